This is an optimization exercise on Yosys and OpenROAD, whose aim is small area, a short achievable clock period and few clock cycles, not a production implementation.
At most, simulation tests tie the RTL to the original design; equivalence was not proved.
Order is by start time. A run may have started before the one above it ended, and the first run may already hold edits.
Not every run is shown, and edits may drop behaviour that the tests do not exercise.
Only the layout flow was run in runs 11 and 12; the RTL was not checked for function there.

===== flow/design.v =====
module s2_codec #(
    parameter [32:0] MEM_SIZE = 33'h0_0001_0000
) (
    input  wire        clk,
    input  wire        rst,
    input  wire        wr_en,
    input  wire [3:0]  wr_addr,
    input  wire [31:0] wr_data,
    input  wire [3:0]  rd_addr,
    output reg  [31:0] rd_data,
    output wire        busy,
    output reg         mem_req,
    output reg         mem_we,
    output wire [31:0] mem_addr,
    output reg  [7:0]  mem_wdata,
    input  wire [7:0]  mem_rdata
);
    localparam [127:0] KEY_ADK = 128'hF42E82F6_F91B9BB4_F84B6730_BDC28CBD;
    localparam [127:0] KEY_DNG = 128'h6BDBE8CB_B8AA00A1_0A4FF0D9_CA4659C9;
    function [31:0] crc_inv(input [31:0] r, input [7:0] d);
        integer k;
        reg [31:0] c;
        begin
            c = ~r ^ {24'd0, d};
            for (k = 0; k < 8; k = k + 1)
                c = c[0] ? ((c >> 1) ^ 32'hEDB88320) : (c >> 1);
            crc_inv = ~c;
        end
    endfunction
    function [30:0] rotl(input [30:0] x, input integer k);
        rotl = (x << k) | (x >> (31 - k));
    endfunction
    function [61:0] csa(input [30:0] x, input [30:0] y, input [30:0] z);
        reg [30:0] s, c;
        begin
            s = x ^ y ^ z;
            c = (x & y) | (x & z) | (y & z);
            csa = {rotl(c, 1), s};
        end
    endfunction
    function [30:0] eac_add(input [30:0] x, input [30:0] y);
        integer l, i;
        reg [30:0] g, p, gg, pp, c;
        begin
            g = x & y;
            p = x ^ y;
            gg = g; pp = p;
            for (l = 0; l < 5; l = l + 1)
                for (i = 0; i < 31; i = i + 1)
                    if ((i >> l) & 1) begin
                        gg[i] = gg[i] | (pp[i] & gg[((i >> l) << l) - 1]);
                        pp[i] = pp[i] & pp[((i >> l) << l) - 1];
                    end
            c[0] = gg[30];
            for (i = 1; i < 31; i = i + 1)
                c[i] = gg[i-1] | (pp[i-1] & gg[30]);
            eac_add = p ^ c;
        end
    endfunction
    function [30:0] pm_next(input [30:0] s);
        reg [61:0] r1, r2, r3, r4;
        begin
            r1 = csa(rotl(s, 14), rotl(s, 9), ~rotl(s, 7));
            r2 = csa(rotl(s, 5), rotl(s, 3), ~s);
            r3 = csa(r1[30:0], r1[61:31], r2[30:0]);
            r4 = csa(r3[30:0], r3[61:31], r2[61:31]);
            pm_next = eac_add(r4[30:0], r4[61:31]);
        end
    endfunction
    function [30:0] condition(input [30:0] s_in);
        integer i;
        reg [30:0] s;
        reg [4:0] p;
        begin
            s = s_in;
            p = 5'd0;
            for (i = 0; i < 31; i = i + 1)
                p = p + {4'd0, s[i]};
            if (p < 5'd8) begin
                s[12] = 1'b1;
                if (p < 5'd7) s[23] = 1'b1;
                if (p < 5'd6) s[10] = 1'b1;
                if (p < 5'd5) s[25] = 1'b1;
                if (p < 5'd4) s[8]  = 1'b1;
                if (p < 5'd3) s[27] = 1'b1;
                if (p < 5'd2) s[6]  = 1'b1;
                if (p < 5'd1) s[29] = 1'b1;
            end
            if (p > 5'd24) begin
                s[12] = 1'b0;
                if (p < 5'd31) s[23] = 1'b0;
                if (p < 5'd30) s[10] = 1'b0;
                if (p < 5'd29) s[25] = 1'b0;
                if (p < 5'd28) s[8]  = 1'b0;
                if (p < 5'd27) s[27] = 1'b0;
                if (p < 5'd26) s[6]  = 1'b0;
            end
            condition = s;
        end
    endfunction
    reg [31:0] r_cmd, r_src, r_slen, r_dst, r_dlen, r_key, r_arg;
    reg [31:0] r_result;
    reg [30:0] r_prng;
    reg        st_busy, st_done;
    reg [1:0]  st_err;
    assign busy = st_busy;
    wire [31:0] status = st_busy ? 32'h0000_0001 :
                         {16'd0, 6'd0, st_err, 5'd0, (st_err != 2'd0), st_done, 1'b0};
    always @(*) begin
        case (rd_addr)
            4'h0: rd_data = r_cmd;
            4'h1: rd_data = status;
            4'h2: rd_data = r_src;
            4'h3: rd_data = r_slen;
            4'h4: rd_data = r_dst;
            4'h5: rd_data = r_dlen;
            4'h6: rd_data = r_key;
            4'h7: rd_data = r_arg;
            4'h8: rd_data = r_result;
            4'hA: rd_data = {1'b0, r_prng};
            default: rd_data = 32'd0;
        endcase
    end
    localparam [4:0]
        S_IDLE  = 5'd0,
        S_DEC   = 5'd1,
        S_CRC   = 5'd2,    
        S_COND  = 5'd3,    
        S_STEP  = 5'd4,    
        S_WB    = 5'd5,    
        S_FILL  = 5'd6,
        S_KGWR  = 5'd7,
        S_L1    = 5'd8,
        S_ARD   = 5'd9,
        S_AWR   = 5'd10,
        S_SKIP  = 5'd11,
        S_L2    = 5'd12,
        S_P2    = 5'd13,
        S_ST    = 5'd14,
        S_STR   = 5'd15,
        S_DIV   = 5'd16,
        S_BCHK  = 5'd17,
        S_BK    = 5'd18,
        S_BMOD  = 5'd19,
        S_BGEN  = 5'd20,
        S_BRD   = 5'd21,
        S_BWR   = 5'd22;
    reg [4:0]  state;
    reg        sub;           
    reg        rv;            
    reg [31:0] acc;
    reg [30:0] gs;
    reg [16:0] off;
    reg [7:0]  j;
    reg [6:0]  l1;            
    reg [3:0]  l2;            
    reg [12:0] stride;        
    wire [7:0] op      = r_cmd[7:0];
    wire       kg_rand = r_cmd[8];
    wire       kg_game = r_cmd[9];
    wire       is_kg   = (op == 8'h05);
    wire       is_obf  = (op == 8'h06);
    wire [30:0] nxt = pm_next(acc[30:0]);
    wire [16:0] n   = r_slen[16:0];
    wire        slen_z  = (r_slen == 32'd0);
    wire        dlen_z  = (r_dlen == 32'd0);
    wire [17:0] src_end = {1'b0, r_src[16:0]} + {1'b0, r_slen[16:0]};
    wire [17:0] dst_end = {1'b0, r_dst[16:0]} + {1'b0, r_dlen[16:0]};
    wire        src_ok  = slen_z || ((r_src[31:17] == 15'd0) && (r_slen[31:17] == 15'd0) &&
                                     (src_end <= 18'h10000));
    wire        dst_ok  = dlen_z || ((r_dst[31:17] == 15'd0) && (r_dlen[31:17] == 15'd0) &&
                                     (dst_end <= 18'h10000));
    wire [31:0] b       = is_kg ? r_dst : r_key;
    wire        b_ok    = (b[31:16] == 16'd0) && (b[15:0] <= 16'hFFF0);
    wire [16:0] b_end   = {1'b0, b[15:0]} + 17'd16;
    wire        ovl     = !slen_z && ({1'b0, r_src[16:0]} < {1'b0, b_end}) &&
                          ({2'b0, b[15:0]} < src_end);
    wire        illegal = (r_cmd[31:10] != 22'd0) || (op > 8'h06) ||
                          ((r_cmd[9:8] != 2'b00) && !is_kg);
    reg  [1:0]  dec_err;
    always @(*) begin
        dec_err = 2'd0;
        if (illegal)
            dec_err = 2'd1;
        else if (op == 8'h01) begin
            if (!src_ok) dec_err = 2'd2;
        end else if (op == 8'h04) begin
            if (!dst_ok) dec_err = 2'd2;
        end else if (is_kg) begin
            if (kg_rand && !src_ok) dec_err = 2'd2;
            else if (!b_ok) dec_err = 2'd2;
            else if (kg_rand && ovl) dec_err = 2'd3;
        end else if (is_obf) begin
            if (!src_ok) dec_err = 2'd2;
            else if (!b_ok) dec_err = 2'd2;
            else if (ovl) dec_err = 2'd3;
        end
    end
    wire        crc_key  = is_obf || sub;               
    wire [16:0] crc_len  = crc_key ? 17'd16 : n;
    wire        crc_iss  = (off != crc_len);
    wire        b_live   = (off < n);
    reg  [15:0] base;
    reg         off4;        
    always @(*) begin
        base = r_src[15:0];
        off4 = 1'b0;
        case (state)
            S_CRC:  base = is_obf ? r_key[15:0] : (sub ? r_dst[15:0] : r_src[15:0]);
            S_FILL, S_KGWR: base = r_dst[15:0];
            S_BCHK: begin base = r_key[15:0]; off4 = 1'b1; end
            default: ;
        endcase
    end
    wire [15:0] addr_off = off4 ? {12'd0, off[3:0]} : off[15:0];
    assign mem_addr = {16'd0, base + addr_off};
    wire [127:0] kconst = kg_game ? KEY_DNG : KEY_ADK;
    wire [7:0]   kbyte  = kconst[{off[3:0], 3'b000} +: 8];
    always @(*) begin
        mem_req   = 1'b0;
        mem_we    = 1'b0;
        mem_wdata = acc[7:0];
        case (state)
            S_CRC:  mem_req = crc_iss;
            S_FILL: begin mem_req = 1'b1; mem_we = 1'b1; end
            S_KGWR: begin
                mem_req = 1'b1; mem_we = 1'b1;
                mem_wdata = kbyte ^ (kg_rand ? acc[7:0] : 8'd0);
            end
            S_ARD, S_BRD: mem_req = 1'b1;
            S_BCHK: mem_req = b_live;
            S_AWR, S_BWR: begin
                mem_req = 1'b1; mem_we = 1'b1;
                mem_wdata = mem_rdata ^ acc[7:0];
            end
            default: ;
        endcase
    end
    wire        lower   = is_kg && !sub;
    wire        up      = (mem_rdata >= 8'h41) && (mem_rdata <= 8'h5A);
    wire [7:0]  crc_d   = mem_rdata | {2'b00, lower && up, 5'd0};
    wire [31:0] crc_nx  = crc_inv(acc, crc_d);
    wire [16:0] off_inc = off + ((state == S_BWR) ? {3'd0, 1'b1, stride} : 17'd1);
    wire [7:0]  l1m     = {1'b0, l1} + 8'h7F;             
    wire        j_l1    = (j == l1m);
    wire [17:0] rsh     = {off, acc[30]};
    wire [17:0] rdiff   = rsh - {1'b0, n};
    wire [5:0]  l2f     = {2'b01, l2} + 6'd1;             
    wire [8:0]  jdiff   = {1'b0, j} - {3'd0, l2f};
    task finish;
        begin
            st_busy <= 1'b0;
            st_done <= 1'b1;
            state   <= S_IDLE;
        end
    endtask
    always @(posedge clk) begin
        if (rst) begin
            r_cmd    <= 32'd0;
            r_src    <= 32'd0;
            r_slen   <= 32'd0;
            r_dst    <= 32'd0;
            r_dlen   <= 32'd0;
            r_key    <= 32'd0;
            r_arg    <= 32'd0;
            r_result <= 32'd0;
            r_prng   <= 31'd1;
            st_busy  <= 1'b0;
            st_done  <= 1'b0;
            st_err   <= 2'd0;
            state    <= S_IDLE;
        end else begin
            if (wr_en && !st_busy) begin
                case (wr_addr)
                    4'h0: begin
                        r_cmd   <= wr_data;
                        st_busy <= 1'b1;
                        st_done <= 1'b0;
                        st_err  <= 2'd0;
                        state   <= S_DEC;
                    end
                    4'h2: r_src  <= wr_data;
                    4'h3: r_slen <= wr_data;
                    4'h4: r_dst  <= wr_data;
                    4'h5: r_dlen <= wr_data;
                    4'h6: r_key  <= wr_data;
                    4'h7: r_arg  <= wr_data;
                    4'hA: r_prng <= (wr_data[30:0] == 31'd0) ? 31'd1 : wr_data[30:0];
                    default: ;
                endcase
            end
            rv <= 1'b0;
            case (state)
                S_IDLE: ;
                S_DEC: begin
                    off <= 17'd0;
                    sub <= 1'b0;
                    acc <= 32'd0;
                    if (dec_err != 2'd0) begin
                        st_err <= dec_err;
                        finish;
                    end else begin
                        case (op[2:0])
                            3'd1: state <= S_CRC;
                            3'd2: begin acc <= r_arg; state <= S_COND; end
                            3'd3: begin acc <= {1'b0, r_prng}; state <= S_STEP; end
                            3'd4: begin
                                acc <= {1'b0, r_prng};
                                if (dlen_z) finish; else state <= S_STEP;
                            end
                            3'd5: state <= kg_rand ? S_CRC : S_KGWR;
                            3'd6: if (slen_z) finish; else state <= S_CRC;
                            default: finish;
                        endcase
                    end
                end
                S_CRC: begin
                    if (crc_iss) off <= off + 17'd1;
                    rv <= crc_iss;
                    if (rv) acc <= crc_nx;
                    if (!crc_iss) begin
                        off <= 17'd0;
                        if (is_obf || (is_kg && !sub)) state <= S_COND;
                        else state <= S_WB;
                    end
                end
                S_COND: begin
                    acc <= {1'b0, condition(acc[30:0])};
                    if (is_obf) state <= S_L1;
                    else if (is_kg) state <= S_STEP;
                    else state <= S_WB;
                end
                S_STEP: begin
                    acc <= {1'b0, nxt};
                    if (op[2:0] == 3'd4) state <= S_FILL;
                    else if (is_kg) state <= S_KGWR;
                    else state <= S_WB;
                end
                S_WB: begin
                    if (op[2:0] != 3'd4) r_result <= acc;
                    if (op[2:0] == 3'd2 || op[2:0] == 3'd3 || op[2:0] == 3'd4) r_prng <= acc[30:0];
                    finish;
                end
                S_FILL: begin
                    off <= off_inc;
                    if (off_inc == r_dlen[16:0]) state <= S_WB;
                    else acc <= {1'b0, nxt};
                end
                S_KGWR: begin
                    off <= off_inc;
                    acc <= {1'b0, nxt};
                    if (off[3:0] == 4'd15) begin
                        off   <= 17'd0;
                        acc   <= 32'd0;
                        sub   <= 1'b1;
                        state <= S_CRC;
                    end
                end
                S_L1: begin
                    acc   <= {1'b0, nxt};
                    gs    <= nxt;
                    l1    <= nxt[6:0];
                    j     <= 8'd0;
                    state <= S_ARD;
                end
                S_ARD: begin
                    acc   <= {1'b0, nxt};
                    state <= S_AWR;
                end
                S_AWR: begin
                    off <= off_inc;
                    if (off_inc == n) begin
                        if (j_l1) state <= S_L2;
                        else begin j <= j + 8'd1; state <= S_SKIP; end
                    end else begin
                        state <= S_ARD;
                        if (j_l1) begin j <= 8'd0; acc <= {1'b0, gs}; end
                        else j <= j + 8'd1;
                    end
                end
                S_SKIP: begin
                    acc <= {1'b0, nxt};
                    j   <= j + 8'd1;
                    if (j_l1) state <= S_L2;
                end
                S_L2: begin
                    acc   <= {1'b0, nxt};
                    gs    <= nxt;
                    l2    <= nxt[3:0];
                    j     <= 8'd0;
                    state <= S_P2;
                end
                S_P2: begin
                    acc <= {1'b0, nxt};
                    j   <= j + 8'd1;
                    if (j[4:0] == {1'b1, l2}) state <= S_ST;
                end
                S_ST: begin
                    acc   <= {1'b0, nxt};
                    state <= S_STR;
                end
                S_STR: begin
                    stride <= nxt[12:0];
                    off    <= 17'd0;
                    j      <= 8'd0;
                    state  <= S_DIV;
                end
                S_DIV: begin
                    acc <= {acc[30:0], 1'b0};
                    off <= rdiff[17] ? rsh[16:0] : rdiff[16:0];
                    j   <= j + 8'd1;
                    if (j[4:0] == 5'd30) state <= S_BCHK;
                end
                S_BCHK: begin
                    if (b_live) state <= S_BK;
                    else finish;
                end
                S_BK: begin
                    j     <= mem_rdata ^ off[7:0];
                    state <= S_BMOD;
                end
                S_BMOD: begin
                    if (!jdiff[8]) j <= jdiff[7:0];
                    else begin
                        acc   <= {1'b0, gs};
                        state <= S_BGEN;
                    end
                end
                S_BGEN: begin
                    acc <= {1'b0, nxt};
                    j   <= j - 8'd1;
                    if (j == 8'd0) state <= S_BRD;
                end
                S_BRD: state <= S_BWR;
                S_BWR: begin
                    off   <= off_inc;
                    state <= S_BCHK;
                end
                default: state <= S_IDLE;
            endcase
        end
    end
endmodule

===== flow/run.sh =====
#!/bin/bash
# synth_recipe.tcl (not shown) runs the flow's synth.tcl, then flattens the netlist and writes it again
# the make line also repeats each setting of config.mk as NAME=value (left out here)
make -C /OpenROAD-flow-scripts/flow DESIGN_CONFIG=/design/flow/config.mk WORK_HOME=/design/flow/orfs CLKGATE_MAP_FILE= SYNTH_SCRIPT=/design/flow/synth_recipe.tcl finish

===== flow/config.mk =====
export PLATFORM = sky130hd
export DESIGN_NAME = s2_codec
export DESIGN_NICKNAME = s2_codec
export VERILOG_FILES = /design/flow/design.v
export SDC_FILE = /design/flow/constraint.sdc
export NUM_CORES = 4
export LEC_CHECK = 0
export CAP_MARGIN = 20
export CORE_MARGIN = 2
export CORE_UTILIZATION = 40
export PLACE_DENSITY = 0.6
export SLEW_MARGIN = 20

===== flow/constraint.sdc =====
create_clock -name core_clock -period 20.0 [get_ports {clk}]
set_input_delay 4.0000 -clock core_clock [delete_from_list [all_inputs] [get_ports {clk}]]
set_output_delay 4.0000 -clock core_clock [all_outputs]
set_load 0.01 [all_outputs]

==> flow_summary.yaml, run 1 <==
critical_path:
  setup.worst_path.start_class: "flip-flop"
  worstSetupPathType: "flip-flop to output pin"
  reg2reg_to: "acc[26]$_DFFE_PP_"
  r2r_slack_ns: 12.36
  reg2regPathDepth: 20
  end_kind: "output pin"
  worstPathRequired_ns: 16.00
  r2r_start: "state[2]$_SDFF_PP0_"
  arrival_ns: 6.77
  cp_max_fo: 18
finish:
  drive_above_1_share: 0.06030
  fin_cells: 5443
  fillers: 8585
  layout_commonest_cell: "nand2_1"
  seqCellArea_um2: 9349
  syn2layout_area_growth_pct: 11.13
  num-nets-final: 4645
  layout.cells.most_common_list: "719 x nand2_1, 439 x a21oi_1, 296 x dfxtp_1, 251 x inv_1, 217 x nor2_1"
  multi_input_area_um2: 23100
worst_hold_path:
  min_path_type: "flip-flop to flip-flop"
  hold-path-cell-count: 2
  hold_start: "r_result[3]$_SDFFE_PP0P_"
  min_to: "r_result[3]$_SDFFE_PP0P_"
grt:
  grt-ovfl-total: 0
  track_usage: 0.3236
  antenna_found_initial: 6
  grt_first_pass_wirelength_um: 217700
  grt_start_max_net_pins: 100
  grt_pass1_vias: 32164
clock_network:
  postCtsHoldBufs: 0
  cts_made_buffers: 48
  clockBufferDepth: 3
  clock_latency_ns: 0.64
  root_buffer: "clkbuf_16"
  post_cts_buffers: 0
  cts_tree: "built"
  h-tree-depth: 2
  clock_sinks: 410
  cts_resized: 0
  path_clk_slew_ns: 0.06
route:
  postRouteAntennaNets: 0
  dr.pass1.iters: 12
  finalWirelength_um: 147900
  post-route-drc-count: 0
  drt_iter0_drc: 4224
  vias_per_cell: 6.315
  wl_per_cell_um: 27.16
  vias: 34374
synth:
  ys_seq_elements: 410
  synth_edf_count: 114
  synth.distinct_cells: 99
  ys_seq_area_frac: 0.2704
  netlist_area_um2: 34570
  netlist_instances: 4292
  async_reset_ff_frac: 0
  ys.flop_type: "dfxtp_1"
  syn_area_per_cell_um2: 8.055
  ys_warn_count: 1
floorplanning:
  core_um2: 85410
  rows: 107
  design.portCount: 126
  die_x_um: 298.0
  dieHeight_um: 298.0
  die_area_um2: 88800
  initial_core_util: 0.4047
place:
  portBuffers: 109
  place.gp.congestion: 1.029
  dp_cells: 5351
  dp_hpwl_um: 110200
timing:
  timing.final.crit_share: 0.5387
  setup_viol_count_final: 0
  hold_viol: 0
  setup_tns_ns: 0
  fin_worst_skew_ns: 0.04666
  max_freq_mhz: 92.82
  tightest_slew_ns: 1.105
  max-slew-margin-rel: 0.2582
  rsz0062_at_grt: "no"
  fin_crit_ns: 10.77
  slew_violations: 0
  hold_slack_ns: 0.4572
run_status:
  status: "complete, no violations"
run:
  maxCapViolCount: 0
[cells by family (layout without fill, tap and decap cells)]
kind of cell,Yosys count,count (layout),share of synthesized area
xor+xnor,246,246,0.06312
compound gates,1236,1236,0.2393
simple gates,1442,1442,0.1899
mux,49,49,0.01473
flops,410,410,0.2704
other cells,1,20,0.0001085
fa+ha+maj,339,339,0.1560
buf+inv,569,557,0.06645
[critical path: stages (launching register included)]
cell             delay (ns)
dfxtp_1                0.71
clkinv_1               0.47
nand2_1                0.25
nor2_1                 0.18
nand2_1                0.42
o21ai_2                0.32
a222oi_1               0.41
inv_1                  0.08
ha_1                   0.22
fa_1                   0.43
a21o_1                 0.19
a21oi_1                0.23
o21bai_1               0.10
a21oi_1                0.24
o21bai_1               0.10
a21oi_1                0.23
o21ai_0                0.16
o41a_1                 0.38
a21o_1                 0.19
a21oi_1                0.16
xnor2_1                0.14
clkdlybuf4s50_1        0.55
[cell type report]
type / count / share of cell area
clock inverters: 18 / 0.006546
diodes: 4 / 0.0002605
multi-input cells: 3328 / 0.6012
well taps: 1144 / 0.03726
repair buffers: 215 / 0.04924
clock buffers: 70 / 0.03732
inverters: 254 / 0.02482
flip-flops and latches: 410 / 0.2433
[synth_stat cells, types with 12 or more instances]
cell / n / share of area
nor4_1: 48 / 0.0087
o21bai_1: 15 / 0.0033
fa_1: 154 / 0.089
inv_1: 251 / 0.027
clkbuf_1: 271 / 0.029
a21oi_1: 439 / 0.064
nand3_1: 105 / 0.015
and2_1: 39 / 0.0071
o211ai_1: 38 / 0.0083
edfxtp_1: 114 / 0.099
and3_1: 27 / 0.0049
a31oi_1: 22 / 0.0040
nor3_1: 77 / 0.011
xnor2_1: 164 / 0.042
or2_2: 12 / 0.0022
nand2b_1: 30 / 0.0054
and4_1: 12 / 0.0030
nor2_1: 225 / 0.024
a222oi_1: 67 / 0.019
nand2_1: 721 / 0.078
or3_1: 15 / 0.0027
buf_4: 18 / 0.0039
xor2_1: 80 / 0.020
a21o_1: 44 / 0.0096
nand4_1: 40 / 0.0072
a22o_1: 35 / 0.0089
ha_1: 183 / 0.066
dfxtp_1: 296 / 0.17
o31ai_1: 14 / 0.0030
a22oi_1: 108 / 0.023
a211oi_1: 54 / 0.012
o22ai_1: 24 / 0.0043
mux2i_1: 43 / 0.012
nor2b_1: 35 / 0.0063
o21a_1: 16 / 0.0035
a211o_1: 12 / 0.0030
o221ai_1: 17 / 0.0043
a2111oi_0: 12 / 0.0030
a221oi_1: 49 / 0.012
o21ai_0: 149 / 0.022
[registers in the layout (all words and copies together), names as in the netlist, 31 cells and up]
| name | flops |
|---|---|
| acc | 32 |
| r_arg | 32 |
| r_cmd | 32 |
| r_dlen | 32 |
| r_dst | 32 |
| r_key | 32 |
| r_result | 32 |
| r_slen | 32 |
| r_src | 32 |
| gs | 31 |
| r_prng | 31 |
[worst max path at each step]
stage               cells past startpoint            to             startpoint  slack, ns
floorplan                               7   rd_data[31]             rd_addr[2]      10.58
global placement                        8    rd_data[1]             rd_addr[0]       9.36
detailed placement                      8    rd_data[1]             rd_addr[0]       9.33
CTS                                    21  mem_addr[14]    state[3]$_SDFF_PP0_       9.13
global route                           23  mem_addr[14]  r_cmd[4]$_SDFFE_PP0P_       8.74
finish                                 21  mem_addr[14]    state[3]$_SDFF_PP0_       9.23
[routing by layer]
| layer | vias to the layer above | GRT usage | share of wire |
|---|---|---|---|
| li1 | 15323 | - | - |
| met5 | - | 0 | 0 |
| met4 | 0 | 0.1725 | 0.063 |
| met1 | 16624 | 0.4253 | 0.40 |
| met3 | 446 | 0.06235 | 0.098 |
| met2 | 1981 | 0.5023 | 0.44 |
[stage by stage]
step / setup slack, ns / instance area, µm² / utilization
floorplan: 10.58 / 34630 / -
global placement: 9.365 / 36700 / 0.4297
detailed placement: 9.332 / 36700 / 0.4297
CTS: 9.125 / 38390 / 0.4494
global route: 8.739 / 38410 / 0.4497
finish: 9.227 / 38420 / 0.4498
Testbench counts, summed over its fixed seeds: cycles 937,607.
Power of run 1 is not shown: the default activity estimate is doubtful for this run.
==> run 2: changes to the inputs <==
--- a/flow/design.v
+++ b/flow/design.v
@@ -67,6 +67,29 @@
             pm_next = eac_add(r4[30:0], r4[61:31]);
         end
     endfunction
+    function [32:0] radd(input [31:0] x, input [31:0] z, input ci);
+        integer i;
+        reg c;
+        reg [31:0] s;
+        begin
+            c = ci;
+            for (i = 0; i < 32; i = i + 1) begin
+                s[i] = x[i] ^ z[i] ^ c;
+                c = (x[i] & z[i]) | (x[i] & c) | (z[i] & c);
+            end
+            radd = {c, s};
+        end
+    endfunction
+    function rlt(input [31:0] x, input [31:0] z);
+        integer i;
+        reg c;
+        begin
+            c = 1'b1;
+            for (i = 0; i < 32; i = i + 1)
+                c = (x[i] & ~z[i]) | (x[i] & c) | (~z[i] & c);
+            rlt = ~c;
+        end
+    endfunction
     function [30:0] condition(input [30:0] s_in);
         integer i;
         reg [30:0] s;
@@ -144,7 +167,9 @@
         S_BMOD  = 5'd19,
         S_BGEN  = 5'd20,
         S_BRD   = 5'd21,
-        S_BWR   = 5'd22;
+        S_BWR   = 5'd22,
+        S_DEC2  = 5'd23,
+        S_BKR   = 5'd24;
     reg [4:0]  state;
     reg        sub;           
     reg        rv;            
@@ -164,17 +189,20 @@
     wire [16:0] n   = r_slen[16:0];
     wire        slen_z  = (r_slen == 32'd0);
     wire        dlen_z  = (r_dlen == 32'd0);
-    wire [17:0] src_end = {1'b0, r_src[16:0]} + {1'b0, r_slen[16:0]};
-    wire [17:0] dst_end = {1'b0, r_dst[16:0]} + {1'b0, r_dlen[16:0]};
+    wire [32:0] src_e   = radd({15'd0, r_src[16:0]}, {15'd0, r_slen[16:0]}, 1'b0);
+    wire [32:0] dst_e   = radd({15'd0, r_dst[16:0]}, {15'd0, r_dlen[16:0]}, 1'b0);
+    wire [17:0] src_end = src_e[17:0];
+    wire [17:0] dst_end = dst_e[17:0];
     wire        src_ok  = slen_z || ((r_src[31:17] == 15'd0) && (r_slen[31:17] == 15'd0) &&
-                                     (src_end <= 18'h10000));
+                                     !src_end[17] && (!src_end[16] || (src_end[15:0] == 16'd0)));
     wire        dst_ok  = dlen_z || ((r_dst[31:17] == 15'd0) && (r_dlen[31:17] == 15'd0) &&
-                                     (dst_end <= 18'h10000));
+                                     !dst_end[17] && (!dst_end[16] || (dst_end[15:0] == 16'd0)));
     wire [31:0] b       = is_kg ? r_dst : r_key;
-    wire        b_ok    = (b[31:16] == 16'd0) && (b[15:0] <= 16'hFFF0);
-    wire [16:0] b_end   = {1'b0, b[15:0]} + 17'd16;
-    wire        ovl     = !slen_z && ({1'b0, r_src[16:0]} < {1'b0, b_end}) &&
-                          ({2'b0, b[15:0]} < src_end);
+    wire        b_ok    = (b[31:16] == 16'd0) && !((b[15:4] == 12'hFFF) && (b[3:0] != 4'd0));
+    wire [32:0] b_e     = radd({16'd0, b[15:0]}, 32'd15, 1'b0);
+    wire        ovl     = !slen_z && !rlt(b_e, {15'd0, r_src[16:0]}) &&
+                          rlt({16'd0, b[15:0]}, {14'd0, src_end});
+    reg         f_src, f_dst, f_b, f_ovl;
     wire        illegal = (r_cmd[31:10] != 22'd0) || (op > 8'h06) ||
                           ((r_cmd[9:8] != 2'b00) && !is_kg);
     reg  [1:0]  dec_err;
@@ -183,23 +211,23 @@
         if (illegal)
             dec_err = 2'd1;
         else if (op == 8'h01) begin
-            if (!src_ok) dec_err = 2'd2;
+            if (!f_src) dec_err = 2'd2;
         end else if (op == 8'h04) begin
-            if (!dst_ok) dec_err = 2'd2;
+            if (!f_dst) dec_err = 2'd2;
         end else if (is_kg) begin
-            if (kg_rand && !src_ok) dec_err = 2'd2;
-            else if (!b_ok) dec_err = 2'd2;
-            else if (kg_rand && ovl) dec_err = 2'd3;
+            if (kg_rand && !f_src) dec_err = 2'd2;
+            else if (!f_b) dec_err = 2'd2;
+            else if (kg_rand && f_ovl) dec_err = 2'd3;
         end else if (is_obf) begin
-            if (!src_ok) dec_err = 2'd2;
-            else if (!b_ok) dec_err = 2'd2;
-            else if (ovl) dec_err = 2'd3;
+            if (!f_src) dec_err = 2'd2;
+            else if (!f_b) dec_err = 2'd2;
+            else if (f_ovl) dec_err = 2'd3;
         end
     end
     wire        crc_key  = is_obf || sub;               
     wire [16:0] crc_len  = crc_key ? 17'd16 : n;
     wire        crc_iss  = (off != crc_len);
-    wire        b_live   = (off < n);
+    wire        b_live   = rlt({15'd0, off}, {15'd0, n});
     reg  [15:0] base;
     reg         off4;        
     always @(*) begin
@@ -208,7 +236,7 @@
         case (state)
             S_CRC:  base = is_obf ? r_key[15:0] : (sub ? r_dst[15:0] : r_src[15:0]);
             S_FILL, S_KGWR: base = r_dst[15:0];
-            S_BCHK: begin base = r_key[15:0]; off4 = 1'b1; end
+            S_BKR: begin base = r_key[15:0]; off4 = 1'b1; end
             default: ;
         endcase
     end
@@ -228,7 +256,7 @@
                 mem_wdata = kbyte ^ (kg_rand ? acc[7:0] : 8'd0);
             end
             S_ARD, S_BRD: mem_req = 1'b1;
-            S_BCHK: mem_req = b_live;
+            S_BKR: mem_req = 1'b1;
             S_AWR, S_BWR: begin
                 mem_req = 1'b1; mem_we = 1'b1;
                 mem_wdata = mem_rdata ^ acc[7:0];
@@ -240,13 +268,18 @@
     wire        up      = (mem_rdata >= 8'h41) && (mem_rdata <= 8'h5A);
     wire [7:0]  crc_d   = mem_rdata | {2'b00, lower && up, 5'd0};
     wire [31:0] crc_nx  = crc_inv(acc, crc_d);
-    wire [16:0] off_inc = off + ((state == S_BWR) ? {3'd0, 1'b1, stride} : 17'd1);
-    wire [7:0]  l1m     = {1'b0, l1} + 8'h7F;             
-    wire        j_l1    = (j == l1m);
+    wire [32:0] off_s   = radd({15'd0, off}, (state == S_BWR) ? {18'd0, 1'b1, stride} : 32'd1, 1'b0);
+    wire [16:0] off_inc = off_s[16:0];
+    wire [32:0] j_s     = radd({24'd0, j}, 32'd1, 1'b0);
+    wire [7:0]  j_inc   = j_s[7:0];
+    wire        j_l1    = (j_inc == {1'b1, l1});            
     wire [17:0] rsh     = {off, acc[30]};
-    wire [17:0] rdiff   = rsh - {1'b0, n};
-    wire [5:0]  l2f     = {2'b01, l2} + 6'd1;             
-    wire [8:0]  jdiff   = {1'b0, j} - {3'd0, l2f};
+    wire [32:0] rd_s    = radd({14'd0, rsh}, {14'd0, ~{1'b0, n}}, 1'b1);
+    wire [17:0] rdiff   = rd_s[17:0];
+    wire        r_ge    = rd_s[18];
+    wire [32:0] jd_s    = radd({24'd0, j}, {24'd0, ~{3'b000, 1'b1, l2}}, 1'b0);
+    wire [7:0]  jdiff   = jd_s[7:0];
+    wire        j_ge    = jd_s[8];
     task finish;
         begin
             st_busy <= 1'b0;
@@ -293,6 +326,13 @@
             case (state)
                 S_IDLE: ;
                 S_DEC: begin
+                    f_src <= src_ok;
+                    f_dst <= dst_ok;
+                    f_b   <= b_ok;
+                    f_ovl <= ovl;
+                    state <= S_DEC2;
+                end
+                S_DEC2: begin
                     off <= 17'd0;
                     sub <= 1'b0;
                     acc <= 32'd0;
@@ -315,7 +355,7 @@
                     end
                 end
                 S_CRC: begin
-                    if (crc_iss) off <= off + 17'd1;
+                    if (crc_iss) off <= off_inc;
                     rv <= crc_iss;
                     if (rv) acc <= crc_nx;
                     if (!crc_iss) begin
@@ -371,16 +411,16 @@
                     off <= off_inc;
                     if (off_inc == n) begin
                         if (j_l1) state <= S_L2;
-                        else begin j <= j + 8'd1; state <= S_SKIP; end
+                        else begin j <= j_inc; state <= S_SKIP; end
                     end else begin
                         state <= S_ARD;
                         if (j_l1) begin j <= 8'd0; acc <= {1'b0, gs}; end
-                        else j <= j + 8'd1;
+                        else j <= j_inc;
                     end
                 end
                 S_SKIP: begin
                     acc <= {1'b0, nxt};
-                    j   <= j + 8'd1;
+                    j   <= j_inc;
                     if (j_l1) state <= S_L2;
                 end
                 S_L2: begin
@@ -392,7 +432,7 @@
                 end
                 S_P2: begin
                     acc <= {1'b0, nxt};
-                    j   <= j + 8'd1;
+                    j   <= j_inc;
                     if (j[4:0] == {1'b1, l2}) state <= S_ST;
                 end
                 S_ST: begin
@@ -407,29 +447,31 @@
                 end
                 S_DIV: begin
                     acc <= {acc[30:0], 1'b0};
-                    off <= rdiff[17] ? rsh[16:0] : rdiff[16:0];
-                    j   <= j + 8'd1;
+                    off <= r_ge ? rdiff[16:0] : rsh[16:0];
+                    j   <= j_inc;
                     if (j[4:0] == 5'd30) state <= S_BCHK;
                 end
                 S_BCHK: begin
-                    if (b_live) state <= S_BK;
+                    if (b_live) state <= S_BKR;
                     else finish;
                 end
+                S_BKR: state <= S_BK;
                 S_BK: begin
                     j     <= mem_rdata ^ off[7:0];
                     state <= S_BMOD;
                 end
                 S_BMOD: begin
-                    if (!jdiff[8]) j <= jdiff[7:0];
+                    if (j_ge) j <= jdiff;
                     else begin
+                        j     <= ~j;
                         acc   <= {1'b0, gs};
                         state <= S_BGEN;
                     end
                 end
                 S_BGEN: begin
                     acc <= {1'b0, nxt};
-                    j   <= j - 8'd1;
-                    if (j == 8'd0) state <= S_BRD;
+                    j   <= j_inc;
+                    if (j == 8'hFF) state <= S_BRD;
                 end
                 S_BRD: state <= S_BWR;
                 S_BWR: begin
==> flow_summary.yaml, run 2 <==
floorplanning:
  rows: 101
  initial_core_util: 0.4059
  design.portCount: 126
  die_x_um: 282.1
  core_um2: 76200
  dieHeight_um: 282.1
  die_area_um2: 79560
route:
  post-route-drc-count: 0
  finalWirelength_um: 131100
  vias_per_cell: 6.273
  postRouteAntennaNets: 0
  drt_iter0_drc: 4121
  vias: 29566
  wl_per_cell_um: 27.81
  dr.pass1.iters: 10
critical_path:
  cp_cell_sequence: "clkdlybuf4s50_1, nand2b_1, nor3_2, buf_4, a22oi_1, nand2_1, a221oi_1, o21ai_0, clkdlybuf4s50_1"
  r2r_slack_ns: 10.27
  end_kind: "output pin"
  arrival_ns: 7.66
  cp_common_cell: "clkdlybuf4s50_1"
  cp_max_fo: 25
  r2r_start: "state[3]$_SDFF_PP0_"
  slowest_delay_ns: 1.04
  worstSetupPathType: "input port to output pin"
  setup.worst_path.start_class: "input port"
  worstPathRequired_ns: 16.00
  reg2regPathDepth: 31
  critPathSlowestCell: "clkdlybuf4s50_1"
  reg2reg_to: "acc[12]$_DFFE_PP_"
clock_network:
  cts_resized: 0
  cts_made_buffers: 46
  root_buffer: "clkbuf_16"
  clock_latency_ns: 0.62
  h-tree-depth: 2
  postCtsHoldBufs: 0
  clock_sinks: 414
  path_clk_slew_ns: 0.06
  cts_tree: "built"
  clockBufferDepth: 3
  post_cts_buffers: 0
timing:
  slew_violations: 0
  fin_worst_skew_ns: 0.04019
  fin_crit_ns: 11.66
  rsz0062_at_grt: "no"
  hold_viol: 0
  max_freq_mhz: 85.79
  tightest_slew_ns: 1.129
  setup_viol_count_final: 0
  timing.final.crit_share: 0.5828
  setup_tns_ns: 0
  max-slew-margin-rel: 0.2421
synth:
  yosysTopAreaCell: "dfxtp_1"
  synth_top_area_share: 0.1916
  ys_seq_elements: 414
  synthAdderAreaFrac: 0.1776
  synth-compound-area-share: 0.2176
  synth_edf_count: 118
  synth_comb_area_leader: "compound AO/OA/AOI/OAI gates"
  ys.flop_type: "dfxtp_1"
  synthXorXnorAreaFrac: 0.04944
  muxShareOfSynthArea: 0.01634
  ys_warn_count: 1
  post-synth-top-count-cell: "nand2_1"
  ys_top_cells_by_area: "dfxtp_1 19%, fa_1 14%, edfxtp_1 11%"
  netlist_area_um2: 30930
  yosys-top-cells-count: "683 x nand2_1, 364 x a21oi_1, 296 x dfxtp_1"
  synth.distinct_cells: 89
  netlist_instances: 3652
  syn_area_per_cell_um2: 8.469
  synth_simple_gate_area_frac: 0.1659
  async_reset_ff_frac: 0
  ys_seq_area_frac: 0.3062
run_status:
  status: "complete, no violations"
finish:
  layout_commonest_cell: "nand2_1"
  fin_area_um2: 34650
  layout.cells.most_common_list: "682 x nand2_1, 364 x a21oi_1, 296 x dfxtp_1, 253 x inv_1, 213 x fa_1"
  drive_above_1_share: 0.06165
  num-nets-final: 4004
  syn2layout_area_growth_pct: 12.03
place:
  dpl_cell_area_um2: 33090
  dp_hpwl_um: 97440
  place.gp.congestion: 1.010
  portBuffers: 109
run:
  maxCapViolCount: 0
grt:
  grt-ovfl-total: 0
  grt_start_max_net_pins: 196
  grt_pass1_vias: 27525
  track_usage: 0.3255
  antenna_found_initial: 1
  grt_first_pass_wirelength_um: 191000
worst_hold_path:
  hold_start: "r_key[29]$_SDFFE_PP0P_"
  min_path_type: "flip-flop to flip-flop"
  hold-path-cell-count: 2
  min_to: "r_key[29]$_SDFFE_PP0P_"
[run 2: cell type report]
| class | count | area, µm² |
|---|---|---|
| diodes | 1 | 2.502 |
| well taps | 1030 | 1289 |
| clock buffers | 69 | 1344 |
| repair buffers | 201 | 1799 |
| inverters | 258 | 968.4 |
| multi-input cells | 2724 | 19570 |
| clock inverters | 16 | 206.4 |
| fillers | 7452 | 41550 |
| flip-flops and latches | 414 | 9469 |
[run 2: metrics by stage]
step	hold slack, ns	util	setup WS (ns)	instances
after floorplan	0.4360	-	8.068	3667
after global placement	0.4610	0.4343	8.604	4627
after detailed placement	0.4640	0.4343	8.523	4627
after CTS	0.4724	0.4546	8.543	4712
after global routing	0.4933	0.4547	8.328	4712
final	0.4713	0.4547	8.344	4713
[run 2: worst max-delay path, delay by kind of cell]
kind,cells,cell delay [ns]
AO/OA/AOI/OAI,3,0.52
buffers and inverters,3,2.20
AND/OR/NAND/NOR,3,0.91
[run 2: cells by family after synthesis]
group,after synthesis
compound gates,992
xor+xnor,169
fa+ha+maj,312
buf+inv,529
flops,414
mux,48
other cells,1
simple gates,1187
[run 2: worst max path at each step]
stage                              startpoint  cells after the start  slack [ns]          endpoint
after global placement             rd_addr[1]                      9        8.60       rd_data[11]
after global routing               rd_addr[1]                      9        8.33       rd_data[11]
after floorplan           state[4]$_SDFF_PP0_                     30        8.07  acc[0]$_DFFE_PP_
final                              rd_addr[1]                      9        8.34       rd_data[11]
after CTS                          rd_addr[1]                      9        8.54       rd_data[11]
after detailed placement           rd_addr[1]                      9        8.52       rd_data[11]
[run 2: metal layers]
metal,routed length (µm),up-vias,global-route usage
met1,52710,14500,0.4437
met5,0,-,0
met3,13670,319,0.06253
met4,6412,0,0.1313
met2,58260,1866,0.5077
li1,-,12881,-
Testbench counts for the RTL of run 2, summed over its fixed seeds: cycles 938,093.
Power of run 2 is not shown: default switching activity piles up to over one toggle a cycle in this logic, so the estimate is an artifact.
==> run 3: changes to the inputs <==
--- a/flow/design.v
+++ b/flow/design.v
@@ -228,20 +228,42 @@
     wire [16:0] crc_len  = crc_key ? 17'd16 : n;
     wire        crc_iss  = (off != crc_len);
     wire        b_live   = rlt({15'd0, off}, {15'd0, n});
-    reg  [15:0] base;
-    reg         off4;        
+    reg  [15:0] aq;
+    reg  [1:0]  a_sel;       
+    reg  [1:0]  b_sel;       
     always @(*) begin
-        base = r_src[15:0];
-        off4 = 1'b0;
+        a_sel = 2'd0;
+        b_sel = 2'd0;
         case (state)
-            S_CRC:  base = is_obf ? r_key[15:0] : (sub ? r_dst[15:0] : r_src[15:0]);
-            S_FILL, S_KGWR: base = r_dst[15:0];
-            S_BKR: begin base = r_key[15:0]; off4 = 1'b1; end
+            S_DEC2: a_sel = is_obf ? 2'd3 :
+                            ((op[2:0] == 3'd4) || (is_kg && !kg_rand)) ? 2'd2 : 2'd1;
+            S_CRC:  if (crc_iss) b_sel = 2'd1;
+                    else a_sel = is_obf ? 2'd1 : 2'd2;
+            S_FILL, S_AWR: b_sel = 2'd1;
+            S_KGWR: if (off[3:0] == 4'd15) a_sel = 2'd2; else b_sel = 2'd1;
+            S_BCHK: begin a_sel = 2'd3; b_sel = 2'd3; end
+            S_BKR:  begin a_sel = 2'd1; b_sel = 2'd2; end
             default: ;
         endcase
     end
-    wire [15:0] addr_off = off4 ? {12'd0, off[3:0]} : off[15:0];
-    assign mem_addr = {16'd0, base + addr_off};
+    reg  [15:0] a_op, b_op;
+    always @(*) begin
+        case (a_sel)
+            2'd0: a_op = aq;
+            2'd1: a_op = r_src[15:0];
+            2'd2: a_op = r_dst[15:0];
+            default: a_op = r_key[15:0];
+        endcase
+        case (b_sel)
+            2'd0: b_op = 16'd0;
+            2'd1: b_op = 16'd1;
+            2'd2: b_op = off[15:0];
+            default: b_op = {12'd0, off[3:0]};
+        endcase
+    end
+    wire [32:0] a_sum = radd({16'd0, a_op}, {16'd0, b_op}, 1'b0);
+    always @(posedge clk) aq <= a_sum[15:0];
+    assign mem_addr = {16'd0, aq};
     wire [127:0] kconst = kg_game ? KEY_DNG : KEY_ADK;
     wire [7:0]   kbyte  = kconst[{off[3:0], 3'b000} +: 8];
     always @(*) begin
@@ -280,6 +302,25 @@
     wire [32:0] jd_s    = radd({24'd0, j}, {24'd0, ~{3'b000, 1'b1, l2}}, 1'b0);
     wire [7:0]  jdiff   = jd_s[7:0];
     wire        j_ge    = jd_s[8];
+    wire        hw    = wr_en && !st_busy;
+    wire [31:0] wd    = wr_data & {32{~rst}};
+    wire        wb    = (state == S_WB);
+    wire        wb_res  = wb && (op[2:0] != 3'd4);
+    wire        wb_prng = wb && (op[2:0] == 3'd2 || op[2:0] == 3'd3 || op[2:0] == 3'd4);
+    wire        hw_prng = hw && (wr_addr == 4'hA) && !rst;
+    always @(posedge clk) begin
+        if (rst || (hw && wr_addr == 4'h0)) r_cmd  <= wd;
+        if (rst || (hw && wr_addr == 4'h2)) r_src  <= wd;
+        if (rst || (hw && wr_addr == 4'h3)) r_slen <= wd;
+        if (rst || (hw && wr_addr == 4'h4)) r_dst  <= wd;
+        if (rst || (hw && wr_addr == 4'h5)) r_dlen <= wd;
+        if (rst || (hw && wr_addr == 4'h6)) r_key  <= wd;
+        if (rst || (hw && wr_addr == 4'h7)) r_arg  <= wd;
+        if (rst || wb_res) r_result <= acc & {32{~rst}};
+        if (rst || hw_prng || wb_prng)
+            r_prng <= hw_prng ? {wd[30:1], wd[0] | (wr_data[30:0] == 31'd0)} :
+                      {acc[30:1] & {30{~rst}}, acc[0] | rst};
+    end
     task finish;
         begin
             st_busy <= 1'b0;
@@ -289,15 +330,6 @@
     endtask
     always @(posedge clk) begin
         if (rst) begin
-            r_cmd    <= 32'd0;
-            r_src    <= 32'd0;
-            r_slen   <= 32'd0;
-            r_dst    <= 32'd0;
-            r_dlen   <= 32'd0;
-            r_key    <= 32'd0;
-            r_arg    <= 32'd0;
-            r_result <= 32'd0;
-            r_prng   <= 31'd1;
             st_busy  <= 1'b0;
             st_done  <= 1'b0;
             st_err   <= 2'd0;
@@ -306,19 +338,11 @@
             if (wr_en && !st_busy) begin
                 case (wr_addr)
                     4'h0: begin
-                        r_cmd   <= wr_data;
                         st_busy <= 1'b1;
                         st_done <= 1'b0;
                         st_err  <= 2'd0;
                         state   <= S_DEC;
                     end
-                    4'h2: r_src  <= wr_data;
-                    4'h3: r_slen <= wr_data;
-                    4'h4: r_dst  <= wr_data;
-                    4'h5: r_dlen <= wr_data;
-                    4'h6: r_key  <= wr_data;
-                    4'h7: r_arg  <= wr_data;
-                    4'hA: r_prng <= (wr_data[30:0] == 31'd0) ? 31'd1 : wr_data[30:0];
                     default: ;
                 endcase
             end
@@ -377,8 +401,6 @@
                     else state <= S_WB;
                 end
                 S_WB: begin
-                    if (op[2:0] != 3'd4) r_result <= acc;
-                    if (op[2:0] == 3'd2 || op[2:0] == 3'd3 || op[2:0] == 3'd4) r_prng <= acc[30:0];
                     finish;
                 end
                 S_FILL: begin
==> flow_summary.yaml, run 3 <==
run_status:
  status: "complete, no violations"
grt:
  track_usage: 0.3087
  grt-ovfl-total: 0
  antenna_found_initial: 5
  grt_pass1_vias: 24647
  grt_start_max_net_pins: 49
  grt_first_pass_wirelength_um: 175900
route:
  vias: 24931
  postRouteAntennaNets: 0
  drt_iter0_drc: 4127
  post-route-drc-count: 0
  dr.pass1.iters: 8
  finalWirelength_um: 123100
  wl_per_cell_um: 31.27
  vias_per_cell: 6.332
worst_hold_path:
  min_path_type: "flip-flop to flip-flop"
critical_path:
  reg2regPathDepth: 29
  setup.worst_path.start_class: "input port"
  startpoint: "rd_addr[3]"
  worstPathRequired_ns: 16.00
  end_kind: "output pin"
  cp_max_fo: 32
  arrival_ns: 6.77
  r2r_start: "state[3]$_SDFF_PP0_"
  worstSetupPathType: "input port to output pin"
  critPathCapture: "rd_data[2]"
  r2r_slack_ns: 10.06
  reg2reg_to: "acc[19]$_DFFE_PP_"
synth:
  synth_top_area_share: 0.3952
  ys.flop_type: "edfxtp_1"
  ys_top_cells_by_area: "edfxtp_1 40%, fa_1 15%, ha_1 3.3%"
  ys_seq_area_frac: 0.4114
  async_reset_ff_frac: 0
  ys_seq_elements: 430
  yosys-top-cells-count: "405 x edfxtp_1, 243 x inv_1, 226 x fa_1"
  synth.distinct_cells: 84
  post-synth-top-count-cell: "edfxtp_1"
  yosysTopAreaCell: "edfxtp_1"
  synth_edf_count: 405
  ys_warn_count: 1
  netlist_area_um2: 30770
  syn_area_per_cell_um2: 11.07
  netlist_instances: 2779
finish:
  fillers: 7104
  syn2layout_area_growth_pct: 12.86
  utilization: 0.4566
  layout.cells.most_common_list: "405 x edfxtp_1, 243 x inv_1, 226 x fa_1, 190 x nor2_1, 173 x nand2_1"
  drive_above_1_share: 0.07888
  num-nets-final: 3225
  fin_area_um2: 34730
  layout_commonest_cell: "edfxtp_1"
place:
  place_ws_ns: 9.317
  dpl_cell_area_um2: 33150
  dp_hpwl_um: 91070
  portBuffers: 109
  place.gp.congestion: 0.9969
timing:
  hold_viol: 0
  setup_ws_ns: 9.233
  setup_viol_count_final: 0
  fin_worst_skew_ns: 0.04770
  setup_tns_ns: 0
  timing.final.crit_share: 0.5383
  rsz0062_at_grt: "no"
  fin_crit_ns: 10.77
  max-slew-margin-rel: 0.1991
  slew_violations: 0
  max_freq_mhz: 92.88
  tightest_slew_ns: 1.193
run:
  maxCapViolCount: 0
clock_network:
  root_buffer: "clkbuf_16"
  clock_latency_ns: 0.63
  clock_sinks: 430
  cts_resized: 0
  clockBufferDepth: 3
  post_cts_buffers: 0
  cts_made_buffers: 47
  cts_tree: "built"
  path_clk_slew_ns: 0.06
  postCtsHoldBufs: 0
  h-tree-depth: 2
floorplanning:
  die_x_um: 281.4
  rows: 101
  die_area_um2: 79170
  core_um2: 76080
  initial_core_util: 0.4045
  dieHeight_um: 281.4
  design.portCount: 126
[run 3: cell types whose count changed after synthesis, moves of 22 or more]
cell	delta
nand2_1	-508
a211oi_1	-22
mux2_2	+36
a22o_1	+33
nor2b_1	+38
edfxtp_1	+287
clkbuf_1	-134
dfxtp_1	-271
xnor2_1	-25
a22oi_1	-66
a21oi_1	-243
[run 3: layout make-up]
| type | instances | area, µm² | share of cell area |
|---|---|---|---|
| Sequential cell | 430 | 12660 | 0.3646 |
| Clock buffer | 54 | 1202 | 0.03462 |
| Tap cell | 1030 | 1289 | 0.03710 |
| Antenna cell | 4 | 10.01 | 0.0002882 |
| Inverter | 247 | 927.1 | 0.02669 |
| Multi-Input combinational cell | 1972 | 16740 | 0.4821 |
| Timing Repair Buffer | 169 | 1534 | 0.04416 |
| Clock inverter | 31 | 365.4 | 0.01052 |
[run 3: cell families (layout without fill, tap and decap cells)]
kind of cell,after synthesis,after routing,synth area share
adder cells (fa/ha/maj),318,318,0.1835
AND/OR/NAND/NOR,717,717,0.1133
buffers and inverters,392,501,0.05106
XOR/XNOR,158,158,0.04911
other,1,20,0.0001219
AO/OA/AOI/OAI,670,670,0.1580
multiplexers,93,93,0.03350
flip-flops,430,430,0.4114
[run 3: how the worst min path moves through the flow]
stage	start	to	cells past startpoint
6_report	gs[17]$_DFFE_PP_	acc[17]$_DFFE_PP_	2
5_1_grt	st_err[1]$_SDFF_PP0_	st_err[1]$_SDFF_PP0_	2
4_1_cts	st_err[1]$_SDFF_PP0_	st_err[1]$_SDFF_PP0_	2
3_5_place_dp	st_err[1]$_SDFF_PP0_	st_err[1]$_SDFF_PP0_	2
3_3_place_gp	st_err[1]$_SDFF_PP0_	st_err[1]$_SDFF_PP0_	2
2_1_floorplan	st_err[1]$_SDFF_PP0_	st_err[1]$_SDFF_PP0_	2
[run 3: metrics by stage]
step / std cells / hold WS, ns
CTS: 3932 / 0.5370
detailed placement: 3847 / 0.5267
finish: 3937 / 0.5446
floorplan: 2794 / 0.4689
global placement: 3846 / 0.5053
global route: 3933 / 0.5535
[run 3: critical path: stages]
cell and delay [ns]:
clkdlybuf4s50_1 0.66, nand2b_1 0.32, nor2_2 0.07, buf_4 0.27, a22o_1 0.28, a221oi_1 0.21, o2111ai_1 0.34, clkdlybuf4s50_1 0.59
[run 3: metal layers]
metal | part of all wire | up-vias | global-route usage
met2 | 0.46 | 1677 | 0.4877
met5 | 0.00032 | - | 0
met4 | 0.049 | 6 | 0.1288
met3 | 0.10 | 276 | 0.05892
met1 | 0.39 | 12544 | 0.4174
li1 | - | 10428 | -
Testbench counts for the RTL of run 3, summed over its fixed seeds: cycles 938,093.
Power of run 3 is left out for the same reason.
==> run 4: changes to the inputs <==
==> flow/flow/run.sh (new file) <==
#!/bin/bash
# The standard layout (standard.sh, unchanged synthesis and steps), with
# repair_timing asked for a larger setup margin so that it also sizes the port
# buffers and the paths through them. Make's full output goes to make.log.
set -euo pipefail
bash standard.sh SETUP_SLACK_MARGIN=10.3 finish > make.log 2>&1
==> flow/standard.sh (new file) <==
#!/bin/bash
# synth_recipe.tcl (not shown) runs the flow's synth.tcl, then flattens the netlist and writes it again
# the make line also repeats each setting of config.mk as NAME=value (left out here)
make -C /OpenROAD-flow-scripts/flow DESIGN_CONFIG=/design/flow/config.mk WORK_HOME=/design/flow/orfs CLKGATE_MAP_FILE= SYNTH_SCRIPT=/design/flow/synth_recipe.tcl "${@:-finish}"
removed: flow/run.sh
==> flow_summary.yaml, run 4 <==
run:
  maxCapViolCount: 0
route:
  vias: 25223
  wl_per_cell_um: 31.52
  post-route-drc-count: 0
  vias_per_cell: 6.382
  postRouteAntennaNets: 0
  finalWirelength_um: 124600
  dr.pass1.iters: 6
  drt_iter0_drc: 4139
timing:
  setup_viol_count_final: 0
  hold_viol: 0
  timing.final.crit_share: 0.4841
  max-slew-margin-rel: 0.1827
  max_freq_mhz: 103.3
  tightest_slew_ns: 1.217
  setup_tns_ns: 0
  hold_slack_ns: 0.5398
  fin_crit_ns: 9.682
  rsz0062_at_grt: "yes"
  slew_violations: 0
  fin_worst_skew_ns: 0.04149
finish:
  num-nets-final: 3242
  layout.cells.most_common_list: "405 x edfxtp_1, 242 x inv_1, 226 x fa_1, 189 x nor2_1, 172 x nand2_1"
  fillers: 7084
  drive_above_1_share: 0.09247
  syn2layout_area_growth_pct: 13.94
  layout_commonest_cell: "edfxtp_1"
critical_path:
  cp_max_fo: 32
  reg2regPathDepth: 31
  startpoint: "rd_addr[0]"
  end_kind: "output pin"
  worstPathRequired_ns: 16.00
  worstSetupPathType: "input port to output pin"
  r2r_slack_ns: 10.59
  r2r_start: "state[3]$_SDFF_PP0_"
  setup.worst_path.start_class: "input port"
  reg2reg_to: "acc[4]$_DFFE_PP_"
  arrival_ns: 5.68
clock_network:
  cts_tree: "built"
  clockBufferDepth: 3
  root_buffer: "clkbuf_16"
  path_clk_slew_ns: 0.06
  h-tree-depth: 2
  postCtsHoldBufs: 0
  cts_made_buffers: 47
  clock_sinks: 430
  clock_latency_ns: 0.63
grt:
  grt_pass1_vias: 24754
  grt-ovfl-total: 0
  grt_first_pass_wirelength_um: 177600
  track_usage: 0.3122
  grt_start_max_net_pins: 49
  antenna_found_initial: 2
synth:
  ys.flop_type: "edfxtp_1"
  ys_top_cells_by_area: "edfxtp_1 40%, fa_1 15%, ha_1 3.3%"
  yosys-top-cells-count: "405 x edfxtp_1, 243 x inv_1, 226 x fa_1"
  ys_warn_count: 1
  ys_seq_area_frac: 0.4114
  syn_area_per_cell_um2: 11.07
  synth_edf_count: 405
  yosysTopAreaCell: "edfxtp_1"
  netlist_instances: 2779
  netlist_area_um2: 30770
  post-synth-top-count-cell: "edfxtp_1"
  ys_seq_elements: 430
  synth.distinct_cells: 84
  synth_top_area_share: 0.3952
  async_reset_ff_frac: 0
floorplanning:
  design.portCount: 126
  core_um2: 76080
  dieHeight_um: 281.4
  die_x_um: 281.4
  die_area_um2: 79170
  initial_core_util: 0.4045
  rows: 101
worst_hold_path:
  min_to: "st_err[1]$_SDFF_PP0_"
  min_path_type: "flip-flop to flip-flop"
  hold-path-cell-count: 2
  hold_start: "st_err[1]$_SDFF_PP0_"
run_status:
  status: "complete, no violations"
place:
  portBuffers: 109
  dp_hpwl_um: 91070
  place.gp.congestion: 0.9969
run 4: cells by family after synthesis:
logic type / after synthesis / share of synthesized area
compound gates: 670 / 0.1580
xor+xnor: 158 / 0.04911
fa+ha+maj: 318 / 0.1835
buf+inv: 392 / 0.05106
flops: 430 / 0.4114
mux: 93 / 0.03350
other cells: 1 / 0.0001219
simple gates: 717 / 0.1133
run 4: worst max-delay path, cell delays in order:
cell and delay (ns):
buf_4 0.17, nand2b_4 0.17, nor3_2 0.17, buf_8 0.32, a222oi_1 0.17, nand3_1 0.13
clkdlybuf4s50_1 0.54
run 4: stage by stage:
stage | instances | setup slack [ns] | instance area [µm²] | utilization
after global routing | 3950 | 10.25 | 35060 | 0.4608
after CTS | 3941 | 10.24 | 34900 | 0.4588
final | 3952 | 10.32 | 35060 | 0.4609
after detailed placement | 3847 | 9.317 | 33150 | 0.4357
after floorplan | 2794 | 10.49 | 30830 | -
after global placement | 3846 | 9.294 | 33130 | 0.4355
run 4: worst max path at each step:
| stage | endpoint |
|---|---|
| final | rd_data[13] |
| after floorplan | rd_data[2] |
| after global routing | rd_data[13] |
| after CTS | rd_data[3] |
| after global placement | rd_data[2] |
| after detailed placement | rd_data[2] |
run 4: area by class of cell:
class	instances	area, µm²	share of cell area
inverters	247	930.9	0.02655
clock buffers	54	1202	0.03429
well taps	1030	1289	0.03675
repair buffers	185	1763	0.05028
clock inverters	31	365.4	0.01042
diodes	2	5.005	0.0001427
flip-flops and latches	430	12660	0.3611
multi-input cells	1973	16850	0.4804
run 4: what timing repair did:
action                                  CTS  global route
cloned                                    4             1
endpoints found under the setup margin   72            58
pin swaps                                 7             7
setup buffers                             5             7
resized for setup                        90            34
run 4: metal layers:
metal  global-route usage  vias to the layer above  share of wire
met2               0.4900                     1681           0.46
met5                    0                        -        0.00022
met1               0.4249                    12785           0.39
li1                     -                    10468              -
met3              0.05651                      285           0.10
met4               0.1349                        4          0.050
Power of run 4 is left out for the same reason.
==> run 5: changes to the inputs <==
--- a/flow/design.v
+++ b/flow/design.v
@@ -169,7 +169,8 @@
         S_BRD   = 5'd21,
         S_BWR   = 5'd22,
         S_DEC2  = 5'd23,
-        S_BKR   = 5'd24;
+        S_BKR   = 5'd24,
+        S_FW    = 5'd25;
     reg [4:0]  state;
     reg        sub;           
     reg        rv;            
@@ -228,6 +229,7 @@
     wire [16:0] crc_len  = crc_key ? 17'd16 : n;
     wire        crc_iss  = (off != crc_len);
     wire        b_live   = rlt({15'd0, off}, {15'd0, n});
+    wire        a_live   = (off != n);
     reg  [15:0] aq;
     reg  [1:0]  a_sel;       
     reg  [1:0]  b_sel;       
@@ -239,7 +241,7 @@
                             ((op[2:0] == 3'd4) || (is_kg && !kg_rand)) ? 2'd2 : 2'd1;
             S_CRC:  if (crc_iss) b_sel = 2'd1;
                     else a_sel = is_obf ? 2'd1 : 2'd2;
-            S_FILL, S_AWR: b_sel = 2'd1;
+            S_FW, S_AWR: b_sel = 2'd1;
             S_KGWR: if (off[3:0] == 4'd15) a_sel = 2'd2; else b_sel = 2'd1;
             S_BCHK: begin a_sel = 2'd3; b_sel = 2'd3; end
             S_BKR:  begin a_sel = 2'd1; b_sel = 2'd2; end
@@ -272,12 +274,13 @@
         mem_wdata = acc[7:0];
         case (state)
             S_CRC:  mem_req = crc_iss;
-            S_FILL: begin mem_req = 1'b1; mem_we = 1'b1; end
+            S_FW:   begin mem_req = 1'b1; mem_we = 1'b1; end
             S_KGWR: begin
                 mem_req = 1'b1; mem_we = 1'b1;
                 mem_wdata = kbyte ^ (kg_rand ? acc[7:0] : 8'd0);
             end
-            S_ARD, S_BRD: mem_req = 1'b1;
+            S_ARD:  mem_req = a_live;
+            S_BRD:  mem_req = 1'b1;
             S_BKR: mem_req = 1'b1;
             S_AWR, S_BWR: begin
                 mem_req = 1'b1; mem_we = 1'b1;
@@ -370,7 +373,7 @@
                             3'd3: begin acc <= {1'b0, r_prng}; state <= S_STEP; end
                             3'd4: begin
                                 acc <= {1'b0, r_prng};
-                                if (dlen_z) finish; else state <= S_STEP;
+                                if (dlen_z) finish; else state <= S_FILL;
                             end
                             3'd5: state <= kg_rand ? S_CRC : S_KGWR;
                             3'd6: if (slen_z) finish; else state <= S_CRC;
@@ -396,17 +399,22 @@
                 end
                 S_STEP: begin
                     acc <= {1'b0, nxt};
-                    if (op[2:0] == 3'd4) state <= S_FILL;
-                    else if (is_kg) state <= S_KGWR;
+                    if (is_kg) state <= S_KGWR;
                     else state <= S_WB;
                 end
                 S_WB: begin
                     finish;
                 end
                 S_FILL: begin
-                    off <= off_inc;
-                    if (off_inc == r_dlen[16:0]) state <= S_WB;
-                    else acc <= {1'b0, nxt};
+                    if (off == r_dlen[16:0]) state <= S_WB;
+                    else begin
+                        acc   <= {1'b0, nxt};
+                        state <= S_FW;
+                    end
+                end
+                S_FW: begin
+                    off   <= off_inc;
+                    state <= S_FILL;
                 end
                 S_KGWR: begin
                     off <= off_inc;
@@ -426,19 +434,17 @@
                     state <= S_ARD;
                 end
                 S_ARD: begin
-                    acc   <= {1'b0, nxt};
-                    state <= S_AWR;
+                    if (a_live) begin
+                        acc   <= {1'b0, nxt};
+                        state <= S_AWR;
+                    end else
+                        state <= S_SKIP;
                 end
                 S_AWR: begin
-                    off <= off_inc;
-                    if (off_inc == n) begin
-                        if (j_l1) state <= S_L2;
-                        else begin j <= j_inc; state <= S_SKIP; end
-                    end else begin
-                        state <= S_ARD;
-                        if (j_l1) begin j <= 8'd0; acc <= {1'b0, gs}; end
-                        else j <= j_inc;
-                    end
+                    off   <= off_inc;
+                    state <= S_ARD;
+                    if (j_l1) begin j <= 8'd0; acc <= {1'b0, gs}; end
+                    else j <= j_inc;
                 end
                 S_SKIP: begin
                     acc <= {1'b0, nxt};
==> flow/flow/run.sh (replaced) <==
#!/bin/bash
# The standard layout (standard.sh, unchanged synthesis and steps) with
# two knobs: repair_timing is asked for a larger setup margin, so that it also
# sizes the paths through the ports, and buffer_ports uses a small fast buffer.
# Make's full output goes to make.log.
set -euo pipefail
bash standard.sh SETUP_SLACK_MARGIN=10.7 "BUFFER_PORTS_ARGS=-buffer_cell sky130_fd_sc_hd__buf_2" finish > make.log 2>&1
--- a/flow/config.mk
+++ b/flow/config.mk
@@ -8,5 +8,6 @@
 export CAP_MARGIN = 20
 export CORE_MARGIN = 2
 export CORE_UTILIZATION = 40
+export CTS_BUF_LIST = sky130_fd_sc_hd__clkbuf_8
 export PLACE_DENSITY = 0.6
 export SLEW_MARGIN = 20
==> flow_summary.yaml, run 5 <==
synth:
  ys_warn_count: 1
  synth_edf_count: 405
  ys_seq_elements: 430
  synth_top_area_share: 0.4000
  netlist_area_um2: 30410
  ys_top_cells_by_area: "edfxtp_1 40%, fa_1 15%, ha_1 4.0%"
  synth.distinct_cells: 82
  post-synth-top-count-cell: "edfxtp_1"
  syn_area_per_cell_um2: 11.14
  async_reset_ff_frac: 0
  ys.flop_type: "edfxtp_1"
  netlist_instances: 2730
  ys_seq_area_frac: 0.4164
  yosys-top-cells-count: "405 x edfxtp_1, 236 x inv_1, 226 x fa_1"
  yosysTopAreaCell: "edfxtp_1"
grt:
  track_usage: 0.3111
  antenna_found_initial: 1
  grt-ovfl-total: 0
  grt_first_pass_wirelength_um: 176100
  use_met1: 0.4182
  use_met2: 0.4731
  grt_busiest_layer: "met2"
  grt_pass1_vias: 24656
  use_met3: 0.07957
  grt_start_max_net_pins: 62
floorplanning:
  die_x_um: 279.7
  dieHeight_um: 279.7
  rows: 101
  design.portCount: 126
  core_um2: 75570
  die_area_um2: 78240
  initial_core_util: 0.4024
finish:
  fin_area_um2: 34690
  num-nets-final: 3263
  layout_commonest_cell: "edfxtp_1"
  drive_above_1_share: 0.1567
  syn2layout_area_growth_pct: 14.09
  fin_cells: 3929
  layout.cells.most_common_list: "405 x edfxtp_1, 251 x inv_1, 226 x fa_1, 207 x nor2_1, 142 x nand2_1"
timing:
  tightest_slew_ns: 1.191
  timing.final.crit_share: 0.4772
  max_freq_mhz: 104.8
  hold_viol: 0
  max-slew-margin-rel: 0.1979
  rsz0062_at_grt: "yes"
  setup_viol_count_final: 0
  fin_worst_skew_ns: 0.04481
  slew_violations: 0
  fin_crit_ns: 9.545
  setup_tns_ns: 0
place:
  place.gp.congestion: 0.9805
  dp_hpwl_um: 89330
  portBuffers: 109
  dpl_cell_area_um2: 32140
  dp_cells: 3743
route:
  postRouteAntennaNets: 0
  drt_iter0_drc: 3849
  finalWirelength_um: 123700
  wl_per_cell_um: 31.49
  dr.pass1.iters: 9
  vias_per_cell: 6.406
  vias: 25171
  post-route-drc-count: 0
critical_path:
  worstSetupPathType: "input port to output pin"
  arrival_ns: 5.54
  r2r_start: "off[5]$_DFFE_PP_"
  setup.worst_path.start_class: "input port"
  startpoint: "rd_addr[1]"
  worstPathRequired_ns: 16.00
  reg2regPathDepth: 27
  cp_max_fo: 13
  end_kind: "output pin"
clock_network:
  postCtsHoldBufs: 0
  clock_latency_ns: 0.71
  path_clk_slew_ns: 0.06
  h-tree-depth: 3
  clock_sinks: 430
  clockBufferDepth: 3
  cts_tree: "built"
  cts_made_buffers: 76
  root_buffer: "clkbuf_8"
worst_hold_path:
  hold-path-cell-count: 2
  min_path_type: "flip-flop to flip-flop"
  hold_start: "st_err[1]$_SDFF_PP0_"
run:
  maxCapViolCount: 0
run_status:
  status: "complete, no violations"
run 5: cell count changes after synthesis, sizes merged, moves of 8 or more:
cell / before / now
a211oi: 21 / 10
a22o: 63 / 30
a22oi: 65 / 97
and3: 6 / 14
ha: 81 / 98
inv: 246 / 236
nand2: 175 / 143
nor2: 197 / 213
nor4: 61 / 47
o21ai: 97 / 116
xnor2: 90 / 98
xor2: 68 / 39
run 5: worst paths after layout:
kind | end | slack (ns)
hold / removal | st_err[1]$_SDFF_PP0_ | 0.54
setup reg to reg | aq[15]$_DFF_P_ | 10.91
hold reg to reg | st_err[1]$_SDFF_PP0_ | 0.54
setup / recovery | rd_data[2] | 10.46
run 5: routing by layer:
layer,routed length (µm),part of all wire
met3,14520,0.12
met1,47910,0.39
met4,6369,0.051
met5,14,0.00011
met2,54900,0.44
run 5: cells by family after synthesis:
family,Yosys count,share of synthesized area
compound gates,670,0.1569
xor+xnor,137,0.04119
fa+ha+maj,331,0.1914
buf+inv,382,0.04971
flops,430,0.4164
mux,95,0.03428
other cells,1,0.0001233
simple gates,684,0.1099
run 5: through the flow:
| stage | util | hold WS (ns) | worst slack, ns |
|---|---|---|---|
| 2_1_floorplan | - | 0.4570 | 10.75 |
| 3_3_place_gp | 0.4253 | 0.5095 | 9.964 |
| 3_5_place_dp | 0.4253 | 0.5138 | 9.936 |
| 4_1_cts | 0.4557 | 0.5338 | 10.62 |
| 5_1_grt | 0.4590 | 0.5652 | 10.51 |
| 6_report | 0.4591 | 0.5404 | 10.46 |
run 5: layout make-up:
| type | count | area (µm²) |
|---|---|---|
| antenna | 3 | 7.507 |
| clock buffer | 78 | 1074 |
| clock inverter | 60 | 485.5 |
| fill | 6909 | 40880 |
| inverter | 237 | 889.6 |
| multi-input combinational | 1936 | 16690 |
| sequential | 430 | 12660 |
| tap | 978 | 1224 |
| timing repair buffer | 207 | 1664 |
run 5: timing repair:
item | 4_1_cts | 5_1_grt
setup buffers | 28 | 8
resized for setup | 70 | 36
pin swaps | 29 | 27
setup endpoints to repair | 34 | 34
gates cloned | 6 | 2
hold endpoints to repair | 0 | 0
run 5: worst max-delay path, cell delays in order:
cell	delay [ns]
buf_12	0.13
nand2_4	0.08
nor3_4	0.08
clkbuf_16	0.20
a222oi_1	0.42
nand4_1	0.36
buf_2	0.26
Testbench counts for the RTL of run 5, summed over its fixed seeds: cycles 939,518.
Power of run 5 is not shown: the default activity estimate is doubtful for this run.
==> run 6: changes to the inputs <==
--- a/flow/config.mk
+++ b/flow/config.mk
@@ -8,6 +8,6 @@
 export CAP_MARGIN = 20
 export CORE_MARGIN = 2
 export CORE_UTILIZATION = 40
-export CTS_BUF_LIST = sky130_fd_sc_hd__clkbuf_8
+export CTS_BUF_LIST = sky130_fd_sc_hd__clkbuf_4
 export PLACE_DENSITY = 0.6
 export SLEW_MARGIN = 20
==> flow_summary.yaml, run 6 <==
critical_path:
  crit_buf_inv: 3
  cp_cell_sequence: "buf_12, nand2b_4, nor3_2, buf_12, a222oi_1, nand4_1, buf_2"
  cp_common_cell: "buf_12"
  critPathSlowestCell: "nand4_1"
  end_kind: "output pin"
  arrival_ns: 5.51
  worstPathRequired_ns: 16.00
  slowest_delay_ns: 0.38
  setup.worst_path.start_class: "input port"
  path_delay_family: "simple AND/OR/NAND/NOR gates"
  cp_max_fo: 31
  worstSetupPathType: "input port to output pin"
synth:
  netlist_area_um2: 30410
  syn_area_per_cell_um2: 11.14
  ys_top_cells_by_area: "edfxtp_1 40%, fa_1 15%, ha_1 4.0%"
  synth.distinct_cells: 82
  yosysTopAreaCell: "edfxtp_1"
  ys_seq_elements: 430
  synth_top_area_share: 0.4000
  ys_seq_area_frac: 0.4164
  synth_edf_count: 405
  yosys-top-cells-count: "405 x edfxtp_1, 236 x inv_1, 226 x fa_1"
  async_reset_ff_frac: 0
  post-synth-top-count-cell: "edfxtp_1"
  ys_warn_count: 1
  ys.flop_type: "edfxtp_1"
  netlist_instances: 2730
finish:
  fillers: 7013
  layout_commonest_cell: "edfxtp_1"
  num-nets-final: 3295
  seqCellArea_um2: 12660
  drive_above_1_share: 0.1755
  multi_input_area_um2: 16690
  layout.cells.most_common_list: "405 x edfxtp_1, 236 x inv_1, 226 x fa_1, 207 x nor2_1, 159 x clkbuf_4"
  syn2layout_area_growth_pct: 13.85
place:
  portBuffers: 109
  place_ws_ns: 9.936
  place.gp.congestion: 0.9805
  dp_hpwl_um: 89330
floorplanning:
  initial_core_util: 0.4024
  dieHeight_um: 279.7
  core_um2: 75570
  design.portCount: 126
  die_x_um: 279.7
  rows: 101
  die_area_um2: 78240
timing:
  fin_crit_ns: 9.507
  setup_tns_ns: 0
  slew_violations: 0
  fin_worst_skew_ns: 0.06951
  max-slew-margin-rel: 0.1223
  tightest_slew_ns: 1.305
  hold_viol: 0
  rsz0062_at_grt: "yes"
  setup_viol_count_final: 0
  timing.final.crit_share: 0.4754
  max_freq_mhz: 105.2
  setup_ws_ns: 10.49
grt:
  antenna_found_initial: 2
  grt_first_pass_wirelength_um: 176300
  track_usage: 0.3111
  grt_pass1_vias: 24817
  grt-ovfl-total: 0
  grt_start_max_net_pins: 62
run_status:
  status: "complete, no violations"
clock_network:
  cts_made_buffers: 111
  root_buffer: "clkbuf_4"
  cts_tree: "built"
  path_clk_slew_ns: 0.07
  h-tree-depth: 3
  clockBufferDepth: 3
  clock_sinks: 430
  clock_latency_ns: 0.94
route:
  drt_iter0_drc: 4043
  dr.pass1.iters: 9
  postRouteAntennaNets: 0
  vias: 25247
  finalWirelength_um: 123400
  vias_per_cell: 6.318
  post-route-drc-count: 0
  wl_per_cell_um: 30.88
run:
  maxCapViolCount: 0
worst_hold_path:
  min_path_type: "flip-flop to flip-flop"
## run 6: cell families after synthesis
family | count (synthesis) | share of synthesized area
other | 1 | 0.0001233
AND/OR/NAND/NOR | 684 | 0.1099
buffers and inverters | 382 | 0.04971
flip-flops | 430 | 0.4164
AO/OA/AOI/OAI | 670 | 0.1569
multiplexers | 95 | 0.03428
XOR/XNOR | 137 | 0.04119
adder cells (fa/ha/maj) | 331 | 0.1914
## run 6: routing by layer
metal,global-route usage,up-vias,share of wire,wire length (µm)
li1,-,10565,-,-
met4,0.1357,0,0.048,5927
met1,0.4166,12613,0.39,48070
met2,0.4796,1752,0.45,55390
met3,0.07756,317,0.11,14030
met5,0,-,0,0
## run 6: cell type report
cell class                      count  share of cell area
Multi-Input combinational cell   1936              0.4823
Sequential cell                   430              0.3658
Timing Repair Buffer              204             0.04825
Tap cell                          978             0.03535
Clock buffer                      159             0.03448
Inverter                          237             0.02570
Clock inverter                     48            0.007879
Antenna cell                        4           0.0002892
## run 6: final timing paths
path / startpoint / endpoint / slack [ns] / depth (start not counted)
max: rd_addr[0] / rd_data[2] / 10.49 / 7
min: st_err[1]$_SDFF_PP0_ / st_err[1]$_SDFF_PP0_ / 0.53 / 2
max reg2reg: r_slen[7]$_DFFE_PP_ / aq[15]$_DFF_P_ / 10.88 / 28
min reg2reg: st_err[1]$_SDFF_PP0_ / st_err[1]$_SDFF_PP0_ / 0.53 / 2
## run 6: worst reg2reg max path: cells and delay by family (launching register included)
kind,cells,cell delay [ns]
muxes,1,0.21
xor gates and xnor gates,2,0.35
DFF,1,0.59
AOI/OAI and AO/OA,5,1.32
buffers and inverters,3,0.62
and+or+nand+nor,2,0.67
adders and majority gates,15,5.31
## run 6: through the flow
stage                     instance area (µm²)  std cells    util  hold slack (ns)
after CTS                               34350       3983  0.4545           0.5344
after floorplan                         30470       2745       -           0.4570
after global routing                    34610       3994  0.4580           0.5665
after global placement                  32140       3743  0.4253           0.5095
final                                   34620       3996  0.4581           0.5324
after detailed placement                32140       3743  0.4253           0.5138
## run 6: timing repair
| action | CTS | global route |
|---|---|---|
| gates resized for setup | 68 | 38 |
| hold buffers | 0 | 0 |
| pin swaps | 32 | 25 |
| endpoints found under the setup margin | 33 | 34 |
| setup buffers | 27 | 7 |
| gates cloned | 6 | 2 |
Power of run 6 is not shown: the default activity estimate is doubtful for this run.
==> run 7: changes to the inputs <==
--- a/flow/config.mk
+++ b/flow/config.mk
@@ -8,6 +8,5 @@
 export CAP_MARGIN = 20
 export CORE_MARGIN = 2
 export CORE_UTILIZATION = 40
-export CTS_BUF_LIST = sky130_fd_sc_hd__clkbuf_4
 export PLACE_DENSITY = 0.6
 export SLEW_MARGIN = 20
==> flow_summary.yaml, run 7 <==
finish:
  layout_commonest_cell: "edfxtp_1"
  syn2layout_area_growth_pct: 14.52
  drive_above_1_share: 0.1427
  utilization: 0.4608
  fillers: 6878
  layout.cells.most_common_list: "405 x edfxtp_1, 235 x inv_1, 226 x fa_1, 207 x nor2_1, 142 x nand2_1"
  multi_input_area_um2: 16640
  num-nets-final: 3229
  fin_area_um2: 34820
  seqCellArea_um2: 12660
  fin_cells: 3874
synth:
  syn_area_per_cell_um2: 11.14
  synth_top_area_share: 0.4000
  yosys-top-cells-count: "405 x edfxtp_1, 236 x inv_1, 226 x fa_1"
  synth_edf_count: 405
  ys_seq_area_frac: 0.4164
  ys_seq_elements: 430
  async_reset_ff_frac: 0
  netlist_area_um2: 30410
  netlist_instances: 2730
  yosysTopAreaCell: "edfxtp_1"
  ys_warn_count: 1
  synth.distinct_cells: 82
  ys_top_cells_by_area: "edfxtp_1 40%, fa_1 15%, ha_1 4.0%"
  post-synth-top-count-cell: "edfxtp_1"
  ys.flop_type: "edfxtp_1"
grt:
  grt_pass1_vias: 24379
  track_usage: 0.3088
  grt-ovfl-total: 0
  antenna_found_initial: 1
  grt_start_max_net_pins: 62
  grt_first_pass_wirelength_um: 175200
floorplanning:
  core_um2: 75570
  design.portCount: 126
  die_area_um2: 78240
  initial_core_util: 0.4024
  rows: 101
  dieHeight_um: 279.7
  die_x_um: 279.7
critical_path:
  setup.worst_path.start_class: "input port"
  cp_max_fo: 6
  reg2regPathDepth: 27
  worstPathRequired_ns: 16.00
  worstSetupPathType: "input port to output pin"
  cp_common_cell: "buf_12"
  critPathSlowestCell: "a222oi_1"
  path_delay_family: "buffers and inverters"
  slowest_delay_ns: 0.38
  cp.depth: 8
  crit_buf_inv: 4
  arrival_ns: 5.46
  end_kind: "output pin"
  cp_cell_sequence: "buf_12, nand2b_4, buf_12, nor2_4, buf_12, a222oi_1, nand3_2, buf_6"
route:
  vias: 24978
  wl_per_cell_um: 31.55
  drt_iter0_drc: 3946
  post-route-drc-count: 0
  vias_per_cell: 6.448
  finalWirelength_um: 122200
  dr.pass1.iters: 8
  postRouteAntennaNets: 0
clock_network:
  cts_tree: "built"
  clockBufferDepth: 3
  root_buffer: "clkbuf_16"
  h-tree-depth: 2
  clock_sinks: 430
  clock_latency_ns: 0.64
  cts_made_buffers: 48
  path_clk_slew_ns: 0.07
timing:
  timing.final.crit_share: 0.4731
  max-slew-margin-rel: 0.1563
  hold_viol: 0
  setup_viol_count_final: 0
  setup_tns_ns: 0
  max_freq_mhz: 105.7
  slew_violations: 0
  rsz0062_at_grt: "yes"
  fin_worst_skew_ns: 0.05023
  tightest_slew_ns: 1.254
  fin_crit_ns: 9.462
place:
  place.gp.congestion: 0.9805
  dpl_cell_area_um2: 32140
  dp_hpwl_um: 89330
  dp_cells: 3743
  portBuffers: 109
worst_hold_path:
  hold-path-cell-count: 2
  min_path_type: "flip-flop to flip-flop"
run:
  maxCapViolCount: 0
run_status:
  status: "complete, no violations"
-- run 7: through the flow --
stage	hold slack [ns]	setup slack, ns
final	0.5425	10.54
after detailed placement	0.5138	9.936
after global placement	0.5095	9.964
after floorplan	0.4570	10.75
after global routing	0.5664	10.52
after CTS	0.5349	10.61
-- run 7: path summary, 6_finish.rpt --
check / start / endpoint / slack, ns
hold / removal: st_err[1]$_SDFF_PP0_ / st_err[1]$_SDFF_PP0_ / 0.54
setup reg to reg: off[5]$_DFFE_PP_ / aq[15]$_DFF_P_ / 10.92
setup / recovery: rd_addr[3] / rd_data[9] / 10.54
hold reg to reg: st_err[1]$_SDFF_PP0_ / st_err[1]$_SDFF_PP0_ / 0.54
-- run 7: layout make-up --
type,instances,area share
Multi-Input combinational cell,1936,0.4778
Clock buffer,56,0.03536
Clock inverter,34,0.01430
Inverter,237,0.02555
Sequential cell,430,0.3636
Antenna cell,2,0.0001437
Timing Repair Buffer,201,0.04804
Tap cell,978,0.03514
-- run 7: kinds of logic after synthesis --
logic type,Yosys count,synth area share
AOI/OAI and AO/OA,670,0.1569
muxes,95,0.03428
buffers and inverters,382,0.04971
adders and majority gates,331,0.1914
other,1,0.0001233
and+or+nand+nor,684,0.1099
DFF,430,0.4164
xor gates and xnor gates,137,0.04119
-- run 7: worst min-delay path, stage by stage, from the launching register on --
cell and delay [ns]:
dfxtp_1 0.34, o211ai_1 0.09, a21oi_1 0.07
-- run 7: per-layer routing --
metal,track usage,share of wire,vias up
li1,-,-,10342
met1,0.4173,0.39,12517
met2,0.4757,0.45,1793
met3,0.07048,0.11,326
met4,0.1366,0.051,0
met5,0,0,-
-- run 7: timing repair --
action,4_1_cts,5_1_grt
hold buffers,0,0
setup buffers,27,5
pin swaps,30,20
cloned,6,1
setup endpoints to repair,34,34
resized for setup,68,31
Power of run 7 is not shown: the default activity estimate is doubtful for this run.
==> run 8: changes to the inputs <==
--- a/flow/design.v
+++ b/flow/design.v
@@ -170,7 +170,8 @@
         S_BWR   = 5'd22,
         S_DEC2  = 5'd23,
         S_BKR   = 5'd24,
-        S_FW    = 5'd25;
+        S_FW    = 5'd25,
+        S_BADD  = 5'd26;
     reg [4:0]  state;
     reg        sub;           
     reg        rv;            
@@ -180,7 +181,7 @@
     reg [7:0]  j;
     reg [6:0]  l1;            
     reg [3:0]  l2;            
-    reg [12:0] stride;        
+    reg        pb;            
     wire [7:0] op      = r_cmd[7:0];
     wire       kg_rand = r_cmd[8];
     wire       kg_game = r_cmd[9];
@@ -200,9 +201,12 @@
                                      !dst_end[17] && (!dst_end[16] || (dst_end[15:0] == 16'd0)));
     wire [31:0] b       = is_kg ? r_dst : r_key;
     wire        b_ok    = (b[31:16] == 16'd0) && !((b[15:4] == 12'hFFF) && (b[3:0] != 4'd0));
-    wire [32:0] b_e     = radd({16'd0, b[15:0]}, 32'd15, 1'b0);
-    wire        ovl     = !slen_z && !rlt(b_e, {15'd0, r_src[16:0]}) &&
-                          rlt({16'd0, b[15:0]}, {14'd0, src_end});
+    wire [32:0] d_s     = radd({16'd0, b[15:0]}, {15'd0, ~r_src[16:0]}, 1'b1);
+    wire [17:0] d       = {~d_s[17], d_s[16:0]};      
+    wire        d_neg   = d[17];
+    wire        ovl     = !slen_z &&
+                          (!d_neg || ((d[16:4] == 13'h1FFF) && (d[3:0] != 4'd0))) &&
+                          (d_neg || rlt({15'd0, d[16:0]}, {15'd0, r_slen[16:0]}));
     reg         f_src, f_dst, f_b, f_ovl;
     wire        illegal = (r_cmd[31:10] != 22'd0) || (op > 8'h06) ||
                           ((r_cmd[9:8] != 2'b00) && !is_kg);
@@ -293,7 +297,7 @@
     wire        up      = (mem_rdata >= 8'h41) && (mem_rdata <= 8'h5A);
     wire [7:0]  crc_d   = mem_rdata | {2'b00, lower && up, 5'd0};
     wire [31:0] crc_nx  = crc_inv(acc, crc_d);
-    wire [32:0] off_s   = radd({15'd0, off}, (state == S_BWR) ? {18'd0, 1'b1, stride} : 32'd1, 1'b0);
+    wire [32:0] off_s   = radd({15'd0, off}, (state == S_BADD) ? {18'd0, 1'b1, acc[12:0]} : 32'd1, 1'b0);
     wire [16:0] off_inc = off_s[16:0];
     wire [32:0] j_s     = radd({24'd0, j}, 32'd1, 1'b0);
     wire [7:0]  j_inc   = j_s[7:0];
@@ -456,6 +460,7 @@
                     gs    <= nxt;
                     l2    <= nxt[3:0];
                     j     <= 8'd0;
+                    pb    <= 1'b0;
                     state <= S_P2;
                 end
                 S_P2: begin
@@ -468,10 +473,18 @@
                     state <= S_STR;
                 end
                 S_STR: begin
-                    stride <= nxt[12:0];
-                    off    <= 17'd0;
-                    j      <= 8'd0;
-                    state  <= S_DIV;
+                    if (pb) begin
+                        acc   <= {1'b0, nxt};      
+                        state <= S_BADD;
+                    end else begin
+                        off   <= 17'd0;
+                        j     <= 8'd0;
+                        state <= S_DIV;
+                    end
+                end
+                S_BADD: begin
+                    off   <= off_inc;
+                    state <= S_BCHK;
                 end
                 S_DIV: begin
                     acc <= {acc[30:0], 1'b0};
@@ -503,8 +516,10 @@
                 end
                 S_BRD: state <= S_BWR;
                 S_BWR: begin
-                    off   <= off_inc;
-                    state <= S_BCHK;
+                    acc   <= {1'b0, gs};
+                    j     <= 8'd0;
+                    pb    <= 1'b1;
+                    state <= S_P2;
                 end
                 default: state <= S_IDLE;
             endcase
--- a/flow/config.mk
+++ b/flow/config.mk
@@ -8,5 +8,6 @@
 export CAP_MARGIN = 20
 export CORE_MARGIN = 2
 export CORE_UTILIZATION = 40
+export CTS_BUF_LIST = sky130_fd_sc_hd__clkbuf_4
 export PLACE_DENSITY = 0.6
 export SLEW_MARGIN = 20
==> flow_summary.yaml, run 8 <==
grt:
  grt-ovfl-total: 0
  track_usage: 0.3142
  grt_first_pass_wirelength_um: 176100
  antenna_found_initial: 4
  grt_pass1_vias: 24826
  grt_start_max_net_pins: 73
place:
  dp_hpwl_um: 89860
  portBuffers: 109
  place.gp.congestion: 0.9915
finish:
  fillers: 6911
  layout_commonest_cell: "edfxtp_1"
  seqCellArea_um2: 12300
  drive_above_1_share: 0.1938
  syn2layout_area_growth_pct: 15.27
  num-nets-final: 3284
  multi_input_area_um2: 16870
  layout.cells.most_common_list: "393 x edfxtp_1, 235 x inv_1, 229 x fa_1, 151 x nand2_1, 149 x clkbuf_4"
route:
  dr.pass1.iters: 9
  post-route-drc-count: 0
  finalWirelength_um: 124400
  vias_per_cell: 6.352
  drt_iter0_drc: 3702
  postRouteAntennaNets: 0
  vias: 25219
  wl_per_cell_um: 31.35
synth:
  ys.flop_type: "edfxtp_1"
  synth_edf_count: 393
  post-synth-top-count-cell: "edfxtp_1"
  ys_seq_area_frac: 0.4069
  netlist_instances: 2700
  ys_seq_elements: 418
  yosysTopAreaCell: "edfxtp_1"
  netlist_area_um2: 30230
  synth_top_area_share: 0.3903
  ys_warn_count: 1
  ys_top_cells_by_area: "edfxtp_1 39%, fa_1 16%, ha_1 3.5%"
  syn_area_per_cell_um2: 11.20
  yosys-top-cells-count: "393 x edfxtp_1, 241 x fa_1, 236 x inv_1"
  synth.distinct_cells: 89
  async_reset_ff_frac: 0
critical_path:
  setup.worst_path.start_class: "input port"
  arrival_ns: 5.52
  worstSetupPathType: "input port to output pin"
  cp_max_fo: 16
  worstPathRequired_ns: 16.00
  end_kind: "output pin"
run:
  maxCapViolCount: 0
timing:
  fin_crit_ns: 9.524
  fin_worst_skew_ns: 0.08478
  setup_tns_ns: 0
  setup_viol_count_final: 0
  max-slew-margin-rel: 0.2599
  max_freq_mhz: 105.0
  timing.final.crit_share: 0.4762
  rsz0062_at_grt: "yes"
  slew_violations: 0
  tightest_slew_ns: 1.102
  hold_viol: 0
floorplanning:
  design.portCount: 126
  dieHeight_um: 278.9
  die_x_um: 278.9
  initial_core_util: 0.4047
  core_um2: 74700
  rows: 100
  die_area_um2: 77800
clock_network:
  cts_tree: "built"
  clock_sinks: 418
  root_buffer: "clkbuf_4"
  path_clk_slew_ns: 0.07
  clockBufferDepth: 3
  cts_made_buffers: 111
  h-tree-depth: 3
  clock_latency_ns: 0.97
worst_hold_path:
  min_path_type: "flip-flop to flip-flop"
run_status:
  status: "complete, no violations"
run 8: changes by cell type after synthesis, sizes merged, moves of 8 or more:
cell | before | now
edfxtp | 405 | 393
o22a | 13 | 1
mux2i | 40 | 64
fa | 226 | 241
clkbuf | 106 | 121
ha | 98 | 85
a21oi | 127 | 100
nor2 | 213 | 155
o221ai | 11 | 19
a221o | 25 | 7
nand2 | 143 | 154
nor4 | 47 | 60
run 8: area by class of cell:
| cell class | count | area share |
|---|---|---|
| Antenna cell | 8 | 0.0005744 |
| Clock buffer | 149 | 0.03210 |
| Clock inverter | 50 | 0.007575 |
| Inverter | 239 | 0.02585 |
| Multi-Input combinational cell | 1897 | 0.4841 |
| Sequential cell | 418 | 0.3530 |
| Tap cell | 969 | 0.03479 |
| Timing Repair Buffer | 240 | 0.06197 |
run 8: final timing paths:
path	from	end	slack [ns]	cells past startpoint
worst max-delay path	rd_addr[0]	rd_data[6]	10.48	10
worst min-delay path	gs[0]$_DFFE_PP_	acc[0]$_DFFE_PP_	0.60	2
worst max register to register	r_cmd[7]$_DFFE_PP_	f_ovl$_DFFE_PP_	10.95	27
worst min register to register	gs[0]$_DFFE_PP_	acc[0]$_DFFE_PP_	0.60	2
run 8: per-stage QoR:
stage / utilization / hold WS, ns / instance area, µm² / std cells / setup slack, ns
after global placement: 0.4271 / 0.5631 / 31900 / 3697 / 9.937
after floorplan: - / 0.4678 / 30330 / 2715 / 10.65
after detailed placement: 0.4271 / 0.5773 / 31900 / 3698 / 9.877
final: 0.4665 / 0.6010 / 34850 / 3970 / 10.48
after global routing: 0.4664 / 0.6266 / 34840 / 3966 / 10.47
after CTS: 0.4605 / 0.5936 / 34400 / 3936 / 10.62
run 8: critical path, stage by stage:
cell        delay, ns
buf_12           0.11
clkinvlp_4       0.11
nand2_4          0.10
nor3_4           0.38
buf_12           0.26
a22oi_1          0.10
nand2_1          0.13
a221oi_4         0.05
o21ai_1          0.10
buf_2            0.16
run 8: cell families after synthesis:
group,count (synthesis),synth area share
AO/OA/AOI/OAI,635,0.1512
buffers and inverters,400,0.05368
adder cells (fa/ha/maj),329,0.1958
XOR/XNOR,142,0.04201
other,1,0.0001240
flip-flops,418,0.4069
AND/OR/NAND/NOR,661,0.1084
multiplexers,114,0.04192
run 8: routing by layer:
| layer | wire length [µm] | vias to the layer above | GRT usage |
|---|---|---|---|
| li1 | - | 10462 | - |
| met1 | 48660 | 12665 | 0.4195 |
| met3 | 13590 | 316 | 0.07522 |
| met2 | 55440 | 1774 | 0.4828 |
| met4 | 6741 | 2 | 0.1489 |
| met5 | 12 | - | 0 |
run 8: what timing repair did:
item                       4_1_cts  5_1_grt
hold buffers                     0        0
setup buffers                   29       21
resized for setup              128       37
cloned                          10        5
pin swaps                       44       44
setup endpoints to repair       36       35
Testbench counts for the RTL of run 8, summed over its fixed seeds: cycles 942,352.
Power of run 8 is left out: the tool's default activity adds up to more than one toggle a clock period on the data nets, which glitch-free logic cannot reach.
==> run 9: changes to the inputs <==
==> flow/flow/run.sh (replaced) <==
#!/bin/bash
# The standard layout (standard.sh, unchanged synthesis and steps) with
# two knobs: repair_timing is asked for a larger setup margin, so that it also
# sizes the paths through the ports, and buffer_ports uses a small fast buffer.
# Make's full output goes to make.log.
set -euo pipefail
bash standard.sh SETUP_SLACK_MARGIN=10.2 "BUFFER_PORTS_ARGS=-buffer_cell sky130_fd_sc_hd__buf_2" finish > make.log 2>&1
--- a/flow/config.mk
+++ b/flow/config.mk
@@ -8,6 +8,7 @@
 export CAP_MARGIN = 20
 export CORE_MARGIN = 2
 export CORE_UTILIZATION = 40
-export CTS_BUF_LIST = sky130_fd_sc_hd__clkbuf_4
+export CTS_CLUSTER_DIAMETER = 60
+export CTS_CLUSTER_SIZE = 25
 export PLACE_DENSITY = 0.6
 export SLEW_MARGIN = 20
==> flow_summary.yaml, run 9 <==
critical_path:
  cp_common_cell: "buf_2"
  slowest_delay_ns: 0.31
  worstSetupPathType: "input port to output pin"
  arrival_ns: 5.77
  critPathSlowestCell: "a221oi_1"
  worstPathRequired_ns: 16.00
  end_kind: "output pin"
  crit_buf_inv: 3
  cp_max_fo: 30
  path_delay_family: "buffers and inverters"
  cp_cell_sequence: "buf_2, nand2b_4, nor3_2, buf_4, a22o_1, a221oi_1, nand3_1, buf_2"
  setup.worst_path.start_class: "input port"
route:
  vias: 24310
  wl_per_cell_um: 31.76
  drt_iter0_drc: 3648
  vias_per_cell: 6.428
  postRouteAntennaNets: 0
  finalWirelength_um: 120100
  dr.pass1.iters: 8
  post-route-drc-count: 0
synth:
  yosysTopAreaCell: "edfxtp_1"
  synth.distinct_cells: 89
  netlist_instances: 2700
  ys_seq_elements: 418
  syn_area_per_cell_um2: 11.20
  ys_top_cells_by_area: "edfxtp_1 39%, fa_1 16%, ha_1 3.5%"
  netlist_area_um2: 30230
  ys_warn_count: 1
  post-synth-top-count-cell: "edfxtp_1"
  synth_edf_count: 393
  synth_top_area_share: 0.3903
  yosys-top-cells-count: "393 x edfxtp_1, 241 x fa_1, 236 x inv_1"
  async_reset_ff_frac: 0
  ys.flop_type: "edfxtp_1"
  ys_seq_area_frac: 0.4069
timing:
  fin_worst_skew_ns: 0.04217
  fin_crit_ns: 9.771
  rsz0062_at_grt: "yes"
  setup_viol_count_final: 0
  slew_violations: 0
  setup_tns_ns: 0
  hold_viol: 0
  timing.final.crit_share: 0.4886
  tightest_slew_ns: 1.058
  max_freq_mhz: 102.3
  max-slew-margin-rel: 0.2765
clock_network:
  path_clk_slew_ns: 0.08
  clockBufferDepth: 3
  clock_sinks: 418
  root_buffer: "clkbuf_16"
  clock_latency_ns: 0.63
  cts_made_buffers: 40
  cts_tree: "built"
  h-tree-depth: 2
finish:
  syn2layout_area_growth_pct: 10.82
  layout_commonest_cell: "edfxtp_1"
  drive_above_1_share: 0.1327
  fillers: 6858
  fin_cells: 3782
  layout.cells.most_common_list: "393 x edfxtp_1, 241 x fa_1, 236 x inv_1, 152 x nand2_1, 148 x nor2_1"
  num-nets-final: 3156
floorplanning:
  initial_core_util: 0.4047
  dieHeight_um: 278.9
  design.portCount: 126
  rows: 100
  core_um2: 74700
  die_area_um2: 77800
  die_x_um: 278.9
worst_hold_path:
  min_path_type: "flip-flop to flip-flop"
run:
  maxCapViolCount: 0
grt:
  antenna_found_initial: 6
  grt_start_max_net_pins: 76
  grt_first_pass_wirelength_um: 171400
  grt_pass1_vias: 23979
  track_usage: 0.3043
  grt-ovfl-total: 0
place:
  dp_hpwl_um: 89160
  portBuffers: 109
  place.gp.congestion: 1.007
  dp_cells: 3694
run_status:
  status: "complete, no violations"
-- run 9: changes by cell type in the layout (fill, tap and decap cells not counted), moves of 12 or more --
cell | before | now
fa_1 | 229 | 241
a221oi_1 | 7 | 27
clkinv_1 | 35 | 6
fa_2 | 12 | 0
clkbuf_16 | 5 | 40
buf_4 | 85 | 67
a221oi_2 | 26 | 8
buf_6 | 18 | 3
clkbuf_4 | 149 | 0
buf_12 | 20 | 1
-- run 9: logic make-up after synthesis --
kind of cell	share of synthesized area
AOI/OAI and AO/OA	0.1512
xor gates and xnor gates	0.04201
adders and majority gates	0.1958
buffers and inverters	0.05368
DFF	0.4069
muxes	0.04192
other	0.0001240
and+or+nand+nor	0.1084
-- run 9: repair_timing --
action                                  CTS  global route
hold buffers                              0             0
resized for setup                        13            15
endpoints found under the setup margin   32            16
gates cloned                              1             1
pin swaps                                 3             4
setup buffers                             0            10
-- run 9: worst min-delay path, delay by kind of cell (launching register included) --
kind,cells,cell delay [ns]
AO/OA/AOI/OAI,2,0.16
flip-flops,1,0.33
-- run 9: final timing paths --
check | startpoint | to | slack [ns] | cells past startpoint
worst min register to register | gs[0]$_DFFE_PP_ | acc[0]$_DFFE_PP_ | 0.60 | 2
worst min-delay path | gs[0]$_DFFE_PP_ | acc[0]$_DFFE_PP_ | 0.60 | 2
worst max register to register | r_cmd[3]$_DFFE_PP_ | f_ovl$_DFFE_PP_ | 10.44 | 26
worst max-delay path | rd_addr[3] | rd_data[16] | 10.23 | 8
-- run 9: layout make-up --
type,instances,area (µm²),share of cell area
diodes,2,5.005,0.0001494
clock buffers,40,1001,0.02988
inverters,239,897.1,0.02678
repair buffers,181,1107,0.03305
well taps,969,1212,0.03619
clock inverters,34,414.1,0.01236
multi-input cells,1899,16560,0.4944
flip-flops and latches,418,12300,0.3672
-- run 9: per-stage QoR --
stage               instance area (µm²)  setup slack, ns    util  hold WS [ns]
floorplan                         30290            10.25       -        0.4678
detailed placement                31860            9.913  0.4266        0.5698
global placement                  31850            9.979  0.4264        0.5678
CTS                               33350            10.19  0.4465        0.5892
finish                            33500            10.23  0.4485        0.6029
global route                      33500            10.19  0.4485        0.6218
-- run 9: layer usage --
metal | up-vias | part of all wire | wire length, µm | track usage
met5 | - | 0 | 0 | 0
met4 | 0 | 0.054 | 6466 | 0.1379
met3 | 285 | 0.10 | 12190 | 0.05456
met2 | 1566 | 0.44 | 53280 | 0.4674
met1 | 12334 | 0.40 | 48170 | 0.4209
li1 | 10125 | - | - | -
Power of run 9 is left out for the same reason.
==> run 10: changes to the inputs <==
==> flow/flow/run.sh (replaced) <==
#!/bin/bash
# The standard layout (standard.sh, unchanged synthesis and steps),
# with buffer_ports using a small fast buffer. Make's full output goes to make.log.
set -euo pipefail
bash standard.sh "BUFFER_PORTS_ARGS=-buffer_cell sky130_fd_sc_hd__buf_2" finish > make.log 2>&1
==> flow_summary.yaml, run 10 <==
synth:
  post-synth-top-count-cell: "edfxtp_1"
  synth_edf_count: 393
  synthXorXnorAreaFrac: 0.04201
  yosysTopAreaCell: "edfxtp_1"
  synth_top_area_share: 0.3903
  ys_warn_count: 1
  yosys-top-cells-count: "393 x edfxtp_1, 241 x fa_1, 236 x inv_1"
  async_reset_ff_frac: 0
  synth_comb_area_leader: "adder cells"
  muxShareOfSynthArea: 0.04192
  netlist_area_um2: 30230
  syn_area_per_cell_um2: 11.20
  ys_seq_elements: 418
  ys.flop_type: "edfxtp_1"
  synth.distinct_cells: 89
  synthAdderAreaFrac: 0.1958
  synth-compound-area-share: 0.1512
  synth_simple_gate_area_frac: 0.1084
  ys_seq_area_frac: 0.4069
  ys_top_cells_by_area: "edfxtp_1 39%, fa_1 16%, ha_1 3.5%"
  netlist_instances: 2700
critical_path:
  arrival_ns: 6.16
  cp_max_fo: 28
  cp_common_cell: "buf_2"
  worstSetupPathType: "input port to output pin"
  setup.worst_path.start_class: "input port"
  worstPathRequired_ns: 16.00
  crit_buf_inv: 2
  end_kind: "output pin"
  slowest_delay_ns: 0.87
  cp_cell_sequence: "buf_2, nand2b_1, nor2_4, a221oi_1, nand3_1, buf_2"
  path_delay_family: "simple AND/OR/NAND/NOR gates"
  critPathSlowestCell: "nor2_4"
floorplanning:
  die_x_um: 278.9
  die_area_um2: 77800
  dieHeight_um: 278.9
  rows: 100
  initial_core_util: 0.4047
  design.portCount: 126
  core_um2: 74700
clock_network:
  post_cts_buffers: 0
  root_buffer: "clkbuf_16"
  cts_made_buffers: 40
  clock_latency_ns: 0.63
  cts_tree: "built"
  clock_sinks: 418
  path_clk_slew_ns: 0.08
  clockBufferDepth: 3
  postCtsHoldBufs: 0
  cts_resized: 0
  h-tree-depth: 2
timing:
  timing.final.crit_share: 0.5081
  rsz0062_at_grt: "no"
  setup_tns_ns: 0
  slew_violations: 0
  hold_viol: 0
  max_freq_mhz: 98.41
  setup_viol_count_final: 0
  fin_worst_skew_ns: 0.03993
  fin_crit_ns: 10.16
  max-slew-margin-rel: 0.2765
  tightest_slew_ns: 1.058
route:
  wl_per_cell_um: 31.65
  finalWirelength_um: 119400
  drt_iter0_drc: 3615
  dr.pass1.iters: 8
  vias_per_cell: 6.458
  vias: 24353
  post-route-drc-count: 0
  postRouteAntennaNets: 0
finish:
  layout_commonest_cell: "edfxtp_1"
  syn2layout_area_growth_pct: 10.12
  fillers: 6877
  layout.cells.most_common_list: "393 x edfxtp_1, 241 x fa_1, 236 x inv_1, 154 x nand2_1, 149 x nor2_1"
  num-nets-final: 3144
  drive_above_1_share: 0.1236
  fin_cells: 3771
grt:
  grt_pass1_vias: 23933
  grt_start_max_net_pins: 76
  use_met2: 0.4655
  use_met1: 0.4245
  use_met3: 0.05129
  track_usage: 0.3039
  grt_busiest_layer: "met2"
  grt_first_pass_wirelength_um: 171300
  antenna_found_initial: 6
  grt-ovfl-total: 0
place:
  place.gp.congestion: 1.007
  portBuffers: 109
  dp_hpwl_um: 89160
  dp_cells: 3694
run_status:
  status: "complete, no violations"
worst_hold_path:
  min_path_type: "flip-flop to flip-flop"
run:
  maxCapViolCount: 0
run 10: final timing paths:
| kind | to | slack [ns] | startpoint | depth (start not counted) |
|---|---|---|---|---|
| max | rd_data[15] | 9.84 | rd_addr[3] | 6 |
| min | acc[0]$_DFFE_PP_ | 0.60 | gs[0]$_DFFE_PP_ | 2 |
| max reg2reg | aq[15]$_DFF_P_ | 10.05 | r_cmd[0]$_DFFE_PP_ | 28 |
| min reg2reg | acc[0]$_DFFE_PP_ | 0.60 | gs[0]$_DFFE_PP_ | 2 |
run 10: worst register-to-register path: cells and delay by family, from the launching register on:
kind | cells | cell delay, ns
compound gates | 6 | 1.92
simple gates | 4 | 1.36
fa+ha+maj | 15 | 5.51
xor+xnor | 2 | 0.38
flops | 1 | 0.65
buf+inv | 1 | 0.06
run 10: logic make-up (layout without fill, tap and decap cells):
| group | Yosys count | count (layout) |
|---|---|---|
| simple gates | 661 | 661 |
| compound gates | 635 | 635 |
| flops | 418 | 418 |
| buf+inv | 400 | 484 |
| fa+ha+maj | 329 | 329 |
| xor+xnor | 142 | 142 |
| mux | 114 | 114 |
| other cells | 1 | 19 |
run 10: metrics by stage:
step / util / cell area (µm²) / hold WS, ns / worst slack (ns)
global placement: 0.4264 / 31850 / 0.5678 / 9.979
floorplan: - / 30290 / 0.4678 / 10.25
detailed placement: 0.4266 / 31860 / 0.5698 / 9.913
CTS: 0.4455 / 33280 / 0.5892 / 9.906
finish: 0.4457 / 33290 / 0.5963 / 9.838
global route: 0.4456 / 33280 / 0.6218 / 9.604
run 10: metal layers:
metal	share of wire	vias up
met3	0.10	258
met5	0	-
met4	0.050	0
met1	0.40	12414
li1	-	10089
met2	0.44	1592
run 10: final cells by class:
type	instances	area, µm²	area share
multi-input cells	1897	16450	0.4941
flip-flops and latches	418	12300	0.3695
well taps	969	1212	0.03642
repair buffers	171	1008	0.03029
clock buffers	40	1001	0.03007
inverters	239	897.1	0.02695
clock inverters	34	414.1	0.01244
diodes	3	7.507	0.0002255
Power of run 10 is left out for the same reason.
==> run 11: changes to the inputs <==
--- a/flow/design.v
+++ b/flow/design.v
@@ -204,10 +204,10 @@
     wire [32:0] d_s     = radd({16'd0, b[15:0]}, {15'd0, ~r_src[16:0]}, 1'b1);
     wire [17:0] d       = {~d_s[17], d_s[16:0]};      
     wire        d_neg   = d[17];
-    wire        ovl     = !slen_z &&
-                          (!d_neg || ((d[16:4] == 13'h1FFF) && (d[3:0] != 4'd0))) &&
-                          (d_neg || rlt({15'd0, d[16:0]}, {15'd0, r_slen[16:0]}));
-    reg         f_src, f_dst, f_b, f_ovl;
+    wire        d_lo    = !slen_z &&
+                          (!d_neg || ((d[16:4] == 13'h1FFF) && (d[3:0] != 4'd0)));
+    reg         f_src, f_dst, f_b, f_dlo, f_neg;
+    wire        f_ovl   = f_dlo && (f_neg || rlt({15'd0, off}, {15'd0, r_slen[16:0]}));
     wire        illegal = (r_cmd[31:10] != 22'd0) || (op > 8'h06) ||
                           ((r_cmd[9:8] != 2'b00) && !is_kg);
     reg  [1:0]  dec_err;
@@ -267,7 +267,10 @@
             default: b_op = {12'd0, off[3:0]};
         endcase
     end
-    wire [32:0] a_sum = radd({16'd0, a_op}, {16'd0, b_op}, 1'b0);
+    wire [32:0] a_lo  = radd({24'd0, a_op[7:0]}, {24'd0, b_op[7:0]}, 1'b0);
+    wire [32:0] a_h0  = radd({24'd0, a_op[15:8]}, {24'd0, b_op[15:8]}, 1'b0);
+    wire [32:0] a_h1  = radd({24'd0, a_op[15:8]}, {24'd0, b_op[15:8]}, 1'b1);
+    wire [15:0] a_sum = {a_lo[8] ? a_h1[7:0] : a_h0[7:0], a_lo[7:0]};
     always @(posedge clk) aq <= a_sum[15:0];
     assign mem_addr = {16'd0, aq};
     wire [127:0] kconst = kg_game ? KEY_DNG : KEY_ADK;
@@ -360,7 +363,9 @@
                     f_src <= src_ok;
                     f_dst <= dst_ok;
                     f_b   <= b_ok;
-                    f_ovl <= ovl;
+                    f_dlo <= d_lo;
+                    f_neg <= d_neg;
+                    off   <= d[16:0];
                     state <= S_DEC2;
                 end
                 S_DEC2: begin
==> flow/flow/run.sh (replaced) <==
#!/bin/bash
# The standard layout (standard.sh, unchanged synthesis and steps) with
# two knobs: repair_timing is asked for a larger setup margin, so that it also
# sizes the paths through the ports, and buffer_ports uses a small fast buffer.
# Make's full output goes to make.log.
set -euo pipefail
bash standard.sh SETUP_SLACK_MARGIN=10.8 "BUFFER_PORTS_ARGS=-buffer_cell sky130_fd_sc_hd__buf_2" finish > make.log 2>&1
==> flow_summary.yaml, run 11 <==
synth:
  post-synth-top-count-cell: "edfxtp_1"
  syn_area_per_cell_um2: 11.02
  netlist_instances: 2783
  synth.distinct_cells: 97
  ys_top_cells_by_area: "edfxtp_1 39%, fa_1 15%, ha_1 3.8%"
  yosysTopAreaCell: "edfxtp_1"
  ys_seq_elements: 419
  ys.flop_type: "edfxtp_1"
  synth_edf_count: 394
  synth_top_area_share: 0.3857
  ys_seq_area_frac: 0.4021
  yosys-top-cells-count: "394 x edfxtp_1, 234 x fa_1, 233 x inv_1"
  async_reset_ff_frac: 0
  ys_warn_count: 1
  netlist_area_um2: 30670
grt:
  antenna_found_initial: 3
  grt_first_pass_wirelength_um: 180600
  grt-ovfl-total: 0
  track_usage: 0.3194
  grt_start_max_net_pins: 74
  grt_pass1_vias: 25008
run_status:
  status: "complete, no violations"
finish:
  drive_above_1_share: 0.1621
  num-nets-final: 3291
  layout.cells.most_common_list: "394 x edfxtp_1, 234 x fa_1, 233 x inv_1, 176 x nand2_1, 171 x nor2_1"
  syn2layout_area_growth_pct: 14.71
  fin_area_um2: 35180
  layout_commonest_cell: "edfxtp_1"
clock_network:
  postCtsHoldBufs: 0
  clockBufferDepth: 3
  path_clk_slew_ns: 0.06
  root_buffer: "clkbuf_16"
  clock_latency_ns: 0.65
  clock_sinks: 419
  h-tree-depth: 2
  cts_made_buffers: 43
  cts_tree: "built"
timing:
  hold_viol: 0
  hold_slack_ns: 0.5485
  setup_ws_ns: 10.43
  rsz0062_at_grt: "yes"
  fin_worst_skew_ns: 0.06181
  setup_tns_ns: 0
  max-slew-margin-rel: 0.2326
  tightest_slew_ns: 1.143
  setup_viol_count_final: 0
  fin_crit_ns: 9.573
  timing.final.crit_share: 0.4786
  slew_violations: 0
  max_freq_mhz: 104.5
critical_path:
  slowest_delay_ns: 0.42
  worstSetupPathType: "input port to output pin"
  cp_max_fo: 8
  setup.worst_path.start_class: "input port"
  path_delay_family: "buffers and inverters"
  crit_buf_inv: 4
  worstPathRequired_ns: 16.00
  cp_cell_sequence: "buf_12, nand2b_4, buf_6, nor2_4, buf_12, a222oi_1, nand4_1, buf_2"
  critPathSlowestCell: "nand4_1"
  cp_common_cell: "buf_12"
  end_kind: "output pin"
  arrival_ns: 5.57
floorplanning:
  design.portCount: 126
  initial_core_util: 0.4038
  rows: 101
  die_x_um: 280.9
  dieHeight_um: 280.9
  core_um2: 75950
  die_area_um2: 78910
route:
  finalWirelength_um: 126500
  postRouteAntennaNets: 0
  dr.pass1.iters: 7
  post-route-drc-count: 0
  vias: 25348
  vias_per_cell: 6.370
  drt_iter0_drc: 3681
  wl_per_cell_um: 31.80
place:
  dp_hpwl_um: 94330
  place_ws_ns: 9.296
  place.gp.congestion: 0.9915
  portBuffers: 109
  dpl_cell_area_um2: 32400
run:
  maxCapViolCount: 0
worst_hold_path:
  min_path_type: "flip-flop to flip-flop"
[run 11: cell types whose count changed in the layout (fill, tap and decap cells not counted), sizes merged, moves of 9 or more]
cell and change:
a222oi -15, o21a +13, nand2b +11, a22oi +32
nand3 -20, nand2 +26, nor2 +29, buf +52
xnor2 +9, a21oi +19, a22o -27, and4 +9
[run 11: final cells by class]
cell class              instances  area [µm²]
fillers                      6930       40770
multi-input cells            1987       17260
flip-flops and latches        419       12330
repair buffers                227        1872
well taps                    1030        1289
clock buffers                  45        1084
inverters                     235       882.1
clock inverters                35       457.9
diodes                          1       2.502
[run 11: metrics by stage]
stage                     utilization  cells
after global placement         0.4266   3834
after floorplan                     -   2798
final                          0.4632   3979
after global routing           0.4632   3978
after CTS                      0.4604   3970
after detailed placement       0.4266   3834
[run 11: cell families after synthesis]
group,synth area share
DFF,0.4021
muxes,0.04030
xor gates and xnor gates,0.04263
adders and majority gates,0.1907
other,0.0001223
and+or+nand+nor,0.1183
buffers and inverters,0.05103
AOI/OAI and AO/OA,0.1549
[run 11: tightest hold or removal path, cell delays in order (launching register included)]
cell and delay, ns:
dfxtp_1 0.35, nand3b_1 0.10, a21oi_1 0.06
[run 11: path summary, 6_finish.rpt]
check                            start              endpoint  slack (ns)  cells past startpoint
setup / recovery            rd_addr[3]            rd_data[0]       10.43                      8
hold / removal    st_err[0]$_SDFF_PP0_  st_err[0]$_SDFF_PP0_        0.55                      2
setup reg to reg    r_cmd[0]$_DFFE_PP_       f_dlo$_DFFE_PP_       10.98                     26
hold reg to reg   st_err[0]$_SDFF_PP0_  st_err[0]$_SDFF_PP0_        0.55                      2
[run 11: what timing repair did]
action | in CTS | in global routing
setup buffers | 52 | 5
endpoints found under the setup margin | 32 | 34
gates resized for setup | 105 | 23
endpoints found under the hold margin | 0 | 0
cloned | 4 | 3
pin swaps | 41 | 19
[run 11: routing by layer]
| layer | wire length [µm] | global-route usage |
|---|---|---|
| met3 | 12780 | 0.05794 |
| met5 | 13 | 0 |
| met2 | 57070 | 0.4998 |
| met4 | 6441 | 0.1351 |
| met1 | 50230 | 0.4358 |
Power of run 11 is left out for the same reason.
==> run 12: changes to the inputs <==
==> flow/flow/run.sh (replaced) <==
#!/bin/bash
# The standard layout (standard.sh, unchanged synthesis and steps) with
# two knobs: repair_timing is asked for a larger setup margin, so that it also
# sizes the paths through the ports, and buffer_ports uses a small fast buffer.
# Make's full output goes to make.log.
set -euo pipefail
bash standard.sh SETUP_SLACK_MARGIN=10.45 "BUFFER_PORTS_ARGS=-buffer_cell sky130_fd_sc_hd__buf_2" finish > make.log 2>&1
==> flow_summary.yaml, run 12 <==
route:
  wl_per_cell_um: 31.92
  drt_iter0_drc: 3508
  vias_per_cell: 6.358
  vias: 25056
  post-route-drc-count: 0
  finalWirelength_um: 125800
  dr.pass1.iters: 10
  postRouteAntennaNets: 0
critical_path:
  end_kind: "output pin"
  cp.depth: 7
  cp_cell_sequence: "buf_12, or2_4, nor3_4, buf_6, a22oi_1, nand4_1, buf_2"
  critPathSlowestCell: "nand4_1"
  reg2regPathDepth: 26
  crit_buf_inv: 3
  path_delay_family: "simple AND/OR/NAND/NOR gates"
  slowest_delay_ns: 0.34
  worstSetupPathType: "input port to output pin"
  setup.worst_path.start_class: "input port"
  arrival_ns: 5.59
  cp_max_fo: 6
  worstPathRequired_ns: 16.00
place:
  portBuffers: 109
  place.gp.congestion: 1.004
  dp_hpwl_um: 94380
timing:
  setup_viol_count_final: 0
  max_freq_mhz: 104.2
  slew_violations: 0
  max-slew-margin-rel: 0.2198
  timing.final.crit_share: 0.4797
  tightest_slew_ns: 1.162
  fin_crit_ns: 9.594
  setup_tns_ns: 0
  rsz0062_at_grt: "yes"
  fin_worst_skew_ns: 0.04568
  hold_viol: 0
  hold_slack_ns: 0.5794
synth:
  synth-compound-area-share: 0.1549
  ys_seq_elements: 419
  netlist_instances: 2783
  synthXorXnorAreaFrac: 0.04263
  synth.distinct_cells: 97
  ys_seq_area_frac: 0.4021
  netlist_area_um2: 30670
  ys_top_cells_by_area: "edfxtp_1 39%, fa_1 15%, ha_1 3.8%"
  synthAdderAreaFrac: 0.1907
  synth_comb_area_leader: "adder cells"
  post-synth-top-count-cell: "edfxtp_1"
  synth_top_area_share: 0.3857
  synth_simple_gate_area_frac: 0.1183
  muxShareOfSynthArea: 0.04030
  yosys-top-cells-count: "394 x edfxtp_1, 234 x fa_1, 233 x inv_1"
  async_reset_ff_frac: 0
  syn_area_per_cell_um2: 11.02
  ys_warn_count: 1
  synth_edf_count: 394
  ys.flop_type: "edfxtp_1"
  yosysTopAreaCell: "edfxtp_1"
grt:
  track_usage: 0.3182
  grt_pass1_vias: 25178
  grt_start_max_net_pins: 72
  grt_first_pass_wirelength_um: 180400
  antenna_found_initial: 3
  grt-ovfl-total: 0
clock_network:
  root_buffer: "clkbuf_16"
  path_clk_slew_ns: 0.09
  cts_made_buffers: 40
  postCtsHoldBufs: 0
  clockBufferDepth: 3
  clock_latency_ns: 0.63
  cts_tree: "built"
  clock_sinks: 419
  h-tree-depth: 2
finish:
  syn2layout_area_growth_pct: 12.13
  num-nets-final: 3257
  layout_commonest_cell: "edfxtp_1"
  drive_above_1_share: 0.1395
  fillers: 7007
  layout.cells.most_common_list: "394 x edfxtp_1, 234 x fa_1, 233 x inv_1, 177 x nand2_1, 171 x nor2_1"
floorplanning:
  initial_core_util: 0.4038
  die_x_um: 280.9
  core_um2: 75950
  die_area_um2: 78910
  rows: 101
  design.portCount: 126
  dieHeight_um: 280.9
worst_hold_path:
  hold-path-cell-count: 2
  min_path_type: "flip-flop to flip-flop"
run_status:
  status: "complete, no violations"
run:
  maxCapViolCount: 0
run 12: cell counts after synthesis:
Identical to the previous run, type by type.
run 12: path summary, 6_finish.rpt:
kind	from	endpoint	slack, ns
max	rd_addr[2]	rd_data[0]	10.41
min reg2reg	st_err[0]$_SDFF_PP0_	st_err[0]$_SDFF_PP0_	0.58
min	st_err[0]$_SDFF_PP0_	st_err[0]$_SDFF_PP0_	0.58
max reg2reg	r_cmd[2]$_DFFE_PP_	f_dlo$_DFFE_PP_	10.93
run 12: worst register-to-register path, cell delays in order (launching register included):
cell and delay (ns):
edfxtp_1 0.73, nor4b_4 0.48, nand3_4 0.42, mux2i_1 0.26, ha_1 0.23, fa_1 0.38
inv_1 0.09, fa_1 0.21, fa_1 0.18, inv_1 0.05, fa_1 0.37, inv_1 0.10
fa_1 0.17, inv_1 0.06, fa_1 0.42, fa_1 0.44, fa_1 0.44, fa_1 0.43
fa_1 0.43, fa_1 0.44, fa_1 0.44, fa_1 0.43, fa_1 0.42, fa_1 0.52
nor4_1 0.37, nand3_1 0.21, a21oi_1 0.18
run 12: area by class of cell:
| cell class | instances | area (µm²) | share of cell area |
|---|---|---|---|
| multi-input combinational | 1987 | 17080 | 0.4966 |
| sequential | 419 | 12330 | 0.3586 |
| timing repair buffer | 196 | 1375 | 0.03998 |
| tap | 1030 | 1289 | 0.03747 |
| clock buffer | 41 | 1005 | 0.02921 |
| inverter | 235 | 882.1 | 0.02565 |
| clock inverter | 32 | 427.9 | 0.01244 |
| antenna | 1 | 2.502 | 0.00007276 |
run 12: what timing repair did:
item                                    4_1_cts  5_1_grt
setup buffers                                20        5
resized for setup                            35       34
gates cloned                                  2        0
endpoints found under the setup margin       32       33
pin swaps                                    11       12
run 12: cell families after synthesis:
family	Yosys count
and+or+nand+nor	717
AOI/OAI and AO/OA	667
DFF	419
buffers and inverters	393
adders and majority gates	327
xor gates and xnor gates	145
muxes	114
other	1
run 12: through the flow:
step,cell area (µm²),setup slack (ns),utilization,std cells
6_report,34390,10.41,0.4528,3941
3_5_place_dp,32430,9.420,0.4269,3840
4_1_cts,34220,10.44,0.4506,3935
2_1_floorplan,30730,10.55,-,2798
5_1_grt,34390,10.41,0.4528,3940
3_3_place_gp,32430,9.474,0.4269,3840
run 12: metal layers:
metal | wire length [µm] | global-route usage | vias to the layer above | share of wire
li1 | - | - | 10442 | -
met1 | 50200 | 0.4293 | 12671 | 0.40
met2 | 57060 | 0.5020 | 1621 | 0.45
met3 | 11930 | 0.05570 | 322 | 0.095
met4 | 6601 | 0.1412 | 0 | 0.052
met5 | 0 | 0 | - | 0
Power of run 12 is left out for the same reason.
==> run 13: changes to the inputs <==
--- a/flow/design.v
+++ b/flow/design.v
@@ -204,10 +204,10 @@
     wire [32:0] d_s     = radd({16'd0, b[15:0]}, {15'd0, ~r_src[16:0]}, 1'b1);
     wire [17:0] d       = {~d_s[17], d_s[16:0]};      
     wire        d_neg   = d[17];
-    wire        d_lo    = !slen_z &&
-                          (!d_neg || ((d[16:4] == 13'h1FFF) && (d[3:0] != 4'd0)));
-    reg         f_src, f_dst, f_b, f_dlo, f_neg;
-    wire        f_ovl   = f_dlo && (f_neg || rlt({15'd0, off}, {15'd0, r_slen[16:0]}));
+    wire        ovl     = !slen_z &&
+                          (!d_neg || ((d[16:4] == 13'h1FFF) && (d[3:0] != 4'd0))) &&
+                          (d_neg || rlt({15'd0, d[16:0]}, {15'd0, r_slen[16:0]}));
+    reg         f_src, f_dst, f_b, f_ovl;
     wire        illegal = (r_cmd[31:10] != 22'd0) || (op > 8'h06) ||
                           ((r_cmd[9:8] != 2'b00) && !is_kg);
     reg  [1:0]  dec_err;
@@ -267,10 +267,7 @@
             default: b_op = {12'd0, off[3:0]};
         endcase
     end
-    wire [32:0] a_lo  = radd({24'd0, a_op[7:0]}, {24'd0, b_op[7:0]}, 1'b0);
-    wire [32:0] a_h0  = radd({24'd0, a_op[15:8]}, {24'd0, b_op[15:8]}, 1'b0);
-    wire [32:0] a_h1  = radd({24'd0, a_op[15:8]}, {24'd0, b_op[15:8]}, 1'b1);
-    wire [15:0] a_sum = {a_lo[8] ? a_h1[7:0] : a_h0[7:0], a_lo[7:0]};
+    wire [32:0] a_sum = radd({16'd0, a_op}, {16'd0, b_op}, 1'b0);
     always @(posedge clk) aq <= a_sum[15:0];
     assign mem_addr = {16'd0, aq};
     wire [127:0] kconst = kg_game ? KEY_DNG : KEY_ADK;
@@ -363,9 +360,7 @@
                     f_src <= src_ok;
                     f_dst <= dst_ok;
                     f_b   <= b_ok;
-                    f_dlo <= d_lo;
-                    f_neg <= d_neg;
-                    off   <= d[16:0];
+                    f_ovl <= ovl;
                     state <= S_DEC2;
                 end
                 S_DEC2: begin
==> flow/flow/run.sh (replaced) <==
#!/bin/bash
# The standard layout (standard.sh, unchanged synthesis and steps) with
# two knobs: repair_timing is asked for a larger setup margin, so that it also
# sizes the paths through the ports, and buffer_ports uses a small fast buffer.
# Make's full output goes to make.log.
set -euo pipefail
bash standard.sh SETUP_SLACK_MARGIN=10.7 "BUFFER_PORTS_ARGS=-buffer_cell sky130_fd_sc_hd__buf_2" finish > make.log 2>&1
==> flow_summary.yaml, run 13 <==
run_status:
  status: "complete, no violations"
timing:
  tightest_slew_ns: 1.172
  hold_viol: 0
  max_freq_mhz: 105.8
  fin_worst_skew_ns: 0.07152
  max-slew-margin-rel: 0.2168
  rsz0062_at_grt: "yes"
  fin_crit_ns: 9.455
  setup_viol_count_final: 0
  setup_tns_ns: 0
  timing.final.crit_share: 0.4727
  slew_violations: 0
critical_path:
  setup.worst_path.start_class: "input port"
  cp_max_fo: 8
  end_kind: "output pin"
  worstSetupPathType: "input port to output pin"
  arrival_ns: 5.45
  worstPathRequired_ns: 16.00
route:
  finalWirelength_um: 121400
  drt_iter0_drc: 3713
  wl_per_cell_um: 31.74
  postRouteAntennaNets: 0
  post-route-drc-count: 0
  dr.pass1.iters: 9
  vias: 24401
  vias_per_cell: 6.379
finish:
  fillers: 6863
  drive_above_1_share: 0.1636
  layout.cells.most_common_list: "393 x edfxtp_1, 235 x inv_1, 229 x fa_1, 151 x nand2_1, 148 x nor2_1"
  num-nets-final: 3200
  layout_commonest_cell: "edfxtp_1"
  syn2layout_area_growth_pct: 14.32
synth:
  synth_edf_count: 393
  ys_seq_area_frac: 0.4069
  ys_top_cells_by_area: "edfxtp_1 39%, fa_1 16%, ha_1 3.5%"
  netlist_instances: 2700
  yosys-top-cells-count: "393 x edfxtp_1, 241 x fa_1, 236 x inv_1"
  synth_top_area_share: 0.3903
  ys.flop_type: "edfxtp_1"
  ys_warn_count: 1
  synth.distinct_cells: 89
  async_reset_ff_frac: 0
  yosysTopAreaCell: "edfxtp_1"
  ys_seq_elements: 418
  netlist_area_um2: 30230
  post-synth-top-count-cell: "edfxtp_1"
  syn_area_per_cell_um2: 11.20
floorplanning:
  rows: 100
  design.portCount: 126
  die_x_um: 278.9
  core_um2: 74700
  initial_core_util: 0.4047
  dieHeight_um: 278.9
  die_area_um2: 77800
clock_network:
  clock_sinks: 418
  path_clk_slew_ns: 0.07
  cts_tree: "built"
  h-tree-depth: 2
  clockBufferDepth: 3
  root_buffer: "clkbuf_16"
  postCtsHoldBufs: 0
  cts_made_buffers: 39
  clock_latency_ns: 0.63
grt:
  grt_pass1_vias: 24210
  grt_start_max_net_pins: 73
  grt_first_pass_wirelength_um: 173200
  antenna_found_initial: 4
  track_usage: 0.3081
  grt-ovfl-total: 0
run:
  maxCapViolCount: 0
place:
  portBuffers: 109
  place.gp.congestion: 0.9915
  dp_hpwl_um: 89860
worst_hold_path:
  min_path_type: "flip-flop to flip-flop"
run 13: critical path, stage by stage:
cell        delay (ns)
buf_12            0.11
clkinvlp_4        0.13
nand2_4           0.14
nor3_4            0.06
buf_6             0.14
buf_16            0.16
a222oi_1          0.38
nand3_1           0.15
buf_2             0.16
run 13: final timing paths:
check / to / slack (ns) / depth (start not counted) / start
worst max register to register: f_ovl$_DFFE_PP_ / 10.82 / 28 / r_cmd[7]$_DFFE_PP_
worst min-delay path: acc[0]$_DFFE_PP_ / 0.60 / 2 / gs[0]$_DFFE_PP_
worst max-delay path: rd_data[12] / 10.55 / 9 / rd_addr[0]
worst min register to register: acc[0]$_DFFE_PP_ / 0.60 / 2 / gs[0]$_DFFE_PP_
run 13: per-layer routing:
layer / part of all wire / track usage
met5: 0.00024 / 0
met4: 0.051 / 0.1369
met3: 0.10 / 0.05974
met2: 0.45 / 0.4762
met1: 0.40 / 0.4218
run 13: cell type report:
type                       instances  area [µm²]  area share
multi-input combinational       1897       16840      0.4872
sequential                       418       12300      0.3559
antenna                            2       5.005   0.0001448
timing repair buffer             228        1917     0.05546
clock buffer                      41       983.4     0.02845
tap                              969        1212     0.03508
inverter                         239       900.9     0.02607
clock inverter                    31       402.9     0.01166
run 13: timing repair:
item | 4_1_cts | 5_1_grt
gates resized for setup | 118 | 27
pin swaps | 43 | 38
cloned | 7 | 3
setup buffers | 28 | 15
endpoints found under the setup margin | 36 | 35
run 13: cell families (layout without fill, tap and decap cells):
family	Yosys count	count (layout)	share of synthesized area
buf+inv	400	539	0.05368
mux	114	114	0.04192
fa+ha+maj	329	329	0.1958
compound gates	635	635	0.1512
other cells	1	18	0.0001240
xor+xnor	142	142	0.04201
flops	418	418	0.4069
simple gates	661	661	0.1084
run 13: metrics by stage:
stage / std cells / utilization / instance area, µm² / setup WS, ns / hold slack (ns)
after floorplan: 2715 / - / 30330 / 10.65 / 0.4678
after global placement: 3697 / 0.4271 / 31900 / 9.937 / 0.5631
after detailed placement: 3698 / 0.4271 / 31900 / 9.877 / 0.5773
after CTS: 3805 / 0.4584 / 34240 / 10.61 / 0.5944
after global routing: 3823 / 0.4626 / 34560 / 10.50 / 0.6264
final: 3825 / 0.4627 / 34560 / 10.55 / 0.5999
Testbench counts for the RTL of run 13, summed over its fixed seeds: cycles 942,352.
Power of run 13 is left out for the same reason.
==> run 14: changes to the inputs <==
==> flow/flow/run.sh (replaced) <==
#!/bin/bash
# The standard layout (standard.sh, unchanged synthesis and steps) with
# two knobs: repair_timing is asked for a larger setup margin, so that it also
# sizes the paths through the ports, and buffer_ports uses a small fast buffer.
# Make's full output goes to make.log.
set -euo pipefail
bash standard.sh SETUP_SLACK_MARGIN=10.45 "BUFFER_PORTS_ARGS=-buffer_cell sky130_fd_sc_hd__buf_2" finish > make.log 2>&1
==> flow_summary.yaml, run 14 <==
synth:
  ys_warn_count: 1
  synth.distinct_cells: 89
  ys_seq_elements: 418
  netlist_area_um2: 30230
  ys_seq_area_frac: 0.4069
  yosys-top-cells-count: "393 x edfxtp_1, 241 x fa_1, 236 x inv_1"
  ys_top_cells_by_area: "edfxtp_1 39%, fa_1 16%, ha_1 3.5%"
  post-synth-top-count-cell: "edfxtp_1"
  yosysTopAreaCell: "edfxtp_1"
  syn_area_per_cell_um2: 11.20
  async_reset_ff_frac: 0
  synth_edf_count: 393
  netlist_instances: 2700
  synth_top_area_share: 0.3903
  ys.flop_type: "edfxtp_1"
grt:
  track_usage: 0.3105
  grt-ovfl-total: 0
  grt_start_max_net_pins: 75
  grt_first_pass_wirelength_um: 174300
  antenna_found_initial: 6
  grt_pass1_vias: 24221
critical_path:
  startpoint: "rd_addr[0]"
  reg2reg_to: "f_ovl$_DFFE_PP_"
  arrival_ns: 5.55
  critPathCapture: "rd_data[7]"
  cp_max_fo: 9
  end_kind: "output pin"
  reg2regPathDepth: 26
  worstPathRequired_ns: 16.00
  worstSetupPathType: "input port to output pin"
  r2r_start: "r_cmd[7]$_DFFE_PP_"
  setup.worst_path.start_class: "input port"
  r2r_slack_ns: 10.69
clock_network:
  clock_latency_ns: 0.64
  clock_sinks: 418
  path_clk_slew_ns: 0.07
  clockBufferDepth: 3
  cts_made_buffers: 41
  root_buffer: "clkbuf_16"
  postCtsHoldBufs: 0
  h-tree-depth: 2
  cts_tree: "built"
timing:
  slew_violations: 0
  setup_tns_ns: 0
  tightest_slew_ns: 1.106
  fin_crit_ns: 9.551
  rsz0062_at_grt: "yes"
  timing.final.crit_share: 0.4776
  fin_worst_skew_ns: 0.05305
  hold_viol: 0
  setup_viol_count_final: 0
  max_freq_mhz: 104.7
  max-slew-margin-rel: 0.2558
route:
  dr.pass1.iters: 7
  vias_per_cell: 6.503
  postRouteAntennaNets: 0
  finalWirelength_um: 123300
  drt_iter0_drc: 3853
  wl_per_cell_um: 32.35
  vias: 24796
  post-route-drc-count: 0
floorplanning:
  dieHeight_um: 278.9
  core_um2: 74700
  die_x_um: 278.9
  die_area_um2: 77800
  initial_core_util: 0.4047
  rows: 100
  design.portCount: 126
finish:
  fillers: 6856
  layout_commonest_cell: "edfxtp_1"
  drive_above_1_share: 0.1498
  fin_area_um2: 34170
  num-nets-final: 3187
  layout.cells.most_common_list: "393 x edfxtp_1, 241 x fa_1, 235 x inv_1, 152 x nand2_1, 148 x nor2_1"
  syn2layout_area_growth_pct: 13.04
worst_hold_path:
  min_path_type: "flip-flop to flip-flop"
run_status:
  status: "complete, no violations"
place:
  dpl_cell_area_um2: 31890
  dp_hpwl_um: 89940
  portBuffers: 109
  place.gp.congestion: 0.9978
run:
  maxCapViolCount: 0
-- run 14: cell counts after synthesis --
No cell type changed its count.
-- run 14: how the worst min path moves through the flow --
stage	from	endpoint	slack, ns	depth (start not counted)
finish	st_err[0]$_SDFF_PP0_	st_err[0]$_SDFF_PP0_	0.56	2
global route	st_err[0]$_SDFF_PP0_	st_err[0]$_SDFF_PP0_	0.58	2
CTS	st_err[0]$_SDFF_PP0_	st_err[0]$_SDFF_PP0_	0.55	2
detailed placement	st_err[0]$_SDFF_PP0_	st_err[0]$_SDFF_PP0_	0.54	2
global placement	st_err[0]$_SDFF_PP0_	st_err[0]$_SDFF_PP0_	0.54	2
floorplan	st_err[0]$_SDFF_PP0_	st_err[0]$_SDFF_PP0_	0.47	2
-- run 14: worst max-delay path, cell delays in order --
cell        delay [ns]
buf_12            0.12
clkinvlp_4        0.11
buf_6             0.12
nor3_4            0.04
buf_12            0.15
buf_8             0.13
a22o_1            0.21
a221oi_2          0.26
nand3_2           0.21
buf_6             0.18
-- run 14: through the flow --
step                setup WS [ns]  hold slack, ns  utilization  instances
finish                      10.45          0.5620       0.4575       3813
global route                10.40          0.5805       0.4575       3812
CTS                         10.38          0.5516       0.4509       3783
detailed placement          9.833          0.5359       0.4269       3695
global placement            9.856          0.5358       0.4268       3694
floorplan                   10.49          0.4678            -       2715
-- run 14: kinds of logic (layout without fill, tap and decap cells) --
family / Yosys count / in the layout / synth area share
compound gates: 635 / 635 / 0.1512
xor+xnor: 142 / 142 / 0.04201
fa+ha+maj: 329 / 329 / 0.1958
buf+inv: 400 / 527 / 0.05368
flops: 418 / 418 / 0.4069
mux: 114 / 114 / 0.04192
other cells: 1 / 17 / 0.0001240
simple gates: 661 / 662 / 0.1084
-- run 14: cell type report --
type | instances | area [µm²] | area share
clock buffer | 43 | 1033 | 0.03024
sequential | 418 | 12300 | 0.3600
inverter | 239 | 900.9 | 0.02636
tap | 969 | 1212 | 0.03548
antenna | 1 | 2.502 | 0.00007323
timing repair buffer | 212 | 1529 | 0.04474
clock inverter | 33 | 473.0 | 0.01384
multi-input combinational | 1898 | 16720 | 0.4893
-- run 14: metal layers --
layer  GRT usage  up-vias  share of wire
met5           0        -        0.00024
met1      0.4305    12642           0.40
met4      0.1267        6          0.047
li1            -    10167              -
met3     0.06158      283           0.11
met2      0.4778     1698           0.45
-- run 14: what timing repair did --
action                     in CTS  in global routing
setup endpoints to repair      35                 30
pin swaps                      10                 20
setup buffers                  11                 25
gates cloned                    1                  4
resized for setup              44                 46
Power of run 14 is left out for the same reason.
==> run 15: changes to the inputs <==
--- a/flow/config.mk
+++ b/flow/config.mk
@@ -7,8 +7,8 @@
 export LEC_CHECK = 0
 export CAP_MARGIN = 20
 export CORE_MARGIN = 2
-export CORE_UTILIZATION = 40
+export CORE_UTILIZATION = 72
 export CTS_CLUSTER_DIAMETER = 60
 export CTS_CLUSTER_SIZE = 25
-export PLACE_DENSITY = 0.6
+export PLACE_DENSITY = 0.85
 export SLEW_MARGIN = 20
==> flow_summary.yaml, run 15 <==
run_status:
  status: "complete, no violations"
synth:
  syn_area_per_cell_um2: 11.20
  ys_top_cells_by_area: "edfxtp_1 39%, fa_1 16%, ha_1 3.5%"
  ys_seq_area_frac: 0.4069
  ys_seq_elements: 418
  synth_edf_count: 393
  netlist_area_um2: 30230
  yosysTopAreaCell: "edfxtp_1"
  async_reset_ff_frac: 0
  netlist_instances: 2700
  post-synth-top-count-cell: "edfxtp_1"
  ys_warn_count: 1
  ys.flop_type: "edfxtp_1"
  synth_top_area_share: 0.3903
  synth.distinct_cells: 89
  yosys-top-cells-count: "393 x edfxtp_1, 241 x fa_1, 236 x inv_1"
route:
  drt_iter0_drc: 5116
  postRouteAntennaNets: 0
  vias: 25628
  vias_per_cell: 7.650
  wl_per_cell_um: 33.05
  finalWirelength_um: 110700
  dr.pass1.iters: 14
  post-route-drc-count: 0
critical_path:
  r2r_start: "r_cmd[3]$_DFFE_PP_"
  arrival_ns: 5.58
  end_kind: "output pin"
  worstPathRequired_ns: 16.00
  reg2regPathDepth: 26
  cp_max_fo: 28
  setup.worst_path.start_class: "input port"
  reg2reg_to: "f_ovl$_DFFE_PP_"
  worstSetupPathType: "input port to output pin"
  r2r_slack_ns: 10.66
timing:
  tightest_slew_ns: 1.235
  setup_tns_ns: 0
  fin_worst_skew_ns: 0.03710
  setup_ws_ns: 10.42
  max_freq_mhz: 104.4
  setup_viol_count_final: 0
  slew_violations: 0
  max-slew-margin-rel: 0.1690
  rsz0062_at_grt: "no"
  hold_viol: 0
  timing.final.crit_share: 0.4789
  fin_crit_ns: 9.577
  hold_slack_ns: 0.5636
floorplanning:
  die_area_um2: 43650
  dieHeight_um: 208.9
  rows: 75
  core_um2: 41670
  die_x_um: 208.9
  design.portCount: 126
  initial_core_util: 0.7256
worst_hold_path:
  hold-path-cell-count: 2
  hold_start: "st_err[0]$_SDFF_PP0_"
  min_to: "st_err[0]$_SDFF_PP0_"
  min_path_type: "flip-flop to flip-flop"
grt:
  track_usage: 0.5070
  grt_first_pass_wirelength_um: 160300
  grt-ovfl-total: 0
  grt_start_max_net_pins: 77
  antenna_found_initial: 1
  grt_pass1_vias: 25045
clock_network:
  cts_made_buffers: 35
  clock_latency_ns: 0.61
  cts_tree: "built"
  clock_sinks: 418
  h-tree-depth: 2
  clockBufferDepth: 3
  root_buffer: "clkbuf_16"
  path_clk_slew_ns: 0.07
  postCtsHoldBufs: 0
finish:
  fillers: 2566
  num-nets-final: 3161
  syn2layout_area_growth_pct: 9.362
  layout_commonest_cell: "edfxtp_1"
  drive_above_1_share: 0.1353
  utilization: 0.7935
  layout.cells.most_common_list: "393 x edfxtp_1, 237 x fa_1, 235 x inv_1, 152 x nand2_1, 148 x nor2_1"
place:
  dp_hpwl_um: 79220
  portBuffers: 109
  place.gp.congestion: 1.063
  place_ws_ns: 9.873
run:
  maxCapViolCount: 0
[run 15: cell counts after synthesis]
Identical to the previous run, type by type.
[run 15: kinds of logic after synthesis]
kind of cell             Yosys count  share of synthesized area
AND/OR/NAND/NOR                  661                     0.1084
AO/OA/AOI/OAI                    635                     0.1512
flip-flops                       418                     0.4069
buffers and inverters            400                    0.05368
adder cells (fa/ha/maj)          329                     0.1958
XOR/XNOR                         142                    0.04201
multiplexers                     114                    0.04192
other                              1                  0.0001240
[run 15: worst max-delay path: stages]
cell and delay (ns):
buf_12 0.13, clkinvlp_4 0.10, buf_4 0.13, nor3_4 0.04, buf_12 0.18, a22o_1 0.27, a221oi_1 0.23, nand3_1 0.25
buf_2 0.22
[run 15: repair_timing]
action / 4_1_cts / 5_1_grt
pin swaps: 7 / 13
endpoints found under the setup margin: 35 / 30
resized for setup: 32 / 31
setup buffers: 9 / 20
gates cloned: 1 / 1
[run 15: how the worst max path moves through the flow]
stage / startpoint / endpoint / slack, ns / cells after the start
floorplan: rd_addr[0] / rd_data[31] / 10.49 / 7
global placement: rd_addr[0] / rd_data[15] / 9.97 / 8
detailed placement: rd_addr[0] / rd_data[15] / 9.87 / 8
CTS: rd_addr[3] / rd_data[4] / 10.45 / 9
global route: r_cmd[5]$_DFFE_PP_ / f_ovl$_DFFE_PP_ / 10.44 / 26
finish: rd_addr[0] / rd_data[15] / 10.42 / 9
[run 15: stage by stage]
stage	cell area, µm²	instances
CTS	32750	3327
floorplan	30310	2715
detailed placement	31280	3255
finish	33060	3350
global placement	31270	3254
global route	33060	3348
[run 15: cell type report]
type | instances | area, µm² | share of cell area
multi-input combinational | 1898 | 16590 | 0.5018
sequential | 418 | 12300 | 0.3721
timing repair buffer | 192 | 1304 | 0.03943
inverter | 239 | 900.9 | 0.02725
clock buffer | 35 | 875.8 | 0.02649
tap | 539 | 674.4 | 0.02040
clock inverter | 27 | 409.1 | 0.01237
antenna | 2 | 5.005 | 0.0001514
[run 15: per-layer routing]
| layer | routed length, µm | global-route usage |
|---|---|---|
| met4 | 9754 | 0.3293 |
| met3 | 19400 | 0.1796 |
| met1 | 34980 | 0.6471 |
| met5 | 11 | 0 |
| met2 | 46580 | 0.7405 |
Power of run 15 is left out for the same reason.
==> run 16: changes to the inputs <==
--- a/flow/config.mk
+++ b/flow/config.mk
@@ -7,8 +7,8 @@
 export LEC_CHECK = 0
 export CAP_MARGIN = 20
 export CORE_MARGIN = 2
-export CORE_UTILIZATION = 72
+export CORE_UTILIZATION = 60
 export CTS_CLUSTER_DIAMETER = 60
 export CTS_CLUSTER_SIZE = 25
-export PLACE_DENSITY = 0.85
+export PLACE_DENSITY = 0.75
 export SLEW_MARGIN = 20
==> flow_summary.yaml, run 16 <==
route:
  post-route-drc-count: 0
  vias_per_cell: 7.238
  vias: 25261
  drt_iter0_drc: 4020
  dr.pass1.iters: 9
  wl_per_cell_um: 33.24
  finalWirelength_um: 116000
  postRouteAntennaNets: 0
clock_network:
  clock_sinks: 418
  cts_tree: "built"
  h-tree-depth: 2
  root_buffer: "clkbuf_16"
  clock_latency_ns: 0.60
  path_clk_slew_ns: 0.07
  cts_made_buffers: 35
  clockBufferDepth: 3
timing:
  setup_ws_ns: 10.45
  timing.final.crit_share: 0.4776
  setup_tns_ns: 0
  tightest_slew_ns: 1.031
  hold_viol: 0
  fin_worst_skew_ns: 0.03851
  max-slew-margin-rel: 0.3066
  fin_crit_ns: 9.551
  rsz0062_at_grt: "yes"
  max_freq_mhz: 104.7
  slew_violations: 0
  setup_viol_count_final: 0
finish:
  num-nets-final: 3168
  drive_above_1_share: 0.1392
  layout_commonest_cell: "edfxtp_1"
  syn2layout_area_growth_pct: 10.06
  layout.cells.most_common_list: "393 x edfxtp_1, 239 x fa_1, 235 x inv_1, 153 x nand2_1, 147 x nor2_1"
  fin_area_um2: 33270
  fin_cells: 3490
place:
  place_ws_ns: 9.962
  place.gp.congestion: 1.038
  portBuffers: 109
  dp_cells: 3397
  dp_hpwl_um: 85800
  dpl_cell_area_um2: 31510
synth:
  ys_seq_elements: 418
  ys_warn_count: 1
  yosysTopAreaCell: "edfxtp_1"
  post-synth-top-count-cell: "edfxtp_1"
  ys.flop_type: "edfxtp_1"
  async_reset_ff_frac: 0
  synth_edf_count: 393
  synth.distinct_cells: 89
  ys_top_cells_by_area: "edfxtp_1 39%, fa_1 16%, ha_1 3.5%"
  yosys-top-cells-count: "393 x edfxtp_1, 241 x fa_1, 236 x inv_1"
  netlist_area_um2: 30230
  synth_top_area_share: 0.3903
  netlist_instances: 2700
  ys_seq_area_frac: 0.4069
  syn_area_per_cell_um2: 11.20
critical_path:
  r2r_start: "r_cmd[6]$_DFFE_PP_"
  worstSetupPathType: "input port to output pin"
  end_kind: "output pin"
  r2r_slack_ns: 10.72
  reg2regPathDepth: 29
  worstPathRequired_ns: 16.00
  setup.worst_path.start_class: "input port"
  reg2reg_to: "aq[15]$_DFF_P_"
  arrival_ns: 5.55
  cp_max_fo: 29
floorplanning:
  dieHeight_um: 228.5
  design.portCount: 126
  rows: 82
  core_um2: 49970
  die_x_um: 228.5
  die_area_um2: 52200
  initial_core_util: 0.6051
grt:
  grt_start_max_net_pins: 74
  track_usage: 0.4433
  antenna_found_initial: 5
  grt-ovfl-total: 0
  grt_first_pass_wirelength_um: 168000
  grt_pass1_vias: 24571
run:
  maxCapViolCount: 0
run_status:
  status: "complete, no violations"
worst_hold_path:
  min_to: "st_err[0]$_SDFF_PP0_"
  hold_start: "st_err[0]$_SDFF_PP0_"
  min_path_type: "flip-flop to flip-flop"
  hold-path-cell-count: 2
## run 16: kinds of logic (layout without fill, tap and decap cells)
family,count (synthesis),after routing,synth area share
adder cells (fa/ha/maj),329,329,0.1958
flip-flops,418,418,0.4069
other,1,17,0.0001240
AND/OR/NAND/NOR,661,661,0.1084
AO/OA/AOI/OAI,635,635,0.1512
XOR/XNOR,142,142,0.04201
buffers and inverters,400,502,0.05368
multiplexers,114,114,0.04192
## run 16: area by class of cell
class                   count  area, µm²
fillers                  3870      16690
multi-input cells        1897      16630
flip-flops and latches    418      12300
repair buffers            200       1358
clock buffers              37      904.6
inverters                 239      900.9
well taps                 672      840.8
clock inverters            26      340.3
diodes                      1      2.502
## run 16: layer usage
metal	wire, µm	global-route usage	share of wire
met5	13	0	0.00011
met4	8508	0.2551	0.073
met3	16070	0.1190	0.14
met2	50610	0.6638	0.44
met1	40800	0.5863	0.35
## run 16: metrics by stage
step	hold slack, ns	util
3_5_place_dp	0.5683	0.6306
5_1_grt	0.6120	0.6659
4_1_cts	0.5830	0.6603
3_3_place_gp	0.5612	0.6304
2_1_floorplan	0.4678	-
6_report	0.5875	0.6659
## run 16: worst max path at each step
| stage | cells after the start | from | to |
|---|---|---|---|
| after CTS | 8 | rd_addr[3] | rd_data[21] |
| after global routing | 29 | r_cmd[3]$_DFFE_PP_ | aq[15]$_DFF_P_ |
| final | 8 | rd_addr[3] | rd_data[8] |
| after detailed placement | 8 | rd_addr[3] | rd_data[25] |
| after floorplan | 7 | rd_addr[0] | rd_data[31] |
| after global placement | 8 | rd_addr[3] | rd_data[25] |
## run 16: timing repair
item	CTS	global route
endpoints found under the setup margin	34	20
resized for setup	36	33
gates cloned	0	1
pin swaps	4	10
setup buffers	11	17
hold buffers	0	0
## run 16: worst max-delay path, stage by stage
cell and delay (ns):
buf_4 0.16, nand2b_4 0.20, buf_4 0.13, nor2_2 0.03, buf_6 0.21, a222oi_1 0.42, nand3_1 0.20, buf_2 0.18
Power of run 16 is left out for the same reason.
==> run 17: changes to the inputs <==
==> flow/flow/run.sh (replaced) <==
#!/bin/bash
# The standard layout (standard.sh, unchanged synthesis and steps) with
# two knobs: repair_timing is asked for a larger setup margin, so that it also
# sizes the paths through the ports, and buffer_ports uses a small fast buffer.
# Make's full output goes to make.log.
set -euo pipefail
bash standard.sh SETUP_SLACK_MARGIN=10.25 "BUFFER_PORTS_ARGS=-buffer_cell sky130_fd_sc_hd__buf_2" finish > make.log 2>&1
==> flow_summary.yaml, run 17 <==
route:
  dr.pass1.iters: 14
  postRouteAntennaNets: 0
  finalWirelength_um: 109900
  vias: 24870
  wl_per_cell_um: 31.62
  vias_per_cell: 7.155
  drt_iter0_drc: 4323
  post-route-drc-count: 0
clock_network:
  cts_tree: "built"
  postCtsHoldBufs: 0
  cts_made_buffers: 38
  clockBufferDepth: 3
  h-tree-depth: 2
  clock_sinks: 418
  root_buffer: "clkbuf_16"
  clock_latency_ns: 0.61
  path_clk_slew_ns: 0.06
floorplanning:
  die_area_um2: 52200
  die_x_um: 228.5
  initial_core_util: 0.6051
  dieHeight_um: 228.5
  rows: 82
  core_um2: 49970
  design.portCount: 126
grt:
  grt-ovfl-total: 0
  antenna_found_initial: 4
  grt_start_max_net_pins: 76
  grt_first_pass_wirelength_um: 158800
  grt_pass1_vias: 23984
  track_usage: 0.4152
timing:
  max-slew-margin-rel: 0.2133
  max_freq_mhz: 102.6
  setup_tns_ns: 0
  hold_slack_ns: 0.5920
  setup_viol_count_final: 0
  slew_violations: 0
  hold_viol: 0
  tightest_slew_ns: 1.169
  rsz0062_at_grt: "yes"
  fin_worst_skew_ns: 0.04663
  fin_crit_ns: 9.744
  timing.final.crit_share: 0.4872
worst_hold_path:
  min_path_type: "flip-flop to flip-flop"
synth:
  netlist_instances: 2700
  async_reset_ff_frac: 0
  ys_top_cells_by_area: "edfxtp_1 39%, fa_1 16%, ha_1 3.5%"
  synth_top_area_share: 0.3903
  ys_seq_area_frac: 0.4069
  ys_warn_count: 1
  yosysTopAreaCell: "edfxtp_1"
  synth_edf_count: 393
  post-synth-top-count-cell: "edfxtp_1"
  ys.flop_type: "edfxtp_1"
  ys_seq_elements: 418
  netlist_area_um2: 30230
  syn_area_per_cell_um2: 11.20
  yosys-top-cells-count: "393 x edfxtp_1, 241 x fa_1, 236 x inv_1"
  synth.distinct_cells: 89
place:
  place.gp.congestion: 1.071
  dpl_cell_area_um2: 31470
  portBuffers: 109
  dp_hpwl_um: 81200
finish:
  layout.cells.most_common_list: "393 x edfxtp_1, 241 x fa_1, 236 x inv_1, 154 x nand2_1, 149 x nor2_1"
  num-nets-final: 3151
  drive_above_1_share: 0.1271
  layout_commonest_cell: "edfxtp_1"
  fin_area_um2: 33000
  syn2layout_area_growth_pct: 9.138
critical_path:
  cp_max_fo: 32
  arrival_ns: 5.74
  worstPathRequired_ns: 16.00
  setup.worst_path.start_class: "input port"
  end_kind: "output pin"
  worstSetupPathType: "input port to output pin"
  r2r_slack_ns: 10.42
run:
  maxCapViolCount: 0
run_status:
  status: "complete, no violations"
[run 17: path summary, 6_finish.rpt]
kind         depth (start not counted)                to               start
max                                 10       rd_data[23]          rd_addr[0]
min                                  2  acc[0]$_DFFE_PP_     gs[0]$_DFFE_PP_
max reg2reg                         27   f_ovl$_DFFE_PP_  r_cmd[5]$_DFFE_PP_
min reg2reg                          2  acc[0]$_DFFE_PP_     gs[0]$_DFFE_PP_
[run 17: timing repair]
item                                    CTS  global route
setup buffers                             1            15
gates resized for setup                   7            17
pin swaps                                 2             3
endpoints found under the setup margin   24             9
[run 17: through the flow]
step | util | worst slack [ns] | instances
after floorplan | - | 10.25 | 2715
after global placement | 0.6286 | 10.04 | 3387
after detailed placement | 0.6298 | 10.01 | 3390
after CTS | 0.6564 | 10.26 | 3458
after global routing | 0.6602 | 10.11 | 3473
final | 0.6604 | 10.26 | 3476
[run 17: cell families (layout without fill, tap and decap cells)]
kind of cell	count (synthesis)	in the layout	synth area share
AND/OR/NAND/NOR	661	661	0.1084
AO/OA/AOI/OAI	635	635	0.1512
flip-flops	418	418	0.4069
buffers and inverters	400	486	0.05368
adder cells (fa/ha/maj)	329	329	0.1958
XOR/XNOR	142	142	0.04201
multiplexers	114	114	0.04192
other	1	19	0.0001240
[run 17: metal layers]
layer	GRT usage	vias up	wire, µm
li1	-	10095	-
met1	0.5497	12137	38700
met2	0.6187	2175	47760
met3	0.1072	461	15350
met4	0.2512	2	8091
met5	0	-	8
[run 17: final cells by class]
class                   instances  area, µm²
repair buffers                180       1150
multi-input cells            1897      16510
clock buffers                  43      991.0
flip-flops and latches        418      12300
well taps                     672      840.8
inverters                     239      897.1
fillers                      3853      16970
clock inverters                24      301.5
diodes                          3      7.507
[run 17: worst max-delay path, stage by stage]
cell	delay [ns]
buf_4	0.17
inv_1	0.17
nand2_1	0.16
nor3_2	0.24
buf_8	0.32
a22oi_1	0.12
nand2_1	0.09
a221oi_1	0.04
o21ai_1	0.21
buf_2	0.20
Power of run 17 is left out for the same reason.
==> run 18: changes to the inputs <==
==> flow/flow/run.sh (replaced) <==
#!/bin/bash
# The standard layout (standard.sh, unchanged synthesis and steps) with
# three knobs: repair_timing is asked for a larger setup margin, so that it also
# sizes the paths through the ports; buffer_ports uses a small fast buffer; and
# clock tree synthesis adds no dummy loads. Make's full output goes to make.log.
set -euo pipefail
bash standard.sh SETUP_SLACK_MARGIN=10.45 "BUFFER_PORTS_ARGS=-buffer_cell sky130_fd_sc_hd__buf_2" \
  "CTS_ARGS=-sink_clustering_enable -repair_clock_nets -sink_clustering_size 25 -sink_clustering_max_diameter 60 -dont_use_dummy_load" \
  finish > make.log 2>&1
==> flow_summary.yaml, run 18 <==
critical_path:
  arrival_ns: 5.58
  worstSetupPathType: "input port to output pin"
  setup.worst_path.start_class: "input port"
  worstPathRequired_ns: 16.00
  slowest_delay_ns: 0.39
  cp_max_fo: 32
  critPathSlowestCell: "a222oi_1"
  end_kind: "output pin"
  cp_cell_sequence: "buf_8, clkinvlp_4, nand2_4, nor3_2, clkbuf_16, a222oi_1, nand3_1, buf_2"
clock_network:
  h-tree-depth: 2
  clockBufferDepth: 3
  root_buffer: "clkbuf_16"
  clock_sinks: 418
  cts_tree: "built"
  postCtsHoldBufs: 0
  cts_made_buffers: 35
  path_clk_slew_ns: 0.07
  clock_latency_ns: 0.61
synth:
  synth_edf_count: 393
  ys_warn_count: 1
  synth.distinct_cells: 89
  ys_seq_elements: 418
  yosysTopAreaCell: "edfxtp_1"
  yosys-top-cells-count: "393 x edfxtp_1, 241 x fa_1, 236 x inv_1"
  post-synth-top-count-cell: "edfxtp_1"
  ys_seq_area_frac: 0.4069
  synth_top_area_share: 0.3903
  ys.flop_type: "edfxtp_1"
  ys_top_cells_by_area: "edfxtp_1 39%, fa_1 16%, ha_1 3.5%"
  async_reset_ff_frac: 0
  netlist_instances: 2700
  syn_area_per_cell_um2: 11.20
  netlist_area_um2: 30230
floorplanning:
  rows: 82
  initial_core_util: 0.6051
  design.portCount: 126
  die_area_um2: 52200
  dieHeight_um: 228.5
  die_x_um: 228.5
  core_um2: 49970
finish:
  drive_above_1_share: 0.1328
  layout.cells.most_common_list: "393 x edfxtp_1, 237 x fa_1, 235 x inv_1, 153 x nand2_1, 148 x nor2_1"
  syn2layout_area_growth_pct: 8.947
  layout_commonest_cell: "edfxtp_1"
  diodes: 0
  num-nets-final: 3172
timing:
  max-slew-margin-rel: 0.3083
  tightest_slew_ns: 1.030
  timing.final.crit_share: 0.4789
  fin_worst_skew_ns: 0.1003
  max_freq_mhz: 104.4
  rsz0062_at_grt: "yes"
  fin_crit_ns: 9.578
  slew_violations: 0
  setup_viol_count_final: 0
  hold_viol: 0
  setup_tns_ns: 0
grt:
  grt-ovfl-total: 0
  grt_pass1_vias: 24539
  grt_start_max_net_pins: 74
  antenna_found_initial: 3
  track_usage: 0.4420
  grt_first_pass_wirelength_um: 167400
route:
  post-route-drc-count: 0
  postRouteAntennaNets: 0
  vias_per_cell: 7.192
  vias: 24921
  dr.pass1.iters: 7
  wl_per_cell_um: 33.44
  drt_iter0_drc: 3916
  finalWirelength_um: 115900
place:
  place.gp.congestion: 1.038
  dp_hpwl_um: 85800
  portBuffers: 109
run:
  maxCapViolCount: 0
run_status:
  status: "complete, no violations"
worst_hold_path:
  min_path_type: "flip-flop to flip-flop"
run 18: changes by cell type in the layout (fill, tap and decap cells not counted), sizes merged:
cell      delta
diode        -3
inv         -14
buf         +22
clkbuf       -6
clkinv       -7
bufinv       -2
clkinvlp     -1
run 18: per-layer routing:
metal,track usage,share of wire,wire [µm]
met5,0,0.00011,13
met4,0.2659,0.072,8366
met3,0.1289,0.13,15590
met2,0.6568,0.44,50580
met1,0.5772,0.36,41330
run 18: layout make-up:
class	count	area, µm²
Timing Repair Buffer	204	1391
Tap cell	672	840.8
Multi-Input combinational cell	1897	16630
Fill cell	3902	17030
Inverter	239	900.9
Sequential cell	418	12300
Clock buffer	35	875.8
run 18: final timing paths:
kind | slack [ns] | to | cells past startpoint | startpoint
worst max-delay path | 10.42 | rd_data[15] | 8 | rd_addr[0]
worst max register to register | 10.73 | f_ovl$_DFFE_PP_ | 27 | r_cmd[6]$_DFFE_PP_
worst min register to register | 0.59 | st_err[0]$_SDFF_PP0_ | 2 | st_err[0]$_SDFF_PP0_
worst min-delay path | 0.59 | st_err[0]$_SDFF_PP0_ | 2 | st_err[0]$_SDFF_PP0_
run 18: cells by family (layout without fill, tap and decap cells):
| logic type | Yosys count | after routing | synth area share |
|---|---|---|---|
| other | 1 | 16 | 0.0001240 |
| and+or+nand+nor | 661 | 661 | 0.1084 |
| adders and majority gates | 329 | 329 | 0.1958 |
| xor gates and xnor gates | 142 | 142 | 0.04201 |
| DFF | 418 | 418 | 0.4069 |
| buffers and inverters | 400 | 478 | 0.05368 |
| AOI/OAI and AO/OA | 635 | 635 | 0.1512 |
| muxes | 114 | 114 | 0.04192 |
run 18: timing repair:
| item | 4_1_cts | 5_1_grt |
|---|---|---|
| pin swaps | 3 | 14 |
| setup buffers | 7 | 26 |
| endpoints found under the setup margin | 34 | 22 |
| gates resized for setup | 37 | 36 |
run 18: worst max-delay path, delay by kind of cell:
kind	cells	cell delay [ns]
AO/OA/AOI/OAI	1	0.39
buffers and inverters	4	0.72
AND/OR/NAND/NOR	3	0.41
run 18: stage by stage:
step	util	instances	setup slack, ns	hold slack (ns)	area (µm²)
floorplan	-	2715	10.49	0.4678	30310
global placement	0.6304	3396	9.954	0.5612	31500
detailed placement	0.6306	3397	9.962	0.5683	31510
CTS	0.6524	3439	10.45	0.5826	32600
global route	0.6592	3465	10.42	0.6115	32940
finish	0.6592	3465	10.42	0.5898	32940
Power of run 18 is left out for the same reason.

==> port drivers added, routing unchanged <==
In the flow no input, the clock included, has a driving cell. The finished layouts below were timed again as built, in two steps. Step 1 assumes that a clkbuf_16 drives the clock port and a buf_2 every other input. Step 2 also shifts input and output timing later by t, the mid clock arrival at the registers, as if the neighbouring blocks saw the same clock. Three values: ideal ports, drivers, drivers and shift; two values: the first two.
run | t (ns) | setup WS [ns] | worst data-port slew with drivers (ns) | cell pins on the clock port's net
run 1 | 0.687 | 9.227 / 9.160 / 9.167 | 0.09 | 1
run 2 | 0.665 | 8.344 / 8.296 / 8.296 | 0.07 | 1
run 3 | 0.671 | 9.233 / 9.105 / 9.105 | 0.12 | 1
run 4 | 0.665 | 10.318 / 10.187 / 10.187 | 0.13 | 1
run 5 | 0.751 | 10.455 / 10.397 / 10.397 | 0.07 | 1
run 6 | 0.968 | 10.493 / 10.427 / 10.427 | 0.06 | 1
run 7 | 0.676 | 10.538 / 10.471 / 10.471 | 0.07 | 1
run 8 | 0.983 | 10.476 / 10.430 / 10.430 | 0.12 | 1
run 9 | 0.675 | 10.229 / 10.201 / 10.201 | 0.13 | 1
run 10 | 0.678 | 9.838 / 9.814 / 9.814 | 0.13 | 1
run 11 | 0.692 | 10.427 / 10.334 / 10.334 | 0.19 | 1
run 12 | 0.684 | 10.406 / 10.291 / 10.291 | 0.23 | 1
run 13 | 0.663 | 10.545 / 10.484 / 10.484 | 0.13 | 1
run 14 | 0.677 | 10.449 / 10.399 / 10.399 | 0.11 | 1
run 15 | 0.655 | 10.423 / 10.368 / 10.368 | 0.06 | 1
run 16 | 0.647 | 10.449 / 10.424 / 10.424 | 0.06 | 1
run 17 | 0.645 | 10.256 / 10.221 / 10.221 | 0.10 | 1
run 18 | 0.625 | 10.422 / 10.370 / 10.370 | 0.07 | 1
After both steps setup and hold are still met in every run listed. For run 4, which loses most, drivers alone change the setup slack by -0.131 ns; drivers and shift together by -0.131 ns.
